Source: an optimization exercise on an open RTL-to-GDS flow (aim: small area and few clock cycles). Production flows keep margins and buffers that such runs may drop.
Where RTL was checked, it was by simulation tests only, not by an equivalence proof against the original.
Runs are listed by start time; runs that overlapped did not see each other's results, and the first one shown may already differ from the original design.
Not every run is shown, and edits may drop behaviour that the tests do not exercise.
For runs 1, 5 and 13, only the layout was checked, not whether the RTL still works.
The clock port is modelled as an ideal driver; clocking choices that lean on that would not hold on a real chip.

==> design.v <==
module slmp_engine (
    input  wire        clk,
    input  wire        rst,
    input  wire        cmd_valid,
    output wire        cmd_ready,
    input  wire [7:0]  cmd_op,
    input  wire [7:0]  cmd_dev,
    input  wire [15:0] cmd_addr,
    input  wire [15:0] cmd_count,
    input  wire [15:0] cmd_plen,
    input  wire        in_valid,
    output wire        in_ready,
    input  wire [7:0]  in_data,
    input  wire        rx_valid,
    output wire        rx_ready,
    input  wire [7:0]  rx_data,
    input  wire [1:0]  rx_term,
    output wire        dout_valid,
    input  wire        dout_ready,
    output wire [7:0]  dout_data,
    output reg         done,
    output reg  [3:0]  st_err,
    output reg  [3:0]  st_sub,
    output reg  [15:0] st_code,
    output reg  [16:0] olen,
    output reg  [15:0] res
);
    localparam [7:0] OP_DT_KIND   = 8'h10;
    localparam [7:0] OP_DT_CODE   = 8'h11;
    localparam [7:0] OP_DT_SUBCMD = 8'h12;
    localparam [7:0] OP_FE_READ   = 8'h20;
    localparam [7:0] OP_FE_WRITE  = 8'h21;
    localparam [7:0] OP_FE_SELF   = 8'h22;
    localparam [7:0] OP_RD_RECV   = 8'h30;
    localparam [3:0] E_OK        = 4'd0;
    localparam [3:0] E_TRANSPORT = 4'd3;
    localparam [3:0] E_MALFORMED = 4'd4;
    localparam [3:0] E_REMOTE    = 4'd5;
    localparam [3:0] E_UNKDEV    = 4'd10;
    localparam [3:0] E_ILLEGAL   = 4'd12;
    localparam [3:0] E_CAPACITY  = 4'd13;
    localparam [3:0] S_EOF         = 4'd1;
    localparam [3:0] S_IO_ERROR    = 4'd2;
    localparam [3:0] S_INVALID     = 4'd1;
    localparam [3:0] S_SHORT_BODY  = 4'd2;
    localparam [3:0] S_FRAME_LEN   = 4'd2;
    localparam [15:0] MAX_PAYLOAD = 16'd65523;
    localparam [1:0] T_OPEN  = 2'd0;
    localparam [1:0] T_EOF   = 2'd1;
    localparam [2:0] ST_IDLE   = 3'd0;
    localparam [2:0] ST_FHDR   = 3'd1;   
    localparam [2:0] ST_FPAY   = 3'd2;   
    localparam [2:0] ST_RSTART = 3'd3;   
    localparam [2:0] ST_RSUB   = 3'd4;   
    localparam [2:0] ST_RBODY  = 3'd5;   
    reg [2:0]  state;
    reg [1:0]  fkind;       
    reg [7:0]  fcode;
    reg        fbit;
    reg [15:0] faddr;
    reg [15:0] fcount;
    reg [15:0] fplen;
    reg [4:0]  fidx;        
    reg [15:0] cnt;         
    reg [15:0] blen;        
    reg [15:0] rstatus;     
    reg [7:0] dt_code;
    reg       dt_bit;
    always @(*) begin
        case (cmd_dev)
            8'd0: begin dt_code = 8'h9c; dt_bit = 1'b1; end   
            8'd1: begin dt_code = 8'h9d; dt_bit = 1'b1; end   
            8'd2: begin dt_code = 8'h90; dt_bit = 1'b1; end   
            8'd3: begin dt_code = 8'ha0; dt_bit = 1'b1; end   
            8'd4: begin dt_code = 8'h91; dt_bit = 1'b1; end   
            8'd5: begin dt_code = 8'ha8; dt_bit = 1'b0; end   
            8'd6: begin dt_code = 8'hb4; dt_bit = 1'b0; end   
            8'd7: begin dt_code = 8'haf; dt_bit = 1'b0; end   
            8'd8: begin dt_code = 8'hb0; dt_bit = 1'b0; end   
            8'd9: begin dt_code = 8'ha9; dt_bit = 1'b0; end   
            default: begin dt_code = 8'h00; dt_bit = 1'b0; end
        endcase
    end
    wire dev_ok = (cmd_dev < 8'd10);
    wire [15:0] body_len = (fkind == 2'd1) ? (16'd12 + fplen) : 16'd12;
    wire [15:0] fcmd     = (fkind == 2'd0) ? 16'h0401 :
                           (fkind == 2'd1) ? 16'h1401 : 16'h1617;
    wire        fself    = (fkind == 2'd2);
    reg  [7:0]  fbyte;
    always @(*) begin
        case (fidx)
            5'd0:  fbyte = 8'h50;
            5'd1:  fbyte = 8'h00;
            5'd2:  fbyte = 8'h00;
            5'd3:  fbyte = 8'hff;
            5'd4:  fbyte = 8'hff;
            5'd5:  fbyte = 8'h03;
            5'd6:  fbyte = 8'h00;
            5'd7:  fbyte = body_len[7:0];
            5'd8:  fbyte = body_len[15:8];
            5'd9:  fbyte = 8'h00;               
            5'd10: fbyte = 8'h00;
            5'd11: fbyte = fcmd[7:0];
            5'd12: fbyte = fcmd[15:8];
            5'd13: fbyte = (!fself && fbit) ? 8'h01 : 8'h00;
            5'd14: fbyte = 8'h00;
            5'd15: fbyte = fself ? 8'h04 : faddr[7:0];
            5'd16: fbyte = fself ? 8'h00 : faddr[15:8];
            5'd17: fbyte = fself ? 8'hde : 8'h00;
            5'd18: fbyte = fself ? 8'had : fcode;
            5'd19: fbyte = fself ? 8'hbe : fcount[7:0];
            5'd20: fbyte = fself ? 8'hef : fcount[15:8];
            default: fbyte = 8'h00;
        endcase
    end
    wire body_pay = (state == ST_RBODY) && (cnt >= 16'd2) && (rstatus == 16'h0000);
    wire rx_need  = (state == ST_RSTART) || (state == ST_RSUB) ||
                    ((state == ST_RBODY) && (cnt != blen));
    assign cmd_ready  = (state == ST_IDLE);
    assign in_ready   = (state == ST_FPAY) && dout_ready;
    assign dout_valid = (state == ST_FHDR) ||
                        ((state == ST_FPAY) && in_valid) ||
                        (rx_need && body_pay && rx_valid);
    assign dout_data  = (state == ST_FHDR) ? fbyte :
                        (state == ST_FPAY) ? in_data : rx_data;
    assign rx_ready   = rx_need && (body_pay ? dout_ready : 1'b1);
    wire rx_take = rx_valid && rx_ready;
    wire rx_fail = rx_need && !rx_valid && (rx_term != T_OPEN);
    always @(posedge clk) begin
        if (rst) begin
            state   <= ST_IDLE;
            done    <= 1'b0;
            st_err  <= 4'd0;
            st_sub  <= 4'd0;
            st_code <= 16'd0;
            olen    <= 17'd0;
            res     <= 16'd0;
        end else begin
            done <= 1'b0;
            case (state)
                ST_IDLE: begin
                    if (cmd_valid) begin
                        fcode  <= dt_code;
                        fbit   <= dt_bit;
                        faddr  <= cmd_addr;
                        fcount <= cmd_count;
                        fplen  <= cmd_plen;
                        fidx   <= 5'd0;
                        case (cmd_op)
                            OP_DT_KIND, OP_DT_CODE, OP_DT_SUBCMD: begin
                                done    <= 1'b1;
                                olen    <= 17'd0;
                                st_code <= 16'd0;
                                st_sub  <= 4'd0;
                                if (!dev_ok) begin
                                    st_err <= E_UNKDEV;
                                end else begin
                                    st_err <= E_OK;
                                    if (cmd_op == OP_DT_CODE)
                                        res <= {8'h00, dt_code};
                                    else
                                        res <= {15'd0, dt_bit};
                                end
                            end
                            OP_FE_READ: begin
                                if (!dev_ok) begin
                                    done    <= 1'b1;
                                    st_err  <= E_UNKDEV;
                                    st_sub  <= 4'd0;
                                    st_code <= 16'd0;
                                    olen    <= 17'd0;
                                end else begin
                                    fkind <= 2'd0;
                                    state <= ST_FHDR;
                                end
                            end
                            OP_FE_WRITE: begin
                                if (!dev_ok) begin
                                    done    <= 1'b1;
                                    st_err  <= E_UNKDEV;
                                    st_sub  <= 4'd0;
                                    st_code <= 16'd0;
                                    olen    <= 17'd0;
                                end else if (cmd_plen > MAX_PAYLOAD) begin
                                    done    <= 1'b1;
                                    st_err  <= E_CAPACITY;
                                    st_sub  <= S_FRAME_LEN;
                                    st_code <= 16'd0;
                                    olen    <= 17'd0;
                                end else begin
                                    fkind <= 2'd1;
                                    state <= ST_FHDR;
                                end
                            end
                            OP_FE_SELF: begin
                                fkind <= 2'd2;
                                state <= ST_FHDR;
                            end
                            OP_RD_RECV: begin
                                state <= ST_RSTART;
                            end
                            default: begin
                                done    <= 1'b1;
                                st_err  <= E_ILLEGAL;
                                st_sub  <= 4'd0;
                                st_code <= 16'd0;
                                olen    <= 17'd0;
                            end
                        endcase
                    end
                end
                ST_FHDR: begin
                    if (dout_ready) begin
                        if (fidx == 5'd20) begin
                            if (fkind == 2'd1 && fplen != 16'd0) begin
                                cnt   <= fplen;
                                state <= ST_FPAY;
                            end else begin
                                done    <= 1'b1;
                                st_err  <= E_OK;
                                st_sub  <= 4'd0;
                                st_code <= 16'd0;
                                olen    <= 17'd21;
                                state   <= ST_IDLE;
                            end
                        end else begin
                            fidx <= fidx + 5'd1;
                        end
                    end
                end
                ST_FPAY: begin
                    if (in_valid && dout_ready) begin
                        cnt <= cnt - 16'd1;
                        if (cnt == 16'd1) begin
                            done    <= 1'b1;
                            st_err  <= E_OK;
                            st_sub  <= 4'd0;
                            st_code <= 16'd0;
                            olen    <= 17'd21 + {1'b0, fplen};
                            state   <= ST_IDLE;
                        end
                    end
                end
                ST_RSTART: begin
                    if (rx_take) begin
                        if (rx_data == 8'hd0) begin
                            cnt   <= 16'd8;
                            state <= ST_RSUB;
                        end else if (rx_data == 8'hd4) begin
                            cnt   <= 16'd12;
                            state <= ST_RSUB;
                        end else begin
                            done    <= 1'b1;
                            st_err  <= E_MALFORMED;
                            st_sub  <= S_INVALID;
                            st_code <= 16'd0;
                            olen    <= 17'd0;
                            state   <= ST_IDLE;
                        end
                    end
                end
                ST_RSUB: begin
                    if (rx_take) begin
                        blen <= {rx_data, blen[15:8]};
                        cnt  <= cnt - 16'd1;
                        if (cnt == 16'd1) begin
                            cnt     <= 16'd0;
                            rstatus <= 16'd0;
                            state   <= ST_RBODY;
                        end
                    end
                end
                ST_RBODY: begin
                    if (cnt == blen) begin
                        done  <= 1'b1;
                        state <= ST_IDLE;
                        if (blen < 16'd2) begin
                            st_err  <= E_MALFORMED;
                            st_sub  <= S_SHORT_BODY;
                            st_code <= 16'd0;
                            olen    <= 17'd0;
                        end else if (rstatus != 16'd0) begin
                            st_err  <= E_REMOTE;
                            st_sub  <= 4'd0;
                            st_code <= rstatus;
                            olen    <= 17'd0;
                        end else begin
                            st_err  <= E_OK;
                            st_sub  <= 4'd0;
                            st_code <= 16'd0;
                            olen    <= {1'b0, blen - 16'd2};
                        end
                    end else if (rx_take) begin
                        if (cnt == 16'd0)
                            rstatus[7:0] <= rx_data;
                        else if (cnt == 16'd1)
                            rstatus[15:8] <= rx_data;
                        cnt <= cnt + 16'd1;
                    end
                end
                default: state <= ST_IDLE;
            endcase
            if (rx_fail) begin
                done    <= 1'b1;
                st_err  <= E_TRANSPORT;
                st_sub  <= (rx_term == T_EOF) ? S_EOF : S_IO_ERROR;
                st_code <= 16'd0;
                olen    <= 17'd0;
                state   <= ST_IDLE;
            end
        end
    end
endmodule
==> run.sh <==
#!/bin/bash
# synth_recipe.tcl (not shown) runs the flow's synth.tcl, then flattens the netlist and writes it again
# the make line also repeats each setting of config.mk as NAME=value (left out here)
make -C /OpenROAD-flow-scripts/flow DESIGN_CONFIG=/design/flow/config.mk WORK_HOME=/design/flow/orfs CLKGATE_MAP_FILE= SYNTH_SCRIPT=/design/flow/synth_recipe.tcl finish
==> config.mk <==
export PLATFORM = sky130hd
export DESIGN_NAME = slmp_engine
export DESIGN_NICKNAME = slmp_engine
export VERILOG_FILES = /design/flow/design.v
export SDC_FILE = /design/flow/constraint.sdc
export NUM_CORES = 4
export LEC_CHECK = 0
export CAP_MARGIN = 20
export CORE_MARGIN = 2
export CORE_UTILIZATION = 40
export SLEW_MARGIN = 20
==> constraint.sdc <==
create_clock -name core_clock -period 5.0 [get_ports {clk}]
set_input_delay 1.0000 -clock core_clock [delete_from_list [all_inputs] [get_ports {clk}]]
set_output_delay 1.0000 -clock core_clock [all_outputs]
set_load 0.01 [all_outputs]
==> results of run 1 <==
[how the worst max path moves through the flow]
| stage | slack [ns] | to | cells past startpoint |
|---|---|---|---|
| detailed placement | 1.03 | st_err[0]$_SDFFE_PP0P_ | 10 |
| floorplan | 0.77 | faddr[0]$_DFFE_PP_ | 3 |
| CTS | 0.69 | dout_data[7] | 10 |
| finish | 0.61 | dout_data[6] | 8 |
| global route | 0.38 | dout_data[6] | 8 |
| global placement | 1.05 | st_err[0]$_SDFFE_PP0P_ | 10 |
[flip-flops by register name (all words and copies together) (netlist names), 16 cells and up]
register / cells
olen: 17
blen: 16
cnt: 16
faddr: 16
fcount: 16
fplen: 16
rstatus: 16
st_code: 16
[cells by family (layout without fill, tap and decap cells)]
logic type | count (synthesis) | after routing | share of synthesized area (%)
AO/OA/AOI/OAI | 229 | 229 | 16.50
XOR/XNOR | 67 | 67 | 6.360
buffers and inverters | 104 | 222 | 4.882
adder cells (fa/ha/maj) | 22 | 22 | 2.983
multiplexers | 11 | 11 | 1.207
AND/OR/NAND/NOR | 381 | 381 | 21.05
flip-flops | 161 | 161 | 46.98
other | 1 | 11 | 0.04064
[layout by cell type, fill, tap and decap left out, types with 4 or more instances in the layout]
master / synthesis / routed
edfxtp_1: 111 / 111
inv_6: 0 / 6
a22oi_1: 30 / 30
inv_1: 23 / 23
or3_1: 8 / 8
nand2b_1: 13 / 13
clkdlybuf4s50_1: 0 / 146
a22o_1: 4 / 4
conb_1: 1 / 11
and2_1: 7 / 7
a21oi_1: 65 / 65
nand4_1: 18 / 18
or4_1: 4 / 4
nand3_1: 51 / 51
a31oi_1: 9 / 8
inv_8: 0 / 4
and3_1: 22 / 22
nor3_1: 27 / 26
o21ai_0: 31 / 31
buf_4: 11 / 19
o221ai_1: 13 / 13
xor2_1: 22 / 22
nor2_1: 82 / 81
dfxtp_1: 50 / 50
a221o_1: 5 / 5
o22ai_1: 23 / 23
a211oi_1: 4 / 4
nand2_1: 87 / 87
ha_1: 22 / 22
o31a_1: 4 / 4
xnor2_1: 45 / 45
nor2b_1: 15 / 14
or2_2: 5 / 5
o211ai_1: 6 / 6
mux2i_1: 10 / 10
nor4_1: 21 / 19
clkbuf_16: 0 / 18
[tightest hold or removal path, stage by stage (launching register included)]
cell and delay, ns:
dfxtp_1 0.31, nand2_1 0.05, a21oi_1 0.05
[through the flow]
stage	hold slack (ns)	utilization [%]
floorplan	0.4761	-
global placement	0.4409	48.07
global route	0.4706	50.82
finish	0.4508	50.82
detailed placement	0.4440	48.10
CTS	0.4559	50.76
[area by class of cell]
cell class              instances  area (um2)
fillers                      2128       11130
well taps                     285       356.6
inverters                      24       90.09
flip-flops and latches        161        4334
clock inverters                14       152.6
multi-input cells             721        4513
clock buffers                  18       450.4
repair buffers                166        1609
[metal layers]
metal	wire [um]	GRT usage, %	vias up
met3	2195	5.306	47
met2	13140	36.70	359
met4	742	9.000	0
met5	0	0	-
li1	-	-	3839
met1	12220	31.14	3878
==> out/results.md, run 1 <==
| Quantity | This run | Unit |
|:---|:---|:---|
| Top post-synthesis cells by count | 111 x edfxtp_1, 87 x nand2_1, 82 x nor2_1 | - |
| Outcome | finished clean | - |
| Beginning of the worst register-to-register path | fplen[2]$_DFFE_PP_ | - |
| HPWL after DPL | 21.33 | mm |
| Placed instance count | 1356 | - |
| Total setup buffers inserted after CTS | 0 | - |
| Number of standard cells in the final layout excluding fillers | 1389 | - |
| Wire length of the first global-routing pass | 43.33 | mm |
| Final RePlAce weighted congestion | 0.9349 | - |
| Clock buffer count from CTS | 17 | - |
| Number of sinks driven by the clock tree | 161 | - |
| Dominant cell by count in the synthesized netlist | edfxtp_1 | - |
| Root Driver | clkbuf_16 | - |
| Required arrival time at the worst endpoint | 4.00 | ns |
| Total of max-cap violations | 0 | - |
| Setup TNS | 0 | ns |
| Number of antenna-violating nets in the routed design | 0 | - |
| Hold-fix buffers, CTS | 0 | - |
| Sum of routed wire length over all layers | 28.30 | mm |
| GRT Resource Usage Total | 23.25 | % |
| Worst setup path category | reg2out | - |
| Sequential element share of the synthesized area | 46.98 | % |
| Unrepaired setup endpoints after global routing | false | - |
| Worst clock skew | 0.01535 | ns |
| Number of cells on the worst hold path | 2 | - |
| Die Y | 155.9 | um |
| DR vias | 8123 | - |
| Number of enable flip-flop cells after synthesis | 111 | - |
| Final setup violating endpoints | 0 | - |
| Worst Reg-to-Reg Cells | 10 | - |
| Number of distinct library cells after synthesis | 75 | - |
| Area growth, synth to finish | 24.71 | % |
| Placed instance area | 0.01089 | mm2 |
| Crit path max-delay cell type | edfxtp_1 | - |
| Mean instance size in the synthesized netlist | 9.453 | um2 |
| Initial core utilization | 40.75 | % |
| Post-synthesis instance area | 0.009226 | mm2 |
| Core region area | 0.02264 | mm2 |
| Post-DR wirelength/cell | 20.38 | um |
| Ranking of synthesized cells by area | edfxtp_1 36%, dfxtp_1 11%, xnor2_1 4.3%, nand2_1 3.5%, a21oi_1 3.5% | - |
| Overall die area | 0.02430 | mm2 |
| Number of H-tree levels | 4 | - |
| Largest fanout on the critical path | 13 | - |
| Largest stage delay, worst path | 0.59 | ns |
| Warnings from Yosys | 1 | - |
| IO Pins | 158 | - |
| Crit path buffers/inverters | 2 | - |
| Slew headroom | 42.34 | % |
| Design area | 0.01151 | mm2 |
| Maximum achievable frequency | 0.2280 | GHz |
| Fin worst setup slack | 0.6141 | ns |
| Number of cells upsized or downsized after cts | 0 | - |
| Setup crit start kind | flip-flop | - |
| CP delay by family, top | simple AND/OR/NAND/NOR gates | - |
| Via count of the first global-routing pass | 7665 | - |
| Number of cells produced by synthesis | 976 | - |
| Pin count of the biggest net entering global routing | 46 | - |
| Share of post-route cells with drive strength above 1 | 6.703 | % |
| Share of synthesized registers carrying an async set or reset | 0 | % |
| CP Data Arrival Time | 3.39 | ns |
| Portion of synthesized cell area occupied by the leading cell type | 36.13 | % |
| Top flip-flop cell by instance count after synthesis | edfxtp_1 | - |
| Number of diodes | 0 | - |
| Row cnt | 55 | - |
| Detailed-route DRC error count | 0 | - |
| Number of flip-flops and latches in the synthesized netlist | 161 | - |
| HP Class | reg2reg | - |
| GRT Residual Overflow | 0 | - |
| Ordered cell list for the critical path | clkinv_1 -> nor3_1 -> and2_1 -> a222oi_1 -> a21oi_1 -> nor3_1 -> o22ai_1 -> clkdlybuf4s50_1 | - |
| Cell repeated most along the worst path | nor3_1 | - |
| Clock Tree Buf Depth | 2 | - |
| Top cell type by total area after synthesis | edfxtp_1 | - |
| Endpoints failing hold | 0 | - |
| Shortest period the worst path allows | 4.386 | ns |
| 1st-iter DRT viols | 735 | - |
| CTS tree | built | - |
| Kind of end point of the critical path | output pin | - |
| Net count reported at finish | 1201 | - |
| Critical Path Source | fidx[4]$_SDFFCE_PN0P_ | - |
| Number of pins exceeding their max-slew limit in the final report | 0 | - |
| Worst reg2reg path endpoint | st_err[0]$_SDFFE_PP0P_ | - |
| Clock slew seen by the registers of the worst setup and hold paths | 0.08 | ns |
| Start point of the worst hold path | st_code[10]$_SDFFE_PP0P_ | - |
| Setup slack on the worst flop-to-flop path | 1.60 | ns |
| Insertion delay of the later-clocked pin in the worst-skew pair | 0.44 | ns |
| Die extent in x | 155.9 | um |
| DR vias/cell | 5.848 | - |
| DR pass1 iterations | 5 | - |
| Quantity of I/O buffers inserted on ports | 146 | - |
| Worst-margin pin slew | 0.8621 | ns |
| DP Worst Slack | 1.035 | ns |
| Hold Path Sink | st_code[10]$_SDFFE_PP0P_ | - |
| Final Cycle Share | 87.72 | % |
| Antenna violations before repair | 0 | - |
Power of run 1 is not shown: the default activity estimate is doubtful for this run.
==> run 2, diff against run 1 <==
==> design.v (replaced) <==
module slmp_engine (
    input  wire        clk,
    input  wire        rst,
    input  wire        cmd_valid,
    output wire        cmd_ready,
    input  wire [7:0]  cmd_op,
    input  wire [7:0]  cmd_dev,
    input  wire [15:0] cmd_addr,
    input  wire [15:0] cmd_count,
    input  wire [15:0] cmd_plen,
    input  wire        in_valid,
    output wire        in_ready,
    input  wire [7:0]  in_data,
    input  wire        rx_valid,
    output wire        rx_ready,
    input  wire [7:0]  rx_data,
    input  wire [1:0]  rx_term,
    output wire        dout_valid,
    input  wire        dout_ready,
    output wire [7:0]  dout_data,
    output reg         done,
    output wire [3:0]  st_err,
    output wire [3:0]  st_sub,
    output wire [15:0] st_code,
    output wire [16:0] olen,
    output wire [15:0] res
);
    localparam [7:0] OP_DT_KIND   = 8'h10;
    localparam [7:0] OP_DT_CODE   = 8'h11;
    localparam [7:0] OP_DT_SUBCMD = 8'h12;
    localparam [7:0] OP_FE_READ   = 8'h20;
    localparam [7:0] OP_FE_WRITE  = 8'h21;
    localparam [7:0] OP_FE_SELF   = 8'h22;
    localparam [7:0] OP_RD_RECV   = 8'h30;
    localparam [3:0] E_OK        = 4'd0;
    localparam [3:0] E_TRANSPORT = 4'd3;
    localparam [3:0] E_MALFORMED = 4'd4;
    localparam [3:0] E_REMOTE    = 4'd5;
    localparam [3:0] E_UNKDEV    = 4'd10;
    localparam [3:0] E_ILLEGAL   = 4'd12;
    localparam [3:0] E_CAPACITY  = 4'd13;
    localparam [1:0] ST_IDLE = 2'd0;
    localparam [1:0] ST_FE   = 2'd1;    
    localparam [1:0] ST_RD   = 2'd2;    
    reg [1:0]  state;
    reg        kself;       
    reg        kwrite;      
    reg [3:0]  dev;         
    reg [4:0]  idx;         
    reg [16:0] rd;          
    reg [15:0] rs;          
    reg [15:0] rp;          
    reg        cy;          
    reg        nz;          
    reg [3:0]  err_q;
    reg [1:0]  sub_q;
    reg [16:0] val_q;       
    reg        lenv;        
    reg [7:0]  res_q;
    wire idle   = (state == ST_IDLE);
    wire s_fe   = (state == ST_FE);
    wire s_rd   = (state == ST_RD);
    assign st_err  = err_q;
    assign st_sub  = {2'b00, sub_q};
    assign st_code = (err_q == E_REMOTE) ? val_q[15:0] : 16'd0;
    assign olen    = lenv ? val_q : 17'd0;
    assign res     = {8'h00, res_q};
    wire [3:0] tdev = idle ? cmd_dev[3:0] : dev;
    wire [7:0] tcode;
    assign tcode[7] = 1'b1;
    assign tcode[6] = 1'b0;
    assign tcode[5] = tdev[3] | (tdev[2] & tdev[1]) | (tdev[2] & tdev[0]) | (tdev[1] & tdev[0]);
    assign tcode[4] = !(tdev[0] & (tdev[1] | tdev[2] | tdev[3]));
    assign tcode[3] = (!tdev[3] & !tdev[2] & !tdev[1]) | (tdev[0] & (tdev[2] | tdev[3]));
    assign tcode[2] = (!tdev[3] & !tdev[2] & !tdev[1]) | (tdev[2] & tdev[1]);
    assign tcode[1] = tdev[2] & tdev[1] & tdev[0];
    assign tcode[0] = tdev[2] ? (tdev[1] ~^ tdev[0]) : (tdev[0] & !tdev[1]);
    wire tbit = !tdev[3] & !(tdev[2] & (tdev[1] | tdev[0]));
    wire dev_ok  = (cmd_dev < 8'd10);
    wire is_dt   = (cmd_op == OP_DT_KIND) || (cmd_op == OP_DT_CODE) ||
                   (cmd_op == OP_DT_SUBCMD);
    wire is_rd   = (cmd_op == OP_FE_READ);
    wire is_wr   = (cmd_op == OP_FE_WRITE);
    wire is_self = (cmd_op == OP_FE_SELF);
    wire is_recv = (cmd_op == OP_RD_RECV);
    wire cap_bad = (cmd_plen > 16'd65523);
    wire fe_go   = is_self || ((is_rd || is_wr) && dev_ok && !(is_wr && cap_bad));
    wire acc     = idle && cmd_valid;
    wire [15:0] rp_m1 = rp - 16'd1;
    wire        rp_hz = (rp[15:1] == 15'd0);
    wire        rp_z  = rp_hz && !rp[0];
    wire        rp_1  = rp_hz && rp[0];
    wire       lo   = idx[0];
    wire [7:0] a8   = lo ? rp[7:0] : rp[15:8];
    wire [7:0] k8   = lo ? (idx[4] ? 8'd21 : 8'd12) : 8'd0;
    wire [8:0] s9   = {1'b0, a8} + {1'b0, k8} + {8'd0, !lo && cy};
    wire f_hdr  = s_fe && (idx != 5'd21);
    wire f_pay  = s_fe && (idx == 5'd21);
    reg  [7:0] hbyte;
    always @(*) begin
        case (idle ? 5'd0 : idx)
            5'd0:  hbyte = 8'h50;
            5'd3:  hbyte = 8'hff;
            5'd4:  hbyte = 8'hff;
            5'd5:  hbyte = 8'h03;
            5'd7:  hbyte = s9[7:0];
            5'd8:  hbyte = s9[7:0];
            5'd11: hbyte = kself ? 8'h17 : 8'h01;
            5'd12: hbyte = kself ? 8'h16 : (kwrite ? 8'h14 : 8'h04);
            5'd13: hbyte = {7'd0, !kself && tbit};
            5'd15: hbyte = kself ? 8'h04 : rd[7:0];
            5'd16: hbyte = kself ? 8'h00 : rd[15:8];
            5'd17: hbyte = kself ? 8'hde : 8'h00;
            5'd18: hbyte = kself ? 8'had : tcode;
            5'd19: hbyte = kself ? 8'hbe : rs[7:0];
            5'd20: hbyte = kself ? 8'hef : rs[15:8];
            default: hbyte = 8'h00;
        endcase
    end
    wire r_body  = s_rd && !idx[4] && idx[3] && idx[2];    
    wire r_pay   = s_rd && idx[1] && r_body && !nz;        
    wire rx_need = s_rd && !(r_body && rp_z);
    assign cmd_ready  = idle;
    assign in_ready   = f_pay && dout_ready;
    assign dout_valid = (acc && fe_go) || f_hdr || (f_pay && in_valid) ||
                        (r_pay && rx_valid && !rp_z);
    assign dout_data  = f_pay ? in_data : s_rd ? rx_data : hbyte;
    assign rx_ready   = rx_need && (!r_pay || dout_ready);
    wire rx_take = rx_valid && rx_ready;
    wire rx_fail = rx_need && !rx_valid && (rx_term != 2'd0);
    wire [15:0] stw  = {rx_data, rd[7:0]};
    wire        st_z = (stw == 16'd0);
    reg        fin;
    reg [3:0]  fin_err;
    reg [1:0]  fin_sub;
    reg        fin_len;
    always @(*) begin
        fin     = 1'b0;
        fin_err = E_OK;
        fin_sub = 2'd0;
        fin_len = 1'b0;
        if (idle) begin
            if (cmd_valid) begin
                if (is_dt) begin
                    fin = 1'b1;
                    fin_err = dev_ok ? E_OK : E_UNKDEV;
                end else if (is_rd || is_wr) begin
                    if (!dev_ok) begin
                        fin = 1'b1; fin_err = E_UNKDEV;
                    end else if (is_wr && cap_bad) begin
                        fin = 1'b1; fin_err = E_CAPACITY; fin_sub = 2'd2;
                    end
                end else if (!is_self && !is_recv) begin
                    fin = 1'b1; fin_err = E_ILLEGAL;
                end
            end
        end else if (s_fe) begin
            fin_len = 1'b1;
            if (dout_ready && ((idx == 5'd20 && rp_z) || (f_pay && in_valid && rp_1)))
                fin = 1'b1;
        end else begin
            if (rx_take && idx == 5'd31 && rx_data != 8'hd0 && rx_data != 8'hd4) begin
                fin = 1'b1; fin_err = E_MALFORMED; fin_sub = 2'd1;
            end
            if (r_body) begin
                if (rp_z) begin
                    fin = 1'b1; fin_err = E_MALFORMED; fin_sub = 2'd2;
                end else if (rx_take && rp_1) begin
                    fin = 1'b1;
                    if (idx[1:0] == 2'd0) begin
                        fin_err = E_MALFORMED; fin_sub = 2'd2;
                    end else begin
                        fin_len = (idx[1:0] == 2'd1) ? st_z : !nz;
                        fin_err = fin_len ? E_OK : E_REMOTE;
                    end
                end
            end
            if (rx_fail) begin
                fin = 1'b1;
                fin_err = E_TRANSPORT;
                fin_sub = rx_term;
            end
        end
    end
    always @(posedge clk) begin
        if (idle) begin
            rd     <= {1'b0, cmd_addr};
            rs     <= cmd_count;
            rp     <= is_wr ? cmd_plen : 16'd0;
            dev    <= cmd_dev[3:0];
            kself  <= is_self;
            kwrite <= is_wr;
            idx    <= is_recv ? 5'd31 : (dout_ready ? 5'd1 : 5'd0);
        end else if (s_fe) begin
            if (f_hdr && dout_ready) begin
                idx <= idx + 5'd1;
                if (lo) cy <= s9[8];
                if (idx == 5'd17) rd[7:0] <= s9[7:0];
                if (idx == 5'd18) rd[16:8] <= s9;
            end
            if (f_pay && in_valid && dout_ready) rp <= rp_m1;
        end else if (rx_take) begin
            if (idx != 5'd14) idx <= idx + 5'd1;
            if (idx == 5'd31 && rx_data == 8'hd0) idx <= 5'd4;
            if (r_body) rp <= rp_m1;
            else        rp <= {rx_data, rp[15:8]};
            if (idx == 5'd12) rd[7:0] <= rx_data;
            if (idx == 5'd13) begin
                rd <= st_z ? {1'b0, rp_m1} : {1'b0, stw};
                nz <= !st_z;
            end
        end
        if (fin) begin
            val_q[7:0]  <= rd[7:0];
            val_q[15:8] <= (s_rd && idx[1:0] == 2'd1) ? rx_data : rd[15:8];
            val_q[16]   <= rd[16];
        end
        if (rst) begin
            state <= ST_IDLE;
            done  <= 1'b0;
            err_q <= E_OK;
            sub_q <= 2'd0;
            lenv  <= 1'b0;
            res_q <= 8'd0;
        end else begin
            done <= fin;
            if (fin) begin
                err_q <= fin_err;
                sub_q <= fin_sub;
                lenv  <= fin_len;
                state <= ST_IDLE;
            end else if (idle && cmd_valid) begin
                state <= is_recv ? ST_RD : ST_FE;
            end
            if (acc && is_dt && dev_ok)
                res_q <= (cmd_op == OP_DT_CODE) ? tcode : {7'd0, tbit};
        end
    end
endmodule
==> run 2 against run 1 <==
Effect of this change:
- still clean
- global-route usage is 5.9 points higher
- die area decreased by 27%
- fmax shrank 7.3%
- clock skew shrank 0.0058 ns
- design area shrank 24%
- sequential share of layout area is 7.3 points lower
- count of clock-buffer cells in the layout is 6 lower
- hold slack lost 0.0023 ns
- first-iteration DRC count shrank 16%
- flip-flop and latch count is 65 lower
- critical path type unchanged
- highest routed layer unchanged
==> out/results.md, run 2 <==
| Quantity | This run | Unit | Delta |
|:---|:---|:---|:---|
| 1st-iter DRT viols | 617 | - | -16% |
| Via count of the first global-routing pass | 6429 | - | -16% |
| GRT Max-Usage Layer | met2 | - |  |
| Number of cells produced by synthesis | 728 | - | -25% |
| Net count reported at finish | 969 | - | -19% |
| Clock Tree Buf Depth | 2 | - | unchanged |
| Largest fanout on the critical path | 16 | - | +3 |
| Insertion delay of the later-clocked pin in the worst-skew pair | 0.36 | ns | -0.08 ns |
| Commonest cells after routing, fill and taps aside | 146 x clkdlybuf4s50_1, 74 x edfxtp_1, 62 x nand2_1, 45 x nor2_1, 42 x and2_1 | - |  |
| Required arrival time at the worst endpoint | 4.00 | ns | about the same |
| DR vias/cell | 6.171 | - | +5.5% |
| Post-DR wirelength/cell | 23.79 | um | +17% |
| Share of synthesized registers carrying an async set or reset | 0 | % | unchanged |
| Endpoints failing hold | 0 | - | unchanged |
| Number of H-tree levels | 3 | - | -1 |
| Row cnt | 47 | - | -15% |
| Post-synthesis instance area | 0.006714 | mm2 | -27% |
| Sequential element share of the synthesized area | 39.66 | % | -7.3 points |
| Total of max-cap violations | 0 | - | unchanged |
| Met1 layer usage reported by global route | 39.74 | % | +8.6 points |
| Root Driver | clkbuf_16 | - |  |
| Overall die area | 0.01784 | mm2 | -27% |
| Wire length of the first global-routing pass | 38.84 | mm | -10% |
| Crit path buffers/inverters | 2 | - | unchanged |
| Cell repeated most along the worst path | o21ai_0 | - |  |
| GRT Resource Usage Total | 29.18 | % | +5.9 points |
| Slew headroom | 31.21 | % | -11 points |
| Worst setup path category | reg2out | - |  |
| Total setup buffers inserted after CTS | 0 | - | unchanged |
| Unrepaired setup endpoints after global routing | false | - |  |
| Warnings from Yosys | 1 | - | unchanged |
| Number of antenna-violating nets in the routed design | 0 | - | unchanged |
| Ordered cell list for the critical path | buf_4 -> and2_1 -> fa_1 -> ha_1 -> o21ai_0 -> a21boi_0 -> o21ai_0 -> a21oi_1 -> xor2_1 -> o31ai_1 -> clkdlybuf4s50_1 | - |  |
| Kind of end point of the critical path | output pin | - |  |
| Sum of routed wire length over all layers | 26.00 | mm | -8.1% |
| Most common cell after layout, fill and taps aside | clkdlybuf4s50_1 | - |  |
| Top flip-flop cell by instance count after synthesis | edfxtp_1 | - |  |
| Share of post-route cells with drive strength above 1 | 10.19 | % | +3.5 points |
| Largest stage delay, worst path | 0.61 | ns | +0.02 ns |
| Quantity of I/O buffers inserted on ports | 146 | - | unchanged |
| Number of pins exceeding their max-slew limit in the final report | 0 | - | unchanged |
| Maximum achievable frequency | 0.2113 | GHz | -7.3% |
| Number of flip-flops and latches in the synthesized netlist | 96 | - | -40% |
| DR vias | 6745 | - | -17% |
| Number of distinct library cells after synthesis | 83 | - | +11% |
| Setup TNS | 0 | ns | unchanged |
| Dominant cell by count in the synthesized netlist | edfxtp_1 | - |  |
| Clock slew seen by the registers of the worst setup and hold paths | 0.06 | ns | -0.02 ns |
| Number of cells upsized or downsized after cts | 0 | - | unchanged |
| Fillcell total | 1516 | - | -29% |
| Initial core utilization | 40.78 | % | about the same |
| Number of diodes | 0 | - | unchanged |
| Final RePlAce weighted congestion | 1.019 | - | +9.0% |
| IO Pins | 158 | - | unchanged |
| Global-route track usage on met2 | 44.64 | % | +7.9 points |
| DR pass1 iterations | 5 | - | unchanged |
| HP Class | reg2reg | - |  |
| Biggest registers after layout | rd (17), val_q (17) | - |  |
| CP delay by family, top | compound AO/OA/AOI/OAI gates | - |  |
| CTS tree | built | - |  |
| Shortest period the worst path allows | 4.732 | ns | +0.3460 ns |
| Crit path max-delay cell type | clkdlybuf4s50_1 | - |  |
| Area growth, synth to finish | 30.38 | % |  |
| Worst clock skew | 0.009588 | ns | -0.005761 ns |
| Pin count of the biggest net entering global routing | 33 | - | -28% |
| CP Data Arrival Time | 3.73 | ns | +0.34 ns |
| HPWL after DPL | 20.48 | mm | -4.0% |
| Detailed-route DRC error count | 0 | - | unchanged |
| GRT Residual Overflow | 0 | - | unchanged |
| Core region area | 0.01647 | mm2 | -27% |
| Number of enable flip-flop cells after synthesis | 74 | - | -33% |
| Met3 usage in global routing | 5.023 | % | -0.28 points |
| Die extent in x | 133.6 | um | -14% |
| Top post-synthesis cells by count | 74 x edfxtp_1, 62 x nand2_1, 45 x nor2_1 | - |  |
| Ranking of synthesized cells by area | edfxtp_1 33%, dfxtp_1 6.6%, and2_1 3.9%, nand2_1 3.5%, a21oi_1 2.6% | - |  |
| Number of sinks driven by the clock tree | 96 | - | -40% |
| Worst-margin pin slew | 1.029 | ns | +0.1672 ns |
| Outcome | finished clean | - |  |
| Final setup violating endpoints | 0 | - | unchanged |
| Clock buffer count from CTS | 9 | - | -8 |
| Mean instance size in the synthesized netlist | 9.222 | um2 | -2.4% |
| Antenna violations before repair | 0 | - | unchanged |
| Die Y | 133.6 | um | -14% |
| Hold-fix buffers, CTS | 0 | - | unchanged |
| Final Cycle Share | 94.64 | % | +6.9 points |
| Top cell type by total area after synthesis | edfxtp_1 | - |  |
| Portion of synthesized cell area occupied by the leading cell type | 33.10 | % | -3.0 points |
| Setup crit start kind | flip-flop | - |  |
## run 2: cell count changes after synthesis, moves of 20 or more
cell,change
nor2_1,-37
dfxtp_1,-28
clkbuf_1,-28
nand2_1,-25
nand3_1,-30
xnor2_1,-30
and2_1,+35
o22ai_1,-20
a21oi_1,-30
edfxtp_1,-37
## run 2: final timing paths
path / startpoint / end / slack [ns] / cells after the start
worst min register to register: rd[16]$_SDFFE_PP0P_ / val_q[16]$_DFFE_PP_ / 0.45 / 0
worst max-delay path: idx[0]$_DFFE_PP_ / dout_data[6] / 0.27 / 11
worst max register to register: state[1]$_SDFFE_PP0P_ / rp[15]$_DFFE_PP_ / 1.59 / 8
worst min-delay path: rd[16]$_SDFFE_PP0P_ / val_q[16]$_DFFE_PP_ / 0.45 / 0
## run 2: kinds of logic (layout without fill, tap and decap cells)
family	Yosys count	in the layout	synth area share (%)
xor+xnor	22	22	2.870
simple gates	287	287	23.39
flops	96	96	39.66
fa+ha+maj	13	13	2.534
compound gates	206	206	22.10
mux	28	28	4.398
buf+inv	75	210	4.994
other cells	1	11	0.05585
## run 2: worst register-to-register path, delay by kind of cell (launching register included)
kind / cells / cell delay [ns]
flops: 1 / 0.33
simple gates: 4 / 1.64
compound gates: 2 / 0.71
buf+inv: 2 / 0.61
## run 2: final cells by class
cell class                 instances  area [um2]  area share (%)
clock buffer                      12       267.8           3.059
clock inverter                     4       26.28          0.3002
inverter                          20       75.07          0.8576
multi-input combinational        567        3775           43.12
sequential                        96        2663           30.42
tap                              220       275.3           3.145
timing repair buffer             174        1672           19.10
## run 2: layer usage
layer,vias up,share of wire [%]
met5,-,0
met4,0,4.6
met3,70,8.6
met2,396,44
met1,3232,43
li1,3047,-
## run 2: metrics by stage
| step | cells | area, um2 | utilization, % | hold slack (ns) | setup WS, ns |
|---|---|---|---|---|---|
| finish | 1093 | 8753 | 53.16 | 0.4485 | 0.2681 |
| detailed placement | 1077 | 8459 | 51.38 | 0.4385 | 0.4109 |
| floorplan | 738 | 6751 | - | 0.4005 | 0.5945 |
| CTS | 1093 | 8753 | 53.16 | 0.4573 | 0.2596 |
| global route | 1093 | 8753 | 53.16 | 0.4710 | 0.04462 |
| global placement | 1077 | 8453 | 51.34 | 0.4206 | 0.4098 |
Testbench counts for the RTL of run 2, summed over its fixed seeds: cycles 92,211.
Power of run 2 is not shown: the default activity estimate is doubtful for this run.
==> run 3, diff against run 2 <==
--- a/config.mk
+++ b/config.mk
@@ -8,4 +8,7 @@
 export CAP_MARGIN = 20
 export CORE_MARGIN = 2
 export CORE_UTILIZATION = 40
+export CTS_BUF_LIST = sky130_fd_sc_hd__clkbuf_8
+export CTS_CLUSTER_DIAMETER = 150
+export CTS_CLUSTER_SIZE = 40
 export SLEW_MARGIN = 20
==> run 3 against run 2 <==
Effect of this change:
- non-clock buffer count stayed put
- largest cell class unchanged
- still clean on timing, DRC and antenna
- via count is 0.79% lower
- critical endpoint is now dout_data[4]
- design area is 1.1% lower
==> out/results.md, run 3 <==
| Quantity | This run | Unit | Delta |
|:---|:---|:---|:---|
| Outcome | finished clean | - |  |
| Maximum achievable frequency | 0.2092 | GHz | -0.99% |
| Worst-margin pin slew | 1.029 | ns | -0.0006149 ns |
| Number of distinct library cells after synthesis | 83 | - | unchanged |
| Number of antenna-violating nets in the routed design | 0 | - | unchanged |
| CP Data Arrival Time | 3.78 | ns | +0.05 ns |
| Number of cells produced by synthesis | 728 | - | unchanged |
| Most common cell after layout, fill and taps aside | clkdlybuf4s50_1 | - |  |
| Share of synthesized registers carrying an async set or reset | 0 | % | unchanged |
| DR vias/cell | 6.123 | - | -0.79% |
| Shortest period the worst path allows | 4.779 | ns | +0.04727 ns |
| Setup TNS | 0 | ns | unchanged |
| HP Class | reg2reg | - |  |
| GRT Residual Overflow | 0 | - | unchanged |
| Top flip-flop cell by instance count after synthesis | edfxtp_1 | - |  |
| Sequential element share of the synthesized area | 39.66 | % | unchanged |
| Met1 layer usage reported by global route | 39.67 | % | -0.072 points |
| Total of max-cap violations | 0 | - | unchanged |
| Hold-fix buffers, CTS | 0 | - | unchanged |
| Global-route track usage on met2 | 44.79 | % | +0.14 points |
| Biggest registers after layout | rd (17), val_q (17) | - |  |
| Core region area | 0.01647 | mm2 | unchanged |
| Dominant cell by count in the synthesized netlist | edfxtp_1 | - |  |
| Ordered cell list for the critical path | buf_4 -> and2_1 -> fa_1 -> ha_1 -> o21ai_0 -> a21boi_0 -> nor2_1 -> xor2_1 -> o211ai_1 -> o31a_1 -> clkdlybuf4s50_1 | - |  |
| Warnings from Yosys | 1 | - | unchanged |
| Slew headroom | 31.25 | % | +0.041 points |
| Critical Path Source | idx[0]$_DFFE_PP_ | - |  |
| Endpoints failing hold | 0 | - | unchanged |
| Die Y | 133.6 | um | unchanged |
| IO Pins | 158 | - | unchanged |
| Commonest cells after routing, fill and taps aside | 146 x clkdlybuf4s50_1, 74 x edfxtp_1, 62 x nand2_1, 45 x nor2_1, 42 x and2_1 | - |  |
| Die extent in x | 133.6 | um | unchanged |
| Overall die area | 0.01784 | mm2 | unchanged |
| DR vias | 6692 | - | -0.79% |
| Worst reg2reg path endpoint | rp[15]$_DFFE_PP_ | - |  |
| Detailed-route DRC error count | 0 | - | unchanged |
| Post-DR wirelength/cell | 23.71 | um | -0.30% |
| Antenna violations before repair | 0 | - | unchanged |
| Setup slack on the worst flop-to-flop path | 1.57 | ns | -0.02 ns |
| 1st-iter DRT viols | 697 | - | +13% |
| Fraction of the core area covered by cells at the end of the flow | 52.58 | % | -0.59 points |
| Net count reported at finish | 969 | - | unchanged |
| Kind of end point of the critical path | output pin | - |  |
| Worst setup path category | reg2out | - |  |
| Final setup violating endpoints | 0 | - | unchanged |
| Top post-synthesis cells by count | 74 x edfxtp_1, 62 x nand2_1, 45 x nor2_1 | - |  |
| Quantity of I/O buffers inserted on ports | 146 | - | unchanged |
| DR pass1 iterations | 5 | - | unchanged |
| Clock buffer count from CTS | 9 | - | unchanged |
| Row cnt | 47 | - | unchanged |
| Multi-input combinational cell area | 0.003775 | mm2 | unchanged |
| Number of enable flip-flop cells after synthesis | 74 | - | unchanged |
| Setup crit start kind | flip-flop | - |  |
| Number of flip-flops and latches in the synthesized netlist | 96 | - | unchanged |
| GRT Resource Usage Total | 29.15 | % | -0.032 points |
| Crit path max-delay cell type | clkdlybuf4s50_1 | - |  |
| Area growth, synth to finish | 28.94 | % |  |
| Largest stage delay, worst path | 0.49 | ns | -0.12 ns |
| Final RePlAce weighted congestion | 1.019 | - | unchanged |
| Post-synthesis instance area | 0.006714 | mm2 | unchanged |
| Total setup buffers inserted after CTS | 0 | - | unchanged |
| Number of diodes | 0 | - | unchanged |
| Worst clock skew | 0.009389 | ns | -0.0001994 ns |
| Met3 usage in global routing | 5.213 | % | +0.19 points |
| Insertion delay of the later-clocked pin in the worst-skew pair | 0.38 | ns | +0.02 ns |
| Top cell type by total area after synthesis | edfxtp_1 | - |  |
| Beginning of the worst register-to-register path | state[1]$_SDFFE_PP0P_ | - |  |
| Sum of routed wire length over all layers | 25.92 | mm | -0.30% |
| Ranking of synthesized cells by area | edfxtp_1 33%, dfxtp_1 6.6%, and2_1 3.9%, nand2_1 3.5%, a21oi_1 2.6% | - |  |
| HPWL after DPL | 20.48 | mm | unchanged |
| Number of H-tree levels | 3 | - | unchanged |
| Portion of synthesized cell area occupied by the leading cell type | 33.10 | % | unchanged |
| Number of cells upsized or downsized after cts | 0 | - | unchanged |
| Number of pins exceeding their max-slew limit in the final report | 0 | - | unchanged |
| Area taken by flip-flops and latches | 0.002663 | mm2 | unchanged |
| Unrepaired setup endpoints after global routing | false | - |  |
| Mean instance size in the synthesized netlist | 9.222 | um2 | unchanged |
| Largest fanout on the critical path | 16 | - | unchanged |
| Pin count of the biggest net entering global routing | 33 | - | unchanged |
| Hold slack | 0.4540 | ns | +0.005485 ns |
| GRT Max-Usage Layer | met2 | - |  |
| Share of post-route cells with drive strength above 1 | 10.19 | % | unchanged |
| Root Driver | clkbuf_8 | - |  |
| Wire length of the first global-routing pass | 38.74 | mm | -0.25% |
| Via count of the first global-routing pass | 6421 | - | -0.12% |
| Fillcell total | 1523 | - | +0.46% |
| Clock slew seen by the registers of the worst setup and hold paths | 0.09 | ns | +0.03 ns |
| Required arrival time at the worst endpoint | 4.00 | ns | about the same |
| Worst Reg-to-Reg Cells | 8 | - | unchanged |
| CTS tree | built | - |  |
| Crit path capture | dout_data[4] | - |  |
| Number of sinks driven by the clock tree | 96 | - | unchanged |
| Initial core utilization | 40.78 | % | unchanged |
| Clock Tree Buf Depth | 2 | - | unchanged |
| Final Cycle Share | 95.58 | % | +0.95 points |
-- run 3: critical path, delay by kind of cell (launching register included) --
| family | cells | cell delay, ns |
|---|---|---|
| adder cells (fa/ha/maj) | 2 | 0.71 |
| AO/OA/AOI/OAI | 4 | 0.75 |
| buffers and inverters | 2 | 0.71 |
| XOR/XNOR | 1 | 0.43 |
| AND/OR/NAND/NOR | 2 | 0.36 |
| flip-flops | 1 | 0.43 |
-- run 3: layout make-up --
class	instances	share of cell area, %
Inverter	20	0.8672
Multi-Input combinational cell	567	43.60
Clock buffer	10	1.590
Timing Repair Buffer	174	19.31
Clock inverter	6	0.6937
Sequential cell	96	30.76
Tap cell	220	3.180
-- run 3: metal layers --
layer | wire, um | up-vias
met2 | 11260 | 410
met1 | 10890 | 3173
met3 | 2604 | 68
li1 | - | 3041
met5 | 0 | -
met4 | 1164 | 0
-- run 3: logic make-up after synthesis --
logic type	after synthesis	synth area share, %
xor+xnor	22	2.870
mux	28	4.398
simple gates	287	23.39
flops	96	39.66
buf+inv	75	4.994
compound gates	206	22.10
other cells	1	0.05585
fa+ha+maj	13	2.534
-- run 3: per-stage QoR --
step	cells	instance area, um2	setup slack, ns
2_1_floorplan	738	6751	0.5945
4_1_cts	1093	8657	0.2175
3_5_place_dp	1077	8459	0.4109
6_report	1093	8657	0.2208
3_3_place_gp	1077	8453	0.4098
5_1_grt	1093	8657	0.001108
-- run 3: how the worst min path moves through the flow --
stage / start / end / slack, ns / depth (start not counted)
2_1_floorplan: rd[16]$_SDFFE_PP0P_ / val_q[16]$_DFFE_PP_ / 0.40 / 0
3_3_place_gp: rd[16]$_SDFFE_PP0P_ / val_q[16]$_DFFE_PP_ / 0.42 / 0
3_5_place_dp: rd[16]$_SDFFE_PP0P_ / val_q[16]$_DFFE_PP_ / 0.44 / 0
4_1_cts: rd[16]$_SDFFE_PP0P_ / val_q[16]$_DFFE_PP_ / 0.46 / 0
5_1_grt: rd[16]$_SDFFE_PP0P_ / val_q[16]$_DFFE_PP_ / 0.48 / 0
6_report: rd[16]$_SDFFE_PP0P_ / val_q[16]$_DFFE_PP_ / 0.45 / 0
Power of run 3 is not shown: the default activity estimate is doubtful for this run.
==> run 4, diff against run 3 <==
==> design.v (replaced) <==
module slmp_engine (
    input  wire        clk,
    input  wire        rst,
    input  wire        cmd_valid,
    output wire        cmd_ready,
    input  wire [7:0]  cmd_op,
    input  wire [7:0]  cmd_dev,
    input  wire [15:0] cmd_addr,
    input  wire [15:0] cmd_count,
    input  wire [15:0] cmd_plen,
    input  wire        in_valid,
    output wire        in_ready,
    input  wire [7:0]  in_data,
    input  wire        rx_valid,
    output wire        rx_ready,
    input  wire [7:0]  rx_data,
    input  wire [1:0]  rx_term,
    output wire        dout_valid,
    input  wire        dout_ready,
    output wire [7:0]  dout_data,
    output reg         done,
    output wire [3:0]  st_err,
    output wire [3:0]  st_sub,
    output wire [15:0] st_code,
    output wire [16:0] olen,
    output wire [15:0] res
);
    localparam [7:0] OP_DT_KIND   = 8'h10;
    localparam [7:0] OP_DT_CODE   = 8'h11;
    localparam [7:0] OP_DT_SUBCMD = 8'h12;
    localparam [7:0] OP_FE_READ   = 8'h20;
    localparam [7:0] OP_FE_WRITE  = 8'h21;
    localparam [7:0] OP_FE_SELF   = 8'h22;
    localparam [7:0] OP_RD_RECV   = 8'h30;
    localparam [3:0] E_OK        = 4'd0;
    localparam [3:0] E_TRANSPORT = 4'd3;
    localparam [3:0] E_MALFORMED = 4'd4;
    localparam [3:0] E_REMOTE    = 4'd5;
    localparam [3:0] E_UNKDEV    = 4'd10;
    localparam [3:0] E_ILLEGAL   = 4'd12;
    localparam [3:0] E_CAPACITY  = 4'd13;
    reg [1:0]  state;
    wire s_fe = state[0];
    wire s_rd = state[1];
    wire idle = !state[0] && !state[1];
    reg [4:0]  idx;
    reg        kwrite;      
    reg [3:0]  dev;         
    reg [16:0] rd;          
    reg [15:0] rs;          
    reg [15:0] rp;          
    reg        cy;          
    reg        nz;          
    reg [3:0]  err_q;
    reg [1:0]  sub_q;
    reg [16:0] val_q;       
    reg        lenv;        
    reg [3:0]  res_q;
    wire kself = dev[3] & dev[2];
    assign st_err  = err_q;
    assign st_sub  = {2'b00, sub_q};
    assign st_code = (err_q == E_REMOTE) ? val_q[15:0] : 16'd0;
    assign olen    = lenv ? val_q : 17'd0;
    assign res     = {8'h00, res_b};
    wire [7:0] tcode;
    assign tcode[7] = 1'b1;
    assign tcode[6] = 1'b0;
    assign tcode[5] = dev[3] | (dev[2] & dev[1]) | (dev[2] & dev[0]) | (dev[1] & dev[0]);
    assign tcode[4] = !(dev[0] & (dev[1] | dev[2] | dev[3]));
    assign tcode[3] = (!dev[3] & !dev[2] & !dev[1]) | (dev[0] & (dev[2] | dev[3]));
    assign tcode[2] = (!dev[3] & !dev[2] & !dev[1]) | (dev[2] & dev[1]);
    assign tcode[1] = dev[2] & dev[1] & dev[0];
    assign tcode[0] = dev[2] ? (dev[1] ~^ dev[0]) : (dev[0] & !dev[1]);
    wire tbit = !dev[3] & !(dev[2] & (dev[1] | dev[0]));
    wire [3:0] R = res_q;
    wire [7:0] res_b;
    assign res_b[7] = !(R[3] & R[2]);
    assign res_b[6] = 1'b0;
    assign res_b[5] = (R[3] & !R[2]) | (!R[3] & ((R[2] & R[1]) | (R[2] & R[0]) | (R[1] & R[0])));
    assign res_b[4] = (!R[0] & !(R[3] & R[2])) | (!R[3] & !R[2] & !R[1] & R[0]);
    assign res_b[3] = (!R[3] & !R[2] & !R[1]) | (R[0] & (R[2] ^ R[3]));
    assign res_b[2] = (!R[3] & !R[2] & !R[1]) | (!R[3] & R[2] & R[1]);
    assign res_b[1] = !R[3] & R[2] & R[1] & R[0];
    assign res_b[0] = (R[0] & !R[1] & !R[2]) | (R[2] & !R[1] & !R[0]) | (R[2] & R[1] & (R[0] ^ R[3]));
    wire dev_ok  = (cmd_dev < 8'd10);
    wire is_dt   = (cmd_op == OP_DT_KIND) || (cmd_op == OP_DT_CODE) ||
                   (cmd_op == OP_DT_SUBCMD);
    wire is_rd   = (cmd_op == OP_FE_READ);
    wire is_wr   = (cmd_op == OP_FE_WRITE);
    wire is_self = (cmd_op == OP_FE_SELF);
    wire is_recv = (cmd_op == OP_RD_RECV);
    wire cap_bad = (cmd_plen > 16'd65523);
    wire fe_go   = is_self || ((is_rd || is_wr) && dev_ok && !(is_wr && cap_bad));
    wire acc     = idle && cmd_valid;
    wire [15:0] rp_m1 = rp - 16'd1;
    wire        rp_hz = (rp[15:1] == 15'd0);
    wire        rp_z  = rp_hz && !rp[0];
    wire        rp_1  = rp_hz && rp[0];
    wire f_pay  = s_fe && (idx == 5'd0);
    wire f_hdr  = s_fe && !f_pay;
    wire lo     = !idx[0];
    wire [7:0] k8   = lo ? (idx[3] ? 8'd21 : 8'd12) : 8'd0;
    wire [8:0] s9   = {1'b0, rp[7:0]} + {1'b0, k8} + {8'd0, !lo && cy};
    wire       f_sum = (idx[4:1] == 4'b1001) || (idx[4:1] == 4'b1110);
    reg  [7:0] hbyte;
    always @(*) begin
        case (idle ? 5'd11 : idx)
            5'd11: hbyte = 8'h50;
            5'd14: hbyte = 8'hff;
            5'd15: hbyte = 8'hff;
            5'd16: hbyte = 8'h03;
            5'd18: hbyte = s9[7:0];
            5'd19: hbyte = s9[7:0];
            5'd22: hbyte = kself ? 8'h17 : 8'h01;
            5'd23: hbyte = kself ? 8'h16 : (kwrite ? 8'h14 : 8'h04);
            5'd24: hbyte = {7'd0, !kself && tbit};
            5'd26: hbyte = kself ? 8'h04 : rd[7:0];
            5'd27: hbyte = kself ? 8'h00 : rd[15:8];
            5'd28: hbyte = kself ? 8'hde : 8'h00;
            5'd29: hbyte = kself ? 8'had : tcode;
            5'd30: hbyte = kself ? 8'hbe : rs[7:0];
            5'd31: hbyte = kself ? 8'hef : rs[15:8];
            default: hbyte = 8'h00;
        endcase
    end
    wire r_st    = s_rd && (idx == 5'd31);
    wire r_body  = s_rd && !idx[4] && idx[3] && idx[2];    
    wire r_s0    = r_body && !idx[1] && !idx[0];           
    wire r_s1    = r_body && idx[0];                       
    wire r_pay   = r_body && idx[1] && !nz;                
    wire rx_need = s_rd && !(r_body && rp_z);
    assign cmd_ready  = idle;
    assign in_ready   = f_pay && dout_ready;
    assign dout_valid = (acc && fe_go) || f_hdr || (f_pay && in_valid) ||
                        (r_pay && rx_valid && !rp_z);
    assign dout_data  = f_pay ? in_data : s_rd ? rx_data : hbyte;
    assign rx_ready   = rx_need && (!r_pay || dout_ready);
    wire rx_take = rx_valid && rx_ready;
    wire rx_fail = rx_need && !rx_valid && (rx_term != 2'd0);
    wire f_step  = f_hdr && dout_ready;
    wire [15:0] stw  = {rx_data, rd[7:0]};
    wire        st_z = (stw == 16'd0);
    reg        fin;
    reg [3:0]  fin_err;
    reg [1:0]  fin_sub;
    reg        fin_len;
    always @(*) begin
        fin     = 1'b0;
        fin_err = E_OK;
        fin_sub = 2'd0;
        fin_len = 1'b0;
        if (idle) begin
            if (cmd_valid) begin
                if (is_dt) begin
                    fin = 1'b1;
                    fin_err = dev_ok ? E_OK : E_UNKDEV;
                end else if (is_rd || is_wr) begin
                    if (!dev_ok) begin
                        fin = 1'b1; fin_err = E_UNKDEV;
                    end else if (is_wr && cap_bad) begin
                        fin = 1'b1; fin_err = E_CAPACITY; fin_sub = 2'd2;
                    end
                end else if (!is_self && !is_recv) begin
                    fin = 1'b1; fin_err = E_ILLEGAL;
                end
            end
        end else if (s_fe) begin
            fin_len = 1'b1;
            if (dout_ready && ((idx == 5'd31 && rp_z) || (f_pay && in_valid && rp_1)))
                fin = 1'b1;
        end else begin
            if (r_st && rx_valid && rx_data != 8'hd0 && rx_data != 8'hd4) begin
                fin = 1'b1; fin_err = E_MALFORMED; fin_sub = 2'd1;
            end
            if (r_body) begin
                if (rp_z) begin
                    fin = 1'b1; fin_err = E_MALFORMED; fin_sub = 2'd2;
                end else if (rx_take && rp_1) begin
                    fin = 1'b1;
                    if (r_s0) begin
                        fin_err = E_MALFORMED; fin_sub = 2'd2;
                    end else begin
                        fin_len = r_s1 ? st_z : !nz;
                        fin_err = fin_len ? E_OK : E_REMOTE;
                    end
                end
            end
            if (rx_fail) begin
                fin = 1'b1;
                fin_err = E_TRANSPORT;
                fin_sub = rx_term;
            end
        end
    end
    always @(posedge clk) begin
        if (idle) begin
            rs     <= cmd_count;
            dev    <= is_self ? 4'd15 : cmd_dev[3:0];
            kwrite <= is_wr;
        end
        if (idle)
            idx <= is_recv ? 5'd31 : (dout_ready ? 5'd12 : 5'd11);
        else if (f_step)
            idx <= idx + 5'd1;
        else if (s_rd && rx_take) begin
            if (r_st && rx_data == 8'hd0) idx <= 5'd4;
            else if (!(r_body && idx[1])) idx <= idx + 5'd1;
        end
        if (idle)
            rp <= is_wr ? cmd_plen : 16'd0;
        else if (f_step && f_sum)
            rp <= {rp[7:0], rp[15:8]};
        else if ((f_pay && in_valid && dout_ready) || (r_body && rx_take))
            rp <= rp_m1;
        else if (s_rd && rx_take)
            rp <= {rx_data, rp[15:8]};
        if (f_step && lo) cy <= s9[8];
        if (idle)
            rd <= {1'b0, cmd_addr};
        else if (f_step && idx == 5'd28)
            rd[7:0] <= s9[7:0];
        else if (f_step && idx == 5'd29)
            rd[16:8] <= s9;
        else if (r_s0 && rx_take)
            rd[7:0] <= rx_data;
        else if (r_s1 && rx_take)
            rd <= st_z ? {1'b0, rp_m1} : {1'b0, stw};
        if (r_s1 && rx_take) nz <= !st_z;
        if (fin) begin
            val_q[7:0]  <= rd[7:0];
            val_q[15:8] <= (s_rd && idx[0]) ? rx_data : rd[15:8];
            val_q[16]   <= rd[16];
        end
        if (rst) begin
            state <= 2'b00;
            done  <= 1'b0;
            err_q <= E_OK;
            sub_q <= 2'd0;
            lenv  <= 1'b0;
            res_q <= 4'd15;
        end else begin
            done <= fin;
            if (fin) begin
                err_q <= fin_err;
                sub_q <= fin_sub;
                lenv  <= fin_len;
                state <= 2'b00;
            end else if (acc) begin
                state <= is_recv ? 2'b10 : 2'b01;
            end
            if (acc && is_dt && dev_ok)
                res_q <= (cmd_op == OP_DT_CODE) ? cmd_dev[3:0] : (cmd_dev < 8'd5) ? 4'd14 : 4'd15;
        end
    end
endmodule
==> run 4 against run 3 <==
Effect of this change:
- flip-flop and latch count decreased by 4
- sequential share of layout area barely moved
- die area shrank 2.0%
- fmax is 0.36% higher
- first-iteration DRC count shrank 16%
- routed wire length shrank 5.2%
- hold slack worse by 0.013 ns
- register-to-register slack got worse by 0.07 ns
- critical path depth decreased by 4
- synthesized cell count increased by 2.1%
- clock skew is 0.0019 ns higher
- via count fell by 0.61%
- critical path type unchanged
- critical endpoint is now dout_data[3]
==> out/results.md, run 4 <==
| Quantity | This run | Unit | Delta |
|:---|:---|:---|:---|
| HPWL after DPL | 18.92 | mm | -7.6% |
| Crit path max-delay cell type | a2111oi_0 | - |  |
| DP Worst Slack | 0.5971 | ns | +0.1862 ns |
| Worst setup path category | reg2out | - |  |
| Root Driver | clkbuf_8 | - |  |
| 1st-iter DRT viols | 586 | - | -16% |
| Pin count of the biggest net entering global routing | 37 | - | +12% |
| Largest fanout on the critical path | 21 | - | +5 |
| Ordered cell list for the critical path | nand3_1 -> a2111oi_0 -> o311ai_0 -> nand3_1 -> o22ai_1 -> o21ai_0 -> clkdlybuf4s50_1 | - |  |
| Net count reported at finish | 985 | - | +1.7% |
| Commonest cells after routing, fill and taps aside | 146 x clkdlybuf4s50_1, 81 x nand2_1, 77 x edfxtp_1, 49 x nor2_1, 42 x a21oi_1 | - |  |
| Final RePlAce weighted congestion | 0.9440 | - | -7.4% |
| Final Cycle Share | 95.24 | % | -0.34 points |
| Number of enable flip-flop cells after synthesis | 77 | - | +4.1% |
| Number of flip-flops and latches in the synthesized netlist | 92 | - | -4.2% |
| DR vias | 6651 | - | -0.61% |
| Hold-fix buffers, CTS | 0 | - | unchanged |
| Beginning of the worst register-to-register path | rp[3]$_DFFE_PP_ | - |  |
| Initial core utilization | 41.09 | % | +0.31 points |
| Area growth, synth to finish | 29.04 | % | about the same |
| Sequential element share of the synthesized area | 39.74 | % | +0.084 points |
| Total of max-cap violations | 0 | - | unchanged |
| Endpoints failing hold | 0 | - | unchanged |
| Worst clock skew | 0.01132 | ns | +0.001935 ns |
| Row cnt | 46 | - | -2.1% |
| Setup crit start kind | flip-flop | - |  |
| Compound-cell area share of the yosys netlist | 20.61 | % | -1.5 points |
| Top flip-flop cell by instance count after synthesis | edfxtp_1 | - |  |
| Number of sinks driven by the clock tree | 92 | - | -4.2% |
| Portion of synthesized cell area occupied by the leading cell type | 35.17 | % | +2.1 points |
| Insertion delay of the later-clocked pin in the worst-skew pair | 0.39 | ns | about the same |
| Number of cells upsized or downsized after cts | 0 | - | unchanged |
| Share of synthesized registers carrying an async set or reset | 0 | % | unchanged |
| Share of the synthesized netlist area taken by xor and xnor gates | 2.931 | % | +0.061 points |
| Largest stage delay, worst path | 1.01 | ns | +0.52 ns |
| Number of H-tree levels | 3 | - | unchanged |
| Critical Path Source | idx[2]$_DFFE_PP_ | - |  |
| Wire length on met2 | 11.51 | mm | +2.2% |
| Clock slew seen by the registers of the worst setup and hold paths | 0.10 | ns | about the same |
| Highest Signal Layer | met4 | - |  |
| Overall die area | 0.01748 | mm2 | -2.0% |
| CP delay by family, top | compound AO/OA/AOI/OAI gates | - |  |
| Number of antenna-violating nets in the routed design | 0 | - | unchanged |
| Shortest period the worst path allows | 4.762 | ns | -0.01724 ns |
| Number of pins exceeding their max-slew limit in the final report | 0 | - | unchanged |
| Setup TNS | 0 | ns | unchanged |
| Largest family of logic cells by synthesized area | simple AND/OR/NAND/NOR gates | - |  |
| Total setup buffers inserted after CTS | 0 | - | unchanged |
| Required arrival time at the worst endpoint | 4.00 | ns | about the same |
| Quantity of I/O buffers inserted on ports | 146 | - | unchanged |
| Top post-synthesis cells by count | 81 x nand2_1, 77 x edfxtp_1, 49 x nor2_1 | - |  |
| Total routed wire length on the met1 layer | 10.51 | mm | -3.5% |
| Crit path buffers/inverters | 1 | - | -1 |
| CP Data Arrival Time | 3.76 | ns | -0.02 ns |
| Number of cells produced by synthesis | 743 | - | +2.1% |
| Antenna violations before repair | 0 | - | unchanged |
| Adder-cell area share of the yosys netlist | 3.159 | % | +0.63 points |
| Ranking of synthesized cells by area | edfxtp_1 35%, nand2_1 4.6%, dfxtp_1 4.6%, and2_1 3.9%, a21oi_1 3.2% | - |  |
| Clock Tree Buf Depth | 2 | - | unchanged |
| Mean instance size in the synthesized netlist | 8.848 | um2 | -4.1% |
| Outcome | finished clean | - |  |
| Warnings from Yosys | 1 | - | unchanged |
| Most common cell after layout, fill and taps aside | clkdlybuf4s50_1 | - |  |
| Cell repeated most along the worst path | nand3_1 | - |  |
| CTS tree | built | - |  |
| Worst-margin pin slew | 1.128 | ns | +0.09907 ns |
| HP Class | reg2reg | - |  |
| Sum of routed wire length over all layers | 24.57 | mm | -5.2% |
| Wire length of the first global-routing pass | 37.40 | mm | -3.5% |
| Die extent in x | 132.2 | um | -1.0% |
| Core region area | 0.01600 | mm2 | -2.8% |
| IO Pins | 158 | - | unchanged |
| Biggest registers after layout | rd (17), val_q (17) | - |  |
| Kind of end point of the critical path | output pin | - |  |
| Dominant cell by count in the synthesized netlist | nand2_1 | - |  |
| DR pass1 iterations | 5 | - | unchanged |
| Top cell type by total area after synthesis | edfxtp_1 | - |  |
| Slew headroom | 22.87 | % | -8.4 points |
| Number of distinct library cells after synthesis | 75 | - | -9.6% |
| Final setup violating endpoints | 0 | - | unchanged |
| Post-synthesis instance area | 0.006574 | mm2 | -2.1% |
| Portion of netlist area occupied by mux cells | 3.236 | % | -1.2 points |
| Clock buffer count from CTS | 9 | - | unchanged |
| Die Y | 132.2 | um | -1.0% |
| Setup slack on the worst flop-to-flop path | 1.50 | ns | -0.07 ns |
| Detailed-route DRC error count | 0 | - | unchanged |
| GRT Residual Overflow | 0 | - | unchanged |
| DR WL met3 | 1.977 | mm | -24% |
| Fin worst setup slack | 0.2381 | ns | +0.01724 ns |
| Share of synthesized cell area in and, or, nand and nor gates | 25.10 | % | +1.7 points |
| Via count of the first global-routing pass | 6208 | - | -3.3% |
| DR vias/cell | 6.035 | - | -1.4% |
| Start point of the worst hold path | rd[16]$_SDFFE_PP0P_ | - |  |
| Number of diodes | 0 | - | unchanged |
| Share of post-route cells with drive strength above 1 | 7.111 | % | -3.1 points |
| Unrepaired setup endpoints after global routing | false | - |  |
| Maximum achievable frequency | 0.2100 | GHz | +0.36% |
| Post-DR wirelength/cell | 22.30 | um | -6.0% |
| GRT Resource Usage Total | 27.68 | % | -1.5 points |
==> run 4: worst reg2reg max path, cell delays in order, from the launching register on <==
cell and delay [ns]:
edfxtp_1 0.56, nor4_1 0.56, nand4_1 0.49, o211ai_1 0.56, nand2_1 0.50, a221oi_1 0.45
a22oi_1 0.14
==> run 4: logic make-up after synthesis <==
kind of cell | after synthesis
multiplexers | 20
AND/OR/NAND/NOR | 320
AO/OA/AOI/OAI | 197
flip-flops | 92
XOR/XNOR | 22
other | 1
buffers and inverters | 75
adder cells (fa/ha/maj) | 16
==> run 4: layout make-up <==
class,count,area (um2)
sequential,92,2613
clock inverter,7,73.82
fill,1537,7517
inverter,21,78.83
tap,216,270.3
timing repair buffer,171,1649
clock buffer,9,123.9
multi-input combinational,586,3675
==> run 4: layer usage <==
metal / GRT usage, % / up-vias
li1: - / 3074
met1: 37.80 / 3190
met2: 45.11 / 350
met3: 5.383 / 37
met4: 7.288 / 0
met5: 0 / -
==> run 4: worst paths after layout <==
kind                                             to  cells after the start
worst max-delay path                   dout_data[3]                      7
worst min-delay path            val_q[16]$_DFFE_PP_                      0
worst max register to register     rp[11]$_DFFE_PP_                      6
worst min register to register  val_q[16]$_DFFE_PP_                      0
==> run 4: per-stage QoR <==
stage          cells  hold slack [ns]  utilization (%)  area [um2]
5_1_grt         1102           0.4639            53.02        8483
3_3_place_gp    1086           0.4127            51.78        8285
4_1_cts         1102           0.4466            53.02        8483
6_report        1102           0.4407            53.02        8483
3_5_place_dp    1086           0.4232            51.78        8285
2_1_floorplan    753           0.4082                -        6611
Testbench counts for the RTL of run 4, summed over its fixed seeds: cycles 92,211.
Power of run 4 is not shown: the default activity estimate is doubtful for this run.
==> run 5, diff against run 4 <==
--- a/design.v
+++ b/design.v
@@ -55,33 +55,24 @@
     reg [1:0]  sub_q;
     reg [16:0] val_q;       
     reg        lenv;        
-    reg [3:0]  res_q;
+    reg [7:0]  res_q;
     wire kself = dev[3] & dev[2];
     assign st_err  = err_q;
     assign st_sub  = {2'b00, sub_q};
     assign st_code = (err_q == E_REMOTE) ? val_q[15:0] : 16'd0;
     assign olen    = lenv ? val_q : 17'd0;
-    assign res     = {8'h00, res_b};
+    assign res     = {8'h00, res_q};
+    wire [3:0] tdev = idle ? cmd_dev[3:0] : dev;
     wire [7:0] tcode;
     assign tcode[7] = 1'b1;
     assign tcode[6] = 1'b0;
-    assign tcode[5] = dev[3] | (dev[2] & dev[1]) | (dev[2] & dev[0]) | (dev[1] & dev[0]);
-    assign tcode[4] = !(dev[0] & (dev[1] | dev[2] | dev[3]));
-    assign tcode[3] = (!dev[3] & !dev[2] & !dev[1]) | (dev[0] & (dev[2] | dev[3]));
-    assign tcode[2] = (!dev[3] & !dev[2] & !dev[1]) | (dev[2] & dev[1]);
-    assign tcode[1] = dev[2] & dev[1] & dev[0];
-    assign tcode[0] = dev[2] ? (dev[1] ~^ dev[0]) : (dev[0] & !dev[1]);
-    wire tbit = !dev[3] & !(dev[2] & (dev[1] | dev[0]));
-    wire [3:0] R = res_q;
-    wire [7:0] res_b;
-    assign res_b[7] = !(R[3] & R[2]);
-    assign res_b[6] = 1'b0;
-    assign res_b[5] = (R[3] & !R[2]) | (!R[3] & ((R[2] & R[1]) | (R[2] & R[0]) | (R[1] & R[0])));
-    assign res_b[4] = (!R[0] & !(R[3] & R[2])) | (!R[3] & !R[2] & !R[1] & R[0]);
-    assign res_b[3] = (!R[3] & !R[2] & !R[1]) | (R[0] & (R[2] ^ R[3]));
-    assign res_b[2] = (!R[3] & !R[2] & !R[1]) | (!R[3] & R[2] & R[1]);
-    assign res_b[1] = !R[3] & R[2] & R[1] & R[0];
-    assign res_b[0] = (R[0] & !R[1] & !R[2]) | (R[2] & !R[1] & !R[0]) | (R[2] & R[1] & (R[0] ^ R[3]));
+    assign tcode[5] = tdev[3] | (tdev[2] & tdev[1]) | (tdev[2] & tdev[0]) | (tdev[1] & tdev[0]);
+    assign tcode[4] = !(tdev[0] & (tdev[1] | tdev[2] | tdev[3]));
+    assign tcode[3] = (!tdev[3] & !tdev[2] & !tdev[1]) | (tdev[0] & (tdev[2] | tdev[3]));
+    assign tcode[2] = (!tdev[3] & !tdev[2] & !tdev[1]) | (tdev[2] & tdev[1]);
+    assign tcode[1] = tdev[2] & tdev[1] & tdev[0];
+    assign tcode[0] = tdev[2] ? (tdev[1] ~^ tdev[0]) : (tdev[0] & !tdev[1]);
+    wire tbit = !tdev[3] & !(tdev[2] & (tdev[1] | tdev[0]));
     wire dev_ok  = (cmd_dev < 8'd10);
     wire is_dt   = (cmd_op == OP_DT_KIND) || (cmd_op == OP_DT_CODE) ||
                    (cmd_op == OP_DT_SUBCMD);
@@ -237,7 +228,7 @@
             err_q <= E_OK;
             sub_q <= 2'd0;
             lenv  <= 1'b0;
-            res_q <= 4'd15;
+            res_q <= 8'd0;
         end else begin
             done <= fin;
             if (fin) begin
@@ -249,7 +240,7 @@
                 state <= is_recv ? 2'b10 : 2'b01;
             end
             if (acc && is_dt && dev_ok)
-                res_q <= (cmd_op == OP_DT_CODE) ? cmd_dev[3:0] : (cmd_dev < 8'd5) ? 4'd14 : 4'd15;
+                res_q <= (cmd_op == OP_DT_CODE) ? tcode : {7'd0, tbit};
         end
     end
 endmodule
==> run 5 against run 4 <==
Effect of this change:
- still clean on timing, DRC and antenna
- flip-flop and latch count rose by 3
- hold slack improved by 0.0095 ns
- via count fell by 1.7%
- critical endpoint is now dout_data[5]
==> out/results.md, run 5 <==
| Quantity | This run | Unit | Delta |
|:---|:---|:---|:---|
| Die extent in x | 132.5 | um | +0.21% |
| Root Driver | clkbuf_8 | - |  |
| Insertion delay of the later-clocked pin in the worst-skew pair | 0.38 | ns | about the same |
| Slew headroom | 31.23 | % | +8.4 points |
| Area growth, synth to finish | 29.13 | % | about the same |
| Number of flip-flops and latches in the synthesized netlist | 95 | - | +3.3% |
| Total of max-cap violations | 0 | - | unchanged |
| CP Data Arrival Time | 3.68 | ns | -0.08 ns |
| CTS tree | built | - |  |
| Kind of end point of the critical path | output pin | - |  |
| Ranking of synthesized cells by area | edfxtp_1 35%, dfxtp_1 5.5%, nand2_1 5.4%, and2_1 4.1%, o21ai_0 3.7% | - |  |
| Portion of synthesized cell area occupied by the leading cell type | 35.02 | % | -0.15 points |
| GRT Max-Usage Layer | met2 | - |  |
| Setup crit start kind | input port | - |  |
| Number of pins exceeding their max-slew limit in the final report | 0 | - | unchanged |
| Initial core utilization | 41.27 | % | +0.18 points |
| Number of sinks driven by the clock tree | 95 | - | +3.3% |
| Setup TNS | 0 | ns | unchanged |
| Final Cycle Share | 93.62 | % | -1.6 points |
| Worst Reg-to-Reg Cells | 6 | - | unchanged |
| Hold Path Sink | val_q[16]$_DFFE_PP_ | - |  |
| Most common cell after layout, fill and taps aside | clkdlybuf4s50_1 | - |  |
| GRT Residual Overflow | 0 | - | unchanged |
| Fillcell total | 1500 | - | -2.4% |
| Top flip-flop cell by instance count after synthesis | edfxtp_1 | - |  |
| Shortest period the worst path allows | 4.681 | ns | -0.08095 ns |
| Sum of routed wire length over all layers | 24.97 | mm | +1.6% |
| Quantity of I/O buffers inserted on ports | 146 | - | unchanged |
| Worst reg2reg path endpoint | rp[7]$_DFFE_PP_ | - |  |
| Number of enable flip-flop cells after synthesis | 77 | - | unchanged |
| Met3 usage in global routing | 5.057 | % | -0.33 points |
| Post-DR wirelength/cell | 22.87 | um | +2.6% |
| Overall die area | 0.01755 | mm2 | +0.42% |
| Share of synthesized registers carrying an async set or reset | 0 | % | unchanged |
| Worst setup path category | in2out | - |  |
| Unrepaired setup endpoints after global routing | false | - |  |
| Top post-synthesis cells by count | 95 x nand2_1, 77 x edfxtp_1, 49 x o21ai_0 | - |  |
| Global-route track usage on met2 | 47.47 | % | +2.4 points |
| Beginning of the worst register-to-register path | rp[3]$_DFFE_PP_ | - |  |
| Number of H-tree levels | 3 | - | unchanged |
| Die Y | 132.5 | um | +0.21% |
| Maximum achievable frequency | 0.2136 | GHz | +1.7% |
| Clock Tree Buf Depth | 2 | - | unchanged |
| Pin count of the biggest net entering global routing | 38 | - | +2.7% |
| Post-synthesis instance area | 0.006603 | mm2 | +0.44% |
| Dominant cell by count in the synthesized netlist | nand2_1 | - |  |
| Clock buffer count from CTS | 9 | - | unchanged |
| Number of cells upsized or downsized after cts | 0 | - | unchanged |
| DR vias | 6537 | - | -1.7% |
| Detailed-route DRC error count | 0 | - | unchanged |
| Area taken by flip-flops and latches | 0.002673 | mm2 | +2.3% |
| GRT Resource Usage Total | 28.13 | % | +0.45 points |
| Number of distinct library cells after synthesis | 81 | - | +8.0% |
| Met1 layer usage reported by global route | 36.65 | % | -1.2 points |
| Share of post-route cells with drive strength above 1 | 8.676 | % | +1.6 points |
| Core region area | 0.01600 | mm2 | unchanged |
| DR vias/cell | 5.986 | - | -0.81% |
| IO Pins | 158 | - | unchanged |
| Number of cells on the worst hold path | 0 | - | unchanged |
| HP Class | reg2reg | - |  |
| Worst-margin pin slew | 1.027 | ns | -0.1010 ns |
| Biggest registers after layout | rd (17), val_q (17) | - |  |
| Top cell type by total area after synthesis | edfxtp_1 | - |  |
| Final setup violating endpoints | 0 | - | unchanged |
| Largest fanout on the critical path | 6 | - | -71% |
| Start point of the worst hold path | rd[16]$_SDFFE_PP0P_ | - |  |
| Outcome | finished clean | - |  |
| Via count of the first global-routing pass | 6522 | - | +5.1% |
| Net count reported at finish | 972 | - | -1.3% |
| Worst clock skew | 0.01315 | ns | +0.001830 ns |
| Required arrival time at the worst endpoint | 4.00 | ns | about the same |
| Antenna violations before repair | 0 | - | unchanged |
| Sequential element share of the synthesized area | 40.48 | % | +0.74 points |
| 1st-iter DRT viols | 601 | - | +2.6% |
| DR pass1 iterations | 7 | - | +2 |
| Clock slew seen by the registers of the worst setup and hold paths | 0.10 | ns | about the same |
| Warnings from Yosys | 1 | - | unchanged |
| Number of cells produced by synthesis | 729 | - | -1.9% |
| Multi-input combinational cell area | 0.003647 | mm2 | -0.75% |
| Row cnt | 46 | - | unchanged |
| Final RePlAce weighted congestion | 0.9200 | - | -2.5% |
| Setup slack on the worst flop-to-flop path | 1.14 | ns | -0.36 ns |
| Number of antenna-violating nets in the routed design | 0 | - | unchanged |
| Endpoints failing hold | 0 | - | unchanged |
| Number of diodes | 0 | - | unchanged |
| Wire length of the first global-routing pass | 37.67 | mm | +0.70% |
| Commonest cells after routing, fill and taps aside | 146 x clkdlybuf4s50_1, 95 x nand2_1, 77 x edfxtp_1, 49 x o21ai_0, 47 x a21oi_1 | - |  |
| Mean instance size in the synthesized netlist | 9.057 | um2 | +2.4% |
| HPWL after DPL | 19.75 | mm | +4.4% |
run 5: timing repair:
item	in CTS	in global routing
endpoints found under the hold margin	0	0
setup buffers	0	1
endpoints found under the setup margin	0	1
hold buffers	0	0
run 5: worst max path at each step:
stage,end,startpoint,slack (ns)
finish,dout_data[5],cmd_dev[0],0.32
detailed placement,dout_data[5],cmd_dev[0],0.38
global placement,dout_data[5],cmd_dev[0],0.46
floorplan,dout_data[6],idx[0]$_DFFE_PP_,0.89
CTS,dout_data[6],idx[0]$_DFFE_PP_,0.17
global route,dout_data[6],idx[0]$_DFFE_PP_,0.16
run 5: through the flow:
step | cell area (um2) | setup slack [ns] | std cells | hold slack [ns] | utilization, %
2_1_floorplan | 6640 | 0.8909 | 739 | 0.4082 | -
3_3_place_gp | 8299 | 0.4632 | 1075 | 0.4239 | 51.87
3_5_place_dp | 8299 | 0.3813 | 1075 | 0.4259 | 51.87
4_1_cts | 8518 | 0.1681 | 1091 | 0.4505 | 53.24
5_1_grt | 8526 | 0.1564 | 1092 | 0.4642 | 53.28
6_report | 8526 | 0.3190 | 1092 | 0.4503 | 53.28
run 5: layout make-up:
type	instances	share of cell area (%)
Clock buffer	9	1.453
Inverter	12	0.5283
Timing Repair Buffer	174	19.61
Clock inverter	7	1.115
Sequential cell	95	31.35
Tap cell	216	3.170
Multi-Input combinational cell	579	42.78
run 5: kinds of logic after synthesis:
kind of cell / share of synthesized area (%)
AND/OR/NAND/NOR: 24.69
flip-flops: 40.48
XOR/XNOR: 2.786
AO/OA/AOI/OAI: 21.41
multiplexers: 2.899
other: 0.05680
buffers and inverters: 4.946
adder cells (fa/ha/maj): 2.729
run 5: critical path, stage by stage:
cell             delay, ns
clkdlybuf4s50_1       0.41
mux2i_1               0.42
inv_1                 0.16
ha_1                  0.22
or4_1                 0.56
a221oi_1              0.29
o21ai_0               0.12
clkdlybuf4s50_1       0.50
run 5: layer usage:
layer,up-vias,share of wire (%)
li1,3025,-
met1,3185,42
met2,298,48
met3,29,8.2
met4,0,2.0
met5,-,0
Power of run 5 is not shown: the default activity estimate is doubtful for this run.
==> run 6, diff against run 5 <==
==> design.v: back to that of run 4 <==
==> flow/run.sh (new file) <==
#!/bin/bash
# Layout flow: the standard ORFS flow (standard.sh), with the port
# buffers made of the smallest buffer cell instead of the default pick.
# Each tool's full output goes to its own log in this folder.
set -euo pipefail
bash standard.sh "BUFFER_PORTS_ARGS=-buffer_cell sky130_fd_sc_hd__buf_1" finish > standard_run.log 2>&1
==> standard.sh (new file) <==
#!/bin/bash
# synth_recipe.tcl (not shown) runs the flow's synth.tcl, then flattens the netlist and writes it again
# the make line also repeats each setting of config.mk as NAME=value (left out here)
make -C /OpenROAD-flow-scripts/flow DESIGN_CONFIG=/design/flow/config.mk WORK_HOME=/design/flow/orfs CLKGATE_MAP_FILE= SYNTH_SCRIPT=/design/flow/synth_recipe.tcl "${@:-finish}"
removed: run.sh
==> run 6 against run 5 <==
Effect of this change:
- critical path type is now reg2out
- register-to-register slack improved by 0.19 ns
- fmax increased by 3.1%
- via count increased by 0.26%
- design area decreased by 12%
- critical path depth increased by 2
- still clean
==> out/results.md, run 6 <==
| Quantity | This run | Unit | Delta |
|:---|:---|:---|:---|
| Clock Tree Buf Depth | 2 | - | unchanged |
| Worst clock skew | 0.006050 | ns | -0.007104 ns |
| Unrepaired setup endpoints after global routing | false | - |  |
| 1st-iter DRT viols | 737 | - | +23% |
| Portion of synthesized cell area occupied by the leading cell type | 35.17 | % | +0.15 points |
| Fillcell total | 1652 | - | +10% |
| Number of pins exceeding their max-slew limit in the final report | 0 | - | unchanged |
| Sequential element share of the synthesized area | 39.74 | % | -0.74 points |
| DR pass1 iterations | 6 | - | -1 |
| Initial core utilization | 41.09 | % | -0.18 points |
| Most common cell after layout, fill and taps aside | buf_1 | - |  |
| Final setup violating endpoints | 0 | - | unchanged |
| Number of flip-flops and latches in the synthesized netlist | 92 | - | -3.2% |
| Final Cycle Share | 90.80 | % | -2.8 points |
| Outcome | finished clean | - |  |
| Number of cells upsized or downsized after cts | 0 | - | unchanged |
| Clock slew seen by the registers of the worst setup and hold paths | 0.10 | ns | about the same |
| Net count reported at finish | 980 | - | +0.82% |
| Total of max-cap violations | 0 | - | unchanged |
| Worst setup path category | reg2out | - |  |
| Setup crit start kind | flip-flop | - |  |
| Post-DR wirelength/cell | 20.54 | um | -10% |
| Hold-fix buffers, CTS | 0 | - | unchanged |
| Number of sinks driven by the clock tree | 92 | - | -3.2% |
| Final RePlAce weighted congestion | 0.9894 | - | +7.5% |
| Biggest registers after layout | rd (17), val_q (17) | - |  |
| Slew headroom | 31.48 | % | +0.25 points |
| Kind of end point of the critical path | output pin | - |  |
| Hold slack | 0.4408 | ns | -0.009481 ns |
| Worst Reg-to-Reg Cells | 8 | - | +2 |
| Post-synthesis instance area | 0.006574 | mm2 | -0.44% |
| Setup TNS | 0 | ns | unchanged |
| Insertion delay of the later-clocked pin in the worst-skew pair | 0.39 | ns | about the same |
| Top post-synthesis cells by count | 81 x nand2_1, 77 x edfxtp_1, 49 x nor2_1 | - |  |
| Quantity of I/O buffers inserted on ports | 146 | - | unchanged |
| Share of post-route cells with drive strength above 1 | 6.697 | % | -2.0 points |
| Number of distinct library cells after synthesis | 75 | - | -7.4% |
| Commonest cells after routing, fill and taps aside | 146 x buf_1, 81 x nand2_1, 77 x edfxtp_1, 49 x nor2_1, 42 x a21oi_1 | - |  |
| CTS tree | built | - |  |
| HPWL after DPL | 17.03 | mm | -14% |
| Worst reg2reg path endpoint | val_q[4]$_DFFE_PP_ | - |  |
| Number of H-tree levels | 3 | - | unchanged |
| Maximum achievable frequency | 0.2203 | GHz | +3.1% |
| Root Driver | clkbuf_8 | - |  |
| Number of enable flip-flop cells after synthesis | 77 | - | unchanged |
| Die extent in x | 132.2 | um | -0.21% |
| Overall die area | 0.01748 | mm2 | -0.42% |
| IO Pins | 158 | - | unchanged |
| Clock buffer count from CTS | 9 | - | unchanged |
| DR vias | 6554 | - | +0.26% |
| CP Data Arrival Time | 3.54 | ns | -0.14 ns |
| Beginning of the worst register-to-register path | idx[0]$_DFFE_PP_ | - |  |
| DR vias/cell | 5.974 | - | -0.20% |
| Number of antenna-violating nets in the routed design | 0 | - | unchanged |
| Detailed-route DRC error count | 0 | - | unchanged |
| Die Y | 132.2 | um | -0.21% |
| HP Class | reg2reg | - |  |
| Endpoints failing hold | 0 | - | unchanged |
| Via count of the first global-routing pass | 6021 | - | -7.7% |
| Row cnt | 46 | - | unchanged |
| Critical Path Source | idx[0]$_DFFE_PP_ | - |  |
| Area growth, synth to finish | 14.29 | % |  |
| Shortest period the worst path allows | 4.540 | ns | -0.1408 ns |
| GRT Resource Usage Total | 25.45 | % | -2.7 points |
| Wire length of the first global-routing pass | 34.62 | mm | -8.1% |
| Pin count of the biggest net entering global routing | 32 | - | -16% |
| Total setup buffers inserted after CTS | 0 | - | unchanged |
| Core region area | 0.01600 | mm2 | unchanged |
| Number of cells produced by synthesis | 743 | - | +1.9% |
| Crit path capture | dout_data[6] | - |  |
| Share of synthesized registers carrying an async set or reset | 0 | % | unchanged |
| Dominant cell by count in the synthesized netlist | nand2_1 | - |  |
| Antenna violations before repair | 0 | - | unchanged |
| Mean instance size in the synthesized netlist | 8.848 | um2 | -2.3% |
| Largest fanout on the critical path | 17 | - | +11 |
| DP Worst Slack | 0.7209 | ns | +0.3396 ns |
| Top cell type by total area after synthesis | edfxtp_1 | - |  |
| Fin worst setup slack | 0.4598 | ns | +0.1408 ns |
| Worst-margin pin slew | 1.026 | ns | -0.0009809 ns |
| Sum of routed wire length over all layers | 22.54 | mm | -9.7% |
| Warnings from Yosys | 1 | - | unchanged |
| Number of diodes | 0 | - | unchanged |
| Setup slack on the worst flop-to-flop path | 1.33 | ns | +0.19 ns |
| Fraction of the core area covered by cells at the end of the flow | 46.96 | % | -6.3 points |
| Top flip-flop cell by instance count after synthesis | edfxtp_1 | - |  |
| Ranking of synthesized cells by area | edfxtp_1 35%, nand2_1 4.6%, dfxtp_1 4.6%, and2_1 3.9%, a21oi_1 3.2% | - |  |
| Required arrival time at the worst endpoint | 4.00 | ns | about the same |
| GRT Residual Overflow | 0 | - | unchanged |
==> run 6: layout make-up <==
class	instances	area, um2	share of cell area, %
multi-input combinational	586	3679	48.96
sequential	92	2613	34.77
timing repair buffer	166	698.2	9.292
tap	216	270.3	3.597
clock buffer	9	123.9	1.649
inverter	21	78.83	1.049
clock inverter	7	51.30	0.6828
==> run 6: layer usage <==
layer / wire, um / vias up / track usage (%)
met2: 10140 / 376 / 39.84
met4: 569 / 0 / 7.646
li1: - / 3053 / -
met3: 1948 / 51 / 4.075
met5: 0 / - / 0
met1: 9883 / 3074 / 36.33
==> run 6: worst min-delay path by stage <==
stage	from	end	depth (start not counted)
finish	rd[16]$_SDFFE_PP0P_	val_q[16]$_DFFE_PP_	0
global route	rd[16]$_SDFFE_PP0P_	val_q[16]$_DFFE_PP_	0
CTS	rd[16]$_SDFFE_PP0P_	val_q[16]$_DFFE_PP_	0
detailed placement	rd[16]$_SDFFE_PP0P_	val_q[16]$_DFFE_PP_	0
global placement	rd[16]$_SDFFE_PP0P_	val_q[16]$_DFFE_PP_	0
floorplan	rd[16]$_SDFFE_PP0P_	val_q[16]$_DFFE_PP_	0
==> run 6: worst max-delay path, stage by stage, from the launching register on <==
cell      delay [ns]
edfxtp_1        0.72
nor2b_1         0.22
fa_1            0.46
ha_1            0.22
a21o_1          0.19
a21o_1          0.19
a21oi_1         0.27
o21a_1          0.17
o21ai_0         0.13
a221oi_1        0.37
buf_1           0.21
==> run 6: kinds of logic (layout without fill, tap and decap cells) <==
kind of cell             after synthesis  after routing  share of synthesized area, %
adder cells (fa/ha/maj)               16             16                         3.160
buffers and inverters                 75            203                         5.158
multiplexers                          20             20                         3.236
XOR/XNOR                              22             22                         2.931
other                                  1             11                       0.05704
AO/OA/AOI/OAI                        197            197                         20.61
AND/OR/NAND/NOR                      320            320                         25.10
flip-flops                            92             92                         39.74
==> run 6: metrics by stage <==
| stage | instance area (um2) | cells |
|---|---|---|
| 2_1_floorplan | 6611 | 753 |
| 3_3_place_gp | 7326 | 1081 |
| 3_5_place_dp | 7326 | 1081 |
| 4_1_cts | 7501 | 1097 |
| 5_1_grt | 7513 | 1097 |
| 6_report | 7513 | 1097 |
Testbench counts for the RTL of run 6, summed over its fixed seeds: cycles 92,211.
Power of run 6 is not shown: the default activity estimate is doubtful for this run.
==> run 7, diff against run 6 <==
==> flow/run.sh (replaced) <==
#!/bin/bash
# Layout flow: the standard ORFS flow (standard.sh) with extra make
# settings listed in flow/extra_args (one per line). Each tool's full
# output goes to a log of its own in this folder.
set -euo pipefail
here=$(pwd)
args=()
while IFS= read -r line; do
  [[ -z "$line" ]] && continue
  args+=("${line//@HERE@/$here}")
done < flow/extra_args
bash standard.sh "${args[@]}" finish > standard_run.log 2>&1
==> flow/extra_args (new file) <==
BUFFER_PORTS_ARGS=-buffer_cell sky130_fd_sc_hd__buf_1
GPL_TIMING_DRIVEN=0
PRE_GLOBAL_PLACE_TCL=@HERE@/flow/rmbuf.tcl
==> flow/rmbuf.tcl (new file) <==
remove_buffers
==> run 7 against run 6 <==
Effect of this change:
- first-iteration DRC count is the same
- via count shrank 2.8%
- critical path depth shrank 1
- hold slack better by 0.0087 ns
- clock skew increased by 0.0033 ns
- critical path type unchanged
==> out/results.md, run 7 <==
| Quantity | This run | Unit | Delta |
|:---|:---|:---|:---|
| Worst clock skew | 0.009324 | ns | +0.003275 ns |
| Sum of routed wire length over all layers | 21.70 | mm | -3.7% |
| Die Y | 132.2 | um | unchanged |
| Via count of the first global-routing pass | 5790 | - | -3.8% |
| Design area | 0.007473 | mm2 | -0.53% |
| Ranking of synthesized cells by area | edfxtp_1 35%, nand2_1 4.6%, dfxtp_1 4.6%, and2_1 3.9%, a21oi_1 3.2% | - |  |
| Sequential element share of the synthesized area | 39.74 | % | unchanged |
| Unrepaired setup endpoints after global routing | false | - |  |
| Commonest cells after routing, fill and taps aside | 146 x buf_1, 81 x nand2_1, 77 x edfxtp_1, 49 x nor2_1, 42 x a21oi_1 | - |  |
| Endpoints failing hold | 0 | - | unchanged |
| Worst-margin pin slew | 1.020 | ns | -0.005633 ns |
| Placed instance area | 0.007241 | mm2 | -1.2% |
| Number of distinct library cells after synthesis | 75 | - | unchanged |
| Final RePlAce weighted congestion | 0.9610 | - | -2.9% |
| DR vias | 6371 | - | -2.8% |
| DR pass1 iterations | 5 | - | -1 |
| HP Class | reg2reg | - |  |
| Total of max-cap violations | 0 | - | unchanged |
| Warnings from Yosys | 1 | - | unchanged |
| Number of flip-flops and latches in the synthesized netlist | 92 | - | unchanged |
| Wire length of the first global-routing pass | 33.33 | mm | -3.7% |
| Clock buffer count from CTS | 9 | - | unchanged |
| Clock slew seen by the registers of the worst setup and hold paths | 0.10 | ns | about the same |
| Area growth, synth to finish | 13.68 | % |  |
| Share of synthesized registers carrying an async set or reset | 0 | % | unchanged |
| CP Data Arrival Time | 3.68 | ns | +0.14 ns |
| Net count reported at finish | 964 | - | -1.6% |
| Clock Tree Buf Depth | 2 | - | unchanged |
| Number of antenna-violating nets in the routed design | 0 | - | unchanged |
| CTS tree | built | - |  |
| Shortest period the worst path allows | 4.677 | ns | +0.1369 ns |
| Row cnt | 46 | - | unchanged |
| Kind of end point of the critical path | output pin | - |  |
| Biggest registers after layout | rd (17), val_q (17) | - |  |
| GRT Resource Usage Total | 24.57 | % | -0.88 points |
| Share of post-route cells with drive strength above 1 | 5.434 | % | -1.3 points |
| DR vias/cell | 5.894 | - | -1.4% |
| 1st-iter DRT viols | 737 | - | unchanged |
| Detailed-route DRC error count | 0 | - | unchanged |
| Post-DR wirelength/cell | 20.07 | um | -2.3% |
| Portion of synthesized cell area occupied by the leading cell type | 35.17 | % | unchanged |
| Initial core utilization | 41.09 | % | unchanged |
| Number of H-tree levels | 3 | - | unchanged |
| GRT Residual Overflow | 0 | - | unchanged |
| Quantity of I/O buffers inserted on ports | 146 | - | unchanged |
| Number of sinks driven by the clock tree | 92 | - | unchanged |
| Outcome | finished clean | - |  |
| Number of enable flip-flop cells after synthesis | 77 | - | unchanged |
| Setup TNS | 0 | ns | unchanged |
| Post-synthesis instance area | 0.006574 | mm2 | unchanged |
| Slew headroom | 31.99 | % | +0.51 points |
| Required arrival time at the worst endpoint | 4.00 | ns | about the same |
| Root Driver | clkbuf_8 | - |  |
| Antenna violations before repair | 0 | - | unchanged |
| Final Cycle Share | 93.54 | % | +2.7 points |
| Worst setup path category | reg2out | - |  |
| Insertion delay of the later-clocked pin in the worst-skew pair | 0.39 | ns | about the same |
| HPWL after DPL | 16.19 | mm | -4.9% |
| IO Pins | 158 | - | unchanged |
| Top cell type by total area after synthesis | edfxtp_1 | - |  |
| Mean instance size in the synthesized netlist | 8.848 | um2 | unchanged |
| Setup crit start kind | flip-flop | - |  |
| Number of pins exceeding their max-slew limit in the final report | 0 | - | unchanged |
| Fin worst setup slack | 0.3229 | ns | -0.1369 ns |
| Dominant cell by count in the synthesized netlist | nand2_1 | - |  |
| Final setup violating endpoints | 0 | - | unchanged |
| DP Worst Slack | 0.3489 | ns | -0.3721 ns |
| Maximum achievable frequency | 0.2138 | GHz | -2.9% |
| Top post-synthesis cells by count | 81 x nand2_1, 77 x edfxtp_1, 49 x nor2_1 | - |  |
| Most common cell after layout, fill and taps aside | buf_1 | - |  |
| Overall die area | 0.01748 | mm2 | unchanged |
| Number of cells produced by synthesis | 743 | - | unchanged |
| Core region area | 0.01600 | mm2 | unchanged |
| Die extent in x | 132.2 | um | unchanged |
| Number of diodes | 0 | - | unchanged |
| Top flip-flop cell by instance count after synthesis | edfxtp_1 | - |  |
| Pin count of the biggest net entering global routing | 47 | - | +47% |
| Largest fanout on the critical path | 46 | - | +29 |
| Hold-fix buffers, CTS | 0 | - | unchanged |
run 7: logic make-up (layout without fill, tap and decap cells):
logic type / count (synthesis) / in the layout / synth area share, %
adders and majority gates: 16 / 16 / 3.160
muxes: 20 / 20 / 3.236
and+or+nand+nor: 320 / 320 / 25.10
buffers and inverters: 75 / 187 / 5.158
DFF: 92 / 92 / 39.74
AOI/OAI and AO/OA: 197 / 197 / 20.61
other: 1 / 11 / 0.05704
xor gates and xnor gates: 22 / 22 / 2.931
run 7: final timing paths:
check                              from                  end  slack [ns]  cells after the start
hold reg to reg     rd[16]$_SDFFE_PP0P_  val_q[16]$_DFFE_PP_        0.45                      0
setup reg to reg       idx[1]$_DFFE_PP_      rp[4]$_DFFE_PP_        1.01                      7
setup / recovery  state[0]$_SDFFE_PP0P_         dout_data[0]        0.32                      9
hold / removal      rd[16]$_SDFFE_PP0P_  val_q[16]$_DFFE_PP_        0.45                      0
run 7: timing repair:
item,CTS,global route
setup buffers,1,0
cloned,0,0
endpoints found under the setup margin,3,7
gates resized for setup,2,3
run 7: final cells by class:
cell class / instances / area (um2)
sequential: 92 / 2614
tap: 216 / 270.3
clock inverter: 7 / 78.83
fill: 1656 / 8527
multi-input combinational: 586 / 3714
clock buffer: 9 / 123.9
timing repair buffer: 150 / 591.8
inverter: 21 / 81.33
run 7: worst max-delay path, cell delays in order (launching register included):
cell	delay [ns]
dfxtp_1	0.65
or2_2	0.48
inv_4	0.27
buf_12	0.27
nor3_1	0.67
a22o_1	0.25
nand2_1	0.05
a32o_1	0.29
a21oi_1	0.15
buf_1	0.16
run 7: through the flow:
| stage | cells | utilization, % | hold slack, ns |
|---|---|---|---|
| final | 1081 | 46.71 | 0.4495 |
| after global routing | 1081 | 46.71 | 0.4680 |
| after CTS | 1081 | 46.61 | 0.4480 |
| after detailed placement | 1064 | 45.25 | 0.4238 |
| after global placement | 1061 | 44.81 | 0.4180 |
| after floorplan | 753 | - | 0.4082 |
run 7: routing by layer:
layer / global-route usage [%] / part of all wire (%)
met1: 35.51 / 45
met2: 36.37 / 43
met3: 5.652 / 9.6
met4: 7.885 / 2.4
met5: 0 / 0
Power of run 7 is not shown: the default activity estimate is doubtful for this run.
==> run 8, diff against run 7 <==
==> flow/extra_args (replaced) <==
BUFFER_PORTS_ARGS=-buffer_cell sky130_fd_sc_hd__buf_1
RECOVER_POWER=100
removed: flow/rmbuf.tcl
==> run 8 against run 7 <==
Effect of this change:
- still clean
- routed wire length increased by 4.1%
- sequential share of layout area about the same
- clock skew shrank 0.0027 ns
==> out/results.md, run 8 <==
| Quantity | This run | Unit | Delta |
|:---|:---|:---|:---|
| Antenna violations before repair | 0 | - | unchanged |
| Overall die area | 0.01748 | mm2 | unchanged |
| DR vias | 6600 | - | +3.6% |
| Die Y | 132.2 | um | unchanged |
| Wire length of the first global-routing pass | 34.62 | mm | +3.9% |
| Unrepaired setup endpoints after global routing | false | - |  |
| Quantity of I/O buffers inserted on ports | 146 | - | unchanged |
| Fillcell total | 1661 | - | +0.30% |
| Worst clock skew | 0.006631 | ns | -0.002693 ns |
| HPWL after DPL | 17.03 | mm | +5.2% |
| Final Cycle Share | 90.59 | % | -3.0 points |
| CP Data Arrival Time | 3.53 | ns | -0.15 ns |
| Ordered cell list for the critical path | nor2b_1 -> fa_1 -> ha_1 -> a21o_1 -> a21o_1 -> a21oi_1 -> o21a_1 -> o21ai_0 -> a221oi_1 -> buf_1 | - |  |
| Ranking of synthesized cells by area | edfxtp_1 35%, nand2_1 4.6%, dfxtp_1 4.6%, and2_1 3.9%, a21oi_1 3.2% | - |  |
| Final setup violating endpoints | 0 | - | unchanged |
| Endpoints failing hold | 0 | - | unchanged |
| Clock Tree Buf Depth | 2 | - | unchanged |
| Worst Reg-to-Reg Cells | 9 | - | +2 |
| Via count of the first global-routing pass | 6021 | - | +4.0% |
| Top cell type by total area after synthesis | edfxtp_1 | - |  |
| Number of enable flip-flop cells after synthesis | 77 | - | unchanged |
| Clock buffer count from CTS | 9 | - | unchanged |
| Number of flip-flops and latches in the synthesized netlist | 92 | - | unchanged |
| Die extent in x | 132.2 | um | unchanged |
| Post-synthesis instance area | 0.006574 | mm2 | unchanged |
| Number of distinct library cells after synthesis | 75 | - | unchanged |
| Most common cell after layout, fill and taps aside | buf_1 | - |  |
| Row cnt | 46 | - | unchanged |
| Setup crit start kind | flip-flop | - |  |
| Post-DR wirelength/cell | 20.58 | um | +2.5% |
| Outcome | finished clean | - |  |
| Hold slack | 0.4407 | ns | -0.008787 ns |
| Number of sinks driven by the clock tree | 92 | - | unchanged |
| Top flip-flop cell by instance count after synthesis | edfxtp_1 | - |  |
| HP Class | reg2reg | - |  |
| Root Driver | clkbuf_8 | - |  |
| Final RePlAce weighted congestion | 0.9894 | - | +3.0% |
| Cell repeated most along the worst path | a21o_1 | - |  |
| Number of pins exceeding their max-slew limit in the final report | 0 | - | unchanged |
| Required arrival time at the worst endpoint | 4.00 | ns | about the same |
| DP Worst Slack | 0.7209 | ns | +0.3721 ns |
| Top post-synthesis cells by count | 81 x nand2_1, 77 x edfxtp_1, 49 x nor2_1 | - |  |
| IO Pins | 158 | - | unchanged |
| GRT Residual Overflow | 0 | - | unchanged |
| Pin count of the biggest net entering global routing | 32 | - | -32% |
| Hold-fix buffers, CTS | 0 | - | unchanged |
| Warnings from Yosys | 1 | - | unchanged |
| Commonest cells after routing, fill and taps aside | 146 x buf_1, 82 x nand2_1, 77 x edfxtp_1, 49 x nor2_1, 42 x a21oi_1 | - |  |
| Area growth, synth to finish | 13.59 | % | about the same |
| 1st-iter DRT viols | 701 | - | -4.9% |
| Number of antenna-violating nets in the routed design | 0 | - | unchanged |
| Largest fanout on the critical path | 17 | - | -63% |
| Insertion delay of the later-clocked pin in the worst-skew pair | 0.39 | ns | about the same |
| Number of cells upsized or downsized after cts | 0 | - | -2 |
| DR vias/cell | 6.016 | - | +2.1% |
| Setup TNS | 0 | ns | unchanged |
| Worst-margin pin slew | 1.343 | ns | +0.3230 ns |
| Total of max-cap violations | 0 | - | unchanged |
| GRT Resource Usage Total | 25.45 | % | +0.88 points |
| CTS tree | built | - |  |
| Number of H-tree levels | 3 | - | unchanged |
| Number of diodes | 0 | - | unchanged |
| Maximum achievable frequency | 0.2208 | GHz | +3.3% |
| Total setup buffers inserted after CTS | 0 | - | -1 |
| Clock slew seen by the registers of the worst setup and hold paths | 0.10 | ns | about the same |
| Portion of synthesized cell area occupied by the leading cell type | 35.17 | % | unchanged |
| Number of cells produced by synthesis | 743 | - | unchanged |
| Fin worst setup slack | 0.4706 | ns | +0.1477 ns |
| Number of cells on the worst hold path | 0 | - | unchanged |
| Mean instance size in the synthesized netlist | 8.848 | um2 | unchanged |
| Largest stage delay, worst path | 0.72 | ns | +0.05 ns |
| Slew headroom | 10.45 | % | -22 points |
| Core region area | 0.01600 | mm2 | unchanged |
| Initial core utilization | 41.09 | % | unchanged |
| Detailed-route DRC error count | 0 | - | unchanged |
| Kind of end point of the critical path | output pin | - |  |
| Worst setup path category | reg2out | - |  |
| Biggest registers after layout | rd (17), val_q (17) | - |  |
| DR pass1 iterations | 6 | - | +1 |
| Shortest period the worst path allows | 4.529 | ns | -0.1477 ns |
| Net count reported at finish | 980 | - | +1.7% |
| Crit path max-delay cell type | edfxtp_1 | - |  |
| Share of post-route cells with drive strength above 1 | 5.335 | % | -0.099 points |
| Dominant cell by count in the synthesized netlist | nand2_1 | - |  |
| Share of synthesized registers carrying an async set or reset | 0 | % | unchanged |
| Sum of routed wire length over all layers | 22.58 | mm | +4.1% |
| Sequential element share of the synthesized area | 39.74 | % | unchanged |
## run 8: cell counts after synthesis
Identical to the previous run, type by type.
## run 8: metal layers
layer / vias to the layer above / share of wire, % / track usage [%]
met5: - / 0 / 0
li1: 3054 / - / -
met2: 402 / 45 / 39.84
met4: 0 / 2.4 / 7.646
met1: 3099 / 44 / 36.33
met3: 45 / 8.5 / 4.075
## run 8: cell families (layout without fill, tap and decap cells)
group                    count (synthesis)  after routing  share of synthesized area [%]
AO/OA/AOI/OAI                          197            197                          20.61
XOR/XNOR                                22             22                          2.931
adder cells (fa/ha/maj)                 16             16                          3.160
buffers and inverters                   75            203                          5.158
flip-flops                              92             92                          39.74
multiplexers                            20             20                          3.236
other                                    1             11                        0.05704
AND/OR/NAND/NOR                        320            320                          25.10
## run 8: area by class of cell
class | count | area [um2] | area share, %
clock inverter | 7 | 51.30 | 0.6870
clock buffer | 9 | 123.9 | 1.659
sequential | 92 | 2613 | 34.99
timing repair buffer | 166 | 675.6 | 9.048
multi-input combinational | 586 | 3655 | 48.94
tap | 216 | 270.3 | 3.619
inverter | 21 | 78.83 | 1.056
## run 8: worst max-delay path: cells and delay by family (launching register included)
| kind | cells | cell delay (ns) |
|---|---|---|
| AO/OA/AOI/OAI | 6 | 1.32 |
| flip-flops | 1 | 0.72 |
| adder cells (fa/ha/maj) | 2 | 0.68 |
| AND/OR/NAND/NOR | 1 | 0.22 |
| buffers and inverters | 1 | 0.21 |
## run 8: path summary, 6_finish.rpt
kind | start | to | slack, ns
max | idx[0]$_DFFE_PP_ | dout_data[6] | 0.47
min | rd[16]$_SDFFE_PP0P_ | val_q[16]$_DFFE_PP_ | 0.44
max reg2reg | idx[0]$_DFFE_PP_ | err_q[2]$_SDFFE_PP0P_ | 0.79
min reg2reg | rd[16]$_SDFFE_PP0P_ | val_q[16]$_DFFE_PP_ | 0.44
## run 8: per-stage QoR
stage / cells / instance area [um2] / utilization, %
after detailed placement: 1081 / 7326 / 45.79
after floorplan: 753 / 6611 / -
after CTS: 1097 / 7501 / 46.88
final: 1097 / 7467 / 46.67
after global placement: 1081 / 7326 / 45.79
after global routing: 1097 / 7467 / 46.67
Power of run 8 is not shown: the default activity estimate is doubtful for this run.
==> run 9, diff against run 8 <==
==> flow/extra_args (replaced) <==
BUFFER_PORTS_ARGS=-buffer_cell sky130_fd_sc_hd__buf_1
RECOVER_POWER=100
GPL_TIMING_DRIVEN=0
PRE_GLOBAL_PLACE_TCL=@HERE@/flow/rmbuf.tcl
==> flow/rmbuf.tcl (new file) <==
remove_buffers
--- a/config.mk
+++ b/config.mk
@@ -9,6 +9,6 @@
 export CORE_MARGIN = 2
 export CORE_UTILIZATION = 40
 export CTS_BUF_LIST = sky130_fd_sc_hd__clkbuf_8
-export CTS_CLUSTER_DIAMETER = 150
-export CTS_CLUSTER_SIZE = 40
+export CTS_CLUSTER_DIAMETER = 500
+export CTS_CLUSTER_SIZE = 100
 export SLEW_MARGIN = 20
==> run 9 against run 8 <==
Effect of this change:
- the layout now fails its checks (max-capacitance violations, max-slew violations)
- sequential share of layout area grew 0.19 points
- global-route usage shrank 0.88 points
- fmax shrank 3.2%
- count of clock-buffer cells in the layout is the same
- routed wire length shrank 4.0%
- final cell count shrank 1.5%
- critical path type unchanged
==> out/results.md, run 9 <==
| Quantity | This run | Unit | Delta |
|:---|:---|:---|:---|
| Clock Tree Buf Depth | 2 | - | unchanged |
| Total routed wire length on the met1 layer | 9.643 | mm | -3.1% |
| Number of H-tree levels | 3 | - | unchanged |
| Detailed-route DRC error count | 0 | - | unchanged |
| Outcome | complete, but fails checks | - |  |
| CTS tree | built | - |  |
| Number of distinct library cells after synthesis | 75 | - | unchanged |
| Core region area | 0.01600 | mm2 | unchanged |
| GRT Resource Usage Total | 24.57 | % | -0.88 points |
| Warnings from Yosys | 1 | - | unchanged |
| GRT Residual Overflow | 0 | - | unchanged |
| Start point of the worst hold path | rd[16]$_SDFFE_PP0P_ | - |  |
| Slew headroom | -63.73 | % | -74 points |
| Number of cells produced by synthesis | 743 | - | unchanged |
| Setup crit start kind | flip-flop | - |  |
| Overall die area | 0.01748 | mm2 | unchanged |
| Share of synthesized registers carrying an async set or reset | 0 | % | unchanged |
| Final Cycle Share | 93.62 | % | +3.0 points |
| Insertion delay of the later-clocked pin in the worst-skew pair | 0.39 | ns | about the same |
| Placed instance area | 0.007241 | mm2 | -1.2% |
| HPWL after DPL | 16.19 | mm | -4.9% |
| 1st-iter DRT viols | 693 | - | -1.1% |
| Worst reg2reg path endpoint | rp[4]$_DFFE_PP_ | - |  |
| Initial core utilization | 41.09 | % | unchanged |
| Beginning of the worst register-to-register path | idx[1]$_DFFE_PP_ | - |  |
| Kind of end point of the critical path | output pin | - |  |
| Die Y | 132.2 | um | unchanged |
| Shortest period the worst path allows | 4.681 | ns | +0.1516 ns |
| Endpoints failing hold | 0 | - | unchanged |
| Final setup violating endpoints | 0 | - | unchanged |
| Number of enable flip-flop cells after synthesis | 77 | - | unchanged |
| Setup slack on the worst flop-to-flop path | 0.57 | ns | -0.22 ns |
| Total of max-cap violations | 1 | - | +1 |
| Pin count of the biggest net entering global routing | 47 | - | +47% |
| Dominant cell by count in the synthesized netlist | nand2_1 | - |  |
| Number of antenna-violating nets in the routed design | 0 | - | unchanged |
| Unrepaired setup endpoints after global routing | false | - |  |
| CP Data Arrival Time | 3.68 | ns | +0.15 ns |
| Antenna violations before repair | 0 | - | unchanged |
| Largest fanout on the critical path | 46 | - | +29 |
| Top flip-flop cell by instance count after synthesis | edfxtp_1 | - |  |
| Row cnt | 46 | - | unchanged |
| Number of sinks driven by the clock tree | 92 | - | unchanged |
| IO Pins | 158 | - | unchanged |
| Post-synthesis instance area | 0.006574 | mm2 | unchanged |
| Sequential element share of the synthesized area | 39.74 | % | unchanged |
| DR vias/cell | 5.938 | - | -1.3% |
| Worst clock skew | 0.01054 | ns | +0.003913 ns |
| DR vias | 6419 | - | -2.7% |
| Design area | 0.007430 | mm2 | -0.50% |
| HP Class | reg2reg | - |  |
| Worst-margin pin slew | 2.394 | ns | +1.051 ns |
| Share of post-route cells with drive strength above 1 | 4.624 | % | -0.71 points |
| Top post-synthesis cells by count | 81 x nand2_1, 77 x edfxtp_1, 49 x nor2_1 | - |  |
| DR pass1 iterations | 5 | - | -1 |
| Post-DR wirelength/cell | 20.05 | um | -2.6% |
| Via count of the first global-routing pass | 5790 | - | -3.8% |
| Hold Path Sink | val_q[16]$_DFFE_PP_ | - |  |
| Most common cell after layout, fill and taps aside | buf_1 | - |  |
| Sum of routed wire length over all layers | 21.67 | mm | -4.0% |
| Clock slew seen by the registers of the worst setup and hold paths | 0.10 | ns | about the same |
| Biggest registers after layout | rd (17), val_q (17) | - |  |
| Maximum achievable frequency | 0.2136 | GHz | -3.2% |
| Number of pins exceeding their max-slew limit in the final report | 11 | - | +11 |
| Mean instance size in the synthesized netlist | 8.848 | um2 | unchanged |
| Worst Reg-to-Reg Cells | 7 | - | -2 |
| Number of flip-flops and latches in the synthesized netlist | 92 | - | unchanged |
| Root Driver | clkbuf_8 | - |  |
| Portion of synthesized cell area occupied by the leading cell type | 35.17 | % | unchanged |
| Highest Signal Layer | met4 | - |  |
| DR WL met3 | 2.249 | mm | +17% |
| Area growth, synth to finish | 13.02 | % |  |
| Number of diodes | 0 | - | unchanged |
| Wire length on met2 | 9.213 | mm | -9.2% |
| Ranking of synthesized cells by area | edfxtp_1 35%, nand2_1 4.6%, dfxtp_1 4.6%, and2_1 3.9%, a21oi_1 3.2% | - |  |
| Number of cells on the worst hold path | 0 | - | unchanged |
| Commonest cells after routing, fill and taps aside | 145 x buf_1, 82 x nand2_1, 77 x edfxtp_1, 49 x nor2_1, 42 x a21oi_1 | - |  |
| Wire length of the first global-routing pass | 33.33 | mm | -3.7% |
| Net count reported at finish | 964 | - | -1.6% |
| Required arrival time at the worst endpoint | 4.00 | ns | about the same |
| Final RePlAce weighted congestion | 0.9610 | - | -2.9% |
| Quantity of I/O buffers inserted on ports | 146 | - | unchanged |
| Die extent in x | 132.2 | um | unchanged |
| Worst setup path category | reg2out | - |  |
| Layout Check Fail Reasons | max-capacitance violations, max-slew violations | - |  |
| Top cell type by total area after synthesis | edfxtp_1 | - |  |
| Clock buffer count from CTS | 9 | - | unchanged |
-- run 9: worst max path at each step --
stage                                startpoint            to  slack [ns]  cells after the start
after floorplan                idx[0]$_DFFE_PP_  dout_data[6]        1.06                     12
after global placement    state[1]$_SDFFE_PP0P_  dout_data[2]       -1.33                      7
after detailed placement  state[1]$_SDFFE_PP0P_  dout_data[0]        0.35                      8
after CTS                 state[0]$_SDFFE_PP0P_  dout_data[3]        0.16                      9
after global routing      state[0]$_SDFFE_PP0P_  dout_data[3]        0.05                      9
final                     state[0]$_SDFFE_PP0P_  dout_data[0]        0.32                      9
-- run 9: worst max-delay path, stage by stage, from the launching register on --
cell,delay [ns]
dfxtp_1,0.63
or2_2,0.49
inv_4,0.27
buf_12,0.28
nor3_1,0.68
a22o_1,0.25
nand2_1,0.05
a32o_1,0.29
a21oi_1,0.15
buf_1,0.16
-- run 9: final cells by class --
class / instances / area [um2]
repair buffers: 150 / 580.6
fillers: 1660 / 8571
clock inverters: 7 / 78.83
inverters: 21 / 81.33
multi-input cells: 586 / 3681
clock buffers: 9 / 123.9
flip-flops and latches: 92 / 2614
well taps: 216 / 270.3
-- run 9: cell families (layout without fill, tap and decap cells) --
| logic type | after synthesis | count (layout) | synth area share [%] |
|---|---|---|---|
| xor gates and xnor gates | 22 | 22 | 2.931 |
| AOI/OAI and AO/OA | 197 | 197 | 20.61 |
| adders and majority gates | 16 | 16 | 3.160 |
| muxes | 20 | 20 | 3.236 |
| other | 1 | 11 | 0.05704 |
| buffers and inverters | 75 | 187 | 5.158 |
| DFF | 92 | 92 | 39.74 |
| and+or+nand+nor | 320 | 320 | 25.10 |
-- run 9: routing by layer --
metal | GRT usage, % | up-vias
met5 | 0 | -
met4 | 7.885 | 0
met3 | 5.652 | 41
met2 | 36.37 | 386
met1 | 35.51 | 2963
li1 | - | 3029
-- run 9: what timing repair did --
action | in CTS | in global routing
setup buffers | 1 | 0
gates resized for setup | 2 | 3
hold buffers | 0 | 0
setup endpoints to repair | 3 | 7
-- run 9: metrics by stage --
step                std cells  setup TNS [ns]  setup slack [ns]  util [%]  hold WS (ns)
floorplan                 753               0             1.064         -        0.4082
global placement         1061          -9.761            -1.332     44.81        0.4180
detailed placement       1064               0            0.3489     45.25        0.4238
CTS                      1081               0            0.1562     46.61        0.4480
global route             1081               0           0.04915     46.43        0.4680
finish                   1081               0            0.3190     46.43        0.4534
Power of run 9 is not shown: the default activity estimate is doubtful for this run.
==> run 10, diff against run 9 <==
--- a/config.mk
+++ b/config.mk
@@ -7,8 +7,8 @@
 export LEC_CHECK = 0
 export CAP_MARGIN = 20
 export CORE_MARGIN = 2
-export CORE_UTILIZATION = 40
+export CORE_UTILIZATION = 65
 export CTS_BUF_LIST = sky130_fd_sc_hd__clkbuf_8
-export CTS_CLUSTER_DIAMETER = 500
-export CTS_CLUSTER_SIZE = 100
+export CTS_CLUSTER_DIAMETER = 150
+export CTS_CLUSTER_SIZE = 40
 export SLEW_MARGIN = 20
==> run 10 against run 9 <==
Effect of this change:
- still fails the layout checks on max-capacitance violations, max-slew violations
- first-iteration DRC count rose by 46%
- synthesized area unchanged
- die area fell by 37%
- setup slack worse by 0.21 ns
- critical endpoint is now dout_data[3]
==> out/results.md, run 10 <==
| Quantity | This run | Unit | Delta |
|:---|:---|:---|:---|
| Outcome | complete, but fails checks | - |  |
| Layout Check Fail Reasons | max-capacitance violations, max-slew violations | - |  |
| Via count of the first global-routing pass | 6318 | - | +9.1% |
| Worst reg2reg path endpoint | rp[15]$_DFFE_PP_ | - |  |
| Area taken by flip-flops and latches | 0.002613 | mm2 | about the same |
| Placed instance count | 980 | - | -7.9% |
| Portion of synthesized cell area occupied by the leading cell type | 35.17 | % | unchanged |
| Crit path max-delay cell type | dfxtp_1 | - |  |
| Hold Path Sink | val_q[16]$_DFFE_PP_ | - |  |
| Number of diodes | 0 | - | unchanged |
| Antenna violations before repair | 0 | - | unchanged |
| Mean instance size in the synthesized netlist | 8.848 | um2 | unchanged |
| Commonest cells after routing, fill and taps aside | 145 x buf_1, 82 x nand2_1, 77 x edfxtp_1, 49 x nor2_1, 42 x a21oi_1 | - |  |
| Multi-input combinational cell area | 0.003690 | mm2 | +0.24% |
| Sum of routed wire length over all layers | 21.90 | mm | +1.1% |
| Maximum achievable frequency | 0.2045 | GHz | -4.3% |
| Hold-fix buffers, CTS | 0 | - | unchanged |
| Largest stage delay, worst path | 0.86 | ns | +0.18 ns |
| IO Pins | 158 | - | unchanged |
| Detailed-route DRC error count | 0 | - | unchanged |
| HP Class | reg2reg | - |  |
| Pin count of the biggest net entering global routing | 72 | - | +53% |
| DR vias/cell | 6.890 | - | +16% |
| Number of distinct library cells after synthesis | 75 | - | unchanged |
| GRT Resource Usage Total | 39.83 | % | +15 points |
| GRT Residual Overflow | 0 | - | unchanged |
| Top flip-flop cell by instance count after synthesis | edfxtp_1 | - |  |
| Number of standard cells in the final layout excluding fillers | 997 | - | -7.8% |
| Die Y | 104.6 | um | -21% |
| Core region area | 0.009774 | mm2 | -39% |
| Net count reported at finish | 963 | - | -0.10% |
| Clock buffer count from CTS | 9 | - | unchanged |
| Beginning of the worst register-to-register path | idx[1]$_DFFE_PP_ | - |  |
| Share of synthesized registers carrying an async set or reset | 0 | % | unchanged |
| Insertion delay of the later-clocked pin in the worst-skew pair | 0.39 | ns | about the same |
| Top cell type by total area after synthesis | edfxtp_1 | - |  |
| Warnings from Yosys | 1 | - | unchanged |
| Number of pins exceeding their max-slew limit in the final report | 28 | - | +17 |
| Final setup violating endpoints | 0 | - | unchanged |
| Unrepaired setup endpoints after global routing | false | - |  |
| Number of cells produced by synthesis | 743 | - | unchanged |
| Most common cell after layout, fill and taps aside | buf_1 | - |  |
| Setup crit start kind | flip-flop | - |  |
| Slew headroom | -67.89 | % | -4.2 points |
| Top post-synthesis cells by count | 81 x nand2_1, 77 x edfxtp_1, 49 x nor2_1 | - |  |
| CTS tree | built | - |  |
| Ordered cell list for the critical path | or2_2 -> inv_4 -> buf_16 -> a2111oi_2 -> o311ai_0 -> nand3_1 -> o22ai_1 -> o21ai_0 -> buf_1 | - |  |
| Setup slack on the worst flop-to-flop path | 0.73 | ns | +0.16 ns |
| HPWL after DPL | 16.11 | mm | -0.50% |
| Post-synthesis instance area | 0.006574 | mm2 | unchanged |
| Ranking of synthesized cells by area | edfxtp_1 35%, nand2_1 4.6%, dfxtp_1 4.6%, and2_1 3.9%, a21oi_1 3.2% | - |  |
| Required arrival time at the worst endpoint | 4.00 | ns | about the same |
| Overall die area | 0.01093 | mm2 | -37% |
| Share of post-route cells with drive strength above 1 | 4.861 | % | +0.24 points |
| Area growth, synth to finish | 11.38 | % |  |
| Start point of the worst hold path | rd[16]$_SDFFE_PP0P_ | - |  |
| Root Driver | clkbuf_8 | - |  |
| Worst setup path category | reg2out | - |  |
| Final Cycle Share | 97.80 | % | +4.2 points |
| Number of sinks driven by the clock tree | 92 | - | unchanged |
| Dominant cell by count in the synthesized netlist | nand2_1 | - |  |
| Number of enable flip-flop cells after synthesis | 77 | - | unchanged |
| CP Data Arrival Time | 3.89 | ns | +0.21 ns |
| Worst-margin pin slew | 2.455 | ns | +0.06080 ns |
| Endpoints failing hold | 0 | - | unchanged |
| Number of H-tree levels | 3 | - | unchanged |
| Clock Tree Buf Depth | 2 | - | unchanged |
| Clock slew seen by the registers of the worst setup and hold paths | 0.09 | ns | about the same |
| Number of flip-flops and latches in the synthesized netlist | 92 | - | unchanged |
| Total of max-cap violations | 2 | - | +1 |
| DR vias | 6869 | - | +7.0% |
| Die extent in x | 104.6 | um | -21% |
| Worst Reg-to-Reg Cells | 7 | - | unchanged |
| Sequential element share of the synthesized area | 39.74 | % | unchanged |
| Post-DR wirelength/cell | 21.97 | um | +9.6% |
| Biggest registers after layout | rd (17), val_q (17) | - |  |
| 1st-iter DRT viols | 1010 | - | +46% |
| DR pass1 iterations | 6 | - | +1 |
| Initial core utilization | 67.26 | % | +26 points |
| Largest fanout on the critical path | 71 | - | +54% |
| Row cnt | 36 | - | -22% |
| Final RePlAce weighted congestion | 0.9813 | - | +2.1% |
| Quantity of I/O buffers inserted on ports | 146 | - | unchanged |
| Number of cells on the worst hold path | 0 | - | unchanged |
| Shortest period the worst path allows | 4.890 | ns | +0.2090 ns |
| Wire length of the first global-routing pass | 33.92 | mm | +1.8% |
| Worst clock skew | 0.009140 | ns | -0.001405 ns |
| Fillcell total | 708 | - | -57% |
| Number of antenna-violating nets in the routed design | 0 | - | unchanged |
| Kind of end point of the critical path | output pin | - |  |
## run 10: logic make-up after synthesis
family                   count (synthesis)  share of synthesized area (%)
flip-flops                              92                          39.74
multiplexers                            20                          3.236
adder cells (fa/ha/maj)                 16                          3.160
other                                    1                        0.05704
buffers and inverters                   75                          5.158
AO/OA/AOI/OAI                          197                          20.61
AND/OR/NAND/NOR                        320                          25.10
XOR/XNOR                                22                          2.931
## run 10: how the worst max path moves through the flow
| stage | from | endpoint | slack, ns | cells past startpoint |
|---|---|---|---|---|
| after global routing | state[1]$_SDFFE_PP0P_ | dout_data[3] | 0.03 | 9 |
| after CTS | idx[0]$_DFFE_PP_ | dout_data[6] | 0.15 | 10 |
| after global placement | state[1]$_SDFFE_PP0P_ | dout_data[3] | -1.12 | 8 |
| after detailed placement | state[1]$_SDFFE_PP0P_ | dout_data[3] | 0.35 | 9 |
| after floorplan | idx[0]$_DFFE_PP_ | dout_data[6] | 1.06 | 12 |
| final | state[1]$_SDFFE_PP0P_ | dout_data[3] | 0.11 | 9 |
## run 10: layout make-up
class / count / share of cell area [%]
clock buffers: 10 / 1.880
flip-flops and latches: 92 / 35.68
well taps: 133 / 2.273
clock inverters: 6 / 0.6323
multi-input cells: 586 / 50.39
inverters: 21 / 1.111
repair buffers: 149 / 8.031
## run 10: critical path: cells and delay by family (launching register included)
kind | cells | cell delay [ns]
AOI/OAI and AO/OA | 4 | 1.29
and+or+nand+nor | 2 | 0.70
DFF | 1 | 0.86
buffers and inverters | 3 | 0.63
## run 10: repair_timing
action                     in CTS  in global routing
pin swaps                       0                  0
setup buffers                   0                  1
gates resized for setup         2                  2
setup endpoints to repair       3                  4
## run 10: per-stage QoR
stage | TNS (ns) | hold WS, ns | area, um2 | worst slack [ns] | utilization (%)
floorplan | 0 | 0.4082 | 6611 | 1.064 | -
global placement | -7.763 | 0.4131 | 7066 | -1.124 | 72.29
detailed placement | 0 | 0.4381 | 7129 | 0.3466 | 72.94
CTS | 0 | 0.4603 | 7323 | 0.1545 | 74.92
global route | 0 | 0.4779 | 7322 | 0.03291 | 74.91
finish | 0 | 0.4532 | 7322 | 0.1100 | 74.91
## run 10: layer usage
| layer | vias to the layer above | global-route usage, % | routed length, um |
|---|---|---|---|
| met5 | - | 0 | 0 |
| met4 | 0 | 12.74 | 961 |
| met3 | 104 | 11.23 | 2727 |
| met2 | 543 | 64.19 | 10140 |
| met1 | 3189 | 52.00 | 8071 |
| li1 | 3033 | - | - |
Power of run 10 is not shown: the default activity estimate is doubtful for this run.
==> run 11, diff against run 10 <==
==> flow/extra_args (replaced) <==
BUFFER_PORTS_ARGS=-buffer_cell sky130_fd_sc_hd__buf_1
GPL_TIMING_DRIVEN=0
PRE_GLOBAL_PLACE_TCL=@HERE@/flow/rmbuf.tcl
POST_CTS_TCL=@HERE@/flow/recover.tcl
==> flow/recover.tcl (new file) <==
# area recovery after CTS: downsize gates off the critical paths, then
# repair any slew/cap the downsizing caused, and legalize again
estimate_parasitics -placement
repair_timing -recover_power 100 -verbose
repair_design -slew_margin 20 -cap_margin 20 -verbose
detailed_placement
check_placement -verbose
estimate_parasitics -placement
--- a/config.mk
+++ b/config.mk
@@ -7,7 +7,7 @@
 export LEC_CHECK = 0
 export CAP_MARGIN = 20
 export CORE_MARGIN = 2
-export CORE_UTILIZATION = 65
+export CORE_UTILIZATION = 40
 export CTS_BUF_LIST = sky130_fd_sc_hd__clkbuf_8
 export CTS_CLUSTER_DIAMETER = 150
 export CTS_CLUSTER_SIZE = 40
==> run 11 against run 10 <==
Effect of this change:
- the run now finishes clean
- final cell count up 8.4%
- via count shrank 6.3%
- non-clock buffer count rose by 1
- synthesized cell count unchanged
- global-route usage decreased by 15 points
- largest cell class unchanged
==> out/results.md, run 11 <==
| Quantity | This run | Unit | Delta |
|:---|:---|:---|:---|
| Number of enable flip-flop cells after synthesis | 77 | - | unchanged |
| CP delay by family, top | simple AND/OR/NAND/NOR gates | - |  |
| DR pass1 iterations | 5 | - | -1 |
| Portion of synthesized cell area occupied by the leading cell type | 35.17 | % | unchanged |
| Total of max-cap violations | 0 | - | -2 |
| Largest fanout on the critical path | 46 | - | -35% |
| Final RePlAce weighted congestion | 0.9610 | - | -2.1% |
| Top flip-flop cell by instance count after synthesis | edfxtp_1 | - |  |
| Number of cells on the worst hold path | 0 | - | unchanged |
| DR vias/cell | 5.952 | - | -14% |
| Slew headroom | 32.45 | % | +100 points |
| Post-synthesis instance area | 0.006574 | mm2 | unchanged |
| Crit path buffers/inverters | 3 | - | unchanged |
| Met1 layer usage reported by global route | 35.49 | % | -17 points |
| Maximum achievable frequency | 0.2133 | GHz | +4.3% |
| Number of antenna-violating nets in the routed design | 0 | - | unchanged |
| CTS tree | built | - |  |
| Warnings from Yosys | 1 | - | unchanged |
| Via count of the first global-routing pass | 5788 | - | -8.4% |
| HP Class | reg2reg | - |  |
| Number of distinct library cells after synthesis | 75 | - | unchanged |
| Number of cells produced by synthesis | 743 | - | unchanged |
| Beginning of the worst register-to-register path | idx[1]$_DFFE_PP_ | - |  |
| Insertion delay of the later-clocked pin in the worst-skew pair | 0.39 | ns | about the same |
| Worst clock skew | 0.01317 | ns | +0.004029 ns |
| Detailed-route DRC error count | 0 | - | unchanged |
| Global-route track usage on met2 | 36.37 | % | -28 points |
| Share of synthesized registers carrying an async set or reset | 0 | % | unchanged |
| Worst reg2reg path endpoint | val_q[4]$_DFFE_PP_ | - |  |
| Initial core utilization | 41.09 | % | -26 points |
| CP Data Arrival Time | 3.69 | ns | -0.20 ns |
| Die extent in x | 132.2 | um | +26% |
| Kind of end point of the critical path | output pin | - |  |
| Worst-margin pin slew | 1.013 | ns | -1.442 ns |
| Biggest registers after layout | rd (17), val_q (17) | - |  |
| Ranking of synthesized cells by area | edfxtp_1 35%, nand2_1 4.6%, dfxtp_1 4.6%, and2_1 3.9%, a21oi_1 3.2% | - |  |
| Area taken by flip-flops and latches | 0.002614 | mm2 | about the same |
| Sum of routed wire length over all layers | 21.66 | mm | -1.1% |
| Crit path max-delay cell type | nor3_1 | - |  |
| Post-DR wirelength/cell | 20.04 | um | -8.8% |
| Most common cell after layout, fill and taps aside | buf_1 | - |  |
| Number of sinks driven by the clock tree | 92 | - | unchanged |
| Met3 usage in global routing | 5.652 | % | -5.6 points |
| Antenna violations before repair | 0 | - | unchanged |
| Fillcell total | 1660 | - | +130% |
| Required arrival time at the worst endpoint | 4.00 | ns | about the same |
| Final setup violating endpoints | 0 | - | unchanged |
| Hold slack | 0.4497 | ns | -0.003532 ns |
| Endpoints failing hold | 0 | - | unchanged |
| Unrepaired setup endpoints after global routing | false | - |  |
| Setup crit start kind | flip-flop | - |  |
| Start point of the worst hold path | rd[16]$_SDFFE_PP0P_ | - |  |
| Commonest cells after routing, fill and taps aside | 145 x buf_1, 82 x nand2_1, 77 x edfxtp_1, 49 x nor2_1, 42 x a21oi_1 | - |  |
| Row cnt | 46 | - | +28% |
| GRT Max-Usage Layer | met2 | - |  |
| Number of flip-flops and latches in the synthesized netlist | 92 | - | unchanged |
| Top post-synthesis cells by count | 81 x nand2_1, 77 x edfxtp_1, 49 x nor2_1 | - |  |
| Wire length of the first global-routing pass | 33.31 | mm | -1.8% |
| Overall die area | 0.01748 | mm2 | +60% |
| Multi-input combinational cell area | 0.003692 | mm2 | about the same |
| Sequential element share of the synthesized area | 39.74 | % | unchanged |
| Number of pins exceeding their max-slew limit in the final report | 0 | - | -100% |
| Setup slack on the worst flop-to-flop path | 0.78 | ns | +0.05 ns |
| Dominant cell by count in the synthesized netlist | nand2_1 | - |  |
| GRT Resource Usage Total | 24.56 | % | -15 points |
| Core region area | 0.01600 | mm2 | +64% |
| HPWL after DPL | 16.19 | mm | +0.51% |
| Share of post-route cells with drive strength above 1 | 4.855 | % | -0.0056 points |
| Worst setup path category | reg2out | - |  |
| GRT Residual Overflow | 0 | - | unchanged |
| Outcome | finished clean | - |  |
| Setup TNS | 0 | ns | unchanged |
| Placed instance area | 0.007241 | mm2 | +1.6% |
| DR vias | 6434 | - | -6.3% |
| Largest stage delay, worst path | 0.68 | ns | -0.18 ns |
| Clock slew seen by the registers of the worst setup and hold paths | 0.10 | ns | about the same |
| Pin count of the biggest net entering global routing | 47 | - | -35% |
| Hold Path Sink | val_q[16]$_DFFE_PP_ | - |  |
| Die Y | 132.2 | um | +26% |
| Quantity of I/O buffers inserted on ports | 146 | - | unchanged |
| Top cell type by total area after synthesis | edfxtp_1 | - |  |
| Design area | 0.007441 | mm2 | +1.6% |
| Mean instance size in the synthesized netlist | 8.848 | um2 | unchanged |
| Area growth, synth to finish | 13.19 | % |  |
| Number of diodes | 0 | - | unchanged |
| Net count reported at finish | 964 | - | +0.10% |
| 1st-iter DRT viols | 729 | - | -28% |
| Final Cycle Share | 93.76 | % | -4.0 points |
| IO Pins | 158 | - | unchanged |
| Shortest period the worst path allows | 4.688 | ns | -0.2020 ns |
| Worst Reg-to-Reg Cells | 7 | - | unchanged |
| Ordered cell list for the critical path | or2_2 -> inv_4 -> buf_12 -> nor3_1 -> a22o_1 -> nand2_1 -> a32o_1 -> a21oi_1 -> buf_1 | - |  |
[run 11: cell counts after synthesis]
No cell type changed its count.
[run 11: metal layers]
| layer | vias to the layer above | routed length (um) |
|---|---|---|
| met1 | 2997 | 9641 |
| met3 | 40 | 2182 |
| met4 | 0 | 542 |
| met2 | 371 | 9296 |
| li1 | 3026 | - |
| met5 | - | 0 |
[run 11: how the worst max path moves through the flow]
stage	start	to	depth (start not counted)	slack [ns]
after floorplan	idx[0]$_DFFE_PP_	dout_data[6]	12	1.06
after global placement	state[1]$_SDFFE_PP0P_	dout_data[2]	7	-1.33
after detailed placement	state[1]$_SDFFE_PP0P_	dout_data[0]	8	0.35
after global routing	state[0]$_SDFFE_PP0P_	dout_data[3]	9	0.05
final	state[0]$_SDFFE_PP0P_	dout_data[0]	9	0.31
[run 11: cell families (layout without fill, tap and decap cells)]
logic type	Yosys count	count (layout)	share of synthesized area, %
flip-flops	92	92	39.74
XOR/XNOR	22	22	2.931
buffers and inverters	75	187	5.158
other	1	11	0.05704
AO/OA/AOI/OAI	197	197	20.61
adder cells (fa/ha/maj)	16	16	3.160
AND/OR/NAND/NOR	320	320	25.10
multiplexers	20	20	3.236
[run 11: area by class of cell]
class,count,share of cell area [%]
Clock inverter,7,1.059
Sequential cell,92,35.13
Clock buffer,9,1.665
Tap cell,216,3.632
Multi-Input combinational cell,586,49.62
Timing Repair Buffer,150,7.802
Inverter,21,1.093
[run 11: worst register-to-register path, delay by kind of cell (launching register included)]
kind | cells | cell delay (ns)
simple gates | 5 | 2.32
flops | 1 | 0.81
fa+ha+maj | 1 | 0.28
buf+inv | 1 | 0.42
[run 11: stage by stage]
| stage | std cells | util (%) | worst slack [ns] |
|---|---|---|---|
| 5_1_grt | 1081 | 46.50 | 0.04915 |
| 6_report | 1081 | 46.50 | 0.3120 |
| 3_5_place_dp | 1064 | 45.25 | 0.3489 |
| 2_1_floorplan | 753 | - | 1.064 |
| 3_3_place_gp | 1061 | 44.81 | -1.332 |
Power of run 11 is not shown: the default activity estimate is doubtful for this run.
==> run 12, diff against run 11 <==
==> flow/extra_args (replaced) <==
BUFFER_PORTS_ARGS=-buffer_cell sky130_fd_sc_hd__buf_1
GPL_TIMING_DRIVEN=0
PRE_GLOBAL_PLACE_TCL=@HERE@/flow/rmbuf.tcl
POST_CTS_TCL=@HERE@/flow/recover.tcl
CTS_ARGS=-sink_clustering_enable -repair_clock_nets -sink_clustering_size 40 -sink_clustering_max_diameter 150 -buf_list sky130_fd_sc_hd__clkbuf_8 -dont_use_dummy_load
==> run 12 against run 11 <==
Effect of this change:
- still clean on timing, DRC and antenna
- critical path depth unchanged
- register-to-register slack worse by 0.02 ns
- setup slack better by 0.032 ns
- sequential share of layout area up 0.36 points
- hold slack about the same
- non-clock buffer count unchanged
- largest cell class unchanged
- highest routed layer unchanged
==> out/results.md, run 12 <==
| Quantity | This run | Unit | Delta |
|:---|:---|:---|:---|
| Unrepaired setup endpoints after global routing | false | - |  |
| Kind of end point of the critical path | output pin | - |  |
| Warnings from Yosys | 1 | - | unchanged |
| Net count reported at finish | 964 | - | unchanged |
| CTS tree | built | - |  |
| Number of antenna-violating nets in the routed design | 0 | - | unchanged |
| IO Pins | 158 | - | unchanged |
| Die Y | 132.2 | um | unchanged |
| Number of sinks driven by the clock tree | 92 | - | unchanged |
| Largest stage delay, worst path | 0.70 | ns | +0.02 ns |
| HPWL after DPL | 16.19 | mm | unchanged |
| Initial core utilization | 41.09 | % | unchanged |
| DR pass1 iterations | 8 | - | +3 |
| Number of enable flip-flop cells after synthesis | 77 | - | unchanged |
| Number of diodes | 0 | - | unchanged |
| Die extent in x | 132.2 | um | unchanged |
| Shortest period the worst path allows | 4.656 | ns | -0.03165 ns |
| HP Class | reg2reg | - |  |
| Total of max-cap violations | 0 | - | unchanged |
| Number of distinct library cells after synthesis | 75 | - | unchanged |
| CP Data Arrival Time | 3.66 | ns | -0.03 ns |
| DR vias | 6379 | - | -0.85% |
| Number of cells produced by synthesis | 743 | - | unchanged |
| Placed instance area | 0.007241 | mm2 | unchanged |
| Via count of the first global-routing pass | 5778 | - | -0.17% |
| Core region area | 0.01600 | mm2 | unchanged |
| Endpoints failing hold | 0 | - | unchanged |
| Maximum achievable frequency | 0.2148 | GHz | +0.68% |
| Mean instance size in the synthesized netlist | 8.848 | um2 | unchanged |
| Design area | 0.007366 | mm2 | -1.0% |
| Number of flip-flops and latches in the synthesized netlist | 92 | - | unchanged |
| Sequential element share of the synthesized area | 39.74 | % | unchanged |
| Top post-synthesis cells by count | 81 x nand2_1, 77 x edfxtp_1, 49 x nor2_1 | - |  |
| Share of synthesized registers carrying an async set or reset | 0 | % | unchanged |
| Setup TNS | 0 | ns | unchanged |
| Worst clock skew | 0.02439 | ns | +0.01123 ns |
| Multi-input combinational cell area | 0.003692 | mm2 | unchanged |
| Number of pins exceeding their max-slew limit in the final report | 0 | - | unchanged |
| Clock slew seen by the registers of the worst setup and hold paths | 0.10 | ns | about the same |
| Most common cell after layout, fill and taps aside | buf_1 | - |  |
| Fillcell total | 1667 | - | +0.42% |
| Sum of routed wire length over all layers | 21.75 | mm | +0.40% |
| Share of post-route cells with drive strength above 1 | 4.312 | % | -0.54 points |
| Quantity of I/O buffers inserted on ports | 146 | - | unchanged |
| Slew headroom | 31.32 | % | -1.1 points |
| Final setup violating endpoints | 0 | - | unchanged |
| Outcome | finished clean | - |  |
| Detailed-route DRC error count | 0 | - | unchanged |
| Insertion delay of the later-clocked pin in the worst-skew pair | 0.39 | ns | about the same |
| Wire length of the first global-routing pass | 33.26 | mm | -0.15% |
| GRT Residual Overflow | 0 | - | unchanged |
| Area growth, synth to finish | 12.05 | % |  |
| Cell repeated most along the worst path | o21ai_0 | - |  |
| Area taken by flip-flops and latches | 0.002614 | mm2 | unchanged |
| Overall die area | 0.01748 | mm2 | unchanged |
| Ranking of synthesized cells by area | edfxtp_1 35%, nand2_1 4.6%, dfxtp_1 4.6%, and2_1 3.9%, a21oi_1 3.2% | - |  |
| Final Cycle Share | 93.13 | % | -0.63 points |
| Required arrival time at the worst endpoint | 4.00 | ns | about the same |
| Worst setup path category | reg2out | - |  |
| GRT Resource Usage Total | 24.54 | % | about the same |
| 1st-iter DRT viols | 725 | - | -0.55% |
| Post-synthesis instance area | 0.006574 | mm2 | unchanged |
| Pin count of the biggest net entering global routing | 47 | - | unchanged |
| Final RePlAce weighted congestion | 0.9610 | - | unchanged |
| Commonest cells after routing, fill and taps aside | 145 x buf_1, 82 x nand2_1, 77 x edfxtp_1, 49 x nor2_1, 42 x a21oi_1 | - |  |
| Post-DR wirelength/cell | 20.25 | um | +1.1% |
| Worst-margin pin slew | 1.030 | ns | +0.01703 ns |
| DR vias/cell | 5.939 | - | -0.21% |
| Crit path max-delay cell type | edfxtp_1 | - |  |
| Antenna violations before repair | 0 | - | unchanged |
| Top cell type by total area after synthesis | edfxtp_1 | - |  |
| Top flip-flop cell by instance count after synthesis | edfxtp_1 | - |  |
| Portion of synthesized cell area occupied by the leading cell type | 35.17 | % | unchanged |
| Ordered cell list for the critical path | clkinv_1 -> ha_1 -> a31oi_1 -> o21ai_0 -> nand3_1 -> xnor2_1 -> a21oi_1 -> o21ai_0 -> buf_1 | - |  |
| Row cnt | 46 | - | unchanged |
| Biggest registers after layout | rd (17), val_q (17) | - |  |
| Largest fanout on the critical path | 15 | - | -67% |
| Setup crit start kind | flip-flop | - |  |
| Dominant cell by count in the synthesized netlist | nand2_1 | - |  |
[run 12: final timing paths]
check                   endpoint           startpoint  slack [ns]  cells after the start
max                 dout_data[7]     idx[0]$_DFFE_PP_        0.34                      9
min          val_q[16]$_DFFE_PP_  rd[16]$_SDFFE_PP0P_        0.45                      0
max reg2reg   val_q[1]$_DFFE_PP_     idx[1]$_DFFE_PP_        0.76                      7
min reg2reg  val_q[16]$_DFFE_PP_  rd[16]$_SDFFE_PP0P_        0.45                      0
[run 12: logic make-up (layout without fill, tap and decap cells)]
logic type | after synthesis | after routing | synth area share [%]
adders and majority gates | 16 | 16 | 3.160
DFF | 92 | 92 | 39.74
other | 1 | 11 | 0.05704
xor gates and xnor gates | 22 | 22 | 2.931
and+or+nand+nor | 320 | 320 | 25.10
AOI/OAI and AO/OA | 197 | 197 | 20.61
muxes | 20 | 20 | 3.236
buffers and inverters | 75 | 180 | 5.158
[run 12: worst max-delay path: cells and delay by family, from the launching register on]
family / cells / cell delay (ns)
AOI/OAI and AO/OA: 4 / 0.85
xor gates and xnor gates: 1 / 0.46
adders and majority gates: 1 / 0.48
DFF: 1 / 0.70
and+or+nand+nor: 1 / 0.14
buffers and inverters: 2 / 0.64
[run 12: cell type report]
type	instances	share of cell area, %
Multi-Input combinational cell	586	50.13
Sequential cell	92	35.49
Timing Repair Buffer	150	7.933
Tap cell	216	3.669
Clock buffer	9	1.682
Inverter	21	1.104
[run 12: layer usage]
metal / vias up / GRT usage (%) / share of wire, %
li1: 3021 / - / -
met1: 2979 / 35.42 / 45
met2: 341 / 36.28 / 43
met3: 38 / 5.536 / 9.3
met4: 0 / 8.244 / 2.4
met5: - / 0 / 0
[run 12: stage by stage]
step                      hold slack, ns  cells  utilization [%]  setup slack (ns)
after detailed placement          0.4238   1064            45.25            0.3489
after global placement            0.4180   1061            44.81            -1.332
after global routing              0.4680   1074            46.04           0.07604
after floorplan                   0.4082    753                -             1.064
final                             0.4496   1074            46.04            0.3437
Power of run 12 is not shown: the default activity estimate is doubtful for this run.
==> run 13, diff against run 12 <==
--- a/design.v
+++ b/design.v
@@ -49,18 +49,17 @@
     reg [16:0] rd;          
     reg [15:0] rs;          
     reg [15:0] rp;          
-    reg        cy;          
     reg        nz;          
     reg [3:0]  err_q;
     reg [1:0]  sub_q;
-    reg [16:0] val_q;       
+    reg [16:0] val_n;       
     reg        lenv;        
     reg [3:0]  res_q;
     wire kself = dev[3] & dev[2];
     assign st_err  = err_q;
     assign st_sub  = {2'b00, sub_q};
-    assign st_code = (err_q == E_REMOTE) ? val_q[15:0] : 16'd0;
-    assign olen    = lenv ? val_q : 17'd0;
+    assign st_code = (err_q == E_REMOTE) ? ~val_n[15:0] : 16'd0;
+    assign olen    = lenv ? ~val_n : 17'd0;
     assign res     = {8'h00, res_b};
     wire [7:0] tcode;
     assign tcode[7] = 1'b1;
@@ -69,7 +68,7 @@
     assign tcode[4] = !(dev[0] & (dev[1] | dev[2] | dev[3]));
     assign tcode[3] = (!dev[3] & !dev[2] & !dev[1]) | (dev[0] & (dev[2] | dev[3]));
     assign tcode[2] = (!dev[3] & !dev[2] & !dev[1]) | (dev[2] & dev[1]);
-    assign tcode[1] = dev[2] & dev[1] & dev[0];
+    assign tcode[1] = !dev[3] & dev[2] & dev[1] & dev[0];
     assign tcode[0] = dev[2] ? (dev[1] ~^ dev[0]) : (dev[0] & !dev[1]);
     wire tbit = !dev[3] & !(dev[2] & (dev[1] | dev[0]));
     wire [3:0] R = res_q;
@@ -99,8 +98,13 @@
     wire f_pay  = s_fe && (idx == 5'd0);
     wire f_hdr  = s_fe && !f_pay;
     wire lo     = !idx[0];
+    wire [7:0] a8   = kwrite ? rp[7:0] : 8'd0;
+    wire [7:0] plo  = rp[15:8];         
+    wire       cy   = kwrite && (plo[7:4] == 4'hf) &&
+                      (idx[3] ? (plo[3] && (plo[2] || (plo[1] && plo[0])))
+                              : (plo[3] || plo[2]));
     wire [7:0] k8   = lo ? (idx[3] ? 8'd21 : 8'd12) : 8'd0;
-    wire [8:0] s9   = {1'b0, rp[7:0]} + {1'b0, k8} + {8'd0, !lo && cy};
+    wire [8:0] s9   = {1'b0, a8} + {1'b0, k8} + {8'd0, !lo && cy};
     wire       f_sum = (idx[4:1] == 4'b1001) || (idx[4:1] == 4'b1110);
     reg  [7:0] hbyte;
     always @(*) begin
@@ -113,11 +117,11 @@
             5'd19: hbyte = s9[7:0];
             5'd22: hbyte = kself ? 8'h17 : 8'h01;
             5'd23: hbyte = kself ? 8'h16 : (kwrite ? 8'h14 : 8'h04);
-            5'd24: hbyte = {7'd0, !kself && tbit};
+            5'd24: hbyte = {7'd0, tbit};
             5'd26: hbyte = kself ? 8'h04 : rd[7:0];
             5'd27: hbyte = kself ? 8'h00 : rd[15:8];
             5'd28: hbyte = kself ? 8'hde : 8'h00;
-            5'd29: hbyte = kself ? 8'had : tcode;
+            5'd29: hbyte = tcode;            
             5'd30: hbyte = kself ? 8'hbe : rs[7:0];
             5'd31: hbyte = kself ? 8'hef : rs[15:8];
             default: hbyte = 8'h00;
@@ -166,7 +170,7 @@
             end
         end else if (s_fe) begin
             fin_len = 1'b1;
-            if (dout_ready && ((idx == 5'd31 && rp_z) || (f_pay && in_valid && rp_1)))
+            if (dout_ready && ((idx == 5'd31 && (rp_z || !kwrite)) || (f_pay && in_valid && rp_1)))
                 fin = 1'b1;
         end else begin
             if (r_st && rx_valid && rx_data != 8'hd0 && rx_data != 8'hd4) begin
@@ -207,14 +211,13 @@
             else if (!(r_body && idx[1])) idx <= idx + 5'd1;
         end
         if (idle)
-            rp <= is_wr ? cmd_plen : 16'd0;
+            rp <= cmd_plen;
         else if (f_step && f_sum)
             rp <= {rp[7:0], rp[15:8]};
         else if ((f_pay && in_valid && dout_ready) || (r_body && rx_take))
             rp <= rp_m1;
         else if (s_rd && rx_take)
             rp <= {rx_data, rp[15:8]};
-        if (f_step && lo) cy <= s9[8];
         if (idle)
             rd <= {1'b0, cmd_addr};
         else if (f_step && idx == 5'd28)
@@ -227,9 +230,9 @@
             rd <= st_z ? {1'b0, rp_m1} : {1'b0, stw};
         if (r_s1 && rx_take) nz <= !st_z;
         if (fin) begin
-            val_q[7:0]  <= rd[7:0];
-            val_q[15:8] <= (s_rd && idx[0]) ? rx_data : rd[15:8];
-            val_q[16]   <= rd[16];
+            val_n[7:0]  <= ~rd[7:0];
+            val_n[15:8] <= ~((s_rd && idx[0]) ? rx_data : rd[15:8]);
+            val_n[16]   <= ~rd[16];
         end
         if (rst) begin
             state <= 2'b00;
==> run 13 against run 12 <==
Effect of this change:
- routed wire length increased by 0.34%
- hold slack got worse by 0.0039 ns
- count of clock-buffer cells in the layout unchanged
- final cell count increased by 2.5%
- first-iteration DRC count decreased by 4.4%
- register-to-register slack got worse by 0.06 ns
- critical endpoint is now dout_data[6]
==> out/results.md, run 13 <==
| Quantity | This run | Unit | Delta |
|:---|:---|:---|:---|
| HPWL after DPL | 16.20 | mm | about the same |
| Placed instance area | 0.007277 | mm2 | +0.50% |
| GRT Resource Usage Total | 24.49 | % | -0.042 points |
| Crit path capture | dout_data[6] | - |  |
| Top flip-flop cell by instance count after synthesis | edfxtp_1 | - |  |
| Endpoints failing hold | 0 | - | unchanged |
| Mean instance size in the synthesized netlist | 8.653 | um2 | -2.2% |
| Final Cycle Share | 94.93 | % | +1.8 points |
| Ordered cell list for the critical path | buf_4 -> buf_8 -> nor2b_1 -> fa_1 -> ha_1 -> a21o_1 -> a21oi_1 -> a21oi_1 -> mux2i_1 -> a221oi_1 -> o21ai_0 -> buf_1 | - |  |
| Met3 usage in global routing | 4.138 | % | -1.4 points |
| 1st-iter DRT viols | 693 | - | -4.4% |
| Total of max-cap violations | 0 | - | unchanged |
| Number of pins exceeding their max-slew limit in the final report | 0 | - | unchanged |
| HP Class | reg2reg | - |  |
| Number of flip-flops and latches in the synthesized netlist | 91 | - | -1.1% |
| Worst-margin pin slew | 0.9524 | ns | -0.07778 ns |
| Portion of synthesized cell area occupied by the leading cell type | 34.25 | % | -0.92 points |
| Largest stage delay, worst path | 0.55 | ns | -0.15 ns |
| Unrepaired setup endpoints after global routing | false | - |  |
| Number of cells produced by synthesis | 770 | - | +3.6% |
| Fillcell total | 1671 | - | +0.24% |
| Crit path max-delay cell type | edfxtp_1 | - |  |
| Shortest period the worst path allows | 4.747 | ns | +0.09030 ns |
| Biggest registers after layout | rd (17), val_n (17) | - |  |
| Core region area | 0.01641 | mm2 | +2.5% |
| Commonest cells after routing, fill and taps aside | 145 x buf_1, 76 x edfxtp_1, 68 x nor2_1, 65 x nand2_1, 44 x nand3_1 | - |  |
| Antenna violations before repair | 0 | - | unchanged |
| Setup TNS | 0 | ns | unchanged |
| Share of synthesized registers carrying an async set or reset | 0 | % | unchanged |
| Top post-synthesis cells by count | 76 x edfxtp_1, 68 x nor2_1, 65 x nand2_1 | - |  |
| Share of post-route cells with drive strength above 1 | 4.313 | % | about the same |
| Most common cell after layout, fill and taps aside | buf_1 | - |  |
| Die extent in x | 133.1 | um | +0.65% |
| Clock slew seen by the registers of the worst setup and hold paths | 0.10 | ns | about the same |
| Number of diodes | 0 | - | unchanged |
| DR vias/cell | 5.873 | - | -1.1% |
| Sequential element share of the synthesized area | 38.76 | % | -0.98 points |
| Final setup violating endpoints | 0 | - | unchanged |
| Area growth, synth to finish | 11.92 | % |  |
| Hold slack | 0.4457 | ns | -0.003886 ns |
| Crit path buffers/inverters | 3 | - | +1 |
| CP Data Arrival Time | 3.75 | ns | +0.09 ns |
| Number of standard cells in the final layout excluding fillers | 1101 | - | +2.5% |
| Number of sinks driven by the clock tree | 91 | - | -1.1% |
| Worst reg2reg path endpoint | rp[6]$_DFFE_PP_ | - |  |
| CP delay by family, top | compound AO/OA/AOI/OAI gates | - |  |
| Cell repeated most along the worst path | a21oi_1 | - |  |
| Placed instance count | 1082 | - | +1.7% |
| Outcome | finished clean | - |  |
| Detailed-route DRC error count | 0 | - | unchanged |
| Pin count of the biggest net entering global routing | 62 | - | +32% |
| Setup crit start kind | flip-flop | - |  |
| Net count reported at finish | 987 | - | +2.4% |
| Quantity of I/O buffers inserted on ports | 146 | - | unchanged |
| Top cell type by total area after synthesis | edfxtp_1 | - |  |
| Number of enable flip-flop cells after synthesis | 76 | - | -1.3% |
| Ranking of synthesized cells by area | edfxtp_1 34%, dfxtp_1 4.5%, nor2_1 3.8%, nand2_1 3.7%, nand3_1 3.3% | - |  |
| Final RePlAce weighted congestion | 0.9492 | - | -1.2% |
| Beginning of the worst register-to-register path | idx[1]$_DFFE_PP_ | - |  |
| Dominant cell by count in the synthesized netlist | edfxtp_1 | - |  |
| Met1 layer usage reported by global route | 35.64 | % | +0.22 points |
| Via count of the first global-routing pass | 5796 | - | +0.31% |
| Insertion delay of the later-clocked pin in the worst-skew pair | 0.39 | ns | about the same |
| Required arrival time at the worst endpoint | 4.00 | ns | about the same |
| Row cnt | 47 | - | +2.2% |
| GRT Residual Overflow | 0 | - | unchanged |
| DR pass1 iterations | 7 | - | -1 |
| IO Pins | 158 | - | unchanged |
| Design area | 0.007457 | mm2 | +1.2% |
| Global-route track usage on met2 | 36.96 | % | +0.68 points |
| CTS tree | built | - |  |
| Largest fanout on the critical path | 15 | - | unchanged |
| Warnings from Yosys | 1 | - | unchanged |
| Post-DR wirelength/cell | 19.82 | um | -2.1% |
| DR vias | 6466 | - | +1.4% |
| Slew headroom | 36.31 | % | +5.0 points |
| Critical Path Source | idx[0]$_DFFE_PP_ | - |  |
| Die Y | 133.1 | um | +0.65% |
| GRT Max-Usage Layer | met2 | - |  |
| Worst clock skew | 0.02306 | ns | -0.001335 ns |
| Cell depth of the worst setup path | 12 | - | +3 |
| Post-synthesis instance area | 0.006663 | mm2 | +1.4% |
| Sum of routed wire length over all layers | 21.82 | mm | +0.34% |
| Worst Reg-to-Reg Cells | 7 | - | unchanged |
| Initial core utilization | 40.61 | % | -0.48 points |
| Setup slack on the worst flop-to-flop path | 0.70 | ns | -0.06 ns |
| Overall die area | 0.01771 | mm2 | +1.3% |
| Number of distinct library cells after synthesis | 76 | - | +1.3% |
| Number of antenna-violating nets in the routed design | 0 | - | unchanged |
| Kind of end point of the critical path | output pin | - |  |
| Worst setup path category | reg2out | - |  |
| Wire length of the first global-routing pass | 33.38 | mm | +0.35% |
| Maximum achievable frequency | 0.2107 | GHz | -1.9% |
==> run 13: layout make-up <==
class	count	area (um2)	area share [%]
multi-input cells	589	3682	49.38
clock buffers	9	123.9	1.661
repair buffers	158	663.1	8.893
inverters	34	130.1	1.745
flip-flops and latches	91	2582	34.63
well taps	220	275.3	3.691
==> run 13: per-layer routing <==
layer | part of all wire [%] | wire [um] | vias up
met5 | 0 | 0 | -
met4 | 2.1 | 467 | 0
met3 | 9.5 | 2065 | 35
met2 | 43 | 9436 | 329
met1 | 45 | 9854 | 3024
li1 | - | - | 3078
==> run 13: how the worst min path moves through the flow <==
stage	start	end	slack, ns	cells past startpoint
3_3_place_gp	rd[16]$_SDFFE_PP0P_	val_n[16]$_DFFE_PP_	0.44	1
3_5_place_dp	rd[16]$_SDFFE_PP0P_	val_n[16]$_DFFE_PP_	0.45	1
5_1_grt	rd[16]$_SDFFE_PP0P_	val_n[16]$_DFFE_PP_	0.46	1
6_report	rd[16]$_SDFFE_PP0P_	val_n[16]$_DFFE_PP_	0.45	1
2_1_floorplan	rd[16]$_SDFFE_PP0P_	val_n[16]$_DFFE_PP_	0.43	1
==> run 13: cells by family after synthesis <==
| logic type | count (synthesis) | share of synthesized area [%] |
|---|---|---|
| AO/OA/AOI/OAI | 195 | 20.11 |
| XOR/XNOR | 24 | 3.155 |
| adder cells (fa/ha/maj) | 17 | 3.268 |
| buffers and inverters | 100 | 6.554 |
| flip-flops | 91 | 38.76 |
| multiplexers | 20 | 3.023 |
| other | 1 | 0.05628 |
| AND/OR/NAND/NOR | 322 | 25.07 |
==> run 13: per-stage QoR <==
step                      setup WS (ns)  utilization [%]
after global placement          -0.2970            43.97
final                            0.2534            45.45
after detailed placement         0.4555            44.35
after floorplan                  0.5983                -
after global routing            0.05317            45.45
Power of run 13 is not shown: the default activity estimate is doubtful for this run.
==> run 14, diff against run 13 <==
==> design.v: back to that of run 4 <==
==> flow/run.sh (replaced) <==
#!/bin/bash
# Layout flow: the standard ORFS flow (standard.sh) with extra make
# settings listed in flow/extra_args (one per line), and the standard
# synthesis script run with an area-oriented ABC script (flow/my_synth.tcl.in).
# Each tool's full output goes to a log of its own in this folder.
set -euo pipefail
here=$(pwd)
sed "s|@HERE@|$here|g" flow/my_synth.tcl.in > my_synth.tcl
args=("SYNTH_SCRIPT=$here/my_synth.tcl")
while IFS= read -r line; do
  [[ -z "$line" ]] && continue
  args+=("${line//@HERE@/$here}")
done < flow/extra_args
bash standard.sh "${args[@]}" finish > standard_run.log 2>&1
==> flow/abc_area.script (new file) <==
&get -n
&st
&deepsyn -T 60
&dch -f
&nf -R 1000 -p -F 8
&put
topo
stime -c
dnsize -c
==> flow/my_synth.tcl.in (new file) <==
# Synthesis: the standard synthesis script (synth_recipe.tcl) unchanged,
# except that ABC maps the logic with an area-oriented script
# (flow/abc_area.script) in place of ORFS's speed script. Registers are
# mapped before ABC runs, so they are the standard synthesis's.
proc abc {args} {
  set i [lsearch -exact $args -script]
  if {$i >= 0} { lset args [expr {$i + 1}] {@HERE@/flow/abc_area.script} }
  yosys abc {*}$args
}
source {@HERE@/synth_recipe.tcl}
==> run 14 against run 13 <==
Effect of this change:
- count of clock-buffer cells in the layout is the same
- final cell count shrank 14%
- synthesized area shrank 14%
- core utilization grew 2.1 points
- largest cell class unchanged
- non-clock buffer count shrank 10
- register-to-register slack lost 0.24 ns
- clock skew shrank 0.0054 ns
- critical path type unchanged
- routed wire length shrank 13%
- design area shrank 11%
- flip-flop and latch count grew 1
- still clean
- synthesized cell count shrank 21%
- fmax grew 0.27%
==> out/results.md, run 14 <==
| Quantity | This run | Unit | Delta |
|:---|:---|:---|:---|
| Outcome | finished clean | - |  |
| DR vias | 5584 | - | -14% |
| Initial core utilization | 41.04 | % | +0.43 points |
| Number of sinks driven by the clock tree | 92 | - | +1.1% |
| Clock slew seen by the registers of the worst setup and hold paths | 0.07 | ns | -0.03 ns |
| Largest fanout on the critical path | 37 | - | +22 |
| Wire length of the first global-routing pass | 28.27 | mm | -15% |
| Kind of end point of the critical path | output pin | - |  |
| Most common cell after layout, fill and taps aside | buf_1 | - |  |
| Sequential element share of the synthesized area | 45.68 | % | +6.9 points |
| Biggest registers after layout | rd (17), val_q (17) | - |  |
| Endpoints failing hold | 0 | - | unchanged |
| Quantity of I/O buffers inserted on ports | 146 | - | unchanged |
| DP Worst Slack | 0.3268 | ns | -0.1287 ns |
| Ordered cell list for the critical path | or2_1 -> clkinv_2 -> a21oi_1 -> nor2_1 -> nor2b_1 -> o21bai_1 -> nor3_1 -> nor3_1 -> nor2_1 -> buf_1 | - |  |
| Number of antenna-violating nets in the routed design | 0 | - | unchanged |
| Net count reported at finish | 871 | - | -12% |
| Top post-synthesis cells by count | 77 x edfxtp_1, 71 x nor2_1, 68 x nand2_1 | - |  |
| Cell depth of the worst setup path | 10 | - | -2 |
| Largest stage delay, worst path | 0.64 | ns | +0.09 ns |
| Row cnt | 43 | - | -8.5% |
| Final RePlAce weighted congestion | 0.9252 | - | -2.5% |
| Total of max-cap violations | 0 | - | unchanged |
| Worst setup path category | reg2out | - |  |
| Pin count of the biggest net entering global routing | 38 | - | -39% |
| Top flip-flop cell by instance count after synthesis | edfxtp_1 | - |  |
| Number of distinct library cells after synthesis | 55 | - | -28% |
| Number of diodes | 0 | - | unchanged |
| Post-synthesis instance area | 0.005719 | mm2 | -14% |
| Crit path buffers/inverters | 2 | - | -1 |
| Commonest cells after routing, fill and taps aside | 144 x buf_1, 77 x edfxtp_1, 71 x nor2_1, 68 x nand2_1, 41 x and2_0 | - |  |
| Worst-margin pin slew | 1.157 | ns | +0.2046 ns |
| CTS tree | built | - |  |
| Mean instance size in the synthesized netlist | 9.391 | um2 | +8.5% |
| Top cell type by total area after synthesis | edfxtp_1 | - |  |
| DR pass1 iterations | 8 | - | +1 |
| Antenna violations before repair | 0 | - | unchanged |
| Overall die area | 0.01527 | mm2 | -14% |
| Sum of routed wire length over all layers | 18.89 | mm | -13% |
| Maximum achievable frequency | 0.2112 | GHz | +0.27% |
| Number of flip-flops and latches in the synthesized netlist | 92 | - | +1.1% |
| Area growth, synth to finish | 15.86 | % |  |
| CP delay by family, top | simple AND/OR/NAND/NOR gates | - |  |
| HP Class | reg2reg | - |  |
| Final setup violating endpoints | 0 | - | unchanged |
| Die Y | 123.6 | um | -7.1% |
| Number of cells on the worst hold path | 1 | - | unchanged |
| Final Cycle Share | 94.68 | % | -0.25 points |
| Number of enable flip-flop cells after synthesis | 77 | - | +1.3% |
| Post-DR wirelength/cell | 19.99 | um | +0.83% |
| CP Data Arrival Time | 3.73 | ns | -0.02 ns |
| Insertion delay of the later-clocked pin in the worst-skew pair | 0.39 | ns | about the same |
| IO Pins | 158 | - | unchanged |
| DR vias/cell | 5.909 | - | +0.62% |
| GRT Residual Overflow | 0 | - | unchanged |
| Core region area | 0.01393 | mm2 | -15% |
| Number of pins exceeding their max-slew limit in the final report | 0 | - | unchanged |
| Setup crit start kind | flip-flop | - |  |
| GRT Resource Usage Total | 25.06 | % | +0.57 points |
| Unrepaired setup endpoints after global routing | false | - |  |
| Shortest period the worst path allows | 4.734 | ns | -0.01260 ns |
| Share of post-route cells with drive strength above 1 | 2.092 | % | -2.2 points |
| Number of cells produced by synthesis | 609 | - | -21% |
| Required arrival time at the worst endpoint | 4.00 | ns | about the same |
| Worst Reg-to-Reg Cells | 14 | - | +7 |
| Portion of synthesized cell area occupied by the leading cell type | 40.43 | % | +6.2 points |
| Warnings from Yosys | 1 | - | unchanged |
| Dominant cell by count in the synthesized netlist | edfxtp_1 | - |  |
| Fin worst setup slack | 0.2660 | ns | +0.01260 ns |
| 1st-iter DRT viols | 589 | - | -15% |
| Die extent in x | 123.6 | um | -7.1% |
| Slew headroom | 22.15 | % | -14 points |
| Detailed-route DRC error count | 0 | - | unchanged |
| Via count of the first global-routing pass | 5082 | - | -12% |
| Worst clock skew | 0.01769 | ns | -0.005367 ns |
| Crit path max-delay cell type | clkinv_2 | - |  |
| Share of synthesized registers carrying an async set or reset | 0 | % | unchanged |
| Ranking of synthesized cells by area | edfxtp_1 40%, dfxtp_1 5.3%, nor2_1 4.7%, and2_0 4.5%, nand2_1 4.5% | - |  |
| HPWL after DPL | 14.64 | mm | -9.6% |
[run 14: cell count changes after synthesis, moves of 14 or more]
cell	before	now
nor2b_1	28	9
a21oi_1	38	24
inv_1	34	0
mux2i_1	19	4
nand3_1	44	18
clkinv_1	0	21
clkbuf_1	43	0
and2_0	0	41
[run 14: logic make-up (layout without fill, tap and decap cells)]
logic type | count (synthesis) | after routing | synth area share, %
AO/OA/AOI/OAI | 159 | 159 | 18.97
adder cells (fa/ha/maj) | 16 | 16 | 3.632
flip-flops | 92 | 92 | 45.68
multiplexers | 12 | 12 | 2.275
buffers and inverters | 32 | 178 | 2.822
AND/OR/NAND/NOR | 278 | 278 | 23.65
other | 1 | 11 | 0.06557
XOR/XNOR | 19 | 19 | 2.910
[run 14: area by class of cell]
cell class / count / area [um2]
Fill cell: 1433 / 7308
Multi-Input combinational cell: 495 / 3018
Sequential cell: 92 / 2613
Timing Repair Buffer: 148 / 566.8
Tap cell: 180 / 225.2
Clock buffer: 9 / 123.9
Inverter: 21 / 80.08
[run 14: path summary, 6_finish.rpt]
kind | startpoint | endpoint | slack (ns)
min | sub_q[0]$_SDFFE_PP0P_ | sub_q[0]$_SDFFE_PP0P_ | 0.50
max reg2reg | rp[3]$_DFFE_PP_ | err_q[2]$_SDFFE_PP0P_ | 0.46
min reg2reg | sub_q[0]$_SDFFE_PP0P_ | sub_q[0]$_SDFFE_PP0P_ | 0.50
max | state[1]$_SDFFE_PP0P_ | dout_data[1] | 0.27
[run 14: per-layer routing]
| metal | up-vias | routed length, um | track usage (%) |
|---|---|---|---|
| li1 | 2617 | - | - |
| met1 | 2604 | 8488 | 35.22 |
| met2 | 324 | 8264 | 37.98 |
| met3 | 39 | 1631 | 4.533 |
| met4 | 0 | 503 | 10.72 |
| met5 | - | 0 | 0 |
[run 14: through the flow]
step	TNS, ns	hold slack [ns]	cells	util [%]	area (um2)
floorplan	0	0.4005	619	-	5758
global placement	-12.35	0.4638	934	46.28	6449
detailed placement	0	0.4633	936	46.52	6482
global route	0	0.5105	945	47.55	6626
finish	0	0.4988	945	47.55	6626
Testbench counts for the RTL of run 14, summed over its fixed seeds: cycles 92,211.
Power of run 14 is not shown: the default activity estimate is doubtful for this run.
==> run 15, diff against run 14 <==
--- a/flow/extra_args
+++ b/flow/extra_args
@@ -3,3 +3,4 @@
 PRE_GLOBAL_PLACE_TCL=@HERE@/flow/rmbuf.tcl
 POST_CTS_TCL=@HERE@/flow/recover.tcl
 CTS_ARGS=-sink_clustering_enable -repair_clock_nets -sink_clustering_size 40 -sink_clustering_max_diameter 150 -buf_list sky130_fd_sc_hd__clkbuf_8 -dont_use_dummy_load
+ADDER_MAP_FILE=
==> run 15 against run 14 <==
Effect of this change:
- critical path depth is 1 higher
- via count is 0.47% lower
- flip-flop and latch count stayed put
- sequential share of layout area is 0.71 points higher
- design area is 1.7% lower
- clock skew is 0.012 ns higher
- synthesized area is 3.2% lower
- die area is 3.1% lower
- setup slack better by 0.078 ns
- global-route usage is 0.47 points higher
- non-clock buffer count is 6 higher
- largest cell class unchanged
- highest routed layer unchanged
==> out/results.md, run 15 <==
| Quantity | This run | Unit | Delta |
|:---|:---|:---|:---|
| Ordered cell list for the critical path | or2_1 -> buf_8 -> nand2_1 -> nor3_1 -> and2_0 -> nand2_1 -> o21ai_0 -> a21oi_1 -> a2111oi_0 -> a21oi_1 -> buf_1 | - |  |
| Antenna violations before repair | 0 | - | unchanged |
| Number of flip-flops and latches in the synthesized netlist | 92 | - | unchanged |
| Top post-synthesis cells by count | 79 x nand2_1, 77 x edfxtp_1, 58 x nor2_1 | - |  |
| DR pass1 iterations | 7 | - | -1 |
| DR vias/cell | 5.951 | - | +0.71% |
| Setup slack on the worst flop-to-flop path | 0.41 | ns | -0.05 ns |
| Total routed wire length on the met1 layer | 8.287 | mm | -2.4% |
| Core region area | 0.01340 | mm2 | -3.8% |
| Ranking of synthesized cells by area | edfxtp_1 42%, dfxtp_1 5.4%, nand2_1 5.4%, and2_0 4.4%, nor2_1 3.9% | - |  |
| Biggest registers after layout | rd (17), val_q (17) | - |  |
| Final Cycle Share | 93.12 | % | -1.6 points |
| Detailed-route DRC error count | 0 | - | unchanged |
| Total of max-cap violations | 0 | - | unchanged |
| Slew headroom | 40.71 | % | +19 points |
| Top flip-flop cell by instance count after synthesis | edfxtp_1 | - |  |
| Worst setup path category | reg2out | - |  |
| Worst reg2reg path endpoint | sub_q[0]$_SDFFE_PP0P_ | - |  |
| Die Y | 121.7 | um | -1.5% |
| Most common cell after layout, fill and taps aside | buf_1 | - |  |
| Share of post-route cells with drive strength above 1 | 3.170 | % | +1.1 points |
| Endpoints failing hold | 0 | - | unchanged |
| Crit path capture | dout_data[4] | - |  |
| Mean instance size in the synthesized netlist | 9.307 | um2 | -0.89% |
| Insertion delay of the later-clocked pin in the worst-skew pair | 0.38 | ns | about the same |
| Number of pins exceeding their max-slew limit in the final report | 0 | - | unchanged |
| Number of sinks driven by the clock tree | 92 | - | unchanged |
| Net count reported at finish | 847 | - | -2.8% |
| Outcome | finished clean | - |  |
| Wire length of the first global-routing pass | 28.51 | mm | +0.85% |
| Unrepaired setup endpoints after global routing | false | - |  |
| Fin worst setup slack | 0.3440 | ns | +0.07808 ns |
| GRT Residual Overflow | 0 | - | unchanged |
| Row cnt | 42 | - | -2.3% |
| DP Worst Slack | -0.6036 | ns | -0.9304 ns |
| GRT Resource Usage Total | 25.53 | % | +0.47 points |
| Crit path max-delay cell type | a2111oi_0 | - |  |
| Quantity of I/O buffers inserted on ports | 146 | - | unchanged |
| Critical Path Source | state[1]$_SDFFE_PP0P_ | - |  |
| 1st-iter DRT viols | 694 | - | +18% |
| HP Class | reg2reg | - |  |
| CTS tree | built | - |  |
| Kind of end point of the critical path | output pin | - |  |
| Setup crit start kind | flip-flop | - |  |
| Beginning of the worst register-to-register path | rp[2]$_DFFE_PP_ | - |  |
| Number of cells produced by synthesis | 595 | - | -2.3% |
| Clock slew seen by the registers of the worst setup and hold paths | 0.08 | ns | about the same |
| Worst-margin pin slew | 0.8861 | ns | -0.2710 ns |
| Area growth, synth to finish | 17.60 | % |  |
| Pin count of the biggest net entering global routing | 45 | - | +18% |
| Worst clock skew | 0.02941 | ns | +0.01172 ns |
| Wire length on met2 | 8.264 | mm | unchanged |
| Worst Reg-to-Reg Cells | 15 | - | +1 |
| Overall die area | 0.01480 | mm2 | -3.1% |
| Highest Signal Layer | met4 | - |  |
| Maximum achievable frequency | 0.2148 | GHz | +1.7% |
| Final RePlAce weighted congestion | 0.9385 | - | +1.4% |
| Share of synthesized registers carrying an async set or reset | 0 | % | unchanged |
| Commonest cells after routing, fill and taps aside | 145 x buf_1, 79 x nand2_1, 77 x edfxtp_1, 57 x nor2_1, 39 x and2_0 | - |  |
| Dominant cell by count in the synthesized netlist | nand2_1 | - |  |
| Top cell type by total area after synthesis | edfxtp_1 | - |  |
| DR WL met3 | 1.741 | mm | +6.7% |
| DR vias | 5558 | - | -0.47% |
| Largest fanout on the critical path | 20 | - | -46% |
| Number of distinct library cells after synthesis | 52 | - | -5.5% |
| Portion of synthesized cell area occupied by the leading cell type | 41.75 | % | +1.3 points |
| Number of antenna-violating nets in the routed design | 0 | - | unchanged |
| Post-DR wirelength/cell | 20.15 | um | +0.84% |
| Largest stage delay, worst path | 0.58 | ns | -0.06 ns |
| Sequential element share of the synthesized area | 47.18 | % | +1.5 points |
| Via count of the first global-routing pass | 5113 | - | +0.61% |
| Die extent in x | 121.7 | um | -1.5% |
| Warnings from Yosys | 1 | - | unchanged |
| Shortest period the worst path allows | 4.656 | ns | -0.07808 ns |
| Required arrival time at the worst endpoint | 4.00 | ns | about the same |
| Sum of routed wire length over all layers | 18.82 | mm | -0.33% |
| Post-synthesis instance area | 0.005538 | mm2 | -3.2% |
| CP Data Arrival Time | 3.66 | ns | -0.07 ns |
| IO Pins | 158 | - | unchanged |
| Final setup violating endpoints | 0 | - | unchanged |
| Initial core utilization | 41.33 | % | +0.28 points |
| Number of enable flip-flop cells after synthesis | 77 | - | unchanged |
| HPWL after DPL | 14.52 | mm | -0.82% |
run 15: cell types whose count changed after synthesis, sizes merged, moves of 7 or more:
cell / previous run / this run
a22oi: 4 / 14
nand4: 5 / 13
nor2: 71 / 58
o221ai: 7 / 0
nand2: 68 / 79
o22ai: 24 / 16
ha: 15 / 0
a21oi: 24 / 36
a211oi: 4 / 12
clkinv: 21 / 13
xnor2: 15 / 8
run 15: through the flow:
stage	std cells	TNS (ns)	instance area, um2	hold WS [ns]	util, %
after floorplan	605	0	5575	0.4086	-
after global placement	916	-33.74	6261	0.4296	46.72
after detailed placement	919	-16.04	6300	0.4448	47.01
after global routing	933	0	6510	0.4950	48.58
final	934	0	6513	0.4528	48.60
run 15: critical path, delay by kind of cell, from the launching register on:
kind | cells | cell delay [ns]
DFF | 1 | 0.57
and+or+nand+nor | 5 | 1.18
buffers and inverters | 2 | 0.39
AOI/OAI and AO/OA | 4 | 1.15
run 15: worst min-delay path by stage:
stage	to	slack, ns	cells after the start	startpoint
2_1_floorplan	val_q[16]$_DFFE_PP_	0.41	0	rd[16]$_SDFFE_PP0P_
3_3_place_gp	sub_q[1]$_SDFFE_PP0P_	0.43	2	sub_q[1]$_SDFFE_PP0P_
3_5_place_dp	sub_q[1]$_SDFFE_PP0P_	0.44	2	sub_q[1]$_SDFFE_PP0P_
5_1_grt	sub_q[1]$_SDFFE_PP0P_	0.50	2	sub_q[1]$_SDFFE_PP0P_
6_report	sub_q[1]$_SDFFE_PP0P_	0.45	2	sub_q[1]$_SDFFE_PP0P_
run 15: metal layers:
metal / vias up / track usage, %
met4: 0 / 10.27
met3: 37 / 4.775
li1: 2617 / -
met2: 328 / 37.96
met1: 2576 / 36.76
met5: - / 0
run 15: layout make-up:
class                   instances  area, um2
repair buffers                154      628.1
flip-flops and latches         92       2614
multi-input cells             489       2874
diodes                          1      2.502
inverters                      13      50.05
fillers                      1344       6888
clock buffers                   9      123.9
well taps                     176      220.2
run 15: kinds of logic after synthesis:
family,count (synthesis),synth area share [%]
AND/OR/NAND/NOR,287,25.83
AO/OA/AOI/OAI,167,20.38
flip-flops,92,47.18
buffers and inverters,24,2.372
XOR/XNOR,15,2.372
multiplexers,9,1.808
other,1,0.06772
Power of run 15 is not shown: the default activity estimate is doubtful for this run.
==> run 16, diff against run 15 <==
--- a/design.v
+++ b/design.v
@@ -44,23 +44,25 @@
     wire s_rd = state[1];
     wire idle = !state[0] && !state[1];
     reg [4:0]  idx;
-    reg        kwrite;      
     reg [3:0]  dev;         
     reg [16:0] rd;          
+    wire       kwrite = rd[16];
+    wire       nz     = rd[16];
     reg [15:0] rs;          
     reg [15:0] rp;          
-    reg        cy;          
-    reg        nz;          
     reg [3:0]  err_q;
-    reg [1:0]  sub_q;
-    reg [16:0] val_q;       
-    reg        lenv;        
+    reg [16:0] val_n;       
+    reg        xq;          
     reg [3:0]  res_q;
     wire kself = dev[3] & dev[2];
     assign st_err  = err_q;
-    assign st_sub  = {2'b00, sub_q};
-    assign st_code = (err_q == E_REMOTE) ? val_q[15:0] : 16'd0;
-    assign olen    = lenv ? val_q : 17'd0;
+    wire   is0  = !(err_q[3] | err_q[2] | err_q[1]);
+    wire   is34 = !err_q[3] & (err_q[1] | (err_q[2] & !err_q[0]));
+    wire   is13 = err_q[3] & err_q[0];
+    wire   lenv = is0 & xq;
+    assign st_sub  = {2'b00, (is34 & xq) | is13, is34 & !xq};
+    assign st_code = (err_q == E_REMOTE) ? ~val_n[15:0] : 16'd0;
+    assign olen    = lenv ? ~val_n : 17'd0;
     assign res     = {8'h00, res_b};
     wire [7:0] tcode;
     assign tcode[7] = 1'b1;
@@ -69,7 +71,7 @@
     assign tcode[4] = !(dev[0] & (dev[1] | dev[2] | dev[3]));
     assign tcode[3] = (!dev[3] & !dev[2] & !dev[1]) | (dev[0] & (dev[2] | dev[3]));
     assign tcode[2] = (!dev[3] & !dev[2] & !dev[1]) | (dev[2] & dev[1]);
-    assign tcode[1] = dev[2] & dev[1] & dev[0];
+    assign tcode[1] = !dev[3] & dev[2] & dev[1] & dev[0];
     assign tcode[0] = dev[2] ? (dev[1] ~^ dev[0]) : (dev[0] & !dev[1]);
     wire tbit = !dev[3] & !(dev[2] & (dev[1] | dev[0]));
     wire [3:0] R = res_q;
@@ -99,8 +101,13 @@
     wire f_pay  = s_fe && (idx == 5'd0);
     wire f_hdr  = s_fe && !f_pay;
     wire lo     = !idx[0];
+    wire [7:0] a8   = rp[7:0];
+    wire [7:0] plo  = rp[15:8];         
+    wire       cy   = (plo[7:5] == 3'b111) &&
+                      (idx[3] ? (plo[4] || (plo[3] && (plo[2] || (plo[1] && plo[0]))))
+                              : (plo[4] && (plo[3] || plo[2])));
     wire [7:0] k8   = lo ? (idx[3] ? 8'd21 : 8'd12) : 8'd0;
-    wire [8:0] s9   = {1'b0, rp[7:0]} + {1'b0, k8} + {8'd0, !lo && cy};
+    wire [8:0] s9   = {1'b0, a8} + {1'b0, k8} + {8'd0, !lo && cy};
     wire       f_sum = (idx[4:1] == 4'b1001) || (idx[4:1] == 4'b1110);
     reg  [7:0] hbyte;
     always @(*) begin
@@ -113,11 +120,11 @@
             5'd19: hbyte = s9[7:0];
             5'd22: hbyte = kself ? 8'h17 : 8'h01;
             5'd23: hbyte = kself ? 8'h16 : (kwrite ? 8'h14 : 8'h04);
-            5'd24: hbyte = {7'd0, !kself && tbit};
+            5'd24: hbyte = {7'd0, tbit};
             5'd26: hbyte = kself ? 8'h04 : rd[7:0];
             5'd27: hbyte = kself ? 8'h00 : rd[15:8];
             5'd28: hbyte = kself ? 8'hde : 8'h00;
-            5'd29: hbyte = kself ? 8'had : tcode;
+            5'd29: hbyte = tcode;            
             5'd30: hbyte = kself ? 8'hbe : rs[7:0];
             5'd31: hbyte = kself ? 8'hef : rs[15:8];
             default: hbyte = 8'h00;
@@ -196,7 +203,6 @@
         if (idle) begin
             rs     <= cmd_count;
             dev    <= is_self ? 4'd15 : cmd_dev[3:0];
-            kwrite <= is_wr;
         end
         if (idle)
             idx <= is_recv ? 5'd31 : (dout_ready ? 5'd12 : 5'd11);
@@ -214,9 +220,8 @@
             rp <= rp_m1;
         else if (s_rd && rx_take)
             rp <= {rx_data, rp[15:8]};
-        if (f_step && lo) cy <= s9[8];
         if (idle)
-            rd <= {1'b0, cmd_addr};
+            rd <= {is_wr, cmd_addr};
         else if (f_step && idx == 5'd28)
             rd[7:0] <= s9[7:0];
         else if (f_step && idx == 5'd29)
@@ -224,26 +229,23 @@
         else if (r_s0 && rx_take)
             rd[7:0] <= rx_data;
         else if (r_s1 && rx_take)
-            rd <= st_z ? {1'b0, rp_m1} : {1'b0, stw};
-        if (r_s1 && rx_take) nz <= !st_z;
+            rd <= st_z ? {1'b0, rp_m1} : {1'b1, stw};
         if (fin) begin
-            val_q[7:0]  <= rd[7:0];
-            val_q[15:8] <= (s_rd && idx[0]) ? rx_data : rd[15:8];
-            val_q[16]   <= rd[16];
+            val_n[7:0]  <= ~rd[7:0];
+            val_n[15:8] <= ~((s_rd && idx[0]) ? rx_data : rd[15:8]);
+            val_n[16]   <= ~rd[16];
         end
         if (rst) begin
             state <= 2'b00;
             done  <= 1'b0;
             err_q <= E_OK;
-            sub_q <= 2'd0;
-            lenv  <= 1'b0;
+            xq    <= 1'b0;
             res_q <= 4'd15;
         end else begin
             done <= fin;
             if (fin) begin
                 err_q <= fin_err;
-                sub_q <= fin_sub;
-                lenv  <= fin_len;
+                xq    <= (fin_err == E_OK) ? fin_len : fin_sub[1];
                 state <= 2'b00;
             end else if (acc) begin
                 state <= is_recv ? 2'b10 : 2'b01;
==> run 16 against run 15 <==
Effect of this change:
- design area is 1.8% lower
- sequential share of layout area is 1.2 points lower
- critical path depth increased by 5
- clock skew is 0.011 ns lower
- count of clock-buffer cells in the layout is the same
==> out/results.md, run 16 <==
| Quantity | This run | Unit | Delta |
|:---|:---|:---|:---|
| Crit path max-delay cell type | edfxtp_1 | - |  |
| Required arrival time at the worst endpoint | 4.00 | ns | about the same |
| Top cell type by total area after synthesis | edfxtp_1 | - |  |
| Number of sinks driven by the clock tree | 87 | - | -5.4% |
| Top post-synthesis cells by count | 80 x nor2_1, 79 x nand2_1, 75 x edfxtp_1 | - |  |
| Insertion delay of the later-clocked pin in the worst-skew pair | 0.38 | ns | about the same |
| GRT Residual Overflow | 0 | - | unchanged |
| Ranking of synthesized cells by area | edfxtp_1 42%, nor2_1 5.6%, nand2_1 5.5%, dfxtp_1 4.5%, o21ai_0 3.8% | - |  |
| Maximum achievable frequency | 0.2080 | GHz | -3.2% |
| Overall die area | 0.01430 | mm2 | -3.4% |
| Final setup violating endpoints | 0 | - | unchanged |
| DR vias | 5627 | - | +1.2% |
| Kind of end point of the critical path | output pin | - |  |
| Worst setup path category | reg2out | - |  |
| Post-synthesis instance area | 0.005345 | mm2 | -3.5% |
| Antenna violations before repair | 0 | - | unchanged |
| Core region area | 0.01314 | mm2 | -2.0% |
| Largest fanout on the critical path | 4 | - | -80% |
| HP Class | reg2reg | - |  |
| Share of post-route cells with drive strength above 1 | 5.459 | % | +2.3 points |
| Die extent in x | 119.6 | um | -1.7% |
| Portion of synthesized cell area occupied by the leading cell type | 42.13 | % | +0.38 points |
| Number of diodes | 0 | - | -1 |
| Slew headroom | 22.95 | % | -18 points |
| Share of synthesized registers carrying an async set or reset | 0 | % | unchanged |
| Number of cells produced by synthesis | 585 | - | -1.7% |
| GRT Resource Usage Total | 26.08 | % | +0.54 points |
| Setup crit start kind | flip-flop | - |  |
| Mean instance size in the synthesized netlist | 9.137 | um2 | -1.8% |
| Fillcell total | 1319 | - | -1.9% |
| Number of antenna-violating nets in the routed design | 0 | - | unchanged |
| Setup TNS | 0 | ns | unchanged |
| 1st-iter DRT viols | 850 | - | +22% |
| Top flip-flop cell by instance count after synthesis | edfxtp_1 | - |  |
| CTS tree | built | - |  |
| Via count of the first global-routing pass | 5006 | - | -2.1% |
| Pin count of the biggest net entering global routing | 38 | - | -16% |
| Die Y | 119.6 | um | -1.7% |
| Global-route track usage on met2 | 40.75 | % | +2.8 points |
| Number of pins exceeding their max-slew limit in the final report | 0 | - | unchanged |
| Post-DR wirelength/cell | 20.87 | um | +3.5% |
| Outcome | finished clean | - |  |
| HPWL after DPL | 14.06 | mm | -3.2% |
| Detailed-route DRC error count | 0 | - | unchanged |
| Met1 layer usage reported by global route | 36.38 | % | -0.38 points |
| GRT Max-Usage Layer | met2 | - |  |
| Quantity of I/O buffers inserted on ports | 146 | - | unchanged |
| Worst clock skew | 0.01824 | ns | -0.01117 ns |
| Largest stage delay, worst path | 0.42 | ns | -0.16 ns |
| Endpoints failing hold | 0 | - | unchanged |
| Sum of routed wire length over all layers | 19.35 | mm | +2.8% |
| Number of distinct library cells after synthesis | 53 | - | +1.9% |
| CP delay by family, top | simple AND/OR/NAND/NOR gates | - |  |
| Crit path buffers/inverters | 1 | - | -1 |
| Final RePlAce weighted congestion | 1.013 | - | +8.0% |
| Number of flip-flops and latches in the synthesized netlist | 87 | - | -5.4% |
| Area growth, synth to finish | 19.62 | % |  |
| Total of max-cap violations | 0 | - | unchanged |
| Clock slew seen by the registers of the worst setup and hold paths | 0.09 | ns | about the same |
| Final Cycle Share | 96.15 | % | +3.0 points |
| Dominant cell by count in the synthesized netlist | nor2_1 | - |  |
| Warnings from Yosys | 1 | - | unchanged |
| Met3 usage in global routing | 4.325 | % | -0.45 points |
| Net count reported at finish | 841 | - | -0.71% |
| Wire length of the first global-routing pass | 28.56 | mm | +0.17% |
| DR vias/cell | 6.070 | - | +2.0% |
| CP Data Arrival Time | 3.81 | ns | +0.15 ns |
| Worst-margin pin slew | 1.144 | ns | +0.2575 ns |
| Row cnt | 42 | - | unchanged |
| Sequential element share of the synthesized area | 46.63 | % | -0.55 points |
| Ordered cell list for the critical path | or2_4 -> nand2_1 -> o22ai_1 -> a41oi_2 -> nor2b_2 -> a21oi_1 -> nor2_1 -> nor2_1 -> maj3_1 -> maj3_1 -> nor2b_2 -> nand2_1 -> xor2_2 -> o2111ai_2 -> o221a_1 -> buf_1 | - |  |
| Commonest cells after routing, fill and taps aside | 146 x buf_1, 79 x nor2_1, 78 x nand2_1, 75 x edfxtp_1, 41 x o21ai_0 | - |  |
| Biggest registers after layout | rd (17), val_n (17) | - |  |
| Number of enable flip-flop cells after synthesis | 75 | - | -2.6% |
| Initial core utilization | 40.69 | % | -0.64 points |
| Shortest period the worst path allows | 4.807 | ns | +0.1515 ns |
| Most common cell after layout, fill and taps aside | buf_1 | - |  |
| IO Pins | 158 | - | unchanged |
| DR pass1 iterations | 5 | - | -2 |
==> run 16: final cells by class <==
cell class              count  area, um2  area share (%)
clock buffers               9      123.9           1.937
inverters                  19      72.57           1.135
multi-input cells         479       2863           44.78
flip-flops and latches     87       2492           38.98
well taps                 176      220.2           3.444
repair buffers            157      621.8           9.726
==> run 16: worst paths after layout <==
path                                      startpoint                     to  slack, ns  cells past startpoint
worst max-delay path            idx[3]$_SDFFCE_PP1P_           dout_data[7]       0.19                     16
worst min register to register       xq$_SDFFE_PP0P_        xq$_SDFFE_PP0P_       0.50                      2
worst min-delay path                 xq$_SDFFE_PP0P_        xq$_SDFFE_PP0P_       0.50                      2
worst max register to register       rp[2]$_DFFE_PP_  err_q[2]$_SDFFE_PP0P_       0.23                     19
==> run 16: cell families after synthesis <==
kind of cell	share of synthesized area [%]
simple gates	22.50
other cells	0.07016
compound gates	22.73
xor+xnor	2.949
mux	1.873
flops	46.63
fa+ha+maj	0.3745
buf+inv	2.879
==> run 16: per-stage QoR <==
step	hold WS, ns	cell area (um2)	instances	setup slack, ns	utilization [%]
finish	0.5044	6394	927	0.1925	48.67
global route	0.5198	6394	927	-0.08412	48.67
detailed placement	0.4862	6100	909	-0.6610	46.43
global placement	0.4690	6068	906	-0.6068	46.19
floorplan	0.4483	5383	595	0.2764	-
==> run 16: tightest hold or removal path, delay by kind of cell, from the launching register on <==
kind          cells  cell delay (ns)
simple gates      2             0.12
flops             1             0.35
==> run 16: layer usage <==
metal / vias to the layer above / wire length, um
met2: 371 / 8777
met1: 2637 / 8252
met4: 0 / 550
li1: 2570 / -
met5: - / 0
met3: 49 / 1766
Testbench counts for the RTL of run 16, summed over its fixed seeds: cycles 92,211.
Power of run 16 is not shown: the default activity estimate is doubtful for this run.
==> run 17, diff against run 16 <==
--- a/design.v
+++ b/design.v
@@ -147,6 +147,41 @@
     wire f_step  = f_hdr && dout_ready;
     wire [15:0] stw  = {rx_data, rd[7:0]};
     wire        st_z = (stw == 16'd0);
+    wire       ix_ld  = idle;
+    wire       ix_d0  = r_st && rx_take && (rx_data == 8'hd0);
+    wire       ix_inc = f_step || (s_rd && rx_take && !ix_d0 && !(r_body && idx[1]));
+    wire       ix_hd  = !(ix_ld | ix_d0 | ix_inc);
+    wire [4:0] ix_st  = is_recv ? 5'd31 : (dout_ready ? 5'd12 : 5'd11);
+    wire [4:0] idx_n  = ({5{ix_ld}} & ix_st) | ({5{ix_d0}} & 5'd4) |
+                        ({5{ix_inc}} & (idx + 5'd1)) | ({5{ix_hd}} & idx);
+    wire rp_ld  = idle;                                            
+    wire rp_rot = f_step && f_sum;                                 
+    wire rp_dec = (f_pay && in_valid && dout_ready) || (r_body && rx_take);
+    wire rp_shf = s_rd && rx_take && !r_body;                      
+    wire rp_hd  = !(rp_ld | rp_rot | rp_dec | rp_shf);
+    wire [15:0] rp_n;
+    assign rp_n[7:0]  = ({8{rp_ld & is_wr}} & cmd_plen[7:0]) |
+                        ({8{rp_rot | rp_shf}} & rp[15:8]) |
+                        ({8{rp_dec}} & rp_m1[7:0]) | ({8{rp_hd}} & rp[7:0]);
+    assign rp_n[15:8] = ({8{rp_ld & is_wr}} & cmd_plen[15:8]) |
+                        ({8{rp_rot}} & rp[7:0]) | ({8{rp_shf}} & rx_data) |
+                        ({8{rp_dec}} & rp_m1[15:8]) | ({8{rp_hd}} & rp[15:8]);
+    wire rd_ld_a  = idle;                           
+    wire rd_ld_sl = f_step && (idx == 5'd28);       
+    wire rd_ld_sh = f_step && (idx == 5'd29);       
+    wire rd_ld_r0 = r_s0 && rx_take;                
+    wire rd_ld_r1 = r_s1 && rx_take;                
+    wire rd_hl    = !(rd_ld_a | rd_ld_sl | rd_ld_r0 | (rd_ld_r1 & st_z));
+    wire rd_hh    = !(rd_ld_a | rd_ld_sh | rd_ld_r1);
+    wire [16:0] rd_n;
+    assign rd_n[7:0]  = ({8{rd_ld_a}} & cmd_addr[7:0]) | ({8{rd_ld_sl}} & s9[7:0]) |
+                        ({8{rd_ld_r0}} & rx_data) | ({8{rd_ld_r1 & st_z}} & rp_m1[7:0]) |
+                        ({8{rd_hl}} & rd[7:0]);
+    assign rd_n[15:8] = ({8{rd_ld_a}} & cmd_addr[15:8]) | ({8{rd_ld_sh}} & s9[7:0]) |
+                        ({8{rd_ld_r1}} & (st_z ? rp_m1[15:8] : rx_data)) |
+                        ({8{rd_hh}} & rd[15:8]);
+    assign rd_n[16]   = (rd_ld_a & is_wr) | (rd_ld_sh & s9[8]) | (rd_ld_r1 & !st_z) |
+                        (rd_hh & rd[16]);
     reg        fin;
     reg [3:0]  fin_err;
     reg [1:0]  fin_sub;
@@ -204,32 +239,9 @@
             rs     <= cmd_count;
             dev    <= is_self ? 4'd15 : cmd_dev[3:0];
         end
-        if (idle)
-            idx <= is_recv ? 5'd31 : (dout_ready ? 5'd12 : 5'd11);
-        else if (f_step)
-            idx <= idx + 5'd1;
-        else if (s_rd && rx_take) begin
-            if (r_st && rx_data == 8'hd0) idx <= 5'd4;
-            else if (!(r_body && idx[1])) idx <= idx + 5'd1;
-        end
-        if (idle)
-            rp <= is_wr ? cmd_plen : 16'd0;
-        else if (f_step && f_sum)
-            rp <= {rp[7:0], rp[15:8]};
-        else if ((f_pay && in_valid && dout_ready) || (r_body && rx_take))
-            rp <= rp_m1;
-        else if (s_rd && rx_take)
-            rp <= {rx_data, rp[15:8]};
-        if (idle)
-            rd <= {is_wr, cmd_addr};
-        else if (f_step && idx == 5'd28)
-            rd[7:0] <= s9[7:0];
-        else if (f_step && idx == 5'd29)
-            rd[16:8] <= s9;
-        else if (r_s0 && rx_take)
-            rd[7:0] <= rx_data;
-        else if (r_s1 && rx_take)
-            rd <= st_z ? {1'b0, rp_m1} : {1'b1, stw};
+        idx <= idx_n;
+        rp  <= rp_n;
+        rd <= rd_n;
         if (fin) begin
             val_n[7:0]  <= ~rd[7:0];
             val_n[15:8] <= ~((s_rd && idx[0]) ? rx_data : rd[15:8]);
==> run 17 against run 16 <==
Effect of this change:
- critical endpoint unchanged
- clock skew shrank 0.0034 ns
- critical path depth fell by 2
- die area down 4.1%
- synthesized cell count increased by 2.7%
- register-to-register slack better by 0.04 ns
- flip-flop and latch count stayed put
- final cell count grew 0.43%
- count of clock-buffer cells in the layout unchanged
- global-route usage is 1.5 points higher
- routed wire length fell by 1.7%
- highest routed layer unchanged
- largest cell class unchanged
- still clean on timing, DRC and antenna
- sequential share of layout area decreased by 4.1 points
- first-iteration DRC count shrank 40%
==> out/results.md, run 17 <==
| Quantity | This run | Unit | Delta |
|:---|:---|:---|:---|
| Outcome | finished clean | - |  |
| Insertion delay of the later-clocked pin in the worst-skew pair | 0.37 | ns | about the same |
| Required arrival time at the worst endpoint | 4.00 | ns | about the same |
| Wire length of the first global-routing pass | 27.95 | mm | -2.1% |
| Top flip-flop cell by instance count after synthesis | dfxtp_1 | - |  |
| Setup TNS | 0 | ns | unchanged |
| Global-route track usage on met2 | 41.97 | % | +1.2 points |
| Share of post-route cells with drive strength above 1 | 2.899 | % | -2.6 points |
| Overall die area | 0.01371 | mm2 | -4.1% |
| Number of flip-flops and latches in the synthesized netlist | 87 | - | unchanged |
| Via count of the first global-routing pass | 5062 | - | +1.1% |
| Antenna violations before repair | 0 | - | unchanged |
| Core region area | 0.01257 | mm2 | -4.3% |
| Total of max-cap violations | 0 | - | unchanged |
| Sum of routed wire length over all layers | 19.02 | mm | -1.7% |
| Post-DR wirelength/cell | 20.42 | um | -2.1% |
| Share of synthesized registers carrying an async set or reset | 0 | % | unchanged |
| Shortest period the worst path allows | 4.803 | ns | -0.004659 ns |
| Number of enable flip-flop cells after synthesis | 37 | - | -51% |
| Die Y | 117.1 | um | -2.1% |
| Die extent in x | 117.1 | um | -2.1% |
| Most common cell after layout, fill and taps aside | buf_1 | - |  |
| Clock slew seen by the registers of the worst setup and hold paths | 0.08 | ns | about the same |
| Number of antenna-violating nets in the routed design | 0 | - | unchanged |
| Cell repeated most along the worst path | nor2_1 | - |  |
| Crit path buffers/inverters | 1 | - | unchanged |
| Hold slack | 0.4944 | ns | -0.01000 ns |
| Top cell type by total area after synthesis | edfxtp_1 | - |  |
| CP delay by family, top | simple AND/OR/NAND/NOR gates | - |  |
| Portion of synthesized cell area occupied by the leading cell type | 21.71 | % | -20 points |
| Warnings from Yosys | 1 | - | unchanged |
| Row cnt | 41 | - | -2.4% |
| Largest fanout on the critical path | 6 | - | +2 |
| Maximum achievable frequency | 0.2082 | GHz | about the same |
| DR vias | 5612 | - | -0.27% |
| Biggest registers after layout | rd (17), val_n (17) | - |  |
| Multi-input combinational cell area | 0.002959 | mm2 | +3.4% |
| Commonest cells after routing, fill and taps aside | 146 x buf_1, 83 x nor2_1, 71 x nand2_1, 49 x dfxtp_1, 38 x o21ai_0 | - |  |
| Area taken by flip-flops and latches | 0.002113 | mm2 | -15% |
| Number of diodes | 0 | - | unchanged |
| Slew headroom | 28.88 | % | +5.9 points |
| Worst-margin pin slew | 1.059 | ns | -0.08492 ns |
| Number of cells produced by synthesis | 601 | - | +2.7% |
| IO Pins | 158 | - | unchanged |
| Met1 layer usage reported by global route | 37.14 | % | +0.76 points |
| Top post-synthesis cells by count | 83 x nor2_1, 72 x nand2_1, 50 x dfxtp_1 | - |  |
| Fillcell total | 1291 | - | -2.1% |
| Net count reported at finish | 849 | - | +0.95% |
| Largest stage delay, worst path | 0.45 | ns | +0.03 ns |
| Detailed-route DRC error count | 0 | - | unchanged |
| GRT Max-Usage Layer | met2 | - |  |
| Endpoints failing hold | 0 | - | unchanged |
| Number of distinct library cells after synthesis | 58 | - | +9.4% |
| Dominant cell by count in the synthesized netlist | nor2_1 | - |  |
| DR vias/cell | 6.028 | - | -0.70% |
| Sequential element share of the synthesized area | 41.27 | % | -5.4 points |
| Ranking of synthesized cells by area | edfxtp_1 22%, dfxtp_1 20%, nor2_1 6.1%, nand2_1 5.3%, a222oi_1 3.7% | - |  |
| Quantity of I/O buffers inserted on ports | 146 | - | unchanged |
| Unrepaired setup endpoints after global routing | false | - |  |
| Number of sinks driven by the clock tree | 87 | - | unchanged |
| Final Cycle Share | 96.06 | % | about the same |
| Final RePlAce weighted congestion | 0.9761 | - | -3.7% |
| HPWL after DPL | 14.47 | mm | +3.0% |
| HP Class | reg2reg | - |  |
| Worst setup path category | reg2out | - |  |
| Setup crit start kind | flip-flop | - |  |
| CP Data Arrival Time | 3.80 | ns | about the same |
| Kind of end point of the critical path | output pin | - |  |
| Area growth, synth to finish | 18.26 | % |  |
| 1st-iter DRT viols | 508 | - | -40% |
| Post-synthesis instance area | 0.005117 | mm2 | -4.3% |
| Mean instance size in the synthesized netlist | 8.515 | um2 | -6.8% |
| Crit path max-delay cell type | dfxtp_1 | - |  |
| GRT Resource Usage Total | 27.56 | % | +1.5 points |
| Worst clock skew | 0.01483 | ns | -0.003417 ns |
| CTS tree | built | - |  |
| DR pass1 iterations | 6 | - | +1 |
| GRT Residual Overflow | 0 | - | unchanged |
| Initial core utilization | 40.72 | % | about the same |
| Number of pins exceeding their max-slew limit in the final report | 0 | - | unchanged |
| Final setup violating endpoints | 0 | - | unchanged |
| Met3 usage in global routing | 5.252 | % | +0.93 points |
| Pin count of the biggest net entering global routing | 48 | - | +26% |
| Ordered cell list for the critical path | or2_1 -> a21oi_1 -> o31ai_2 -> and3_1 -> o21ai_0 -> a211oi_1 -> a31o_1 -> maj3_1 -> nand3_1 -> xor2_1 -> nor2_1 -> nor3_1 -> nor2_1 -> buf_1 | - |  |
==> run 17: tightest hold or removal path, cell delays in order, from the launching register on <==
cell and delay, ns:
dfxtp_1 0.35, nand2_1 0.07, nand2_1 0.04
==> run 17: routing by layer <==
layer | routed length [um] | part of all wire, %
met1 | 8003 | 42
met2 | 8372 | 44
met3 | 1813 | 9.5
met4 | 825 | 4.3
met5 | 0 | 0
==> run 17: area by class of cell <==
type                    count  share of cell area (%)
multi-input cells         495                   48.89
flip-flops and latches     87                   34.92
repair buffers            149                   9.365
well taps                 172                   3.556
clock buffers               9                   2.047
inverters                  19                   1.220
==> run 17: worst paths after layout <==
| path | depth (start not counted) | to | startpoint | slack, ns |
|---|---|---|---|---|
| setup / recovery | 14 | dout_data[7] | rp[10]$_DFF_P_ | 0.20 |
| hold / removal | 2 | err_q[2]$_SDFFE_PP0P_ | err_q[2]$_SDFFE_PP0P_ | 0.49 |
| setup reg to reg | 15 | err_q[0]$_SDFFE_PP0P_ | rp[1]$_DFF_P_ | 0.27 |
| hold reg to reg | 2 | err_q[2]$_SDFFE_PP0P_ | err_q[2]$_SDFFE_PP0P_ | 0.49 |
==> run 17: metrics by stage <==
step / util [%] / setup WS, ns / cell area, um2 / instances
floorplan: - / 0.6254 / 5155 / 611
global placement: 46.43 / -0.7889 / 5836 / 918
detailed placement: 46.62 / -0.5905 / 5859 / 919
global route: 48.15 / 0.009650 / 6052 / 931
finish: 48.15 / 0.1972 / 6052 / 931
==> run 17: kinds of logic after synthesis <==
family,synth area share [%]
buffers and inverters,3.007
AO/OA/AOI/OAI,26.48
other,0.07328
flip-flops,41.27
multiplexers,1.760
AND/OR/NAND/NOR,24.30
adder cells (fa/ha/maj),0.1956
XOR/XNOR,2.910
Testbench counts for the RTL of run 17, summed over its fixed seeds: cycles 92,211.
Power of run 17 is not shown: the default activity estimate is doubtful for this run.
==> run 18, diff against run 17 <==
--- a/design.v
+++ b/design.v
@@ -234,6 +234,10 @@
             end
         end
     end
+    wire       vh_rx = fin && s_rd && idx[0];       
+    wire       vh_rd = fin && !(s_rd && idx[0]);
+    wire [7:0] vh_n  = ({8{vh_rx}} & ~rx_data) | ({8{vh_rd}} & ~rd[15:8]) |
+                       ({8{!fin}} & val_n[15:8]);
     always @(posedge clk) begin
         if (idle) begin
             rs     <= cmd_count;
@@ -244,9 +248,9 @@
         rd <= rd_n;
         if (fin) begin
             val_n[7:0]  <= ~rd[7:0];
-            val_n[15:8] <= ~((s_rd && idx[0]) ? rx_data : rd[15:8]);
             val_n[16]   <= ~rd[16];
         end
+        val_n[15:8] <= vh_n;
         if (rst) begin
             state <= 2'b00;
             done  <= 1'b0;
==> run 18 against run 17 <==
Effect of this change:
- still clean on timing, DRC and antenna
- critical path depth shrank 1
- register-to-register slack improved by 0.24 ns
- global-route usage rose by 0.73 points
- final cell count rose by 0.75%
- largest cell class unchanged
==> out/results.md, run 18 <==
| Quantity | This run | Unit | Delta |
|:---|:---|:---|:---|
| Worst Reg-to-Reg Cells | 17 | - | +2 |
| Fillcell total | 1228 | - | -4.9% |
| IO Pins | 158 | - | unchanged |
| Pin count of the biggest net entering global routing | 33 | - | -31% |
| Worst setup path category | reg2out | - |  |
| DR vias/cell | 5.999 | - | -0.48% |
| Net count reported at finish | 860 | - | +1.3% |
| Kind of end point of the critical path | output pin | - |  |
| DR pass1 iterations | 9 | - | +3 |
| Top cell type by total area after synthesis | dfxtp_1 | - |  |
| Hold slack | 0.5058 | ns | +0.01139 ns |
| Share of post-route cells with drive strength above 1 | 3.636 | % | +0.74 points |
| CTS tree | built | - |  |
| Area taken by flip-flops and latches | 0.002037 | mm2 | -3.6% |
| Outcome | finished clean | - |  |
| Number of cells on the worst hold path | 2 | - | unchanged |
| CP Data Arrival Time | 3.68 | ns | -0.12 ns |
| Row cnt | 40 | - | -2.4% |
| Design area | 0.006007 | mm2 | -0.74% |
| Final Cycle Share | 93.56 | % | -2.5 points |
| Sequential element share of the synthesized area | 40.41 | % | -0.86 points |
| Worst clock skew | 0.01719 | ns | +0.002360 ns |
| Worst-margin pin slew | 0.9054 | ns | -0.1533 ns |
| Area growth, synth to finish | 19.46 | % |  |
| Biggest registers after layout | rd (17), val_n (17) | - |  |
| Number of sinks driven by the clock tree | 87 | - | unchanged |
| Required arrival time at the worst endpoint | 4.00 | ns | about the same |
| Die Y | 116.1 | um | -0.85% |
| Placed instance area | 0.005803 | mm2 | -0.96% |
| Number of standard cells in the final layout excluding fillers | 938 | - | +0.75% |
| Number of antenna-violating nets in the routed design | 0 | - | unchanged |
| Maximum achievable frequency | 0.2138 | GHz | +2.7% |
| Warnings from Yosys | 1 | - | unchanged |
| Dominant cell by count in the synthesized netlist | nand2_1 | - |  |
| Slew headroom | 39.61 | % | +11 points |
| Fraction of the core area covered by cells at the end of the flow | 49.39 | % | +1.2 points |
| Portion of synthesized cell area occupied by the leading cell type | 23.09 | % | +1.4 points |
| HPWL after DPL | 14.34 | mm | -0.92% |
| Core region area | 0.01216 | mm2 | -3.2% |
| Ranking of synthesized cells by area | dfxtp_1 23%, edfxtp_1 17%, nand2_1 7.5%, nor2_1 6.2%, a222oi_1 6.0% | - |  |
| Critical Path Source | rp[9]$_DFF_P_ | - |  |
| Number of flip-flops and latches in the synthesized netlist | 87 | - | unchanged |
| Unrepaired setup endpoints after global routing | false | - |  |
| DR vias | 5627 | - | +0.27% |
| Total of max-cap violations | 0 | - | unchanged |
| Post-DR wirelength/cell | 20.24 | um | -0.90% |
| Number of enable flip-flop cells after synthesis | 29 | - | -22% |
| Shortest period the worst path allows | 4.678 | ns | -0.1247 ns |
| Placed instance count | 927 | - | +0.87% |
| Overall die area | 0.01348 | mm2 | -1.7% |
| Clock slew seen by the registers of the worst setup and hold paths | 0.08 | ns | about the same |
| Most common cell after layout, fill and taps aside | buf_1 | - |  |
| GRT Resource Usage Total | 28.29 | % | +0.73 points |
| Detailed-route DRC error count | 0 | - | unchanged |
| Start point of the worst hold path | err_q[1]$_SDFFE_PP0P_ | - |  |
| Number of diodes | 0 | - | unchanged |
| Top flip-flop cell by instance count after synthesis | dfxtp_1 | - |  |
| 1st-iter DRT viols | 665 | - | +31% |
| Die extent in x | 116.1 | um | -0.85% |
| Sum of routed wire length over all layers | 18.99 | mm | -0.16% |
| Final setup violating endpoints | 0 | - | unchanged |
| Wire length of the first global-routing pass | 28.54 | mm | +2.1% |
| Number of pins exceeding their max-slew limit in the final report | 0 | - | unchanged |
| Number of distinct library cells after synthesis | 55 | - | -5.2% |
| Beginning of the worst register-to-register path | rp[2]$_DFF_P_ | - |  |
| Commonest cells after routing, fill and taps aside | 145 x buf_1, 100 x nand2_1, 81 x nor2_1, 56 x dfxtp_1 | - |  |
| Multi-input combinational cell area | 0.002962 | mm2 | about the same |
| Post-synthesis instance area | 0.005029 | mm2 | -1.7% |
| Share of synthesized registers carrying an async set or reset | 0 | % | unchanged |
| Setup crit start kind | flip-flop | - |  |
| Hold Path Sink | err_q[1]$_SDFFE_PP0P_ | - |  |
| GRT Residual Overflow | 0 | - | unchanged |
| Mean instance size in the synthesized netlist | 8.217 | um2 | -3.5% |
| Setup slack on the worst flop-to-flop path | 0.51 | ns | +0.24 ns |
| Antenna violations before repair | 0 | - | unchanged |
| Endpoints failing hold | 0 | - | unchanged |
| Final RePlAce weighted congestion | 0.9869 | - | +1.1% |
| Quantity of I/O buffers inserted on ports | 146 | - | unchanged |
| Insertion delay of the later-clocked pin in the worst-skew pair | 0.38 | ns | about the same |
| Top post-synthesis cells by count | 100 x nand2_1, 83 x nor2_1, 58 x dfxtp_1 | - |  |
| Worst reg2reg path endpoint | err_q[0]$_SDFFE_PP0P_ | - |  |
| Via count of the first global-routing pass | 5070 | - | +0.16% |
| Largest fanout on the critical path | 7 | - | +1 |
| Initial core utilization | 41.35 | % | +0.63 points |
| Number of cells produced by synthesis | 612 | - | +1.8% |
| HP Class | reg2reg | - |  |
-- run 18: cell types whose count changed in the layout (fill, tap and decap cells not counted), moves of 8 or more --
cell	previous run	this run
a21oi_1	35	20
nand2_1	71	100
edfxtp_1	37	29
o21ai_0	38	30
a222oi_1	19	30
-- run 18: cell families after synthesis --
kind of cell / after synthesis / synth area share [%]
other cells: 1 / 0.07457
mux: 2 / 0.3981
buf+inv: 33 / 3.284
flops: 87 / 40.41
fa+ha+maj: 1 / 0.1991
xor+xnor: 18 / 3.135
simple gates: 302 / 27.77
compound gates: 168 / 24.73
-- run 18: per-layer routing --
| layer | up-vias | track usage [%] | share of wire [%] |
|---|---|---|---|
| li1 | 2655 | - | - |
| met1 | 2592 | 39.59 | 43 |
| met2 | 338 | 42.38 | 43 |
| met3 | 42 | 5.968 | 10 |
| met4 | 0 | 12.38 | 3.1 |
| met5 | - | 0 | 0 |
-- run 18: critical path, cell delays in order, from the launching register on --
cell      delay, ns
dfxtp_1        0.49
a21oi_1        0.11
o21ai_0        0.22
a41oi_2        0.21
nor2_2         0.28
xnor2_2        0.19
o211ai_1       0.12
o21a_1         0.15
maj3_1         0.42
and3_1         0.26
xor2_2         0.24
nand2_1        0.09
a31oi_1        0.30
buf_1          0.21
-- run 18: cell type report --
type	instances	share of cell area, %
tap	168	3.499
timing repair buffer	150	9.831
multi-input combinational	502	49.30
inverter	22	1.396
sequential	87	33.91
clock buffer	9	2.062
-- run 18: metrics by stage --
step           setup WS [ns]  TNS (ns)
2_1_floorplan         0.1227         0
3_3_place_gp          -1.676    -35.52
3_5_place_dp          -1.018    -18.30
5_1_grt              0.06873         0
6_report              0.3219         0
-- run 18: how the worst max path moves through the flow --
stage | end | cells past startpoint
after global placement | dout_data[3] | 9
after global routing | val_n[12]$_DFF_P_ | 17
final | dout_data[7] | 13
after detailed placement | val_n[8]$_DFF_P_ | 17
after floorplan | dout_data[3] | 8
Testbench counts for the RTL of run 18, summed over its fixed seeds: cycles 92,211.
Power of run 18 is not shown: the default activity estimate is doubtful for this run.
==> run 19, diff against run 18 <==
==> flow/recover.tcl (replaced) <==
# area recovery after CTS: downsize gates off the critical paths, then
# repair any slew/cap the downsizing caused, and legalize again
estimate_parasitics -placement
repair_timing -recover_power 100 -verbose
repair_design -slew_margin 5 -cap_margin 5 -verbose
detailed_placement
check_placement -verbose
estimate_parasitics -placement
--- a/config.mk
+++ b/config.mk
@@ -5,10 +5,10 @@
 export SDC_FILE = /design/flow/constraint.sdc
 export NUM_CORES = 4
 export LEC_CHECK = 0
-export CAP_MARGIN = 20
+export CAP_MARGIN = 5
 export CORE_MARGIN = 2
 export CORE_UTILIZATION = 40
 export CTS_BUF_LIST = sky130_fd_sc_hd__clkbuf_8
 export CTS_CLUSTER_DIAMETER = 150
 export CTS_CLUSTER_SIZE = 40
-export SLEW_MARGIN = 20
+export SLEW_MARGIN = 5
==> run 19 against run 18 <==
Effect of this change:
- synthesized cell count unchanged
- design area unchanged
- still clean
- critical endpoint unchanged
- setup slack lost 0.12 ns
- global-route usage hardly changed
- critical path type unchanged
- fmax fell by 2.5%
- count of clock-buffer cells in the layout unchanged
- final cell count is the same
- die area did not move
- first-iteration DRC count decreased by 7.1%
- hold slack got worse by 0.0078 ns
==> out/results.md, run 19 <==
| Quantity | This run | Unit | Delta |
|:---|:---|:---|:---|
| Outcome | finished clean | - |  |
| DR pass1 iterations | 9 | - | unchanged |
| Mean instance size in the synthesized netlist | 8.217 | um2 | unchanged |
| Insertion delay of the later-clocked pin in the worst-skew pair | 0.38 | ns | about the same |
| Quantity of I/O buffers inserted on ports | 146 | - | unchanged |
| Multi-input combinational cell area | 0.002960 | mm2 | about the same |
| Initial core utilization | 41.35 | % | unchanged |
| Warnings from Yosys | 1 | - | unchanged |
| Total of max-cap violations | 0 | - | unchanged |
| Die Y | 116.1 | um | unchanged |
| DR vias/cell | 6.029 | - | +0.50% |
| Setup crit start kind | flip-flop | - |  |
| HPWL after DPL | 14.31 | mm | -0.18% |
| Fin worst setup slack | 0.2030 | ns | -0.1189 ns |
| GRT Residual Overflow | 0 | - | unchanged |
| Number of antenna-violating nets in the routed design | 0 | - | unchanged |
| Top post-synthesis cells by count | 100 x nand2_1, 83 x nor2_1, 58 x dfxtp_1 | - |  |
| Required arrival time at the worst endpoint | 4.00 | ns | about the same |
| Overall die area | 0.01348 | mm2 | unchanged |
| Ranking of synthesized cells by area | dfxtp_1 23%, edfxtp_1 17%, nand2_1 7.5%, nor2_1 6.2%, a222oi_1 6.0% | - |  |
| Clock slew seen by the registers of the worst setup and hold paths | 0.08 | ns | about the same |
| Worst setup path category | reg2out | - |  |
| Final RePlAce weighted congestion | 0.9869 | - | unchanged |
| Number of distinct library cells after synthesis | 55 | - | unchanged |
| Setup slack on the worst flop-to-flop path | 0.47 | ns | -0.04 ns |
| Number of cells produced by synthesis | 612 | - | unchanged |
| Slew headroom | 37.10 | % | -2.5 points |
| Sum of routed wire length over all layers | 19.06 | mm | +0.41% |
| Setup TNS | 0 | ns | unchanged |
| Final setup violating endpoints | 0 | - | unchanged |
| Die extent in x | 116.1 | um | unchanged |
| Number of pins exceeding their max-slew limit in the final report | 0 | - | unchanged |
| Shortest period the worst path allows | 4.797 | ns | +0.1189 ns |
| Worst Reg-to-Reg Cells | 17 | - | unchanged |
| Post-DR wirelength/cell | 20.32 | um | +0.41% |
| Most common cell after layout, fill and taps aside | buf_1 | - |  |
| Share of post-route cells with drive strength above 1 | 3.636 | % | unchanged |
| Post-synthesis instance area | 0.005029 | mm2 | unchanged |
| Antenna violations before repair | 0 | - | unchanged |
| Critical Path Source | idx[0]$_DFF_P_ | - |  |
| GRT Resource Usage Total | 28.29 | % | about the same |
| Number of enable flip-flop cells after synthesis | 29 | - | unchanged |
| Dominant cell by count in the synthesized netlist | nand2_1 | - |  |
| Wire length of the first global-routing pass | 28.58 | mm | +0.14% |
| Unrepaired setup endpoints after global routing | false | - |  |
| Row cnt | 40 | - | unchanged |
| CTS tree | built | - |  |
| Area taken by flip-flops and latches | 0.002037 | mm2 | unchanged |
| Number of flip-flops and latches in the synthesized netlist | 87 | - | unchanged |
| 1st-iter DRT viols | 618 | - | -7.1% |
| Share of synthesized registers carrying an async set or reset | 0 | % | unchanged |
| Pin count of the biggest net entering global routing | 34 | - | +3.0% |
| Beginning of the worst register-to-register path | rp[2]$_DFF_P_ | - |  |
| DP Worst Slack | -1.064 | ns | -0.04585 ns |
| Fillcell total | 1242 | - | +1.1% |
| Number of diodes | 0 | - | unchanged |
| Portion of synthesized cell area occupied by the leading cell type | 23.09 | % | unchanged |
| Number of sinks driven by the clock tree | 87 | - | unchanged |
| Maximum achievable frequency | 0.2085 | GHz | -2.5% |
| Hold slack | 0.4980 | ns | -0.007807 ns |
| Top cell type by total area after synthesis | dfxtp_1 | - |  |
| Worst clock skew | 0.02072 | ns | +0.003536 ns |
| Top flip-flop cell by instance count after synthesis | dfxtp_1 | - |  |
| CP Data Arrival Time | 3.80 | ns | +0.12 ns |
| Worst reg2reg path endpoint | val_n[10]$_DFF_P_ | - |  |
| DR vias | 5655 | - | +0.50% |
| HP Class | reg2reg | - |  |
| Detailed-route DRC error count | 0 | - | unchanged |
| Area growth, synth to finish | 19.46 | % | unchanged |
| IO Pins | 158 | - | unchanged |
| Crit path capture | dout_data[7] | - |  |
| Commonest cells after routing, fill and taps aside | 145 x buf_1, 100 x nand2_1, 81 x nor2_1, 56 x dfxtp_1 | - |  |
| Largest fanout on the critical path | 13 | - | +6 |
| Worst-margin pin slew | 0.9429 | ns | +0.03755 ns |
| Sequential element share of the synthesized area | 40.41 | % | unchanged |
| Core region area | 0.01216 | mm2 | unchanged |
| Final Cycle Share | 95.94 | % | +2.4 points |
| Via count of the first global-routing pass | 5011 | - | -1.2% |
| Kind of end point of the critical path | output pin | - |  |
| Biggest registers after layout | rd (17), val_n (17) | - |  |
| Endpoints failing hold | 0 | - | unchanged |
| Net count reported at finish | 860 | - | unchanged |
==> run 19: cell counts after synthesis <==
No cell type changed its count.
==> run 19: worst min path at each step <==
stage / startpoint / to / slack [ns] / cells after the start
floorplan: rd[2]$_DFF_P_ / val_n[2]$_DFFE_PP_ / 0.45 / 1
global placement: val_n[15]$_DFF_P_ / val_n[15]$_DFF_P_ / 0.49 / 2
detailed placement: err_q[1]$_SDFFE_PP0P_ / err_q[1]$_SDFFE_PP0P_ / 0.49 / 2
global route: err_q[1]$_SDFFE_PP0P_ / err_q[1]$_SDFFE_PP0P_ / 0.54 / 2
finish: err_q[1]$_SDFFE_PP0P_ / err_q[1]$_SDFFE_PP0P_ / 0.50 / 2
==> run 19: metrics by stage <==
| step | instances | utilization, % | cell area (um2) |
|---|---|---|---|
| finish | 938 | 49.39 | 6007 |
| global route | 938 | 49.39 | 6007 |
| global placement | 925 | 47.26 | 5748 |
| detailed placement | 927 | 47.59 | 5788 |
| floorplan | 622 | - | 5072 |
==> run 19: critical path: stages, from the launching register on <==
cell and delay, ns:
dfxtp_4 0.45, nand2b_1 0.24, clkinv_1 0.15, a41oi_2 0.30, nor2_2 0.14, xnor2_2 0.27, o211ai_1 0.12, o21a_1 0.15
maj3_1 0.42, and3_1 0.24, xor2_1 0.32, nand2_1 0.11, a31oi_1 0.30, buf_1 0.21
==> run 19: cells by family after synthesis <==
| family | after synthesis | synth area share [%] |
|---|---|---|
| AND/OR/NAND/NOR | 302 | 27.77 |
| AO/OA/AOI/OAI | 168 | 24.73 |
| flip-flops | 87 | 40.41 |
| buffers and inverters | 33 | 3.284 |
| XOR/XNOR | 18 | 3.135 |
| multiplexers | 2 | 0.3981 |
| adder cells (fa/ha/maj) | 1 | 0.1991 |
| other | 1 | 0.07457 |
==> run 19: cell type report <==
cell class              instances  area share [%]
flip-flops and latches         87           33.91
repair buffers                150           9.852
multi-input cells             502           49.28
well taps                     168           3.499
clock buffers                   9           2.062
inverters                      22           1.396
==> run 19: layer usage <==
layer | track usage (%) | routed length [um] | vias to the layer above | share of wire (%)
met2 | 42.50 | 8401 | 361 | 44
met3 | 5.501 | 2065 | 39 | 11
li1 | - | - | 2655 | -
met4 | 11.11 | 450 | 0 | 2.4
met5 | 0 | 0 | - | 0
met1 | 40.29 | 8145 | 2600 | 43
Power of run 19 is not shown: the default activity estimate is doubtful for this run.
==> run 20, diff against run 19 <==
==> flow/abc_area.script (replaced) <==
&get -n
&st
&deepsyn -T 60
&dch -f
&nf -R 1000 -p -F 8
&put
mfs3 -a
topo
stime -c
dnsize -c
==> flow/recover.tcl (replaced) <==
# area recovery after CTS: downsize gates off the critical paths, then
# repair any slew/cap the downsizing caused, and legalize again
estimate_parasitics -placement
repair_timing -recover_power 100 -verbose
repair_design -slew_margin 20 -cap_margin 20 -verbose
detailed_placement
check_placement -verbose
estimate_parasitics -placement
--- a/config.mk
+++ b/config.mk
@@ -5,10 +5,10 @@
 export SDC_FILE = /design/flow/constraint.sdc
 export NUM_CORES = 4
 export LEC_CHECK = 0
-export CAP_MARGIN = 5
+export CAP_MARGIN = 20
 export CORE_MARGIN = 2
 export CORE_UTILIZATION = 40
 export CTS_BUF_LIST = sky130_fd_sc_hd__clkbuf_8
 export CTS_CLUSTER_DIAMETER = 150
 export CTS_CLUSTER_SIZE = 40
-export SLEW_MARGIN = 5
+export SLEW_MARGIN = 20
==> run 20 against run 19 <==
Effect of this change:
- count of clock-buffer cells in the layout is the same
- synthesized area shrank 0.60%
- critical path depth is the same
- first-iteration DRC count grew 8.6%
- flip-flop and latch count is the same
==> out/results.md, run 20 <==
| Quantity | This run | Unit | Delta |
|:---|:---|:---|:---|
| Beginning of the worst register-to-register path | rp[5]$_DFF_P_ | - |  |
| Cell repeated most along the worst path | nor2_1 | - |  |
| Required arrival time at the worst endpoint | 4.00 | ns | about the same |
| Final RePlAce weighted congestion | 0.9648 | - | -2.2% |
| Fillcell total | 1243 | - | +0.081% |
| Final Cycle Share | 95.38 | % | -0.56 points |
| Setup crit start kind | flip-flop | - |  |
| 1st-iter DRT viols | 671 | - | +8.6% |
| Ranking of synthesized cells by area | dfxtp_1 23%, edfxtp_1 17%, nand2_1 7.7%, nor2_1 6.4%, a222oi_1 6.0% | - |  |
| GRT Resource Usage Total | 27.83 | % | -0.46 points |
| Area growth, synth to finish | 19.85 | % |  |
| Die extent in x | 115.8 | um | -0.29% |
| Number of flip-flops and latches in the synthesized netlist | 87 | - | unchanged |
| IO Pins | 158 | - | unchanged |
| Wire length of the first global-routing pass | 27.89 | mm | -2.4% |
| Design area | 0.005991 | mm2 | -0.27% |
| Quantity of I/O buffers inserted on ports | 146 | - | unchanged |
| HPWL after DPL | 14.38 | mm | +0.50% |
| Clock slew seen by the registers of the worst setup and hold paths | 0.07 | ns | about the same |
| CTS tree | built | - |  |
| Largest stage delay, worst path | 0.54 | ns | +0.09 ns |
| Worst-margin pin slew | 0.9152 | ns | -0.02768 ns |
| Shortest period the worst path allows | 4.769 | ns | -0.02801 ns |
| Biggest registers after layout | rd (17), val_n (17) | - |  |
| Total of max-cap violations | 0 | - | unchanged |
| Ordered cell list for the critical path | nand2b_1 -> clkinv_1 -> a41oi_2 -> nor2_2 -> o21ai_2 -> o211ai_1 -> o21a_1 -> maj3_1 -> and2_0 -> nor2_1 -> a221oi_1 -> nor2_1 -> buf_1 | - |  |
| Initial core utilization | 41.27 | % | -0.077 points |
| Detailed-route DRC error count | 0 | - | unchanged |
| Worst setup path category | reg2out | - |  |
| Number of pins exceeding their max-slew limit in the final report | 0 | - | unchanged |
| Share of synthesized registers carrying an async set or reset | 0 | % | unchanged |
| Via count of the first global-routing pass | 5003 | - | -0.16% |
| Number of distinct library cells after synthesis | 56 | - | +1.8% |
| Start point of the worst hold path | val_n[14]$_DFF_P_ | - |  |
| Insertion delay of the later-clocked pin in the worst-skew pair | 0.38 | ns | about the same |
| Warnings from Yosys | 1 | - | unchanged |
| Row cnt | 40 | - | unchanged |
| Number of diodes | 0 | - | unchanged |
| Overall die area | 0.01341 | mm2 | -0.58% |
| Antenna violations before repair | 0 | - | unchanged |
| Post-DR wirelength/cell | 19.98 | um | -1.7% |
| Dominant cell by count in the synthesized netlist | nand2_1 | - |  |
| Portion of synthesized cell area occupied by the leading cell type | 23.23 | % | +0.14 points |
| Sequential element share of the synthesized area | 40.65 | % | +0.24 points |
| Number of cells on the worst hold path | 2 | - | unchanged |
| Crit path buffers/inverters | 2 | - | unchanged |
| Area taken by flip-flops and latches | 0.002037 | mm2 | unchanged |
| Kind of end point of the critical path | output pin | - |  |
| Worst Reg-to-Reg Cells | 18 | - | +1 |
| DR vias/cell | 6.003 | - | -0.42% |
| Top post-synthesis cells by count | 103 x nand2_1, 85 x nor2_1, 58 x dfxtp_1 | - |  |
| Pin count of the biggest net entering global routing | 29 | - | -15% |
| Endpoints failing hold | 0 | - | unchanged |
| Top flip-flop cell by instance count after synthesis | dfxtp_1 | - |  |
| Most common cell after layout, fill and taps aside | buf_1 | - |  |
| Post-synthesis instance area | 0.004999 | mm2 | -0.60% |
| CP delay by family, top | simple AND/OR/NAND/NOR gates | - |  |
| Top cell type by total area after synthesis | dfxtp_1 | - |  |
| Maximum achievable frequency | 0.2097 | GHz | +0.59% |
| Share of post-route cells with drive strength above 1 | 4.302 | % | +0.67 points |
| GRT Residual Overflow | 0 | - | unchanged |
| Largest fanout on the critical path | 24 | - | +11 |
| DR vias | 5613 | - | -0.74% |
| Placed instance area | 0.005789 | mm2 | about the same |
| Setup slack on the worst flop-to-flop path | 0.33 | ns | -0.14 ns |
| Final setup violating endpoints | 0 | - | unchanged |
| DR pass1 iterations | 6 | - | -3 |
| Net count reported at finish | 857 | - | -0.35% |
| Commonest cells after routing, fill and taps aside | 145 x buf_1, 103 x nand2_1, 82 x nor2_1, 56 x dfxtp_1, 30 x a222oi_1 | - |  |
| Crit path max-delay cell type | dfxtp_4 | - |  |
| Hold Path Sink | val_n[14]$_DFF_P_ | - |  |
| Worst clock skew | 0.02299 | ns | +0.002265 ns |
| Sum of routed wire length over all layers | 18.68 | mm | -2.0% |
| Multi-input combinational cell area | 0.002958 | mm2 | about the same |
| Number of enable flip-flop cells after synthesis | 29 | - | unchanged |
| Die Y | 115.8 | um | -0.29% |
| Number of antenna-violating nets in the routed design | 0 | - | unchanged |
| Core region area | 0.01211 | mm2 | -0.41% |
| Outcome | finished clean | - |  |
| Number of sinks driven by the clock tree | 87 | - | unchanged |
| CP Data Arrival Time | 3.77 | ns | -0.03 ns |
| HP Class | reg2reg | - |  |
| Worst reg2reg path endpoint | val_n[10]$_DFF_P_ | - |  |
| Mean instance size in the synthesized netlist | 8.194 | um2 | -0.27% |
| Number of cells produced by synthesis | 610 | - | -0.33% |
| Slew headroom | 38.95 | % | +1.8 points |
## run 20: changes by cell type after synthesis, sizes merged, moves of 2 or more
cell    delta
nand2b     -5
xor2       -5
or3        +3
nand2      +3
xnor2      +3
nor2b      -2
nor3       -2
nor2       +2
## run 20: cells by family (layout without fill, tap and decap cells)
| logic type | count (synthesis) | after routing | share of synthesized area [%] |
|---|---|---|---|
| AOI/OAI and AO/OA | 169 | 169 | 25.03 |
| xor gates and xnor gates | 16 | 16 | 2.804 |
| adders and majority gates | 1 | 1 | 0.2003 |
| buffers and inverters | 33 | 180 | 3.304 |
| DFF | 87 | 87 | 40.65 |
| muxes | 2 | 2 | 0.4005 |
| other | 1 | 11 | 0.07502 |
| and+or+nand+nor | 301 | 301 | 27.53 |
## run 20: worst min-delay path, stage by stage (launching register included)
cell and delay, ns:
dfxtp_1 0.36, nand2_1 0.06, o221ai_1 0.06
## run 20: metal layers
layer  part of all wire, %  up-vias  global-route usage [%]
met5                     0        -                   1.852
met4                   3.3        0                   12.70
met3                   9.3       37                   5.439
met2                    44      306                   41.64
met1                    43     2624                   38.82
li1                      -     2646                       -
## run 20: through the flow
stage / worst slack, ns / TNS, ns / std cells / util, % / hold slack (ns)
final: 0.2310 / 0 / 935 / 49.46 / 0.5088
after global routing: -0.02491 / -0.06041 / 935 / 49.46 / 0.5384
after detailed placement: -1.102 / -15.58 / 925 / 47.80 / 0.4893
after global placement: -1.540 / -36.24 / 923 / 47.29 / 0.4898
after floorplan: 0.1361 / 0 / 620 / - / 0.4471
## run 20: worst max path at each step
| stage | startpoint | endpoint | slack, ns | cells past startpoint |
|---|---|---|---|---|
| final | idx[0]$_DFF_P_ | dout_data[5] | 0.23 | 13 |
| after global routing | rp[1]$_DFF_P_ | val_n[14]$_DFF_P_ | -0.02 | 18 |
| after detailed placement | rp[2]$_DFF_P_ | val_n[11]$_DFF_P_ | -1.10 | 18 |
| after global placement | state[0]$_SDFFE_PP0P_ | dout_data[3] | -1.54 | 9 |
| after floorplan | state[0]$_SDFFE_PP0P_ | dout_data[3] | 0.14 | 8 |
## run 20: area by class of cell
class | count | share of cell area, %
inverters | 22 | 1.608
multi-input cells | 500 | 49.37
repair buffers | 149 | 9.440
clock buffers | 9 | 2.068
flip-flops and latches | 87 | 34.00
well taps | 168 | 3.509
Power of run 20 is not shown: the default activity estimate is doubtful for this run.

==> static timing again, ports no longer ideal <==
No port has a modelled driver above. Below, the same layouts with a new extraction and two added sets of constraints.
Step 1 assumes that a clkbuf_16 drives the clock port and a buf_2 every other input.
Step 2 moves the port delays by t, midway between the first and last clock arrival at a register: inputs arrive t later, outputs are due t later. That takes back most of the time a late clock gives input paths.
Slacks: ideal ports / drivers / drivers and shift; pairs: ideal ports / drivers.
run | shift t [ns] | setup WS [ns] | hold WS [ns] | worst setup path after step 2
run 1 | 0.482 | 0.614 / 0.568 / 1.042 | 0.451 / 0.451 / 0.451 | input to register
run 2 | 0.399 | 0.268 / 0.224 / 0.361 | 0.449 / 0.449 / 0.449 | input to output
run 3 | 0.419 | 0.221 / 0.181 / 0.354 | 0.454 / 0.454 / 0.454 | input to output
run 4 | 0.427 | 0.238 / 0.197 / 0.624 | 0.441 / 0.441 / 0.441 | register to output
run 5 | 0.413 | 0.319 / 0.297 / 0.297 | 0.450 / 0.450 / 0.450 | input to output
run 6 | 0.429 | 0.460 / 0.421 / 0.850 | 0.441 / 0.441 / 0.441 | register to output
run 7 | 0.421 | 0.323 / 0.288 / 0.709 | 0.450 / 0.450 / 0.450 | register to output
run 8 | 0.429 | 0.471 / 0.431 / 0.789 | 0.441 / 0.441 / 0.441 | register to register
run 9 | 0.420 | 0.319 / 0.284 / 0.569 | 0.453 / 0.453 / 0.453 | register to register
run 10 | 0.419 | 0.110 / 0.075 / 0.494 | 0.453 / 0.453 / 0.453 | register to output
run 11 | 0.417 | 0.312 / 0.277 / 0.695 | 0.450 / 0.450 / 0.450 | register to output
run 12 | 0.416 | 0.344 / 0.309 / 0.725 | 0.450 / 0.450 / 0.450 | register to output
run 13 | 0.409 | 0.253 / 0.219 / 0.628 | 0.446 / 0.446 / 0.446 | register to output
run 14 | 0.412 | 0.266 / 0.233 / 0.457 | 0.499 / 0.499 / 0.499 | register to register
run 15 | 0.407 | 0.344 / 0.306 / 0.413 | 0.453 / 0.453 / 0.453 | register to register
run 16 | 0.407 | 0.193 / 0.160 / 0.232 | 0.504 / 0.504 / 0.504 | register to register
run 17 | 0.399 | 0.197 / 0.161 / 0.267 | 0.494 / 0.494 / 0.494 | register to register
run 18 | 0.408 | 0.322 / 0.286 / 0.512 | 0.506 / 0.506 / 0.506 | register to register
run 19 | 0.405 | 0.203 / 0.167 / 0.473 | 0.498 / 0.498 / 0.498 | register to register
run 20 | 0.402 | 0.231 / 0.196 / 0.329 | 0.509 / 0.509 / 0.509 | register to register
The setup slack of run 5, which loses most, moves by -0.022 ns with the drivers and by -0.022 ns with both steps.
